This design comes from an exercise in tuning for small area, a short achievable clock period and few clock cycles per item on the open sky130 flow, not from production work.
At most, simulation tests tie the RTL to the original design; equivalence was not proved.
Order is by start time. A run may have started before the one above it ended, and the first run may already hold edits.
Not every run is shown, and edits may drop behaviour that the tests do not exercise.
The RTL of run 1 was laid out without a check of its function.
Power figures rest on the tool's default switching activity, not on a simulated workload.

### flow/design.v
module fmul32 (
    input  wire [31:0] a,
    input  wire [31:0] b,
    output reg  [31:0] p
);
    wire        sa = a[31];
    wire        sb = b[31];
    wire [7:0]  ea = a[30:23];
    wire [7:0]  eb = b[30:23];
    wire [22:0] fa = a[22:0];
    wire [22:0] fb = b[22:0];
    wire a_nan  = (ea == 8'hFF) && (fa != 0);
    wire b_nan  = (eb == 8'hFF) && (fb != 0);
    wire a_inf  = (ea == 8'hFF) && (fa == 0);
    wire b_inf  = (eb == 8'hFF) && (fb == 0);
    wire a_zero = (ea == 8'h00) && (fa == 0);
    wire b_zero = (eb == 8'h00) && (fb == 0);
    wire sp     = sa ^ sb;
    wire [23:0] ma = {ea != 0, fa};
    wire [23:0] mb = {eb != 0, fb};
    wire [9:0]  xa = (ea == 0) ? 10'd1 : {2'b00, ea};
    wire [9:0]  xb = (eb == 0) ? 10'd1 : {2'b00, eb};
    wire [47:0] prod = ma * mb;
    reg  [5:0]  lead;
    integer i;
    always @* begin
        lead = 6'd0;
        for (i = 0; i < 48; i = i + 1)
            if (prod[i]) lead = i[5:0];
    end
    wire signed [11:0] be = $signed({6'b0, lead}) + $signed({2'b0, xa}) + $signed({2'b0, xb}) - 12'sd173;
    wire [47:0] norm = prod << (6'd47 - lead);
    wire [11:0] rsh_full = 12'sd1 - be;
    wire [6:0]  rsh = (be > 0) ? 7'd0 : ((rsh_full > 12'd60) ? 7'd60 : rsh_full[6:0]);
    wire [95:0] wide = {norm, 48'b0} >> rsh;
    wire [23:0] mant   = wide[95:72];
    wire        rbit   = wide[71];
    wire        sticky = |wide[70:0];
    wire [7:0]  efield = (be > 0) ? be[7:0] : 8'd0;
    wire        inc     = rbit & (sticky | mant[0]);
    wire [30:0] rounded = {efield, mant[22:0]} + {30'b0, inc};
    always @* begin
        if (a_nan)
            p = {a[31], 8'hFF, 1'b1, a[21:0]};
        else if (b_nan)
            p = {b[31], 8'hFF, 1'b1, b[21:0]};
        else if ((a_inf && b_zero) || (b_inf && a_zero))
            p = 32'hFFC00000;
        else if (a_inf || b_inf)
            p = {sp, 8'hFF, 23'b0};
        else if (a_zero || b_zero)
            p = {sp, 31'b0};
        else if (be >= 12'sd255 || rounded[30:23] == 8'hFF)
            p = {sp, 8'hFF, 23'b0};
        else
            p = {sp, rounded};
    end
endmodule
module f2int_sat (
    input  wire [31:0] f,
    input  wire        mode8,    
    output reg  [15:0] code
);
    wire        s    = f[31];
    wire [7:0]  e    = f[30:23];
    wire [22:0] frac = f[22:0];
    wire        nan  = (e == 8'hFF) && (frac != 0);
    wire [23:0] sig = {1'b1, frac};
    wire [7:0]  shf = 8'd150 - e;                  
    wire [4:0]  sh  = shf[4:0];
    wire [47:0] fx    = {sig, 24'b0} >> sh;        
    wire [16:0] ipart = fx[40:24];
    wire        rbit  = fx[23];
    wire        stk   = |fx[22:0];
    wire [17:0] mag   = {1'b0, ipart} + {17'b0, rbit & (stk | ipart[0])};
    wire        tiny = (e < 8'd126);
    wire        huge   = (e >= 8'd143);
    wire [17:0] lim_pos = mode8 ? 18'd127 : 18'd32767;
    wire [17:0] lim_neg = mode8 ? 18'd128 : 18'd32768;
    wire [15:0] max_c   = mode8 ? 16'h007F : 16'h7FFF;
    wire [15:0] min_c   = mode8 ? 16'hFF80 : 16'h8000;
    always @* begin
        if (nan)
            code = min_c;
        else if (tiny)
            code = 16'd0;
        else if (huge)
            code = s ? min_c : max_c;
        else if (!s)
            code = (mag > lim_pos) ? max_c : mag[15:0];
        else
            code = (mag > lim_neg) ? min_c : (16'd0 - mag[15:0]);
    end
endmodule
module intgemm_quant4 (
    input  wire         clk,
    input  wire         rst,         
    input  wire         in_valid,
    output wire         in_ready,
    input  wire         in_mode8,    
    input  wire [31:0]  in_scale,
    input  wire [127:0] in_data,     
    output reg          out_valid,
    input  wire         out_ready,
    output reg  [63:0]  out_codes    
);
    reg         s1_valid;
    reg         s1_mode8;
    reg [31:0]  s1_scale;
    reg [127:0] s1_data;
    wire out_adv = !out_valid || out_ready;
    assign in_ready = !s1_valid || out_adv;
    always @(posedge clk) begin
        if (rst) begin
            s1_valid <= 1'b0;
        end else if (in_ready) begin
            s1_valid <= in_valid;
        end
        if (in_ready && in_valid) begin
            s1_mode8 <= in_mode8;
            s1_scale <= in_scale;
            s1_data  <= in_data;
        end
    end
    wire [63:0] codes;
    genvar l;
    generate
        for (l = 0; l < 4; l = l + 1) begin : lane
            wire [31:0] prod;
            fmul32 u_mul (
                .a (s1_data[32*l +: 32]),
                .b (s1_scale),
                .p (prod)
            );
            f2int_sat u_cvt (
                .f     (prod),
                .mode8 (s1_mode8),
                .code  (codes[16*l +: 16])
            );
        end
    endgenerate
    always @(posedge clk) begin
        if (rst) begin
            out_valid <= 1'b0;
        end else if (out_adv) begin
            out_valid <= s1_valid;
        end
        if (out_adv && s1_valid) begin
            out_codes <= codes;
        end
    end
endmodule
### flow/run.sh
#!/bin/bash
# synth_recipe.tcl (not shown) runs the flow's synth.tcl, then flattens the netlist and writes it again
# the make line also repeats each setting of config.mk as NAME=value (left out here)
make -C /OpenROAD-flow-scripts/flow DESIGN_CONFIG=/design/flow/config.mk WORK_HOME=/design/flow/orfs CLKGATE_MAP_FILE= SYNTH_SCRIPT=/design/flow/synth_recipe.tcl finish
### flow/config.mk
export PLATFORM = sky130hd
export DESIGN_NAME = intgemm_quant4
export DESIGN_NICKNAME = intgemm_quant4
export VERILOG_FILES = /design/flow/design.v
export SDC_FILE = /design/flow/constraint.sdc
export NUM_CORES = 4
export LEC_CHECK = 0
export CAP_MARGIN = 20
export CORE_MARGIN = 2
export CORE_UTILIZATION = 30
export PLACE_DENSITY = 0.4
export SLEW_MARGIN = 20
### flow/constraint.sdc
create_clock -name core_clock -period 24.0 [get_ports {clk}]
set_input_delay 4.8000 -clock core_clock [delete_from_list [all_inputs] [get_ports {clk}]]
set_output_delay 4.8000 -clock core_clock [all_outputs]
set_load 0.01 [all_outputs]
==> key figures, run 1 <==
Final layout
  – Commonest cells after routing, fill and taps aside: sky130_fd_sc_hd__inv_1 (2,370), sky130_fd_sc_hd__and2_1 (2,213), sky130_fd_sc_hd__fa_1 (1,936)
  – Number of nets at the end of the flow: 22,600
  – Fraction of layout instances using a drive strength above 1: 8.26%
  – Area growth from synthesis to final layout: 9.88%
  – Most common cell after layout, fill and taps aside: sky130_fd_sc_hd__inv_1
  – Layout Cells excl Fill: 26,400

Floorplan
  – Number of placement rows: 261
  – Die Outline Area: 511,000 um^2
  – Die span in y: 715 um
  – DIE WIDTH: 715 um
  – Core Region: 505,000 um^2
  – I/O pin count: 231
  – Initial cell density of the core: 30.1%

Timing
  – Fraction of the cycle the final worst path needs: 95.2%
  – Number of setup violations in the final report: 0
  – Slew at the pin closest to its max-slew limit: 1.25 ns
  – Highest clock rate: 43.8 MHz
  – Count of pins over their slew limit: 0
  – Worst slew margin: 16.1%
  – Clock period minus worst slack: 22.85 ns
  – Final Hold Vio Count: 0
  – Worst path setup slack after routing: 1.15 ns
  – Setup Total Neg Slack: 0 ns
  – Worst hold margin: 0.528 ns
  – Worst Skew: 0.0615 ns

Clocking
  – Clock transition at the register clock pins on the worst setup and hold paths after CTS: 0.06 ns
  – Worst skew pair latency: 0.75 ns
  – Hold-fix buffer count after cts: 0
  – Number of clock sinks: 227
  – H-tree depth: 2
  – Max Root-Sink Buffers: 3
  – Number of clock buffers inserted by TritonCTS: 38
  – Clk Tree Root Cell: sky130_fd_sc_hd__clkbuf_16
  – Clock tree from TritonCTS: done

Synth
  – Async SR Flop Fraction: 0%
  – Cell count after synthesis: 19,800
  – Sequential share of the synthesized area: 4.48%
  – Average cell area after synthesis: 7.66 um^2
  – Post-synthesis instance area: 152,000 um^2
  – Total of warnings raised by yosys: 3
  – Number of storage elements in the synthesis netlist: 227
  – Synth unique cells: 146
  – Synth Flop Type: sky130_fd_sc_hd__edfxtp_1
  – Number of flops mapped to enable cells by yosys: 225

Drt
  – Post-detailed-route DRC marker count: 0
  – DR WL/cell: 28.2 um
  – Post-detailed-route via-to-cell ratio: 5.84
  – Residual antenna-violating net count after detailed routing: 0
  – Routed wire length: 746 mm
  – Pre-antenna DRT Iters: 7
  – Drt first-iter violations: 13,900
  – Total via count in the routed design: 154,000

Global routing
  – Pin count of the biggest net entering global routing: 76
  – Vias in the first global route: 156,000
  – Gr ovfl total: 0
  – Global-route wire length before repair: 1100 mm
  – Number of antenna violations at the first check in global routing: 48
  – GRT Util Overall: 28.4%

Worst setup path
  – CP Launch Point: s1_data[24]
  – Longest individual stage delay on the worst path: 0.60 ns
  – Maximum fanout along the worst path: 36
  – Arrival time worst endpoint: 23.28 ns
  – Launch point of the worst reg-to-reg path: s1_data[24]
  – Classification of the worst setup path: register to register
  – Critical path buffer and inverter count: 9
  – Cell mode on critical path: sky130_fd_sc_hd__ha_1
  – CP max stage cell: sky130_fd_sc_hd__or4_1
  – Critical Path Source Type: register
  – Data required time at the worst endpoint: 24.43 ns
  – Endpoint type of the worst setup path: register
  – Family with the most delay on the worst path: simple AND/OR/NAND/NOR gates

Hold path
  – Class of the worst hold path: register to register
  – HP Start: s1_valid

Outcome
  – Status: finished clean

Place
  – Final HPWL from detailed placement: 595 mm
  – RD Place Congestion: 0.972
  – Setup slack at placement: -0.273 ns
  – Number of cells after detailed placement: 26,300
  – Buffers on Ports: 230

Job
  – Number of maximum-capacitance constraint violations: 0
-- worst paths after layout --
path,slack (ns),depth (start not counted),endpoint
setup / recovery,1.15,88,out_codes[10]
hold / removal,0.53,2,out_valid
setup reg to reg,1.15,88,out_codes[10]
hold reg to reg,0.53,2,out_valid
-- worst register-to-register path: cells and delay by family (launching register included) --
| kind | cells | cell delay [ns] |
|---|---|---|
| buffers and inverters | 9 | 1.36 |
| and+or+nand+nor | 31 | 7.63 |
| xor gates and xnor gates | 1 | 0.10 |
| AOI/OAI and AO/OA | 32 | 7.00 |
| DFF | 1 | 0.57 |
| adders and majority gates | 15 | 5.89 |
-- per-stage QoR --
step           cell area, um^2  util, %
2_1_floorplan           152000        -
3_3_place_gp            164000     32.5
3_5_place_dp            164000     32.6
4_1_cts                 165000     32.8
5_1_grt                 167000     33.0
6_report                167000     33.0
-- timing repair --
| action | CTS | global route |
|---|---|---|
| pin swaps | 1 | 10 |
| resized for setup | 4 | 153 |
| setup buffers | 0 | 28 |
| cloned | 1 | 0 |
| setup endpoints to repair | 15 | 64 |
| endpoints found under the hold margin | 0 | 0 |
-- kinds of logic after synthesis --
family                   Yosys count  synth area share (%)
XOR/XNOR                         312                  1.80
multiplexers                     326                  2.33
adder cells (fa/ha/maj)         2805                  32.7
buffers and inverters           3668                  9.45
AO/OA/AOI/OAI                   4845                  22.6
flip-flops                       227                  4.48
AND/OR/NAND/NOR                 7614                  26.6
-- registers in the layout, summed over array words and instances (netlist names) --
| register | cells |
|---|---|
| out_valid | 1 |
| s1_data | 128 |
| s1_mode8 | 1 |
| out_codes | 64 |
| s1_scale | 32 |
| s1_valid | 1 |
-- per-layer routing --
layer | wire length, um | global-route usage [%] | vias up | part of all wire [%]
met3 | 42700 | 3.00 | 1186 | 5.7
met4 | 37200 | 11.8 | 16 | 5.0
met1 | 328000 | 38.5 | 78300 | 44
li1 | - | - | 69100 | -
met2 | 338000 | 46.0 | 5773 | 45
met5 | 107 | 0 | - | 0.014
-- synth_stat cells, types with 61 or more instances --
master | number | area [um^2]
sky130_fd_sc_hd__o211a_1 | 69 | 691
sky130_fd_sc_hd__nand2_1 | 1513 | 5680
sky130_fd_sc_hd__inv_1 | 2375 | 8910
sky130_fd_sc_hd__o21ai_1 | 78 | 390
sky130_fd_sc_hd__mux2_2 | 80 | 901
sky130_fd_sc_hd__edfxtp_1 | 225 | 6760
sky130_fd_sc_hd__o21a_1 | 120 | 901
sky130_fd_sc_hd__a32oi_1 | 76 | 666
sky130_fd_sc_hd__or2_2 | 107 | 669
sky130_fd_sc_hd__a21o_1 | 156 | 1170
sky130_fd_sc_hd__and3_1 | 167 | 1040
sky130_fd_sc_hd__nand3_1 | 584 | 2920
sky130_fd_sc_hd__a2111oi_0 | 66 | 578
sky130_fd_sc_hd__o2111ai_1 | 69 | 604
sky130_fd_sc_hd__a21oi_1 | 918 | 4590
sky130_fd_sc_hd__o31ai_1 | 126 | 946
sky130_fd_sc_hd__o31a_1 | 61 | 534
sky130_fd_sc_hd__buf_2 | 189 | 946
sky130_fd_sc_hd__buf_1 | 71 | 267
sky130_fd_sc_hd__clkbuf_1 | 953 | 3580
sky130_fd_sc_hd__nor3_1 | 609 | 3050
sky130_fd_sc_hd__or3_1 | 151 | 945
sky130_fd_sc_hd__ha_1 | 868 | 10900
sky130_fd_sc_hd__o211ai_1 | 274 | 2060
sky130_fd_sc_hd__o32ai_1 | 67 | 587
sky130_fd_sc_hd__o221ai_1 | 99 | 867
sky130_fd_sc_hd__nor2_1 | 1209 | 4540
sky130_fd_sc_hd__nand2b_1 | 97 | 607
sky130_fd_sc_hd__fa_1 | 1936 | 38800
sky130_fd_sc_hd__nor4_1 | 236 | 1480
sky130_fd_sc_hd__o22ai_1 | 178 | 1110
sky130_fd_sc_hd__mux2i_1 | 227 | 2270
sky130_fd_sc_hd__o21ai_0 | 782 | 3910
sky130_fd_sc_hd__a211oi_1 | 329 | 2470
sky130_fd_sc_hd__a22oi_1 | 128 | 961
sky130_fd_sc_hd__or4_1 | 93 | 698
sky130_fd_sc_hd__xor2_1 | 102 | 893
sky130_fd_sc_hd__xnor2_1 | 210 | 1840
sky130_fd_sc_hd__nand4_1 | 243 | 1520
sky130_fd_sc_hd__a31oi_1 | 228 | 1430
sky130_fd_sc_hd__a211o_1 | 95 | 832
sky130_fd_sc_hd__a221oi_1 | 103 | 902
sky130_fd_sc_hd__and2_1 | 2214 | 13900
-- area by class of cell --
| type | count | area [um^2] |
|---|---|---|
| fill | 54700 | 338000 |
| multi-input combinational | 15900 | 132000 |
| timing repair buffer | 1100 | 9530 |
| clock buffer | 42 | 966 |
| sequential | 227 | 6800 |
| inverter | 2394 | 8990 |
| tap | 6706 | 8390 |
| antenna | 35 | 87.6 |
| clock inverter | 24 | 234 |
Power of run 1 is left out: the tool's default activity adds up to more than one toggle a clock period on the data nets, which glitch-free logic cannot reach.
==> inputs of run 2 (changes only) <==
==> flow/design.v (replaced) <==
module iq_mul24 (input wire [22:0] a, input wire [11:0] one, input wire [11:0] two, input wire [11:0] neg, output wire [47:0] p);
  wire w0;
  wire w1;
  wire w2;
  wire w3;
  wire w4;
  wire w5;
  wire w6;
  wire w7;
  wire w8;
  wire w9;
  wire w10;
  wire w11;
  wire w12;
  wire w13;
  wire w14;
  wire w15;
  wire w16;
  wire w17;
  wire w18;
  wire w19;
  wire w20;
  wire w21;
  wire w22;
  wire w23;
  wire w24;
  wire w25;
  wire w26;
  wire w27;
  wire w28;
  wire w29;
  wire w30;
  wire w31;
  wire w32;
  wire w33;
  wire w34;
  wire w35;
  wire w36;
  wire w37;
  wire w38;
  wire w39;
  wire w40;
  wire w41;
  wire w42;
  wire w43;
  wire w44;
  wire w45;
  wire w46;
  wire w47;
  wire w48;
  wire w49;
  wire w50;
  wire w51;
  wire w52;
  wire w53;
  wire w54;
  wire w55;
  wire w56;
  wire w57;
  wire w58;
  wire w59;
  wire w60;
  wire w61;
  wire w62;
  wire w63;
  wire w64;
  wire w65;
  wire w66;
  wire w67;
  wire w68;
  wire w69;
  wire w70;
  wire w71;
  wire w72;
  wire w73;
  wire w74;
  wire w75;
  wire w76;
  wire w77;
  wire w78;
  wire w79;
  wire w80;
  wire w81;
  wire w82;
  wire w83;
  wire w84;
  wire w85;
  wire w86;
  wire w87;
  wire w88;
  wire w89;
  wire w90;
  wire w91;
  wire w92;
  wire w93;
  wire w94;
  wire w95;
  wire w96;
  wire w97;
  wire w98;
  wire w99;
  wire w100;
  wire w101;
  wire w102;
  wire w103;
  wire w104;
  wire w105;
  wire w106;
  wire w107;
  wire w108;
  wire w109;
  wire w110;
  wire w111;
  wire w112;
  wire w113;
  wire w114;
  wire w115;
  wire w116;
  wire w117;
  wire w118;
  wire w119;
  wire w120;
  wire w121;
  wire w122;
  wire w123;
  wire w124;
  wire w125;
  wire w126;
  wire w127;
  wire w128;
  wire w129;
  wire w130;
  wire w131;
  wire w132;
  wire w133;
  wire w134;
  wire w135;
  wire w136;
  wire w137;
  wire w138;
  wire w139;
  wire w140;
  wire w141;
  wire w142;
  wire w143;
  wire w144;
  wire w145;
  wire w146;
  wire w147;
  wire w148;
  wire w149;
  wire w150;
  wire w151;
  wire w152;
  wire w153;
  wire w154;
  wire w155;
  wire w156;
  wire w157;
  wire w158;
  wire w159;
  wire w160;
  wire w161;
  wire w162;
  wire w163;
  wire w164;
  wire w165;
  wire w166;
  wire w167;
  wire w168;
  wire w169;
  wire w170;
  wire w171;
  wire w172;
  wire w173;
  wire w174;
  wire w175;
  wire w176;
  wire w177;
  wire w178;
  wire w179;
  wire w180;
  wire w181;
  wire w182;
  wire w183;
  wire w184;
  wire w185;
  wire w186;
  wire w187;
  wire w188;
  wire w189;
  wire w190;
  wire w191;
  wire w192;
  wire w193;
  wire w194;
  wire w195;
  wire w196;
  wire w197;
  wire w198;
  wire w199;
  wire w200;
  wire w201;
  wire w202;
  wire w203;
  wire w204;
  wire w205;
  wire w206;
  wire w207;
  wire w208;
  wire w209;
  wire w210;
  wire w211;
  wire w212;
  wire w213;
  wire w214;
  wire w215;
  wire w216;
  wire w217;
  wire w218;
  wire w219;
  wire w220;
  wire w221;
  wire w222;
  wire w223;
  wire w224;
  wire w225;
  wire w226;
  wire w227;
  wire w228;
  wire w229;
  wire w230;
  wire w231;
  wire w232;
  wire w233;
  wire w234;
  wire w235;
  wire w236;
  wire w237;
  wire w238;
  wire w239;
  wire w240;
  wire w241;
  wire w242;
  wire w243;
  wire w244;
  wire w245;
  wire w246;
  wire w247;
  wire w248;
  wire w249;
  wire w250;
  wire w251;
  wire w252;
  wire w253;
  wire w254;
  wire w255;
  wire w256;
  wire w257;
  wire w258;
  wire w259;
  wire w260;
  wire w261;
  wire w262;
  wire w263;
  wire w264;
  wire w265;
  wire w266;
  wire w267;
  wire w268;
  wire w269;
  wire w270;
  wire w271;
  wire w272;
  wire w273;
  wire w274;
  wire w275;
  wire w276;
  wire w277;
  wire w278;
  wire w279;
  wire w280;
  wire w281;
  wire w282;
  wire w283;
  wire w284;
  wire w285;
  wire w286;
  wire w287;
  wire w288;
  wire w289;
  wire w290;
  wire w291;
  wire w292;
  wire w293;
  wire w294;
  wire w295;
  wire w296;
  wire w297;
  wire w298;
  wire w299;
  wire w300;
  wire w301;
  wire w302;
  wire w303;
  wire w304;
  wire w305;
  wire w306;
  wire w307;
  wire w308;
  wire w309;
  wire w310;
  wire w311;
  wire w312;
  wire w313;
  wire w314;
  wire w315;
  wire w316;
  wire w317;
  wire w318;
  wire w319;
  wire w320;
  wire w321;
  wire w322;
  wire w323;
  wire w324;
  wire w325;
  wire w326;
  wire w327;
  wire w328;
  wire w329;
  wire w330;
  wire w331;
  wire w332;
  wire w333;
  wire w334;
  wire w335;
  wire w336;
  wire w337;
  wire w338;
  wire w339;
  wire w340;
  wire w341;
  wire w342;
  wire w343;
  wire w344;
  wire w345;
  wire w346;
  wire w347;
  wire w348;
  wire w349;
  wire w350;
  wire w351;
  wire w352;
  wire w353;
  wire w354;
  wire w355;
  wire w356;
  wire w357;
  wire w358;
  wire w359;
  wire w360;
  wire w361;
  wire w362;
  wire w363;
  wire w364;
  wire w365;
  wire w366;
  wire w367;
  wire w368;
  wire w369;
  wire w370;
  wire w371;
  wire w372;
  wire w373;
  wire w374;
  wire w375;
  wire w376;
  wire w377;
  wire w378;
  wire w379;
  wire w380;
  wire w381;
  wire w382;
  wire w383;
  wire w384;
  wire w385;
  wire w386;
  wire w387;
  wire w388;
  wire w389;
  wire w390;
  wire w391;
  wire w392;
  wire w393;
  wire w394;
  wire w395;
  wire w396;
  wire w397;
  wire w398;
  wire w399;
  wire w400;
  wire w401;
  wire w402;
  wire w403;
  wire w404;
  wire w405;
  wire w406;
  wire w407;
  wire w408;
  wire w409;
  wire w410;
  wire w411;
  wire w412;
  wire w413;
  wire w414;
  wire w415;
  wire w416;
  wire w417;
  wire w418;
  wire w419;
  wire w420;
  wire w421;
  wire w422;
  wire w423;
  wire w424;
  wire w425;
  wire w426;
  wire w427;
  wire w428;
  wire w429;
  wire w430;
  wire w431;
  wire w432;
  wire w433;
  wire w434;
  wire w435;
  wire w436;
  wire w437;
  wire w438;
  wire w439;
  wire w440;
  wire w441;
  wire w442;
  wire w443;
  wire w444;
  wire w445;
  wire w446;
  wire w447;
  wire w448;
  wire w449;
  wire w450;
  wire w451;
  wire w452;
  wire w453;
  wire w454;
  wire w455;
  wire w456;
  wire w457;
  wire w458;
  wire w459;
  wire w460;
  wire w461;
  wire w462;
  wire w463;
  wire w464;
  wire w465;
  wire w466;
  wire w467;
  wire w468;
  wire w469;
  wire w470;
  wire w471;
  wire w472;
  wire w473;
  wire w474;
  wire w475;
  wire w476;
  wire w477;
  wire w478;
  wire w479;
  wire w480;
  wire w481;
  wire w482;
  wire w483;
  wire w484;
  wire w485;
  wire w486;
  wire w487;
  wire w488;
  wire w489;
  wire w490;
  wire w491;
  wire w492;
  wire w493;
  wire w494;
  wire w495;
  wire w496;
  wire w497;
  wire w498;
  wire w499;
  wire w500;
  wire w501;
  wire w502;
  wire w503;
  wire w504;
  wire w505;
  wire w506;
  wire w507;
  wire w508;
  wire w509;
  wire w510;
  wire w511;
  wire w512;
  wire w513;
  wire w514;
  wire w515;
  wire w516;
  wire w517;
  wire w518;
  wire w519;
  wire w520;
  wire w521;
  wire w522;
  wire w523;
  wire w524;
  wire w525;
  wire w526;
  wire w527;
  wire w528;
  wire w529;
  wire w530;
  wire w531;
  wire w532;
  wire w533;
  wire w534;
  wire w535;
  wire w536;
  wire w537;
  wire w538;
  wire w539;
  wire w540;
  wire w541;
  wire w542;
  wire w543;
  wire w544;
  wire w545;
  wire w546;
  wire w547;
  wire w548;
  wire w549;
  wire w550;
  wire w551;
  wire w552;
  wire w553;
  wire w554;
  wire w555;
  wire w556;
  wire w557;
  wire w558;
  wire w559;
  wire w560;
  wire w561;
  wire w562;
  wire w563;
  wire w564;
  wire w565;
  wire w566;
  wire w567;
  wire w568;
  wire w569;
  wire w570;
  wire w571;
  wire w572;
  wire w573;
  wire w574;
  wire w575;
  wire w576;
  wire w577;
  wire w578;
  wire w579;
  wire w580;
  wire w581;
  wire w582;
  wire w583;
  wire w584;
  wire w585;
  wire w586;
  wire w587;
  wire w588;
  wire w589;
  wire w590;
  wire w591;
  wire w592;
  wire w593;
  wire w594;
  wire w595;
  wire w596;
  wire w597;
  wire w598;
  wire w599;
  wire w600;
  wire w601;
  wire w602;
  wire w603;
  wire w604;
  wire w605;
  wire w606;
  wire w607;
  wire w608;
  wire w609;
  wire w610;
  wire w611;
  wire w612;
  wire w613;
  wire w614;
  wire w615;
  wire w616;
  wire w617;
  wire w618;
  wire w619;
  wire w620;
  wire w621;
  wire w622;
  wire w623;
  wire w624;
  wire w625;
  wire w626;
  wire w627;
  wire w628;
  wire w629;
  wire w630;
  wire w631;
  wire w632;
  wire w633;
  wire w634;
  wire w635;
  wire w636;
  wire w637;
  wire w638;
  wire w639;
  wire w640;
  wire w641;
  wire w642;
  wire w643;
  wire w644;
  wire w645;
  wire w646;
  wire w647;
  wire w648;
  wire w649;
  wire w650;
  wire w651;
  wire w652;
  wire w653;
  wire w654;
  wire w655;
  wire w656;
  wire w657;
  wire w658;
  wire w659;
  wire w660;
  wire w661;
  wire w662;
  wire w663;
  wire w664;
  wire w665;
  wire w666;
  wire w667;
  wire w668;
  wire w669;
  wire w670;
  wire w671;
  wire w672;
  wire w673;
  wire w674;
  wire w675;
  wire w676;
  wire w677;
  wire w678;
  wire w679;
  wire w680;
  wire w681;
  wire w682;
  wire w683;
  wire w684;
  wire w685;
  wire w686;
  wire w687;
  wire w688;
  wire w689;
  wire w690;
  wire w691;
  wire w692;
  wire w693;
  wire w694;
  wire w695;
  wire w696;
  wire w697;
  wire w698;
  wire w699;
  wire w700;
  wire w701;
  wire w702;
  wire w703;
  wire w704;
  wire w705;
  wire w706;
  wire w707;
  wire w708;
  wire w709;
  wire w710;
  wire w711;
  wire w712;
  wire w713;
  wire w714;
  wire w715;
  wire w716;
  wire w717;
  wire w718;
  wire w719;
  wire w720;
  wire w721;
  wire w722;
  wire w723;
  wire w724;
  wire w725;
  wire w726;
  wire w727;
  wire w728;
  wire w729;
  wire w730;
  wire w731;
  wire w732;
  wire w733;
  wire w734;
  wire w735;
  wire w736;
  wire w737;
  wire w738;
  wire w739;
  wire w740;
  wire w741;
  wire w742;
  wire w743;
  wire w744;
  wire w745;
  wire w746;
  wire w747;
  wire w748;
  wire w749;
  wire w750;
  wire w751;
  wire w752;
  wire w753;
  wire w754;
  wire w755;
  wire w756;
  wire w757;
  wire w758;
  wire w759;
  wire w760;
  wire w761;
  wire w762;
  wire w763;
  wire w764;
  wire w765;
  wire w766;
  wire w767;
  wire w768;
  wire w769;
  wire w770;
  wire w771;
  wire w772;
  wire w773;
  wire w774;
  wire w775;
  wire w776;
  wire w777;
  wire w778;
  wire w779;
  wire w780;
  wire w781;
  wire w782;
  wire w783;
  wire w784;
  wire w785;
  wire w786;
  wire w787;
  wire w788;
  wire w789;
  wire w790;
  wire w791;
  wire w792;
  wire w793;
  wire w794;
  wire w795;
  wire w796;
  wire w797;
  wire w798;
  wire w799;
  wire w800;
  wire w801;
  wire w802;
  wire w803;
  wire w804;
  wire w805;
  wire w806;
  wire w807;
  wire w808;
  wire w809;
  wire w810;
  wire w811;
  wire w812;
  wire w813;
  wire w814;
  wire w815;
  wire w816;
  wire w817;
  wire w818;
  wire w819;
  wire w820;
  wire w821;
  wire w822;
  wire w823;
  wire w824;
  wire w825;
  wire w826;
  wire w827;
  wire w828;
  wire w829;
  wire w830;
  wire w831;
  wire w832;
  wire w833;
  wire w834;
  wire w835;
  wire w836;
  wire w837;
  wire w838;
  wire w839;
  wire w840;
  wire w841;
  wire w842;
  wire w843;
  wire w844;
  wire w845;
  wire w846;
  wire w847;
  wire w848;
  wire w849;
  wire w850;
  wire w851;
  wire w852;
  wire w853;
  wire w854;
  wire w855;
  wire w856;
  wire w857;
  wire w858;
  wire w859;
  wire w860;
  wire w861;
  wire w862;
  wire w863;
  wire w864;
  wire w865;
  wire w866;
  wire w867;
  wire w868;
  wire w869;
  wire w870;
  wire w871;
  wire w872;
  wire w873;
  wire w874;
  wire w875;
  wire w876;
  wire w877;
  wire w878;
  wire w879;
  wire w880;
  wire w881;
  wire w882;
  wire w883;
  wire w884;
  wire w885;
  wire w886;
  wire w887;
  wire w888;
  wire w889;
  wire w890;
  wire w891;
  wire w892;
  wire w893;
  wire w894;
  wire w895;
  wire w896;
  wire w897;
  wire w898;
  wire w899;
  wire w900;
  wire w901;
  wire w902;
  wire w903;
  wire w904;
  wire w905;
  wire w906;
  wire w907;
  wire w908;
  wire w909;
  wire w910;
  wire w911;
  wire w912;
  wire w913;
  wire w914;
  wire w915;
  wire w916;
  wire w917;
  wire w918;
  wire w919;
  wire w920;
  wire w921;
  wire w922;
  wire w923;
  wire w924;
  wire w925;
  wire w926;
  wire w927;
  wire w928;
  wire w929;
  wire w930;
  wire w931;
  assign w0 = ((one[0] & a[0]) ^ neg[0]);
  assign w1 = neg[0];
  assign w2 = (((one[0] & a[1]) | (two[0] & a[0])) ^ neg[0]);
  assign w3 = (((one[0] & a[2]) | (two[0] & a[1])) ^ neg[0]);
  assign w4 = ((one[1] & a[0]) ^ neg[1]);
  assign w5 = neg[1];
  assign w6 = (((one[0] & a[3]) | (two[0] & a[2])) ^ neg[0]);
  assign w7 = (((one[1] & a[1]) | (two[1] & a[0])) ^ neg[1]);
  assign w8 = (((one[0] & a[4]) | (two[0] & a[3])) ^ neg[0]);
  assign w9 = (((one[1] & a[2]) | (two[1] & a[1])) ^ neg[1]);
  assign w10 = ((one[2] & a[0]) ^ neg[2]);
  assign w11 = neg[2];
  assign w12 = (((one[0] & a[5]) | (two[0] & a[4])) ^ neg[0]);
  assign w13 = (((one[1] & a[3]) | (two[1] & a[2])) ^ neg[1]);
  assign w14 = (((one[2] & a[1]) | (two[2] & a[0])) ^ neg[2]);
  assign w15 = (((one[0] & a[6]) | (two[0] & a[5])) ^ neg[0]);
  assign w16 = (((one[1] & a[4]) | (two[1] & a[3])) ^ neg[1]);
  assign w17 = (((one[2] & a[2]) | (two[2] & a[1])) ^ neg[2]);
  assign w18 = ((one[3] & a[0]) ^ neg[3]);
  assign w19 = neg[3];
  assign w20 = (((one[0] & a[7]) | (two[0] & a[6])) ^ neg[0]);
  assign w21 = (((one[1] & a[5]) | (two[1] & a[4])) ^ neg[1]);
  assign w22 = (((one[2] & a[3]) | (two[2] & a[2])) ^ neg[2]);
  assign w23 = (((one[3] & a[1]) | (two[3] & a[0])) ^ neg[3]);
  assign w24 = (((one[0] & a[8]) | (two[0] & a[7])) ^ neg[0]);
  assign w25 = (((one[1] & a[6]) | (two[1] & a[5])) ^ neg[1]);
  assign w26 = (((one[2] & a[4]) | (two[2] & a[3])) ^ neg[2]);
  assign w27 = (((one[3] & a[2]) | (two[3] & a[1])) ^ neg[3]);
  assign w28 = ((one[4] & a[0]) ^ neg[4]);
  assign w29 = neg[4];
  assign w30 = (((one[0] & a[9]) | (two[0] & a[8])) ^ neg[0]);
  assign w31 = (((one[1] & a[7]) | (two[1] & a[6])) ^ neg[1]);
  assign w32 = (((one[2] & a[5]) | (two[2] & a[4])) ^ neg[2]);
  assign w33 = (((one[3] & a[3]) | (two[3] & a[2])) ^ neg[3]);
  assign w34 = (((one[4] & a[1]) | (two[4] & a[0])) ^ neg[4]);
  assign w35 = (((one[0] & a[10]) | (two[0] & a[9])) ^ neg[0]);
  assign w36 = (((one[1] & a[8]) | (two[1] & a[7])) ^ neg[1]);
  assign w37 = (((one[2] & a[6]) | (two[2] & a[5])) ^ neg[2]);
  assign w38 = (((one[3] & a[4]) | (two[3] & a[3])) ^ neg[3]);
  assign w39 = (((one[4] & a[2]) | (two[4] & a[1])) ^ neg[4]);
  assign w40 = ((one[5] & a[0]) ^ neg[5]);
  assign w41 = neg[5];
  assign w42 = (((one[0] & a[11]) | (two[0] & a[10])) ^ neg[0]);
  assign w43 = (((one[1] & a[9]) | (two[1] & a[8])) ^ neg[1]);
  assign w44 = (((one[2] & a[7]) | (two[2] & a[6])) ^ neg[2]);
  assign w45 = (((one[3] & a[5]) | (two[3] & a[4])) ^ neg[3]);
  assign w46 = (((one[4] & a[3]) | (two[4] & a[2])) ^ neg[4]);
  assign w47 = (((one[5] & a[1]) | (two[5] & a[0])) ^ neg[5]);
  assign w48 = (((one[0] & a[12]) | (two[0] & a[11])) ^ neg[0]);
  assign w49 = (((one[1] & a[10]) | (two[1] & a[9])) ^ neg[1]);
  assign w50 = (((one[2] & a[8]) | (two[2] & a[7])) ^ neg[2]);
  assign w51 = (((one[3] & a[6]) | (two[3] & a[5])) ^ neg[3]);
  assign w52 = (((one[4] & a[4]) | (two[4] & a[3])) ^ neg[4]);
  assign w53 = (((one[5] & a[2]) | (two[5] & a[1])) ^ neg[5]);
  assign w54 = ((one[6] & a[0]) ^ neg[6]);
  assign w55 = neg[6];
  assign w56 = (((one[0] & a[13]) | (two[0] & a[12])) ^ neg[0]);
  assign w57 = (((one[1] & a[11]) | (two[1] & a[10])) ^ neg[1]);
  assign w58 = (((one[2] & a[9]) | (two[2] & a[8])) ^ neg[2]);
  assign w59 = (((one[3] & a[7]) | (two[3] & a[6])) ^ neg[3]);
  assign w60 = (((one[4] & a[5]) | (two[4] & a[4])) ^ neg[4]);
  assign w61 = (((one[5] & a[3]) | (two[5] & a[2])) ^ neg[5]);
  assign w62 = (((one[6] & a[1]) | (two[6] & a[0])) ^ neg[6]);
  assign w63 = (((one[0] & a[14]) | (two[0] & a[13])) ^ neg[0]);
  assign w64 = (((one[1] & a[12]) | (two[1] & a[11])) ^ neg[1]);
  assign w65 = (((one[2] & a[10]) | (two[2] & a[9])) ^ neg[2]);
  assign w66 = (((one[3] & a[8]) | (two[3] & a[7])) ^ neg[3]);
  assign w67 = (((one[4] & a[6]) | (two[4] & a[5])) ^ neg[4]);
  assign w68 = (((one[5] & a[4]) | (two[5] & a[3])) ^ neg[5]);
  assign w69 = (((one[6] & a[2]) | (two[6] & a[1])) ^ neg[6]);
  assign w70 = ((one[7] & a[0]) ^ neg[7]);
  assign w71 = neg[7];
  assign w72 = (((one[0] & a[15]) | (two[0] & a[14])) ^ neg[0]);
  assign w73 = (((one[1] & a[13]) | (two[1] & a[12])) ^ neg[1]);
  assign w74 = (((one[2] & a[11]) | (two[2] & a[10])) ^ neg[2]);
  assign w75 = (((one[3] & a[9]) | (two[3] & a[8])) ^ neg[3]);
  assign w76 = (((one[4] & a[7]) | (two[4] & a[6])) ^ neg[4]);
  assign w77 = (((one[5] & a[5]) | (two[5] & a[4])) ^ neg[5]);
  assign w78 = (((one[6] & a[3]) | (two[6] & a[2])) ^ neg[6]);
  assign w79 = (((one[7] & a[1]) | (two[7] & a[0])) ^ neg[7]);
  assign w80 = (((one[0] & a[16]) | (two[0] & a[15])) ^ neg[0]);
  assign w81 = (((one[1] & a[14]) | (two[1] & a[13])) ^ neg[1]);
  assign w82 = (((one[2] & a[12]) | (two[2] & a[11])) ^ neg[2]);
  assign w83 = (((one[3] & a[10]) | (two[3] & a[9])) ^ neg[3]);
  assign w84 = (((one[4] & a[8]) | (two[4] & a[7])) ^ neg[4]);
  assign w85 = (((one[5] & a[6]) | (two[5] & a[5])) ^ neg[5]);
  assign w86 = (((one[6] & a[4]) | (two[6] & a[3])) ^ neg[6]);
  assign w87 = (((one[7] & a[2]) | (two[7] & a[1])) ^ neg[7]);
  assign w88 = ((one[8] & a[0]) ^ neg[8]);
  assign w89 = neg[8];
  assign w90 = (((one[0] & a[17]) | (two[0] & a[16])) ^ neg[0]);
  assign w91 = (((one[1] & a[15]) | (two[1] & a[14])) ^ neg[1]);
  assign w92 = (((one[2] & a[13]) | (two[2] & a[12])) ^ neg[2]);
  assign w93 = (((one[3] & a[11]) | (two[3] & a[10])) ^ neg[3]);
  assign w94 = (((one[4] & a[9]) | (two[4] & a[8])) ^ neg[4]);
  assign w95 = (((one[5] & a[7]) | (two[5] & a[6])) ^ neg[5]);
  assign w96 = (((one[6] & a[5]) | (two[6] & a[4])) ^ neg[6]);
  assign w97 = (((one[7] & a[3]) | (two[7] & a[2])) ^ neg[7]);
  assign w98 = (((one[8] & a[1]) | (two[8] & a[0])) ^ neg[8]);
  assign w99 = (((one[0] & a[18]) | (two[0] & a[17])) ^ neg[0]);
  assign w100 = (((one[1] & a[16]) | (two[1] & a[15])) ^ neg[1]);
  assign w101 = (((one[2] & a[14]) | (two[2] & a[13])) ^ neg[2]);
  assign w102 = (((one[3] & a[12]) | (two[3] & a[11])) ^ neg[3]);
  assign w103 = (((one[4] & a[10]) | (two[4] & a[9])) ^ neg[4]);
  assign w104 = (((one[5] & a[8]) | (two[5] & a[7])) ^ neg[5]);
  assign w105 = (((one[6] & a[6]) | (two[6] & a[5])) ^ neg[6]);
  assign w106 = (((one[7] & a[4]) | (two[7] & a[3])) ^ neg[7]);
  assign w107 = (((one[8] & a[2]) | (two[8] & a[1])) ^ neg[8]);
  assign w108 = ((one[9] & a[0]) ^ neg[9]);
  assign w109 = neg[9];
  assign w110 = (((one[0] & a[19]) | (two[0] & a[18])) ^ neg[0]);
  assign w111 = (((one[1] & a[17]) | (two[1] & a[16])) ^ neg[1]);
  assign w112 = (((one[2] & a[15]) | (two[2] & a[14])) ^ neg[2]);
  assign w113 = (((one[3] & a[13]) | (two[3] & a[12])) ^ neg[3]);
  assign w114 = (((one[4] & a[11]) | (two[4] & a[10])) ^ neg[4]);
  assign w115 = (((one[5] & a[9]) | (two[5] & a[8])) ^ neg[5]);
  assign w116 = (((one[6] & a[7]) | (two[6] & a[6])) ^ neg[6]);
  assign w117 = (((one[7] & a[5]) | (two[7] & a[4])) ^ neg[7]);
  assign w118 = (((one[8] & a[3]) | (two[8] & a[2])) ^ neg[8]);
  assign w119 = (((one[9] & a[1]) | (two[9] & a[0])) ^ neg[9]);
  assign w120 = (((one[0] & a[20]) | (two[0] & a[19])) ^ neg[0]);
  assign w121 = (((one[1] & a[18]) | (two[1] & a[17])) ^ neg[1]);
  assign w122 = (((one[2] & a[16]) | (two[2] & a[15])) ^ neg[2]);
  assign w123 = (((one[3] & a[14]) | (two[3] & a[13])) ^ neg[3]);
  assign w124 = (((one[4] & a[12]) | (two[4] & a[11])) ^ neg[4]);
  assign w125 = (((one[5] & a[10]) | (two[5] & a[9])) ^ neg[5]);
  assign w126 = (((one[6] & a[8]) | (two[6] & a[7])) ^ neg[6]);
  assign w127 = (((one[7] & a[6]) | (two[7] & a[5])) ^ neg[7]);
  assign w128 = (((one[8] & a[4]) | (two[8] & a[3])) ^ neg[8]);
  assign w129 = (((one[9] & a[2]) | (two[9] & a[1])) ^ neg[9]);
  assign w130 = ((one[10] & a[0]) ^ neg[10]);
  assign w131 = neg[10];
  assign w132 = (((one[0] & a[21]) | (two[0] & a[20])) ^ neg[0]);
  assign w133 = (((one[1] & a[19]) | (two[1] & a[18])) ^ neg[1]);
  assign w134 = (((one[2] & a[17]) | (two[2] & a[16])) ^ neg[2]);
  assign w135 = (((one[3] & a[15]) | (two[3] & a[14])) ^ neg[3]);
  assign w136 = (((one[4] & a[13]) | (two[4] & a[12])) ^ neg[4]);
  assign w137 = (((one[5] & a[11]) | (two[5] & a[10])) ^ neg[5]);
  assign w138 = (((one[6] & a[9]) | (two[6] & a[8])) ^ neg[6]);
  assign w139 = (((one[7] & a[7]) | (two[7] & a[6])) ^ neg[7]);
  assign w140 = (((one[8] & a[5]) | (two[8] & a[4])) ^ neg[8]);
  assign w141 = (((one[9] & a[3]) | (two[9] & a[2])) ^ neg[9]);
  assign w142 = (((one[10] & a[1]) | (two[10] & a[0])) ^ neg[10]);
  assign w143 = (((one[0] & a[22]) | (two[0] & a[21])) ^ neg[0]);
  assign w144 = (((one[1] & a[20]) | (two[1] & a[19])) ^ neg[1]);
  assign w145 = (((one[2] & a[18]) | (two[2] & a[17])) ^ neg[2]);
  assign w146 = (((one[3] & a[16]) | (two[3] & a[15])) ^ neg[3]);
  assign w147 = (((one[4] & a[14]) | (two[4] & a[13])) ^ neg[4]);
  assign w148 = (((one[5] & a[12]) | (two[5] & a[11])) ^ neg[5]);
  assign w149 = (((one[6] & a[10]) | (two[6] & a[9])) ^ neg[6]);
  assign w150 = (((one[7] & a[8]) | (two[7] & a[7])) ^ neg[7]);
  assign w151 = (((one[8] & a[6]) | (two[8] & a[5])) ^ neg[8]);
  assign w152 = (((one[9] & a[4]) | (two[9] & a[3])) ^ neg[9]);
  assign w153 = (((one[10] & a[2]) | (two[10] & a[1])) ^ neg[10]);
  assign w154 = ((one[11] & a[0]) ^ neg[11]);
  assign w155 = neg[11];
  assign w156 = ((one[0] | (two[0] & a[22])) ^ neg[0]);
  assign w157 = (((one[1] & a[21]) | (two[1] & a[20])) ^ neg[1]);
  assign w158 = (((one[2] & a[19]) | (two[2] & a[18])) ^ neg[2]);
  assign w159 = (((one[3] & a[17]) | (two[3] & a[16])) ^ neg[3]);
  assign w160 = (((one[4] & a[15]) | (two[4] & a[14])) ^ neg[4]);
  assign w161 = (((one[5] & a[13]) | (two[5] & a[12])) ^ neg[5]);
  assign w162 = (((one[6] & a[11]) | (two[6] & a[10])) ^ neg[6]);
  assign w163 = (((one[7] & a[9]) | (two[7] & a[8])) ^ neg[7]);
  assign w164 = (((one[8] & a[7]) | (two[8] & a[6])) ^ neg[8]);
  assign w165 = (((one[9] & a[5]) | (two[9] & a[4])) ^ neg[9]);
  assign w166 = (((one[10] & a[3]) | (two[10] & a[2])) ^ neg[10]);
  assign w167 = (((one[11] & a[1]) | (two[11] & a[0])) ^ neg[11]);
  assign w168 = ((1'b0 | two[0]) ^ neg[0]);
  assign w169 = (((one[1] & a[22]) | (two[1] & a[21])) ^ neg[1]);
  assign w170 = (((one[2] & a[20]) | (two[2] & a[19])) ^ neg[2]);
  assign w171 = (((one[3] & a[18]) | (two[3] & a[17])) ^ neg[3]);
  assign w172 = (((one[4] & a[16]) | (two[4] & a[15])) ^ neg[4]);
  assign w173 = (((one[5] & a[14]) | (two[5] & a[13])) ^ neg[5]);
  assign w174 = (((one[6] & a[12]) | (two[6] & a[11])) ^ neg[6]);
  assign w175 = (((one[7] & a[10]) | (two[7] & a[9])) ^ neg[7]);
  assign w176 = (((one[8] & a[8]) | (two[8] & a[7])) ^ neg[8]);
  assign w177 = (((one[9] & a[6]) | (two[9] & a[5])) ^ neg[9]);
  assign w178 = (((one[10] & a[4]) | (two[10] & a[3])) ^ neg[10]);
  assign w179 = (((one[11] & a[2]) | (two[11] & a[1])) ^ neg[11]);
  assign w180 = a[0];
  assign w181 = ~neg[0];
  assign w182 = ((one[1] | (two[1] & a[22])) ^ neg[1]);
  assign w183 = (((one[2] & a[21]) | (two[2] & a[20])) ^ neg[2]);
  assign w184 = (((one[3] & a[19]) | (two[3] & a[18])) ^ neg[3]);
  assign w185 = (((one[4] & a[17]) | (two[4] & a[16])) ^ neg[4]);
  assign w186 = (((one[5] & a[15]) | (two[5] & a[14])) ^ neg[5]);
  assign w187 = (((one[6] & a[13]) | (two[6] & a[12])) ^ neg[6]);
  assign w188 = (((one[7] & a[11]) | (two[7] & a[10])) ^ neg[7]);
  assign w189 = (((one[8] & a[9]) | (two[8] & a[8])) ^ neg[8]);
  assign w190 = (((one[9] & a[7]) | (two[9] & a[6])) ^ neg[9]);
  assign w191 = (((one[10] & a[5]) | (two[10] & a[4])) ^ neg[10]);
  assign w192 = (((one[11] & a[3]) | (two[11] & a[2])) ^ neg[11]);
  assign w193 = a[1];
  assign w194 = ((1'b0 | two[1]) ^ neg[1]);
  assign w195 = (((one[2] & a[22]) | (two[2] & a[21])) ^ neg[2]);
  assign w196 = (((one[3] & a[20]) | (two[3] & a[19])) ^ neg[3]);
  assign w197 = (((one[4] & a[18]) | (two[4] & a[17])) ^ neg[4]);
  assign w198 = (((one[5] & a[16]) | (two[5] & a[15])) ^ neg[5]);
  assign w199 = (((one[6] & a[14]) | (two[6] & a[13])) ^ neg[6]);
  assign w200 = (((one[7] & a[12]) | (two[7] & a[11])) ^ neg[7]);
  assign w201 = (((one[8] & a[10]) | (two[8] & a[9])) ^ neg[8]);
  assign w202 = (((one[9] & a[8]) | (two[9] & a[7])) ^ neg[9]);
  assign w203 = (((one[10] & a[6]) | (two[10] & a[5])) ^ neg[10]);
  assign w204 = (((one[11] & a[4]) | (two[11] & a[3])) ^ neg[11]);
  assign w205 = a[2];
  assign w206 = ~neg[1];
  assign w207 = ((one[2] | (two[2] & a[22])) ^ neg[2]);
  assign w208 = (((one[3] & a[21]) | (two[3] & a[20])) ^ neg[3]);
  assign w209 = (((one[4] & a[19]) | (two[4] & a[18])) ^ neg[4]);
  assign w210 = (((one[5] & a[17]) | (two[5] & a[16])) ^ neg[5]);
  assign w211 = (((one[6] & a[15]) | (two[6] & a[14])) ^ neg[6]);
  assign w212 = (((one[7] & a[13]) | (two[7] & a[12])) ^ neg[7]);
  assign w213 = (((one[8] & a[11]) | (two[8] & a[10])) ^ neg[8]);
  assign w214 = (((one[9] & a[9]) | (two[9] & a[8])) ^ neg[9]);
  assign w215 = (((one[10] & a[7]) | (two[10] & a[6])) ^ neg[10]);
  assign w216 = (((one[11] & a[5]) | (two[11] & a[4])) ^ neg[11]);
  assign w217 = a[3];
  assign w218 = ((1'b0 | two[2]) ^ neg[2]);
  assign w219 = (((one[3] & a[22]) | (two[3] & a[21])) ^ neg[3]);
  assign w220 = (((one[4] & a[20]) | (two[4] & a[19])) ^ neg[4]);
  assign w221 = (((one[5] & a[18]) | (two[5] & a[17])) ^ neg[5]);
  assign w222 = (((one[6] & a[16]) | (two[6] & a[15])) ^ neg[6]);
  assign w223 = (((one[7] & a[14]) | (two[7] & a[13])) ^ neg[7]);
  assign w224 = (((one[8] & a[12]) | (two[8] & a[11])) ^ neg[8]);
  assign w225 = (((one[9] & a[10]) | (two[9] & a[9])) ^ neg[9]);
  assign w226 = (((one[10] & a[8]) | (two[10] & a[7])) ^ neg[10]);
  assign w227 = (((one[11] & a[6]) | (two[11] & a[5])) ^ neg[11]);
  assign w228 = a[4];
  assign w229 = ~neg[2];
  assign w230 = ((one[3] | (two[3] & a[22])) ^ neg[3]);
  assign w231 = (((one[4] & a[21]) | (two[4] & a[20])) ^ neg[4]);
  assign w232 = (((one[5] & a[19]) | (two[5] & a[18])) ^ neg[5]);
  assign w233 = (((one[6] & a[17]) | (two[6] & a[16])) ^ neg[6]);
  assign w234 = (((one[7] & a[15]) | (two[7] & a[14])) ^ neg[7]);
  assign w235 = (((one[8] & a[13]) | (two[8] & a[12])) ^ neg[8]);
  assign w236 = (((one[9] & a[11]) | (two[9] & a[10])) ^ neg[9]);
  assign w237 = (((one[10] & a[9]) | (two[10] & a[8])) ^ neg[10]);
  assign w238 = (((one[11] & a[7]) | (two[11] & a[6])) ^ neg[11]);
  assign w239 = a[5];
  assign w240 = ((1'b0 | two[3]) ^ neg[3]);
  assign w241 = (((one[4] & a[22]) | (two[4] & a[21])) ^ neg[4]);
  assign w242 = (((one[5] & a[20]) | (two[5] & a[19])) ^ neg[5]);
  assign w243 = (((one[6] & a[18]) | (two[6] & a[17])) ^ neg[6]);
  assign w244 = (((one[7] & a[16]) | (two[7] & a[15])) ^ neg[7]);
  assign w245 = (((one[8] & a[14]) | (two[8] & a[13])) ^ neg[8]);
  assign w246 = (((one[9] & a[12]) | (two[9] & a[11])) ^ neg[9]);
  assign w247 = (((one[10] & a[10]) | (two[10] & a[9])) ^ neg[10]);
  assign w248 = (((one[11] & a[8]) | (two[11] & a[7])) ^ neg[11]);
  assign w249 = a[6];
  assign w250 = ~neg[3];
  assign w251 = ((one[4] | (two[4] & a[22])) ^ neg[4]);
  assign w252 = (((one[5] & a[21]) | (two[5] & a[20])) ^ neg[5]);
  assign w253 = (((one[6] & a[19]) | (two[6] & a[18])) ^ neg[6]);
  assign w254 = (((one[7] & a[17]) | (two[7] & a[16])) ^ neg[7]);
  assign w255 = (((one[8] & a[15]) | (two[8] & a[14])) ^ neg[8]);
  assign w256 = (((one[9] & a[13]) | (two[9] & a[12])) ^ neg[9]);
  assign w257 = (((one[10] & a[11]) | (two[10] & a[10])) ^ neg[10]);
  assign w258 = (((one[11] & a[9]) | (two[11] & a[8])) ^ neg[11]);
  assign w259 = a[7];
  assign w260 = ((1'b0 | two[4]) ^ neg[4]);
  assign w261 = (((one[5] & a[22]) | (two[5] & a[21])) ^ neg[5]);
  assign w262 = (((one[6] & a[20]) | (two[6] & a[19])) ^ neg[6]);
  assign w263 = (((one[7] & a[18]) | (two[7] & a[17])) ^ neg[7]);
  assign w264 = (((one[8] & a[16]) | (two[8] & a[15])) ^ neg[8]);
  assign w265 = (((one[9] & a[14]) | (two[9] & a[13])) ^ neg[9]);
  assign w266 = (((one[10] & a[12]) | (two[10] & a[11])) ^ neg[10]);
  assign w267 = (((one[11] & a[10]) | (two[11] & a[9])) ^ neg[11]);
  assign w268 = a[8];
  assign w269 = ~neg[4];
  assign w270 = ((one[5] | (two[5] & a[22])) ^ neg[5]);
  assign w271 = (((one[6] & a[21]) | (two[6] & a[20])) ^ neg[6]);
  assign w272 = (((one[7] & a[19]) | (two[7] & a[18])) ^ neg[7]);
  assign w273 = (((one[8] & a[17]) | (two[8] & a[16])) ^ neg[8]);
  assign w274 = (((one[9] & a[15]) | (two[9] & a[14])) ^ neg[9]);
  assign w275 = (((one[10] & a[13]) | (two[10] & a[12])) ^ neg[10]);
  assign w276 = (((one[11] & a[11]) | (two[11] & a[10])) ^ neg[11]);
  assign w277 = a[9];
  assign w278 = ((1'b0 | two[5]) ^ neg[5]);
  assign w279 = (((one[6] & a[22]) | (two[6] & a[21])) ^ neg[6]);
  assign w280 = (((one[7] & a[20]) | (two[7] & a[19])) ^ neg[7]);
  assign w281 = (((one[8] & a[18]) | (two[8] & a[17])) ^ neg[8]);
  assign w282 = (((one[9] & a[16]) | (two[9] & a[15])) ^ neg[9]);
  assign w283 = (((one[10] & a[14]) | (two[10] & a[13])) ^ neg[10]);
  assign w284 = (((one[11] & a[12]) | (two[11] & a[11])) ^ neg[11]);
  assign w285 = a[10];
  assign w286 = ~neg[5];
  assign w287 = ((one[6] | (two[6] & a[22])) ^ neg[6]);
  assign w288 = (((one[7] & a[21]) | (two[7] & a[20])) ^ neg[7]);
  assign w289 = (((one[8] & a[19]) | (two[8] & a[18])) ^ neg[8]);
  assign w290 = (((one[9] & a[17]) | (two[9] & a[16])) ^ neg[9]);
  assign w291 = (((one[10] & a[15]) | (two[10] & a[14])) ^ neg[10]);
  assign w292 = (((one[11] & a[13]) | (two[11] & a[12])) ^ neg[11]);
  assign w293 = a[11];
  assign w294 = ((1'b0 | two[6]) ^ neg[6]);
  assign w295 = (((one[7] & a[22]) | (two[7] & a[21])) ^ neg[7]);
  assign w296 = (((one[8] & a[20]) | (two[8] & a[19])) ^ neg[8]);
  assign w297 = (((one[9] & a[18]) | (two[9] & a[17])) ^ neg[9]);
  assign w298 = (((one[10] & a[16]) | (two[10] & a[15])) ^ neg[10]);
  assign w299 = (((one[11] & a[14]) | (two[11] & a[13])) ^ neg[11]);
  assign w300 = a[12];
  assign w301 = ~neg[6];
  assign w302 = ((one[7] | (two[7] & a[22])) ^ neg[7]);
  assign w303 = (((one[8] & a[21]) | (two[8] & a[20])) ^ neg[8]);
  assign w304 = (((one[9] & a[19]) | (two[9] & a[18])) ^ neg[9]);
  assign w305 = (((one[10] & a[17]) | (two[10] & a[16])) ^ neg[10]);
  assign w306 = (((one[11] & a[15]) | (two[11] & a[14])) ^ neg[11]);
  assign w307 = a[13];
  assign w308 = ((1'b0 | two[7]) ^ neg[7]);
  assign w309 = (((one[8] & a[22]) | (two[8] & a[21])) ^ neg[8]);
  assign w310 = (((one[9] & a[20]) | (two[9] & a[19])) ^ neg[9]);
  assign w311 = (((one[10] & a[18]) | (two[10] & a[17])) ^ neg[10]);
  assign w312 = (((one[11] & a[16]) | (two[11] & a[15])) ^ neg[11]);
  assign w313 = a[14];
  assign w314 = ~neg[7];
  assign w315 = ((one[8] | (two[8] & a[22])) ^ neg[8]);
  assign w316 = (((one[9] & a[21]) | (two[9] & a[20])) ^ neg[9]);
  assign w317 = (((one[10] & a[19]) | (two[10] & a[18])) ^ neg[10]);
  assign w318 = (((one[11] & a[17]) | (two[11] & a[16])) ^ neg[11]);
  assign w319 = a[15];
  assign w320 = ((1'b0 | two[8]) ^ neg[8]);
  assign w321 = (((one[9] & a[22]) | (two[9] & a[21])) ^ neg[9]);
  assign w322 = (((one[10] & a[20]) | (two[10] & a[19])) ^ neg[10]);
  assign w323 = (((one[11] & a[18]) | (two[11] & a[17])) ^ neg[11]);
  assign w324 = a[16];
  assign w325 = ~neg[8];
  assign w326 = ((one[9] | (two[9] & a[22])) ^ neg[9]);
  assign w327 = (((one[10] & a[21]) | (two[10] & a[20])) ^ neg[10]);
  assign w328 = (((one[11] & a[19]) | (two[11] & a[18])) ^ neg[11]);
  assign w329 = a[17];
  assign w330 = ((1'b0 | two[9]) ^ neg[9]);
  assign w331 = (((one[10] & a[22]) | (two[10] & a[21])) ^ neg[10]);
  assign w332 = (((one[11] & a[20]) | (two[11] & a[19])) ^ neg[11]);
  assign w333 = a[18];
  assign w334 = ~neg[9];
  assign w335 = ((one[10] | (two[10] & a[22])) ^ neg[10]);
  assign w336 = (((one[11] & a[21]) | (two[11] & a[20])) ^ neg[11]);
  assign w337 = a[19];
  assign w338 = ((1'b0 | two[10]) ^ neg[10]);
  assign w339 = (((one[11] & a[22]) | (two[11] & a[21])) ^ neg[11]);
  assign w340 = a[20];
  assign w341 = ~neg[10];
  assign w342 = ((one[11] | (two[11] & a[22])) ^ neg[11]);
  assign w343 = a[21];
  assign w344 = ((1'b0 | two[11]) ^ neg[11]);
  assign w345 = a[22];
  assign w346 = ~neg[11];
  assign w347 = 1'b1;
  assign w348 = ~w193;
  assign w349 = ~w193;
  assign w350 = ~w228;
  assign w351 = ~w249;
  assign w352 = ~w268;
  assign w353 = ~w285;
  assign w354 = ~w300;
  assign w355 = ~w313;
  assign w356 = ~w324;
  assign w357 = ~w333;
  assign w358 = ~w340;
  assign w359 = ~w345;
  assign w360 = w80 ^ w81;
  assign w361 = w80 & w81;
  assign w362 = w90 ^ w91;
  assign w363 = w90 & w91;
  assign w364 = w99 ^ w100 ^ w101;
  assign w365 = (w99 & w100) | (w99 & w101) | (w100 & w101);
  assign w366 = w102 ^ w103;
  assign w367 = w102 & w103;
  assign w368 = w110 ^ w111 ^ w112;
  assign w369 = (w110 & w111) | (w110 & w112) | (w111 & w112);
  assign w370 = w113 ^ w114;
  assign w371 = w113 & w114;
  assign w372 = w120 ^ w121 ^ w122;
  assign w373 = (w120 & w121) | (w120 & w122) | (w121 & w122);
  assign w374 = w123 ^ w124 ^ w125;
  assign w375 = (w123 & w124) | (w123 & w125) | (w124 & w125);
  assign w376 = w126 ^ w127;
  assign w377 = w126 & w127;
  assign w378 = w132 ^ w133 ^ w134;
  assign w379 = (w132 & w133) | (w132 & w134) | (w133 & w134);
  assign w380 = w135 ^ w136 ^ w137;
  assign w381 = (w135 & w136) | (w135 & w137) | (w136 & w137);
  assign w382 = w138 ^ w139;
  assign w383 = w138 & w139;
  assign w384 = w143 ^ w144 ^ w145;
  assign w385 = (w143 & w144) | (w143 & w145) | (w144 & w145);
  assign w386 = w146 ^ w147 ^ w148;
  assign w387 = (w146 & w147) | (w146 & w148) | (w147 & w148);
  assign w388 = w149 ^ w150 ^ w151;
  assign w389 = (w149 & w150) | (w149 & w151) | (w150 & w151);
  assign w390 = w152 ^ w153;
  assign w391 = w152 & w153;
  assign w392 = w156 ^ w157 ^ w158;
  assign w393 = (w156 & w157) | (w156 & w158) | (w157 & w158);
  assign w394 = w159 ^ w160 ^ w161;
  assign w395 = (w159 & w160) | (w159 & w161) | (w160 & w161);
  assign w396 = w162 ^ w163 ^ w164;
  assign w397 = (w162 & w163) | (w162 & w164) | (w163 & w164);
  assign w398 = w165 ^ w166;
  assign w399 = w165 & w166;
  assign w400 = w168 ^ w169 ^ w170;
  assign w401 = (w168 & w169) | (w168 & w170) | (w169 & w170);
  assign w402 = w171 ^ w172 ^ w173;
  assign w403 = (w171 & w172) | (w171 & w173) | (w172 & w173);
  assign w404 = w174 ^ w175 ^ w176;
  assign w405 = (w174 & w175) | (w174 & w176) | (w175 & w176);
  assign w406 = w177 ^ w178 ^ w179;
  assign w407 = (w177 & w178) | (w177 & w179) | (w178 & w179);
  assign w408 = w181 ^ w182 ^ w183;
  assign w409 = (w181 & w182) | (w181 & w183) | (w182 & w183);
  assign w410 = w184 ^ w185 ^ w186;
  assign w411 = (w184 & w185) | (w184 & w186) | (w185 & w186);
  assign w412 = w187 ^ w188 ^ w189;
  assign w413 = (w187 & w188) | (w187 & w189) | (w188 & w189);
  assign w414 = w190 ^ w191 ^ w192;
  assign w415 = (w190 & w191) | (w190 & w192) | (w191 & w192);
  assign w416 = w194 ^ w195 ^ w196;
  assign w417 = (w194 & w195) | (w194 & w196) | (w195 & w196);
  assign w418 = w197 ^ w198 ^ w199;
  assign w419 = (w197 & w198) | (w197 & w199) | (w198 & w199);
  assign w420 = w200 ^ w201 ^ w202;
  assign w421 = (w200 & w201) | (w200 & w202) | (w201 & w202);
  assign w422 = w203 ^ w204 ^ w205;
  assign w423 = (w203 & w204) | (w203 & w205) | (w204 & w205);
  assign w424 = w206 ^ w207 ^ w208;
  assign w425 = (w206 & w207) | (w206 & w208) | (w207 & w208);
  assign w426 = w209 ^ w210 ^ w211;
  assign w427 = (w209 & w210) | (w209 & w211) | (w210 & w211);
  assign w428 = w212 ^ w213 ^ w214;
  assign w429 = (w212 & w213) | (w212 & w214) | (w213 & w214);
  assign w430 = w215 ^ w216 ^ w217;
  assign w431 = (w215 & w216) | (w215 & w217) | (w216 & w217);
  assign w432 = w218 ^ w219 ^ w220;
  assign w433 = (w218 & w219) | (w218 & w220) | (w219 & w220);
  assign w434 = w221 ^ w222 ^ w223;
  assign w435 = (w221 & w222) | (w221 & w223) | (w222 & w223);
  assign w436 = w224 ^ w225 ^ w226;
  assign w437 = (w224 & w225) | (w224 & w226) | (w225 & w226);
  assign w438 = w229 ^ w230 ^ w231;
  assign w439 = (w229 & w230) | (w229 & w231) | (w230 & w231);
  assign w440 = w232 ^ w233 ^ w234;
  assign w441 = (w232 & w233) | (w232 & w234) | (w233 & w234);
  assign w442 = w235 ^ w236 ^ w237;
  assign w443 = (w235 & w236) | (w235 & w237) | (w236 & w237);
  assign w444 = w240 ^ w241 ^ w242;
  assign w445 = (w240 & w241) | (w240 & w242) | (w241 & w242);
  assign w446 = w243 ^ w244 ^ w245;
  assign w447 = (w243 & w244) | (w243 & w245) | (w244 & w245);
  assign w448 = w250 ^ w251 ^ w252;
  assign w449 = (w250 & w251) | (w250 & w252) | (w251 & w252);
  assign w450 = w253 ^ w254 ^ w255;
  assign w451 = (w253 & w254) | (w253 & w255) | (w254 & w255);
  assign w452 = w260 ^ w261 ^ w262;
  assign w453 = (w260 & w261) | (w260 & w262) | (w261 & w262);
  assign w454 = w269 ^ w270 ^ w271;
  assign w455 = (w269 & w270) | (w269 & w271) | (w270 & w271);
  assign w456 = w35 ^ w36;
  assign w457 = w35 & w36;
  assign w458 = w42 ^ w43;
  assign w459 = w42 & w43;
  assign w460 = w48 ^ w49 ^ w50;
  assign w461 = (w48 & w49) | (w48 & w50) | (w49 & w50);
  assign w462 = w51 ^ w52;
  assign w463 = w51 & w52;
  assign w464 = w56 ^ w57 ^ w58;
  assign w465 = (w56 & w57) | (w56 & w58) | (w57 & w58);
  assign w466 = w59 ^ w60;
  assign w467 = w59 & w60;
  assign w468 = w63 ^ w64 ^ w65;
  assign w469 = (w63 & w64) | (w63 & w65) | (w64 & w65);
  assign w470 = w66 ^ w67 ^ w68;
  assign w471 = (w66 & w67) | (w66 & w68) | (w67 & w68);
  assign w472 = w69 ^ w70;
  assign w473 = w69 & w70;
  assign w474 = w72 ^ w73 ^ w74;
  assign w475 = (w72 & w73) | (w72 & w74) | (w73 & w74);
  assign w476 = w75 ^ w76 ^ w77;
  assign w477 = (w75 & w76) | (w75 & w77) | (w76 & w77);
  assign w478 = w78 ^ w79;
  assign w479 = w78 & w79;
  assign w480 = w360 ^ w82 ^ w83;
  assign w481 = (w360 & w82) | (w360 & w83) | (w82 & w83);
  assign w482 = w84 ^ w85 ^ w86;
  assign w483 = (w84 & w85) | (w84 & w86) | (w85 & w86);
  assign w484 = w87 ^ w88 ^ w89;
  assign w485 = (w87 & w88) | (w87 & w89) | (w88 & w89);
  assign w486 = w361 ^ w362 ^ w92;
  assign w487 = (w361 & w362) | (w361 & w92) | (w362 & w92);
  assign w488 = w93 ^ w94 ^ w95;
  assign w489 = (w93 & w94) | (w93 & w95) | (w94 & w95);
  assign w490 = w96 ^ w97 ^ w98;
  assign w491 = (w96 & w97) | (w96 & w98) | (w97 & w98);
  assign w492 = w363 ^ w364 ^ w366;
  assign w493 = (w363 & w364) | (w363 & w366) | (w364 & w366);
  assign w494 = w104 ^ w105 ^ w106;
  assign w495 = (w104 & w105) | (w104 & w106) | (w105 & w106);
  assign w496 = w107 ^ w108 ^ w109;
  assign w497 = (w107 & w108) | (w107 & w109) | (w108 & w109);
  assign w498 = w365 ^ w367 ^ w368;
  assign w499 = (w365 & w367) | (w365 & w368) | (w367 & w368);
  assign w500 = w370 ^ w115 ^ w116;
  assign w501 = (w370 & w115) | (w370 & w116) | (w115 & w116);
  assign w502 = w117 ^ w118 ^ w119;
  assign w503 = (w117 & w118) | (w117 & w119) | (w118 & w119);
  assign w504 = w369 ^ w371 ^ w372;
  assign w505 = (w369 & w371) | (w369 & w372) | (w371 & w372);
  assign w506 = w374 ^ w376 ^ w128;
  assign w507 = (w374 & w376) | (w374 & w128) | (w376 & w128);
  assign w508 = w129 ^ w130 ^ w131;
  assign w509 = (w129 & w130) | (w129 & w131) | (w130 & w131);
  assign w510 = w373 ^ w375 ^ w377;
  assign w511 = (w373 & w375) | (w373 & w377) | (w375 & w377);
  assign w512 = w378 ^ w380 ^ w382;
  assign w513 = (w378 & w380) | (w378 & w382) | (w380 & w382);
  assign w514 = w140 ^ w141 ^ w142;
  assign w515 = (w140 & w141) | (w140 & w142) | (w141 & w142);
  assign w516 = w379 ^ w381 ^ w383;
  assign w517 = (w379 & w381) | (w379 & w383) | (w381 & w383);
  assign w518 = w384 ^ w386 ^ w388;
  assign w519 = (w384 & w386) | (w384 & w388) | (w386 & w388);
  assign w520 = w390 ^ w154 ^ w155;
  assign w521 = (w390 & w154) | (w390 & w155) | (w154 & w155);
  assign w522 = w385 ^ w387 ^ w389;
  assign w523 = (w385 & w387) | (w385 & w389) | (w387 & w389);
  assign w524 = w391 ^ w392 ^ w394;
  assign w525 = (w391 & w392) | (w391 & w394) | (w392 & w394);
  assign w526 = w396 ^ w398 ^ w167;
  assign w527 = (w396 & w398) | (w396 & w167) | (w398 & w167);
  assign w528 = w393 ^ w395 ^ w397;
  assign w529 = (w393 & w395) | (w393 & w397) | (w395 & w397);
  assign w530 = w399 ^ w400 ^ w402;
  assign w531 = (w399 & w400) | (w399 & w402) | (w400 & w402);
  assign w532 = w404 ^ w406 ^ w180;
  assign w533 = (w404 & w406) | (w404 & w180) | (w406 & w180);
  assign w534 = w401 ^ w403 ^ w405;
  assign w535 = (w401 & w403) | (w401 & w405) | (w403 & w405);
  assign w536 = w407 ^ w408 ^ w410;
  assign w537 = (w407 & w408) | (w407 & w410) | (w408 & w410);
  assign w538 = w412 ^ w414 ^ w348;
  assign w539 = (w412 & w414) | (w412 & w348) | (w414 & w348);
  assign w540 = w409 ^ w411 ^ w413;
  assign w541 = (w409 & w411) | (w409 & w413) | (w411 & w413);
  assign w542 = w415 ^ w416 ^ w418;
  assign w543 = (w415 & w416) | (w415 & w418) | (w416 & w418);
  assign w544 = w420 ^ w422 ^ w349;
  assign w545 = (w420 & w422) | (w420 & w349) | (w422 & w349);
  assign w546 = w417 ^ w419 ^ w421;
  assign w547 = (w417 & w419) | (w417 & w421) | (w419 & w421);
  assign w548 = w423 ^ w424 ^ w426;
  assign w549 = (w423 & w424) | (w423 & w426) | (w424 & w426);
  assign w550 = w428 ^ w430 ^ w193;
  assign w551 = (w428 & w430) | (w428 & w193) | (w430 & w193);
  assign w552 = w425 ^ w427 ^ w429;
  assign w553 = (w425 & w427) | (w425 & w429) | (w427 & w429);
  assign w554 = w431 ^ w432 ^ w434;
  assign w555 = (w431 & w432) | (w431 & w434) | (w432 & w434);
  assign w556 = w436 ^ w227 ^ w350;
  assign w557 = (w436 & w227) | (w436 & w350) | (w227 & w350);
  assign w558 = w433 ^ w435 ^ w437;
  assign w559 = (w433 & w435) | (w433 & w437) | (w435 & w437);
  assign w560 = w438 ^ w440 ^ w442;
  assign w561 = (w438 & w440) | (w438 & w442) | (w440 & w442);
  assign w562 = w238 ^ w239 ^ w228;
  assign w563 = (w238 & w239) | (w238 & w228) | (w239 & w228);
  assign w564 = w439 ^ w441 ^ w443;
  assign w565 = (w439 & w441) | (w439 & w443) | (w441 & w443);
  assign w566 = w444 ^ w446 ^ w246;
  assign w567 = (w444 & w446) | (w444 & w246) | (w446 & w246);
  assign w568 = w247 ^ w248 ^ w351;
  assign w569 = (w247 & w248) | (w247 & w351) | (w248 & w351);
  assign w570 = w445 ^ w447 ^ w448;
  assign w571 = (w445 & w447) | (w445 & w448) | (w447 & w448);
  assign w572 = w450 ^ w256 ^ w257;
  assign w573 = (w450 & w256) | (w450 & w257) | (w256 & w257);
  assign w574 = w258 ^ w259 ^ w249;
  assign w575 = (w258 & w259) | (w258 & w249) | (w259 & w249);
  assign w576 = w449 ^ w451 ^ w452;
  assign w577 = (w449 & w451) | (w449 & w452) | (w451 & w452);
  assign w578 = w263 ^ w264 ^ w265;
  assign w579 = (w263 & w264) | (w263 & w265) | (w264 & w265);
  assign w580 = w266 ^ w267 ^ w352;
  assign w581 = (w266 & w267) | (w266 & w352) | (w267 & w352);
  assign w582 = w453 ^ w454 ^ w272;
  assign w583 = (w453 & w454) | (w453 & w272) | (w454 & w272);
  assign w584 = w273 ^ w274 ^ w275;
  assign w585 = (w273 & w274) | (w273 & w275) | (w274 & w275);
  assign w586 = w276 ^ w277 ^ w268;
  assign w587 = (w276 & w277) | (w276 & w268) | (w277 & w268);
  assign w588 = w455 ^ w278 ^ w279;
  assign w589 = (w455 & w278) | (w455 & w279) | (w278 & w279);
  assign w590 = w280 ^ w281 ^ w282;
  assign w591 = (w280 & w281) | (w280 & w282) | (w281 & w282);
  assign w592 = w283 ^ w284 ^ w353;
  assign w593 = (w283 & w284) | (w283 & w353) | (w284 & w353);
  assign w594 = w286 ^ w287 ^ w288;
  assign w595 = (w286 & w287) | (w286 & w288) | (w287 & w288);
  assign w596 = w289 ^ w290 ^ w291;
  assign w597 = (w289 & w290) | (w289 & w291) | (w290 & w291);
  assign w598 = w292 ^ w293 ^ w285;
  assign w599 = (w292 & w293) | (w292 & w285) | (w293 & w285);
  assign w600 = w294 ^ w295 ^ w296;
  assign w601 = (w294 & w295) | (w294 & w296) | (w295 & w296);
  assign w602 = w297 ^ w298 ^ w299;
  assign w603 = (w297 & w298) | (w297 & w299) | (w298 & w299);
  assign w604 = w301 ^ w302 ^ w303;
  assign w605 = (w301 & w302) | (w301 & w303) | (w302 & w303);
  assign w606 = w304 ^ w305 ^ w306;
  assign w607 = (w304 & w305) | (w304 & w306) | (w305 & w306);
  assign w608 = w308 ^ w309 ^ w310;
  assign w609 = (w308 & w309) | (w308 & w310) | (w309 & w310);
  assign w610 = w314 ^ w315 ^ w316;
  assign w611 = (w314 & w315) | (w314 & w316) | (w315 & w316);
  assign w612 = w15 ^ w16;
  assign w613 = w15 & w16;
  assign w614 = w20 ^ w21;
  assign w615 = w20 & w21;
  assign w616 = w24 ^ w25 ^ w26;
  assign w617 = (w24 & w25) | (w24 & w26) | (w25 & w26);
  assign w618 = w27 ^ w28;
  assign w619 = w27 & w28;
  assign w620 = w30 ^ w31 ^ w32;
  assign w621 = (w30 & w31) | (w30 & w32) | (w31 & w32);
  assign w622 = w33 ^ w34;
  assign w623 = w33 & w34;
  assign w624 = w456 ^ w37 ^ w38;
  assign w625 = (w456 & w37) | (w456 & w38) | (w37 & w38);
  assign w626 = w39 ^ w40 ^ w41;
  assign w627 = (w39 & w40) | (w39 & w41) | (w40 & w41);
  assign w628 = w457 ^ w458 ^ w44;
  assign w629 = (w457 & w458) | (w457 & w44) | (w458 & w44);
  assign w630 = w45 ^ w46 ^ w47;
  assign w631 = (w45 & w46) | (w45 & w47) | (w46 & w47);
  assign w632 = w459 ^ w460 ^ w462;
  assign w633 = (w459 & w460) | (w459 & w462) | (w460 & w462);
  assign w634 = w53 ^ w54 ^ w55;
  assign w635 = (w53 & w54) | (w53 & w55) | (w54 & w55);
  assign w636 = w461 ^ w463 ^ w464;
  assign w637 = (w461 & w463) | (w461 & w464) | (w463 & w464);
  assign w638 = w466 ^ w61 ^ w62;
  assign w639 = (w466 & w61) | (w466 & w62) | (w61 & w62);
  assign w640 = w465 ^ w467 ^ w468;
  assign w641 = (w465 & w467) | (w465 & w468) | (w467 & w468);
  assign w642 = w470 ^ w472 ^ w71;
  assign w643 = (w470 & w472) | (w470 & w71) | (w472 & w71);
  assign w644 = w469 ^ w471 ^ w473;
  assign w645 = (w469 & w471) | (w469 & w473) | (w471 & w473);
  assign w646 = w474 ^ w476 ^ w478;
  assign w647 = (w474 & w476) | (w474 & w478) | (w476 & w478);
  assign w648 = w475 ^ w477 ^ w479;
  assign w649 = (w475 & w477) | (w475 & w479) | (w477 & w479);
  assign w650 = w480 ^ w482 ^ w484;
  assign w651 = (w480 & w482) | (w480 & w484) | (w482 & w484);
  assign w652 = w481 ^ w483 ^ w485;
  assign w653 = (w481 & w483) | (w481 & w485) | (w483 & w485);
  assign w654 = w486 ^ w488 ^ w490;
  assign w655 = (w486 & w488) | (w486 & w490) | (w488 & w490);
  assign w656 = w487 ^ w489 ^ w491;
  assign w657 = (w487 & w489) | (w487 & w491) | (w489 & w491);
  assign w658 = w492 ^ w494 ^ w496;
  assign w659 = (w492 & w494) | (w492 & w496) | (w494 & w496);
  assign w660 = w493 ^ w495 ^ w497;
  assign w661 = (w493 & w495) | (w493 & w497) | (w495 & w497);
  assign w662 = w498 ^ w500 ^ w502;
  assign w663 = (w498 & w500) | (w498 & w502) | (w500 & w502);
  assign w664 = w499 ^ w501 ^ w503;
  assign w665 = (w499 & w501) | (w499 & w503) | (w501 & w503);
  assign w666 = w504 ^ w506 ^ w508;
  assign w667 = (w504 & w506) | (w504 & w508) | (w506 & w508);
  assign w668 = w505 ^ w507 ^ w509;
  assign w669 = (w505 & w507) | (w505 & w509) | (w507 & w509);
  assign w670 = w510 ^ w512 ^ w514;
  assign w671 = (w510 & w512) | (w510 & w514) | (w512 & w514);
  assign w672 = w511 ^ w513 ^ w515;
  assign w673 = (w511 & w513) | (w511 & w515) | (w513 & w515);
  assign w674 = w516 ^ w518 ^ w520;
  assign w675 = (w516 & w518) | (w516 & w520) | (w518 & w520);
  assign w676 = w517 ^ w519 ^ w521;
  assign w677 = (w517 & w519) | (w517 & w521) | (w519 & w521);
  assign w678 = w522 ^ w524 ^ w526;
  assign w679 = (w522 & w524) | (w522 & w526) | (w524 & w526);
  assign w680 = w523 ^ w525 ^ w527;
  assign w681 = (w523 & w525) | (w523 & w527) | (w525 & w527);
  assign w682 = w528 ^ w530 ^ w532;
  assign w683 = (w528 & w530) | (w528 & w532) | (w530 & w532);
  assign w684 = w529 ^ w531 ^ w533;
  assign w685 = (w529 & w531) | (w529 & w533) | (w531 & w533);
  assign w686 = w534 ^ w536 ^ w538;
  assign w687 = (w534 & w536) | (w534 & w538) | (w536 & w538);
  assign w688 = w535 ^ w537 ^ w539;
  assign w689 = (w535 & w537) | (w535 & w539) | (w537 & w539);
  assign w690 = w540 ^ w542 ^ w544;
  assign w691 = (w540 & w542) | (w540 & w544) | (w542 & w544);
  assign w692 = w541 ^ w543 ^ w545;
  assign w693 = (w541 & w543) | (w541 & w545) | (w543 & w545);
  assign w694 = w546 ^ w548 ^ w550;
  assign w695 = (w546 & w548) | (w546 & w550) | (w548 & w550);
  assign w696 = w547 ^ w549 ^ w551;
  assign w697 = (w547 & w549) | (w547 & w551) | (w549 & w551);
  assign w698 = w552 ^ w554 ^ w556;
  assign w699 = (w552 & w554) | (w552 & w556) | (w554 & w556);
  assign w700 = w553 ^ w555 ^ w557;
  assign w701 = (w553 & w555) | (w553 & w557) | (w555 & w557);
  assign w702 = w558 ^ w560 ^ w562;
  assign w703 = (w558 & w560) | (w558 & w562) | (w560 & w562);
  assign w704 = w559 ^ w561 ^ w563;
  assign w705 = (w559 & w561) | (w559 & w563) | (w561 & w563);
  assign w706 = w564 ^ w566 ^ w568;
  assign w707 = (w564 & w566) | (w564 & w568) | (w566 & w568);
  assign w708 = w565 ^ w567 ^ w569;
  assign w709 = (w565 & w567) | (w565 & w569) | (w567 & w569);
  assign w710 = w570 ^ w572 ^ w574;
  assign w711 = (w570 & w572) | (w570 & w574) | (w572 & w574);
  assign w712 = w571 ^ w573 ^ w575;
  assign w713 = (w571 & w573) | (w571 & w575) | (w573 & w575);
  assign w714 = w576 ^ w578 ^ w580;
  assign w715 = (w576 & w578) | (w576 & w580) | (w578 & w580);
  assign w716 = w577 ^ w579 ^ w581;
  assign w717 = (w577 & w579) | (w577 & w581) | (w579 & w581);
  assign w718 = w582 ^ w584 ^ w586;
  assign w719 = (w582 & w584) | (w582 & w586) | (w584 & w586);
  assign w720 = w583 ^ w585 ^ w587;
  assign w721 = (w583 & w585) | (w583 & w587) | (w585 & w587);
  assign w722 = w588 ^ w590 ^ w592;
  assign w723 = (w588 & w590) | (w588 & w592) | (w590 & w592);
  assign w724 = w589 ^ w591 ^ w593;
  assign w725 = (w589 & w591) | (w589 & w593) | (w591 & w593);
  assign w726 = w594 ^ w596 ^ w598;
  assign w727 = (w594 & w596) | (w594 & w598) | (w596 & w598);
  assign w728 = w595 ^ w597 ^ w599;
  assign w729 = (w595 & w597) | (w595 & w599) | (w597 & w599);
  assign w730 = w600 ^ w602 ^ w354;
  assign w731 = (w600 & w602) | (w600 & w354) | (w602 & w354);
  assign w732 = w601 ^ w603 ^ w604;
  assign w733 = (w601 & w603) | (w601 & w604) | (w603 & w604);
  assign w734 = w606 ^ w307 ^ w300;
  assign w735 = (w606 & w307) | (w606 & w300) | (w307 & w300);
  assign w736 = w605 ^ w607 ^ w608;
  assign w737 = (w605 & w607) | (w605 & w608) | (w607 & w608);
  assign w738 = w311 ^ w312 ^ w355;
  assign w739 = (w311 & w312) | (w311 & w355) | (w312 & w355);
  assign w740 = w609 ^ w610 ^ w317;
  assign w741 = (w609 & w610) | (w609 & w317) | (w610 & w317);
  assign w742 = w318 ^ w319 ^ w313;
  assign w743 = (w318 & w319) | (w318 & w313) | (w319 & w313);
  assign w744 = w611 ^ w320 ^ w321;
  assign w745 = (w611 & w320) | (w611 & w321) | (w320 & w321);
  assign w746 = w322 ^ w323 ^ w356;
  assign w747 = (w322 & w323) | (w322 & w356) | (w323 & w356);
  assign w748 = w325 ^ w326 ^ w327;
  assign w749 = (w325 & w326) | (w325 & w327) | (w326 & w327);
  assign w750 = w328 ^ w329 ^ w324;
  assign w751 = (w328 & w329) | (w328 & w324) | (w329 & w324);
  assign w752 = w330 ^ w331 ^ w332;
  assign w753 = (w330 & w331) | (w330 & w332) | (w331 & w332);
  assign w754 = w334 ^ w335 ^ w336;
  assign w755 = (w334 & w335) | (w334 & w336) | (w335 & w336);
  assign w756 = w8 ^ w9;
  assign w757 = w8 & w9;
  assign w758 = w12 ^ w13;
  assign w759 = w12 & w13;
  assign w760 = w612 ^ w17 ^ w18;
  assign w761 = (w612 & w17) | (w612 & w18) | (w17 & w18);
  assign w762 = w613 ^ w614 ^ w22;
  assign w763 = (w613 & w614) | (w613 & w22) | (w614 & w22);
  assign w764 = w615 ^ w616 ^ w618;
  assign w765 = (w615 & w616) | (w615 & w618) | (w616 & w618);
  assign w766 = w617 ^ w619 ^ w620;
  assign w767 = (w617 & w619) | (w617 & w620) | (w619 & w620);
  assign w768 = w621 ^ w623 ^ w624;
  assign w769 = (w621 & w623) | (w621 & w624) | (w623 & w624);
  assign w770 = w625 ^ w627 ^ w628;
  assign w771 = (w625 & w627) | (w625 & w628) | (w627 & w628);
  assign w772 = w629 ^ w631 ^ w632;
  assign w773 = (w629 & w631) | (w629 & w632) | (w631 & w632);
  assign w774 = w633 ^ w635 ^ w636;
  assign w775 = (w633 & w635) | (w633 & w636) | (w635 & w636);
  assign w776 = w637 ^ w639 ^ w640;
  assign w777 = (w637 & w639) | (w637 & w640) | (w639 & w640);
  assign w778 = w641 ^ w643 ^ w644;
  assign w779 = (w641 & w643) | (w641 & w644) | (w643 & w644);
  assign w780 = w645 ^ w647 ^ w648;
  assign w781 = (w645 & w647) | (w645 & w648) | (w647 & w648);
  assign w782 = w649 ^ w651 ^ w652;
  assign w783 = (w649 & w651) | (w649 & w652) | (w651 & w652);
  assign w784 = w653 ^ w655 ^ w656;
  assign w785 = (w653 & w655) | (w653 & w656) | (w655 & w656);
  assign w786 = w657 ^ w659 ^ w660;
  assign w787 = (w657 & w659) | (w657 & w660) | (w659 & w660);
  assign w788 = w661 ^ w663 ^ w664;
  assign w789 = (w661 & w663) | (w661 & w664) | (w663 & w664);
  assign w790 = w665 ^ w667 ^ w668;
  assign w791 = (w665 & w667) | (w665 & w668) | (w667 & w668);
  assign w792 = w669 ^ w671 ^ w672;
  assign w793 = (w669 & w671) | (w669 & w672) | (w671 & w672);
  assign w794 = w673 ^ w675 ^ w676;
  assign w795 = (w673 & w675) | (w673 & w676) | (w675 & w676);
  assign w796 = w677 ^ w679 ^ w680;
  assign w797 = (w677 & w679) | (w677 & w680) | (w679 & w680);
  assign w798 = w681 ^ w683 ^ w684;
  assign w799 = (w681 & w683) | (w681 & w684) | (w683 & w684);
  assign w800 = w685 ^ w687 ^ w688;
  assign w801 = (w685 & w687) | (w685 & w688) | (w687 & w688);
  assign w802 = w689 ^ w691 ^ w692;
  assign w803 = (w689 & w691) | (w689 & w692) | (w691 & w692);
  assign w804 = w693 ^ w695 ^ w696;
  assign w805 = (w693 & w695) | (w693 & w696) | (w695 & w696);
  assign w806 = w697 ^ w699 ^ w700;
  assign w807 = (w697 & w699) | (w697 & w700) | (w699 & w700);
  assign w808 = w701 ^ w703 ^ w704;
  assign w809 = (w701 & w703) | (w701 & w704) | (w703 & w704);
  assign w810 = w705 ^ w707 ^ w708;
  assign w811 = (w705 & w707) | (w705 & w708) | (w707 & w708);
  assign w812 = w709 ^ w711 ^ w712;
  assign w813 = (w709 & w711) | (w709 & w712) | (w711 & w712);
  assign w814 = w713 ^ w715 ^ w716;
  assign w815 = (w713 & w715) | (w713 & w716) | (w715 & w716);
  assign w816 = w717 ^ w719 ^ w720;
  assign w817 = (w717 & w719) | (w717 & w720) | (w719 & w720);
  assign w818 = w721 ^ w723 ^ w724;
  assign w819 = (w721 & w723) | (w721 & w724) | (w723 & w724);
  assign w820 = w725 ^ w727 ^ w728;
  assign w821 = (w725 & w727) | (w725 & w728) | (w727 & w728);
  assign w822 = w729 ^ w731 ^ w732;
  assign w823 = (w729 & w731) | (w729 & w732) | (w731 & w732);
  assign w824 = w733 ^ w735 ^ w736;
  assign w825 = (w733 & w735) | (w733 & w736) | (w735 & w736);
  assign w826 = w737 ^ w739 ^ w740;
  assign w827 = (w737 & w739) | (w737 & w740) | (w739 & w740);
  assign w828 = w741 ^ w743 ^ w744;
  assign w829 = (w741 & w743) | (w741 & w744) | (w743 & w744);
  assign w830 = w745 ^ w747 ^ w748;
  assign w831 = (w745 & w747) | (w745 & w748) | (w747 & w748);
  assign w832 = w749 ^ w751 ^ w752;
  assign w833 = (w749 & w751) | (w749 & w752) | (w751 & w752);
  assign w834 = w753 ^ w754 ^ w337;
  assign w835 = (w753 & w754) | (w753 & w337) | (w754 & w337);
  assign w836 = w755 ^ w338 ^ w339;
  assign w837 = (w755 & w338) | (w755 & w339) | (w338 & w339);
  assign w838 = w341 ^ w342 ^ w343;
  assign w839 = (w341 & w342) | (w341 & w343) | (w342 & w343);
  assign w840 = w3 ^ w4;
  assign w841 = w3 & w4;
  assign w842 = w6 ^ w7;
  assign w843 = w6 & w7;
  assign w844 = w756 ^ w10 ^ w11;
  assign w845 = (w756 & w10) | (w756 & w11) | (w10 & w11);
  assign w846 = w757 ^ w758 ^ w14;
  assign w847 = (w757 & w758) | (w757 & w14) | (w758 & w14);
  assign w848 = w759 ^ w760 ^ w19;
  assign w849 = (w759 & w760) | (w759 & w19) | (w760 & w19);
  assign w850 = w761 ^ w762 ^ w23;
  assign w851 = (w761 & w762) | (w761 & w23) | (w762 & w23);
  assign w852 = w763 ^ w764 ^ w29;
  assign w853 = (w763 & w764) | (w763 & w29) | (w764 & w29);
  assign w854 = w765 ^ w766 ^ w622;
  assign w855 = (w765 & w766) | (w765 & w622) | (w766 & w622);
  assign w856 = w767 ^ w768 ^ w626;
  assign w857 = (w767 & w768) | (w767 & w626) | (w768 & w626);
  assign w858 = w769 ^ w770 ^ w630;
  assign w859 = (w769 & w770) | (w769 & w630) | (w770 & w630);
  assign w860 = w771 ^ w772 ^ w634;
  assign w861 = (w771 & w772) | (w771 & w634) | (w772 & w634);
  assign w862 = w773 ^ w774 ^ w638;
  assign w863 = (w773 & w774) | (w773 & w638) | (w774 & w638);
  assign w864 = w775 ^ w776 ^ w642;
  assign w865 = (w775 & w776) | (w775 & w642) | (w776 & w642);
  assign w866 = w777 ^ w778 ^ w646;
  assign w867 = (w777 & w778) | (w777 & w646) | (w778 & w646);
  assign w868 = w779 ^ w780 ^ w650;
  assign w869 = (w779 & w780) | (w779 & w650) | (w780 & w650);
  assign w870 = w781 ^ w782 ^ w654;
  assign w871 = (w781 & w782) | (w781 & w654) | (w782 & w654);
  assign w872 = w783 ^ w784 ^ w658;
  assign w873 = (w783 & w784) | (w783 & w658) | (w784 & w658);
  assign w874 = w785 ^ w786 ^ w662;
  assign w875 = (w785 & w786) | (w785 & w662) | (w786 & w662);
  assign w876 = w787 ^ w788 ^ w666;
  assign w877 = (w787 & w788) | (w787 & w666) | (w788 & w666);
  assign w878 = w789 ^ w790 ^ w670;
  assign w879 = (w789 & w790) | (w789 & w670) | (w790 & w670);
  assign w880 = w791 ^ w792 ^ w674;
  assign w881 = (w791 & w792) | (w791 & w674) | (w792 & w674);
  assign w882 = w793 ^ w794 ^ w678;
  assign w883 = (w793 & w794) | (w793 & w678) | (w794 & w678);
  assign w884 = w795 ^ w796 ^ w682;
  assign w885 = (w795 & w796) | (w795 & w682) | (w796 & w682);
  assign w886 = w797 ^ w798 ^ w686;
  assign w887 = (w797 & w798) | (w797 & w686) | (w798 & w686);
  assign w888 = w799 ^ w800 ^ w690;
  assign w889 = (w799 & w800) | (w799 & w690) | (w800 & w690);
  assign w890 = w801 ^ w802 ^ w694;
  assign w891 = (w801 & w802) | (w801 & w694) | (w802 & w694);
  assign w892 = w803 ^ w804 ^ w698;
  assign w893 = (w803 & w804) | (w803 & w698) | (w804 & w698);
  assign w894 = w805 ^ w806 ^ w702;
  assign w895 = (w805 & w806) | (w805 & w702) | (w806 & w702);
  assign w896 = w807 ^ w808 ^ w706;
  assign w897 = (w807 & w808) | (w807 & w706) | (w808 & w706);
  assign w898 = w809 ^ w810 ^ w710;
  assign w899 = (w809 & w810) | (w809 & w710) | (w810 & w710);
  assign w900 = w811 ^ w812 ^ w714;
  assign w901 = (w811 & w812) | (w811 & w714) | (w812 & w714);
  assign w902 = w813 ^ w814 ^ w718;
  assign w903 = (w813 & w814) | (w813 & w718) | (w814 & w718);
  assign w904 = w815 ^ w816 ^ w722;
  assign w905 = (w815 & w816) | (w815 & w722) | (w816 & w722);
  assign w906 = w817 ^ w818 ^ w726;
  assign w907 = (w817 & w818) | (w817 & w726) | (w818 & w726);
  assign w908 = w819 ^ w820 ^ w730;
  assign w909 = (w819 & w820) | (w819 & w730) | (w820 & w730);
  assign w910 = w821 ^ w822 ^ w734;
  assign w911 = (w821 & w822) | (w821 & w734) | (w822 & w734);
  assign w912 = w823 ^ w824 ^ w738;
  assign w913 = (w823 & w824) | (w823 & w738) | (w824 & w738);
  assign w914 = w825 ^ w826 ^ w742;
  assign w915 = (w825 & w826) | (w825 & w742) | (w826 & w742);
  assign w916 = w827 ^ w828 ^ w746;
  assign w917 = (w827 & w828) | (w827 & w746) | (w828 & w746);
  assign w918 = w829 ^ w830 ^ w750;
  assign w919 = (w829 & w830) | (w829 & w750) | (w830 & w750);
  assign w920 = w831 ^ w832 ^ w357;
  assign w921 = (w831 & w832) | (w831 & w357) | (w832 & w357);
  assign w922 = w833 ^ w834 ^ w333;
  assign w923 = (w833 & w834) | (w833 & w333) | (w834 & w333);
  assign w924 = w835 ^ w836 ^ w358;
  assign w925 = (w835 & w836) | (w835 & w358) | (w836 & w358);
  assign w926 = w837 ^ w838 ^ w340;
  assign w927 = (w837 & w838) | (w837 & w340) | (w838 & w340);
  assign w928 = w839 ^ w344 ^ w359;
  assign w929 = (w839 & w344) | (w839 & w359) | (w344 & w359);
  assign w930 = w346 ^ w347 ^ w345;
  assign w931 = (w346 & w347) | (w346 & w345) | (w347 & w345);
  wire [47:0] ra = {w929, w927, w925, w923, w921, w919, w917, w915, w913, w911, w909, w907, w905, w903, w901, w899, w897, w895, w893, w891, w889, w887, w885, w883, w881, w879, w877, w875, w873, w871, w869, w867, w865, w863, w861, w859, w857, w855, w853, w851, w849, w847, w845, w843, w841, w840, w2, w0};
  wire [47:0] rb = {w930, w928, w926, w924, w922, w920, w918, w916, w914, w912, w910, w908, w906, w904, w902, w900, w898, w896, w894, w892, w890, w888, w886, w884, w882, w880, w878, w876, w874, w872, w870, w868, w866, w864, w862, w860, w858, w856, w854, w852, w850, w848, w846, w844, w842, w5, 1'b0, w1};
  assign p = ra + rb;
endmodule
module iq_cvt (
    input  wire [24:0] v,        
    input  wire        m22,      
    input  wire        st,       
    input  wire [4:0]  sh,       
    input  wire [1:0]  cls,      
    input  wire        sign,
    input  wire        mode8,
    output wire [15:0] code
);
    wire        m47   = v[24];
    wire        inc_r = m47 ? (v[0] & (v[1] | m22 | st)) : (m22 & (v[0] | st));
    wire [17:0] y  = v[24:7] >> sh;
    wire [16:0] z  = y[17:1];
    wire        rb = y[0];
    reg  [23:0] msk;
    integer i;
    always @* begin
        for (i = 0; i < 24; i = i + 1)
            msk[i] = (i <= sh + 6) && !(i == 0 && m47);
    end
    wire s_nz = |(v[23:0] & msk);
    wire s_ao = &(v[23:0] | ~msk);
    wire up = inc_r ? (rb | (s_ao & z[0])) : (rb & (s_nz | z[0]));
    wire big = mode8 ? ((|z[16:7]) | (up & (&z[6:0])))
                     : ((|z[16:15]) | (up & (&z[14:0])));
    wire [15:0] val   = (z[15:0] ^ {16{sign}}) + {15'd0, up ^ sign};
    wire [15:0] c_max = mode8 ? 16'h007F : 16'h7FFF;
    wire [15:0] c_min = mode8 ? 16'hFF80 : 16'h8000;
    assign code = (cls == 2'd3) ? c_min :
                  (cls == 2'd1) ? 16'd0 :
                  (cls == 2'd2 || big) ? (sign ? c_min : c_max) : val;
endmodule
module intgemm_quant4 (
    input  wire         clk,
    input  wire         rst,         
    input  wire         in_valid,
    output wire         in_ready,
    input  wire         in_mode8,    
    input  wire [31:0]  in_scale,
    input  wire [127:0] in_data,     
    output reg          out_valid,
    input  wire         out_ready,
    output reg  [63:0]  out_codes    
);
    reg         s1_valid;
    reg         s1_mode8;
    reg  [4:0]  s1_sgn;
    reg  [4:0]  s1_sub;      
    reg  [4:0]  s1_h;        
    reg  [7:0]  s1_exp [0:4];
    reg  [22:0] s1_frc [0:4];
    reg         k_valid;     
    wire        adv = !k_valid;
    wire [159:0] opnd = {in_scale, in_data};
    wire [4:0]   shift;
    wire [4:0]   big_e;
    wire [4:0]   rel;
    genvar r;
    generate
        for (r = 0; r < 5; r = r + 1) begin : relv
            assign big_e[r] = !s1_sub[r] && (s1_exp[r][7:2] == 6'b111111) && (s1_exp[r][1:0] != 2'b11);
        end
    endgenerate
    assign rel = {|big_e[3:0], {4{big_e[4]}}};
    reg          busy;
    wire [4:0]   in_big;     
    wire [4:0]   in_nrm;     
    generate
        for (r = 0; r < 5; r = r + 1) begin : relin
            wire [31:0] f = opnd[32*r +: 32];
            assign in_big[r] = (f[30:25] == 6'b111111) && (f[24:23] != 2'b11);
            assign in_nrm[r] = (f[30:23] == 8'd0) && (f[22:0] != 23'd0);
        end
    endgenerate
    wire         busy_in = |(in_nrm & {|in_big[3:0], {4{in_big[4]}}});
    assign in_ready = !s1_valid || !(k_valid || busy);
    always @(posedge clk) begin
        if (in_ready)
            busy <= busy_in;
        else
            busy <= |(shift & ~{s1_frc[4][22], s1_frc[3][22], s1_frc[2][22], s1_frc[1][22], s1_frc[0][22]});
    end
    genvar o;
    generate
        for (o = 0; o < 5; o = o + 1) begin : op
            wire [31:0] f = opnd[32*o +: 32];
            assign shift[o] = s1_valid && s1_sub[o] && !s1_h[o] && (s1_frc[o] != 23'd0) && rel[o];
            always @(posedge clk) begin
                if (in_ready) begin
                    s1_sgn[o] <= f[31];
                    s1_exp[o] <= f[30:23];
                    s1_frc[o] <= f[22:0];
                    s1_sub[o] <= (f[30:23] == 8'd0);
                    s1_h[o]   <= (f[30:23] != 8'd0);
                end else if (shift[o]) begin
                    s1_exp[o] <= s1_exp[o] - 8'd1;
                    s1_frc[o] <= {s1_frc[o][21:0], 1'b0};
                    s1_h[o]   <= s1_frc[o][22];
                end
            end
        end
    endgenerate
    always @(posedge clk) begin
        if (rst)
            s1_valid <= 1'b0;
        else if (in_ready)
            s1_valid <= in_valid;
        if (in_ready)
            s1_mode8 <= in_mode8;
    end
    wire        sc_sub  = s1_sub[4];
    wire        sc_zero = !s1_h[4] && (s1_frc[4] == 23'd0);
    wire        sc_spec = !sc_sub && (s1_exp[4] == 8'hFF);
    wire        sc_nan  = sc_spec && (s1_frc[4] != 23'd0);
    wire        sc_inf  = sc_spec && (s1_frc[4] == 23'd0);
    wire [9:0]  sc_e    = {2'b00, s1_exp[4]} - (sc_sub ? 10'd255 : 10'd0);
    wire [25:0] bb = {2'b01, s1_frc[4]};
    wire [11:0] b_one, b_two, b_neg;
    genvar j;
    generate
        for (j = 0; j < 12; j = j + 1) begin : benc
            wire b2 = bb[2*j+1];
            wire b1 = bb[2*j];
            wire b0 = (j == 0) ? 1'b0 : bb[2*j-1];
            assign b_one[j] = b1 ^ b0;
            assign b_two[j] = (b2 & ~b1 & ~b0) | (~b2 & b1 & b0);
            assign b_neg[j] = b2;
        end
    endgenerate
    reg         s2_valid;
    reg         s2_mode8;
    reg  [24:0] s2_v   [0:3];
    reg  [3:0]  s2_m22;
    reg  [3:0]  s2_st;
    reg  [4:0]  s2_sh  [0:3];
    reg  [1:0]  s2_cls [0:3];
    reg  [3:0]  s2_sgn;
    always @(posedge clk) begin
        if (rst)
            s2_valid <= 1'b0;
        else if (adv)
            s2_valid <= s1_valid && !busy;
        if (adv)
            s2_mode8 <= s1_mode8;
    end
    wire [63:0] codes;
    genvar l;
    generate
        for (l = 0; l < 4; l = l + 1) begin : lane
            wire [47:0] m;
            iq_mul24 u_mul (
                .a   (s1_frc[l]),
                .one (b_one),
                .two (b_two),
                .neg (b_neg),
                .p   (m)
            );
            wire        x_sub  = s1_sub[l];
            wire        x_zero = !s1_h[l] && (s1_frc[l] == 23'd0);
            wire        x_spec = !x_sub && (s1_exp[l] == 8'hFF);
            wire        x_nan  = x_spec && (s1_frc[l] != 23'd0);
            wire        x_inf  = x_spec && (s1_frc[l] == 23'd0);
            wire [9:0]  x_e    = {2'b00, s1_exp[l]} - (x_sub ? 10'd255 : 10'd0);
            wire [10:0] e      = {x_e[9], x_e} + {sc_e[9], sc_e} - 11'd254;
            wire        e_hi   = !e[10] && (e[9:0] >= 10'd16);
            wire        e_lo   = e[10] ? (e[9:0] < 10'h3FE) : 1'b0;    
            wire nan  = x_nan || sc_nan || (x_inf && sc_zero) || (sc_inf && x_zero);
            wire inf  = x_inf || sc_inf;
            wire zero = x_zero || sc_zero || (x_sub && sc_sub) || e_lo;
            wire [1:0] cls = nan ? 2'd3 : inf ? 2'd2 : zero ? 2'd1 : e_hi ? 2'd2 : 2'd0;
            wire [10:0] shw = 11'd15 - e;
            always @(posedge clk) begin
                if (adv) begin
                    s2_v[l]   <= m[47:23];
                    s2_m22[l] <= m[22];
                    s2_st[l]  <= |m[21:0];
                    s2_sh[l]  <= shw[4:0];
                    s2_cls[l] <= cls;
                    s2_sgn[l] <= s1_sgn[l] ^ s1_sgn[4];
                end
            end
            iq_cvt u_cvt (
                .v     (s2_v[l]),
                .m22   (s2_m22[l]),
                .st    (s2_st[l]),
                .sh    (s2_sh[l]),
                .cls   (s2_cls[l]),
                .sign  (s2_sgn[l]),
                .mode8 (s2_mode8),
                .code  (codes[16*l +: 16])
            );
        end
    endgenerate
    reg  [63:0] skid;
    wire        push = adv && s2_valid;
    wire        xfer = out_valid && out_ready;
    always @(posedge clk) begin
        if (rst) begin
            out_valid <= 1'b0;
            k_valid   <= 1'b0;
        end else if (k_valid) begin
            if (xfer)
                k_valid <= 1'b0;
        end else if (push) begin
            if (out_valid && !xfer)
                k_valid <= 1'b1;
            out_valid <= 1'b1;
        end else if (xfer) begin
            out_valid <= 1'b0;
        end
        if (k_valid ? xfer : (push && (!out_valid || xfer)))
            out_codes <= k_valid ? skid : codes;
        if (!k_valid && push && out_valid && !xfer)
            skid <= codes;
    end
endmodule
--- a/flow/config.mk
+++ b/flow/config.mk
@@ -5,8 +5,10 @@
 export SDC_FILE = /design/flow/constraint.sdc
 export NUM_CORES = 4
 export LEC_CHECK = 0
+export ABC_AREA = 1
+export ABC_CLOCK_PERIOD_IN_PS = 6000
 export CAP_MARGIN = 20
 export CORE_MARGIN = 2
-export CORE_UTILIZATION = 30
-export PLACE_DENSITY = 0.4
+export CORE_UTILIZATION = 45
+export PLACE_DENSITY = 0.55
 export SLEW_MARGIN = 20
==> run 2 against run 1 <==
Effect of this change: register-to-register slack better by 14 ns; via count is 46% lower; area after synthesis is 42% lower; die area is 61% lower; flip-flop and latch count is 218 higher; clock skew is 0.014 ns lower; hold slack worse by 0.10 ns; first-iteration DRC count is 39% lower; largest cell class unchanged.
==> key figures, run 2 <==
Synth
  – Sequential share of the synthesized area: 15.1% (+11 points)
  – Synth Flop Type: sky130_fd_sc_hd__edfxtp_1
  – Total of warnings raised by yosys: 12 (+9)
  – Cell taking the most area after synthesis: sky130_fd_sc_hd__fa_1
  – Top-count cell post-synth: sky130_fd_sc_hd__inv_1
  – Number of storage elements in the synthesis netlist: 445 (+96%)
  – Synth unique cells: 69 (-53%)
  – Async SR Flop Fraction: 0% (unchanged)
  – Leading post-synthesis cells by instance count: sky130_fd_sc_hd__inv_1 (1,906), sky130_fd_sc_hd__nand2_1 (1,857), sky130_fd_sc_hd__xor2_1 (1,217)
  – Area fraction of the dominant cell type after synthesis: 23.3% (-2.2 points)
  – Most area-consuming cells after synthesis: sky130_fd_sc_hd__fa_1 (23%), sky130_fd_sc_hd__edfxtp_1 (15%), sky130_fd_sc_hd__xor2_1 (12%)
  – Post-synthesis instance area: 88,000 um^2 (-42%)
  – Average cell area after synthesis: 7.70 um^2 (+0.54%)
  – Number of flops mapped to enable cells by yosys: 440 (+96%)
  – Cell count after synthesis: 11,400 (-42%)

Timing
  – Fraction of the cycle the final worst path needs: 37.0% (-58 points)
  – Highest clock rate: 113 MHz (+160%)
  – Final Hold Vio Count: 0 (unchanged)
  – Count of pins over their slew limit: 0 (unchanged)
  – Clock period minus worst slack: 8.88 ns (-13.97 ns)
  – Number of setup violations in the final report: 0 (unchanged)
  – Setup repair after global routing missed its margin: no
  – Worst slew margin: 21.6% (+5.4 points)
  – Setup Total Neg Slack: 0 ns (unchanged)
  – Worst Skew: 0.0478 ns (-0.0138 ns)
  – Slew at the pin closest to its max-slew limit: 1.18 ns (-0.0728 ns)

Floorplan
  – Die Outline Area: 199,000 um^2 (-61%)
  – I/O pin count: 231 (unchanged)
  – Die span in y: 446 um (-38%)
  – Number of placement rows: 162 (-38%)
  – Initial cell density of the core: 45.2% (+15 points)
  – Core Region: 195,000 um^2 (-61%)
  – DIE WIDTH: 446 um (-38%)

Final layout
  – Max FFs per register: 115 (-10%)
  – Number of nets at the end of the flow: 12,800 (-43%)
  – Fraction of layout instances using a drive strength above 1: 3.85% (-4.4 points)
  – Post-route core utilization: 48.5% (+15 points)
  – Post-layout instance area: 94,300 um^2 (-43%)
  – Commonest cells after routing, fill and taps aside: sky130_fd_sc_hd__inv_1 (1,900), sky130_fd_sc_hd__nand2_1 (1,836), sky130_fd_sc_hd__xor2_1 (1,217)
  – Area growth from synthesis to final layout: 7.19%
  – Top register by number of flip-flops: s1_frc
  – Top Registers: s1_frc: 115 flops, s2_v: 100 flops
  – Most common cell after layout, fill and taps aside: sky130_fd_sc_hd__inv_1

Clocking
  – Number of clock sinks: 445 (+96%)
  – Hold-fix buffer count after cts: 0 (unchanged)
  – Max Root-Sink Buffers: 3 (unchanged)
  – Count of instances resized after the clock tree is built: 0 (-4)
  – H-tree depth: 2 (unchanged)
  – Clk Tree Root Cell: sky130_fd_sc_hd__clkbuf_16
  – Clock tree from TritonCTS: done
  – Worst skew pair latency: 0.74 ns (about the same)
  – Clock transition at the register clock pins on the worst setup and hold paths after CTS: 0.06 ns (about the same)
  – Postcts setup bufs: 0 (unchanged)
  – Number of clock buffers inserted by TritonCTS: 58 (+53%)

Place
  – Final HPWL from detailed placement: 250 mm (-58%)
  – Buffers on Ports: 230 (unchanged)
  – Post-detailed-placement cell area: 92,400 um^2 (-44%)
  – RD Place Congestion: 0.948 (-2.4%)

Outcome
  – Status: finished clean

Global routing
  – Global-route wire length before repair: 537 mm (-51%)
  – Pin count of the biggest net entering global routing: 97 (+28%)
  – GRT Util Overall: 35.7% (+7.3 points)
  – Gr ovfl total: 0 (unchanged)
  – Number of antenna violations at the first check in global routing: 15 (-69%)
  – Vias in the first global route: 83,800 (-46%)

Worst setup path
  – Critical Path Source Type: register
  – Data required time at the worst endpoint: 24.47 ns (+0.04 ns)
  – Classification of the worst setup path: register to register
  – Maximum fanout along the worst path: 49 (+36%)
  – Arrival time worst endpoint: 9.35 ns (-13.93 ns)
  – Endpoint type of the worst setup path: register

Drt
  – Residual antenna-violating net count after detailed routing: 0 (unchanged)
  – DR WL/cell: 26.1 um (-7.5%)
  – Post-detailed-route via-to-cell ratio: 6.00 (+2.7%)
  – Total via count in the routed design: 82,800 (-46%)
  – Post-detailed-route DRC marker count: 0 (unchanged)
  – Drt first-iter violations: 8,564 (-39%)
  – Pre-antenna DRT Iters: 9 (+2)
  – Routed wire length: 360 mm (-52%)

Job
  – Number of maximum-capacitance constraint violations: 0 (unchanged)

Hold path
  – Class of the worst hold path: register to register
-- run 2: cell count changes after synthesis, sizes merged, moves of 373 or more --
cell    previous run  this run
and2            2226        11
xor2             102      1217
fa              1936      1025
o22ai            179      1063
nor2            1220       632
nor3             623        76
a21oi            933       406
clkbuf           954       501
inv             2392      1946
ha               868       427
o21ai            867       477
nand2           1520      1893
-- run 2: cell type report --
cell class,instances,area [um^2]
repair buffers,395,3580
diodes,7,17.5
fillers,19600,100000
multi-input cells,8307,64800
well taps,2542,3180
clock inverters,44,483
inverters,2003,7550
flip-flops and latches,445,13300
clock buffers,63,1470
-- run 2: kinds of logic (layout without fill, tap and decap cells) --
group	after synthesis	count (layout)	synth area share (%)
simple gates	3380	3380	16.4
buf+inv	2674	2505	11.6
compound gates	2149	2149	14.4
fa+ha+maj	1452	1452	29.4
xor+xnor	1324	1324	13.2
flops	445	445	15.1
mux	2	2	0.0227
other cells	0	7	0
-- run 2: final timing paths --
path,cells past startpoint,slack [ns],end,startpoint
hold reg to reg,0,0.42,s2_mode8,s1_mode8
setup reg to reg,26,15.12,s2_v[3][17],s1_frc[4][9]
setup / recovery,26,15.12,s2_v[3][17],s1_frc[4][9]
hold / removal,0,0.42,s2_mode8,s1_mode8
-- run 2: critical path, cell delays in order, from the launching register on --
cell,delay (ns)
sky130_fd_sc_hd__edfxtp_1,0.32
sky130_fd_sc_hd__buf_4,0.47
sky130_fd_sc_hd__clkinv_2,0.79
sky130_fd_sc_hd__o21ai_4,0.73
sky130_fd_sc_hd__buf_4,0.52
sky130_fd_sc_hd__buf_4,0.73
sky130_fd_sc_hd__o22ai_1,0.16
sky130_fd_sc_hd__xor2_1,0.19
sky130_fd_sc_hd__ha_1,0.33
sky130_fd_sc_hd__fa_1,0.49
sky130_fd_sc_hd__fa_1,0.46
sky130_fd_sc_hd__fa_1,0.52
sky130_fd_sc_hd__inv_1,0.05
sky130_fd_sc_hd__fa_1,0.49
sky130_fd_sc_hd__inv_1,0.04
sky130_fd_sc_hd__ha_1,0.33
sky130_fd_sc_hd__nand2_1,0.12
sky130_fd_sc_hd__nor2_1,0.16
sky130_fd_sc_hd__inv_1,0.07
sky130_fd_sc_hd__nor3_1,0.19
sky130_fd_sc_hd__a21oi_1,0.14
sky130_fd_sc_hd__o21ai_0,0.37
sky130_fd_sc_hd__nand4_1,0.23
sky130_fd_sc_hd__nor2_1,0.14
sky130_fd_sc_hd__inv_1,0.07
sky130_fd_sc_hd__o21ai_0,0.27
sky130_fd_sc_hd__xor2_1,0.12
-- run 2: layer usage --
metal | global-route usage (%) | share of wire (%) | vias to the layer above
li1 | - | - | 36700
met1 | 46.1 | 40 | 40300
met2 | 55.4 | 43 | 4616
met3 | 8.28 | 10 | 1177
met4 | 19.4 | 6.6 | 10
met5 | 0 | 0.019 | -
-- run 2: per-stage QoR --
step	instances	worst slack (ns)	hold slack, ns
CTS	13800	15.38	0.421
global route	13800	14.88	0.438
floorplan	11400	15.95	0.400
global placement	13700	15.48	0.410
detailed placement	13700	15.43	0.407
finish	13800	15.12	0.424
Testbench counts for the RTL of run 2, summed over its fixed seeds: cycles 8,024, items 8,000.
Power of run 2 is left out for the same reason.
==> inputs of run 3 (changes only) <==
==> flow/design.v (replaced) <==
module iq_fa (input wire a, input wire b, input wire c, output wire s, output wire co);
    assign s  = a ^ b ^ c;
    assign co = (a & b) | (a & c) | (b & c);
endmodule
module iq_mul24 (input wire [22:0] a, input wire [22:0] s, input wire [25:0] t,
                 output wire [23:0] hi_a, output wire [23:0] hi_b, output wire ck, output wire [1:0] lo);
  wire [10:0] d1, d2, d3;
  genvar j;
  generate
    for (j = 0; j < 11; j = j + 1) begin : dig
      assign d1[j] = ~a[2*j+1] &  a[2*j];
      assign d2[j] =  a[2*j+1] & ~a[2*j];
      assign d3[j] =  a[2*j+1] &  a[2*j];
    end
  endgenerate
  wire w0;
  wire w1;
  wire w2;
  wire w3;
  wire w4;
  wire w5;
  wire w6;
  wire w7;
  wire w8;
  wire w9;
  wire w10;
  wire w11;
  wire w12;
  wire w13;
  wire w14;
  wire w15;
  wire w16;
  wire w17;
  wire w18;
  wire w19;
  wire w20;
  wire w21;
  wire w22;
  wire w23;
  wire w24;
  wire w25;
  wire w26;
  wire w27;
  wire w28;
  wire w29;
  wire w30;
  wire w31;
  wire w32;
  wire w33;
  wire w34;
  wire w35;
  wire w36;
  wire w37;
  wire w38;
  wire w39;
  wire w40;
  wire w41;
  wire w42;
  wire w43;
  wire w44;
  wire w45;
  wire w46;
  wire w47;
  wire w48;
  wire w49;
  wire w50;
  wire w51;
  wire w52;
  wire w53;
  wire w54;
  wire w55;
  wire w56;
  wire w57;
  wire w58;
  wire w59;
  wire w60;
  wire w61;
  wire w62;
  wire w63;
  wire w64;
  wire w65;
  wire w66;
  wire w67;
  wire w68;
  wire w69;
  wire w70;
  wire w71;
  wire w72;
  wire w73;
  wire w74;
  wire w75;
  wire w76;
  wire w77;
  wire w78;
  wire w79;
  wire w80;
  wire w81;
  wire w82;
  wire w83;
  wire w84;
  wire w85;
  wire w86;
  wire w87;
  wire w88;
  wire w89;
  wire w90;
  wire w91;
  wire w92;
  wire w93;
  wire w94;
  wire w95;
  wire w96;
  wire w97;
  wire w98;
  wire w99;
  wire w100;
  wire w101;
  wire w102;
  wire w103;
  wire w104;
  wire w105;
  wire w106;
  wire w107;
  wire w108;
  wire w109;
  wire w110;
  wire w111;
  wire w112;
  wire w113;
  wire w114;
  wire w115;
  wire w116;
  wire w117;
  wire w118;
  wire w119;
  wire w120;
  wire w121;
  wire w122;
  wire w123;
  wire w124;
  wire w125;
  wire w126;
  wire w127;
  wire w128;
  wire w129;
  wire w130;
  wire w131;
  wire w132;
  wire w133;
  wire w134;
  wire w135;
  wire w136;
  wire w137;
  wire w138;
  wire w139;
  wire w140;
  wire w141;
  wire w142;
  wire w143;
  wire w144;
  wire w145;
  wire w146;
  wire w147;
  wire w148;
  wire w149;
  wire w150;
  wire w151;
  wire w152;
  wire w153;
  wire w154;
  wire w155;
  wire w156;
  wire w157;
  wire w158;
  wire w159;
  wire w160;
  wire w161;
  wire w162;
  wire w163;
  wire w164;
  wire w165;
  wire w166;
  wire w167;
  wire w168;
  wire w169;
  wire w170;
  wire w171;
  wire w172;
  wire w173;
  wire w174;
  wire w175;
  wire w176;
  wire w177;
  wire w178;
  wire w179;
  wire w180;
  wire w181;
  wire w182;
  wire w183;
  wire w184;
  wire w185;
  wire w186;
  wire w187;
  wire w188;
  wire w189;
  wire w190;
  wire w191;
  wire w192;
  wire w193;
  wire w194;
  wire w195;
  wire w196;
  wire w197;
  wire w198;
  wire w199;
  wire w200;
  wire w201;
  wire w202;
  wire w203;
  wire w204;
  wire w205;
  wire w206;
  wire w207;
  wire w208;
  wire w209;
  wire w210;
  wire w211;
  wire w212;
  wire w213;
  wire w214;
  wire w215;
  wire w216;
  wire w217;
  wire w218;
  wire w219;
  wire w220;
  wire w221;
  wire w222;
  wire w223;
  wire w224;
  wire w225;
  wire w226;
  wire w227;
  wire w228;
  wire w229;
  wire w230;
  wire w231;
  wire w232;
  wire w233;
  wire w234;
  wire w235;
  wire w236;
  wire w237;
  wire w238;
  wire w239;
  wire w240;
  wire w241;
  wire w242;
  wire w243;
  wire w244;
  wire w245;
  wire w246;
  wire w247;
  wire w248;
  wire w249;
  wire w250;
  wire w251;
  wire w252;
  wire w253;
  wire w254;
  wire w255;
  wire w256;
  wire w257;
  wire w258;
  wire w259;
  wire w260;
  wire w261;
  wire w262;
  wire w263;
  wire w264;
  wire w265;
  wire w266;
  wire w267;
  wire w268;
  wire w269;
  wire w270;
  wire w271;
  wire w272;
  wire w273;
  wire w274;
  wire w275;
  wire w276;
  wire w277;
  wire w278;
  wire w279;
  wire w280;
  wire w281;
  wire w282;
  wire w283;
  wire w284;
  wire w285;
  wire w286;
  wire w287;
  wire w288;
  wire w289;
  wire w290;
  wire w291;
  wire w292;
  wire w293;
  wire w294;
  wire w295;
  wire w296;
  wire w297;
  wire w298;
  wire w299;
  wire w300;
  wire w301;
  wire w302;
  wire w303;
  wire w304;
  wire w305;
  wire w306;
  wire w307;
  wire w308;
  wire w309;
  wire w310;
  wire w311;
  wire w312;
  wire w313;
  wire w314;
  wire w315;
  wire w316;
  wire w317;
  wire w318;
  wire w319;
  wire w320;
  wire w321;
  wire w322;
  wire w323;
  wire w324;
  wire w325;
  wire w326;
  wire w327;
  wire w328;
  wire w329;
  wire w330;
  wire w331;
  wire w332;
  wire w333;
  wire w334;
  wire w335;
  wire w336;
  wire w337;
  wire w338;
  wire w339;
  wire w340;
  wire w341;
  wire w342;
  wire w343;
  wire w344;
  wire w345;
  wire w346;
  wire w347;
  wire w348;
  wire w349;
  wire w350;
  wire w351;
  wire w352;
  wire w353;
  wire w354;
  wire w355;
  wire w356;
  wire w357;
  wire w358;
  wire w359;
  wire w360;
  wire w361;
  wire w362;
  wire w363;
  wire w364;
  wire w365;
  wire w366;
  wire w367;
  wire w368;
  wire w369;
  wire w370;
  wire w371;
  wire w372;
  wire w373;
  wire w374;
  wire w375;
  wire w376;
  wire w377;
  wire w378;
  wire w379;
  wire w380;
  wire w381;
  wire w382;
  wire w383;
  wire w384;
  wire w385;
  wire w386;
  wire w387;
  wire w388;
  wire w389;
  wire w390;
  wire w391;
  wire w392;
  wire w393;
  wire w394;
  wire w395;
  wire w396;
  wire w397;
  wire w398;
  wire w399;
  wire w400;
  wire w401;
  wire w402;
  wire w403;
  wire w404;
  wire w405;
  wire w406;
  wire w407;
  wire w408;
  wire w409;
  wire w410;
  wire w411;
  wire w412;
  wire w413;
  wire w414;
  wire w415;
  wire w416;
  wire w417;
  wire w418;
  wire w419;
  wire w420;
  wire w421;
  wire w422;
  wire w423;
  wire w424;
  wire w425;
  wire w426;
  wire w427;
  wire w428;
  wire w429;
  wire w430;
  wire w431;
  wire w432;
  wire w433;
  wire w434;
  wire w435;
  wire w436;
  wire w437;
  wire w438;
  wire w439;
  wire w440;
  wire w441;
  wire w442;
  wire w443;
  wire w444;
  wire w445;
  wire w446;
  wire w447;
  wire w448;
  wire w449;
  wire w450;
  wire w451;
  wire w452;
  wire w453;
  wire w454;
  wire w455;
  wire w456;
  wire w457;
  wire w458;
  wire w459;
  wire w460;
  wire w461;
  wire w462;
  wire w463;
  wire w464;
  wire w465;
  wire w466;
  wire w467;
  wire w468;
  wire w469;
  wire w470;
  wire w471;
  wire w472;
  wire w473;
  wire w474;
  wire w475;
  wire w476;
  wire w477;
  wire w478;
  wire w479;
  wire w480;
  wire w481;
  wire w482;
  wire w483;
  wire w484;
  wire w485;
  wire w486;
  wire w487;
  wire w488;
  wire w489;
  wire w490;
  wire w491;
  wire w492;
  wire w493;
  wire w494;
  wire w495;
  wire w496;
  wire w497;
  wire w498;
  wire w499;
  wire w500;
  wire w501;
  wire w502;
  wire w503;
  wire w504;
  wire w505;
  wire w506;
  wire w507;
  wire w508;
  wire w509;
  wire w510;
  wire w511;
  wire w512;
  wire w513;
  wire w514;
  wire w515;
  wire w516;
  wire w517;
  wire w518;
  wire w519;
  wire w520;
  wire w521;
  wire w522;
  wire w523;
  wire w524;
  wire w525;
  wire w526;
  wire w527;
  wire w528;
  wire w529;
  wire w530;
  wire w531;
  wire w532;
  wire w533;
  wire w534;
  wire w535;
  wire w536;
  wire w537;
  wire w538;
  wire w539;
  wire w540;
  wire w541;
  wire w542;
  wire w543;
  wire w544;
  wire w545;
  wire w546;
  wire w547;
  wire w548;
  wire w549;
  wire w550;
  wire w551;
  wire w552;
  wire w553;
  wire w554;
  wire w555;
  wire w556;
  wire w557;
  wire w558;
  wire w559;
  wire w560;
  wire w561;
  wire w562;
  wire w563;
  wire w564;
  wire w565;
  wire w566;
  wire w567;
  wire w568;
  wire w569;
  wire w570;
  wire w571;
  wire w572;
  wire w573;
  wire w574;
  wire w575;
  wire w576;
  wire w577;
  wire w578;
  wire w579;
  wire w580;
  wire w581;
  wire w582;
  wire w583;
  wire w584;
  wire w585;
  wire w586;
  wire w587;
  wire w588;
  wire w589;
  wire w590;
  wire w591;
  wire w592;
  wire w593;
  wire w594;
  wire w595;
  wire w596;
  wire w597;
  wire w598;
  wire w599;
  wire w600;
  wire w601;
  wire w602;
  wire w603;
  wire w604;
  wire w605;
  wire w606;
  wire w607;
  wire w608;
  wire w609;
  wire w610;
  wire w611;
  wire w612;
  wire w613;
  wire w614;
  wire w615;
  wire w616;
  wire w617;
  wire w618;
  wire w619;
  wire w620;
  wire w621;
  wire w622;
  wire w623;
  wire w624;
  wire w625;
  wire w626;
  wire w627;
  wire w628;
  wire w629;
  wire w630;
  wire w631;
  wire w632;
  wire w633;
  wire w634;
  wire w635;
  wire w636;
  wire w637;
  wire w638;
  wire w639;
  wire w640;
  wire w641;
  wire w642;
  wire w643;
  wire w644;
  wire w645;
  wire w646;
  wire w647;
  wire w648;
  wire w649;
  wire w650;
  wire w651;
  wire w652;
  wire w653;
  wire w654;
  wire w655;
  wire w656;
  wire w657;
  wire w658;
  wire w659;
  wire w660;
  wire w661;
  wire w662;
  wire w663;
  wire w664;
  wire w665;
  wire w666;
  wire w667;
  wire w668;
  wire w669;
  wire w670;
  wire w671;
  wire w672;
  wire w673;
  wire w674;
  wire w675;
  wire w676;
  wire w677;
  wire w678;
  wire w679;
  wire w680;
  wire w681;
  wire w682;
  wire w683;
  wire w684;
  wire w685;
  wire w686;
  wire w687;
  wire w688;
  wire w689;
  wire w690;
  wire w691;
  wire w692;
  wire w693;
  wire w694;
  wire w695;
  wire w696;
  wire w697;
  wire w698;
  wire w699;
  wire w700;
  wire w701;
  wire w702;
  wire w703;
  wire w704;
  wire w705;
  wire w706;
  wire w707;
  wire w708;
  wire w709;
  wire w710;
  wire w711;
  wire w712;
  wire w713;
  wire w714;
  wire w715;
  wire w716;
  wire w717;
  wire w718;
  wire w719;
  wire w720;
  wire w721;
  wire w722;
  wire w723;
  wire w724;
  wire w725;
  wire w726;
  wire w727;
  wire w728;
  wire w729;
  wire w730;
  wire w731;
  wire w732;
  wire w733;
  wire w734;
  wire w735;
  wire w736;
  wire w737;
  wire w738;
  wire w739;
  wire w740;
  wire w741;
  wire w742;
  wire w743;
  wire w744;
  wire w745;
  wire w746;
  wire w747;
  wire w748;
  wire w749;
  wire w750;
  wire w751;
  wire w752;
  wire w753;
  wire w754;
  wire w755;
  wire w756;
  wire w757;
  wire w758;
  wire w759;
  wire w760;
  wire w761;
  wire w762;
  wire w763;
  wire w764;
  wire w765;
  wire w766;
  wire w767;
  wire w768;
  wire w769;
  wire w770;
  wire w771;
  wire w772;
  wire w773;
  wire w774;
  wire w775;
  wire w776;
  wire w777;
  wire w778;
  wire w779;
  wire w780;
  wire w781;
  wire w782;
  wire w783;
  wire w784;
  wire w785;
  wire w786;
  wire w787;
  wire w788;
  wire w789;
  wire w790;
  wire w791;
  assign w0 = ~((d1[0] & s[0]) | (d3[0] & t[0]));
  assign w1 = ~((d1[0] & s[1]) | (d2[0] & s[0]) | (d3[0] & t[1]));
  assign w2 = ~((d1[0] & s[2]) | (d2[0] & s[1]) | (d3[0] & t[2]));
  assign w3 = ~((d1[1] & s[0]) | (d3[1] & t[0]));
  assign w4 = ~((d1[0] & s[3]) | (d2[0] & s[2]) | (d3[0] & t[3]));
  assign w5 = ~((d1[1] & s[1]) | (d2[1] & s[0]) | (d3[1] & t[1]));
  assign w6 = ~((d1[0] & s[4]) | (d2[0] & s[3]) | (d3[0] & t[4]));
  assign w7 = ~((d1[1] & s[2]) | (d2[1] & s[1]) | (d3[1] & t[2]));
  assign w8 = ~((d1[2] & s[0]) | (d3[2] & t[0]));
  assign w9 = ~((d1[0] & s[5]) | (d2[0] & s[4]) | (d3[0] & t[5]));
  assign w10 = ~((d1[1] & s[3]) | (d2[1] & s[2]) | (d3[1] & t[3]));
  assign w11 = ~((d1[2] & s[1]) | (d2[2] & s[0]) | (d3[2] & t[1]));
  assign w12 = ~((d1[0] & s[6]) | (d2[0] & s[5]) | (d3[0] & t[6]));
  assign w13 = ~((d1[1] & s[4]) | (d2[1] & s[3]) | (d3[1] & t[4]));
  assign w14 = ~((d1[2] & s[2]) | (d2[2] & s[1]) | (d3[2] & t[2]));
  assign w15 = ~((d1[3] & s[0]) | (d3[3] & t[0]));
  assign w16 = ~((d1[0] & s[7]) | (d2[0] & s[6]) | (d3[0] & t[7]));
  assign w17 = ~((d1[1] & s[5]) | (d2[1] & s[4]) | (d3[1] & t[5]));
  assign w18 = ~((d1[2] & s[3]) | (d2[2] & s[2]) | (d3[2] & t[3]));
  assign w19 = ~((d1[3] & s[1]) | (d2[3] & s[0]) | (d3[3] & t[1]));
  assign w20 = ~((d1[0] & s[8]) | (d2[0] & s[7]) | (d3[0] & t[8]));
  assign w21 = ~((d1[1] & s[6]) | (d2[1] & s[5]) | (d3[1] & t[6]));
  assign w22 = ~((d1[2] & s[4]) | (d2[2] & s[3]) | (d3[2] & t[4]));
  assign w23 = ~((d1[3] & s[2]) | (d2[3] & s[1]) | (d3[3] & t[2]));
  assign w24 = ~((d1[4] & s[0]) | (d3[4] & t[0]));
  assign w25 = ~((d1[0] & s[9]) | (d2[0] & s[8]) | (d3[0] & t[9]));
  assign w26 = ~((d1[1] & s[7]) | (d2[1] & s[6]) | (d3[1] & t[7]));
  assign w27 = ~((d1[2] & s[5]) | (d2[2] & s[4]) | (d3[2] & t[5]));
  assign w28 = ~((d1[3] & s[3]) | (d2[3] & s[2]) | (d3[3] & t[3]));
  assign w29 = ~((d1[4] & s[1]) | (d2[4] & s[0]) | (d3[4] & t[1]));
  assign w30 = ~((d1[0] & s[10]) | (d2[0] & s[9]) | (d3[0] & t[10]));
  assign w31 = ~((d1[1] & s[8]) | (d2[1] & s[7]) | (d3[1] & t[8]));
  assign w32 = ~((d1[2] & s[6]) | (d2[2] & s[5]) | (d3[2] & t[6]));
  assign w33 = ~((d1[3] & s[4]) | (d2[3] & s[3]) | (d3[3] & t[4]));
  assign w34 = ~((d1[4] & s[2]) | (d2[4] & s[1]) | (d3[4] & t[2]));
  assign w35 = ~((d1[5] & s[0]) | (d3[5] & t[0]));
  assign w36 = ~((d1[0] & s[11]) | (d2[0] & s[10]) | (d3[0] & t[11]));
  assign w37 = ~((d1[1] & s[9]) | (d2[1] & s[8]) | (d3[1] & t[9]));
  assign w38 = ~((d1[2] & s[7]) | (d2[2] & s[6]) | (d3[2] & t[7]));
  assign w39 = ~((d1[3] & s[5]) | (d2[3] & s[4]) | (d3[3] & t[5]));
  assign w40 = ~((d1[4] & s[3]) | (d2[4] & s[2]) | (d3[4] & t[3]));
  assign w41 = ~((d1[5] & s[1]) | (d2[5] & s[0]) | (d3[5] & t[1]));
  assign w42 = ~((d1[0] & s[12]) | (d2[0] & s[11]) | (d3[0] & t[12]));
  assign w43 = ~((d1[1] & s[10]) | (d2[1] & s[9]) | (d3[1] & t[10]));
  assign w44 = ~((d1[2] & s[8]) | (d2[2] & s[7]) | (d3[2] & t[8]));
  assign w45 = ~((d1[3] & s[6]) | (d2[3] & s[5]) | (d3[3] & t[6]));
  assign w46 = ~((d1[4] & s[4]) | (d2[4] & s[3]) | (d3[4] & t[4]));
  assign w47 = ~((d1[5] & s[2]) | (d2[5] & s[1]) | (d3[5] & t[2]));
  assign w48 = ~((d1[6] & s[0]) | (d3[6] & t[0]));
  assign w49 = ~((d1[0] & s[13]) | (d2[0] & s[12]) | (d3[0] & t[13]));
  assign w50 = ~((d1[1] & s[11]) | (d2[1] & s[10]) | (d3[1] & t[11]));
  assign w51 = ~((d1[2] & s[9]) | (d2[2] & s[8]) | (d3[2] & t[9]));
  assign w52 = ~((d1[3] & s[7]) | (d2[3] & s[6]) | (d3[3] & t[7]));
  assign w53 = ~((d1[4] & s[5]) | (d2[4] & s[4]) | (d3[4] & t[5]));
  assign w54 = ~((d1[5] & s[3]) | (d2[5] & s[2]) | (d3[5] & t[3]));
  assign w55 = ~((d1[6] & s[1]) | (d2[6] & s[0]) | (d3[6] & t[1]));
  assign w56 = ~((d1[0] & s[14]) | (d2[0] & s[13]) | (d3[0] & t[14]));
  assign w57 = ~((d1[1] & s[12]) | (d2[1] & s[11]) | (d3[1] & t[12]));
  assign w58 = ~((d1[2] & s[10]) | (d2[2] & s[9]) | (d3[2] & t[10]));
  assign w59 = ~((d1[3] & s[8]) | (d2[3] & s[7]) | (d3[3] & t[8]));
  assign w60 = ~((d1[4] & s[6]) | (d2[4] & s[5]) | (d3[4] & t[6]));
  assign w61 = ~((d1[5] & s[4]) | (d2[5] & s[3]) | (d3[5] & t[4]));
  assign w62 = ~((d1[6] & s[2]) | (d2[6] & s[1]) | (d3[6] & t[2]));
  assign w63 = ~((d1[7] & s[0]) | (d3[7] & t[0]));
  assign w64 = ~((d1[0] & s[15]) | (d2[0] & s[14]) | (d3[0] & t[15]));
  assign w65 = ~((d1[1] & s[13]) | (d2[1] & s[12]) | (d3[1] & t[13]));
  assign w66 = ~((d1[2] & s[11]) | (d2[2] & s[10]) | (d3[2] & t[11]));
  assign w67 = ~((d1[3] & s[9]) | (d2[3] & s[8]) | (d3[3] & t[9]));
  assign w68 = ~((d1[4] & s[7]) | (d2[4] & s[6]) | (d3[4] & t[7]));
  assign w69 = ~((d1[5] & s[5]) | (d2[5] & s[4]) | (d3[5] & t[5]));
  assign w70 = ~((d1[6] & s[3]) | (d2[6] & s[2]) | (d3[6] & t[3]));
  assign w71 = ~((d1[7] & s[1]) | (d2[7] & s[0]) | (d3[7] & t[1]));
  assign w72 = ~((d1[0] & s[16]) | (d2[0] & s[15]) | (d3[0] & t[16]));
  assign w73 = ~((d1[1] & s[14]) | (d2[1] & s[13]) | (d3[1] & t[14]));
  assign w74 = ~((d1[2] & s[12]) | (d2[2] & s[11]) | (d3[2] & t[12]));
  assign w75 = ~((d1[3] & s[10]) | (d2[3] & s[9]) | (d3[3] & t[10]));
  assign w76 = ~((d1[4] & s[8]) | (d2[4] & s[7]) | (d3[4] & t[8]));
  assign w77 = ~((d1[5] & s[6]) | (d2[5] & s[5]) | (d3[5] & t[6]));
  assign w78 = ~((d1[6] & s[4]) | (d2[6] & s[3]) | (d3[6] & t[4]));
  assign w79 = ~((d1[7] & s[2]) | (d2[7] & s[1]) | (d3[7] & t[2]));
  assign w80 = ~((d1[8] & s[0]) | (d3[8] & t[0]));
  assign w81 = ~((d1[0] & s[17]) | (d2[0] & s[16]) | (d3[0] & t[17]));
  assign w82 = ~((d1[1] & s[15]) | (d2[1] & s[14]) | (d3[1] & t[15]));
  assign w83 = ~((d1[2] & s[13]) | (d2[2] & s[12]) | (d3[2] & t[13]));
  assign w84 = ~((d1[3] & s[11]) | (d2[3] & s[10]) | (d3[3] & t[11]));
  assign w85 = ~((d1[4] & s[9]) | (d2[4] & s[8]) | (d3[4] & t[9]));
  assign w86 = ~((d1[5] & s[7]) | (d2[5] & s[6]) | (d3[5] & t[7]));
  assign w87 = ~((d1[6] & s[5]) | (d2[6] & s[4]) | (d3[6] & t[5]));
  assign w88 = ~((d1[7] & s[3]) | (d2[7] & s[2]) | (d3[7] & t[3]));
  assign w89 = ~((d1[8] & s[1]) | (d2[8] & s[0]) | (d3[8] & t[1]));
  assign w90 = ~((d1[0] & s[18]) | (d2[0] & s[17]) | (d3[0] & t[18]));
  assign w91 = ~((d1[1] & s[16]) | (d2[1] & s[15]) | (d3[1] & t[16]));
  assign w92 = ~((d1[2] & s[14]) | (d2[2] & s[13]) | (d3[2] & t[14]));
  assign w93 = ~((d1[3] & s[12]) | (d2[3] & s[11]) | (d3[3] & t[12]));
  assign w94 = ~((d1[4] & s[10]) | (d2[4] & s[9]) | (d3[4] & t[10]));
  assign w95 = ~((d1[5] & s[8]) | (d2[5] & s[7]) | (d3[5] & t[8]));
  assign w96 = ~((d1[6] & s[6]) | (d2[6] & s[5]) | (d3[6] & t[6]));
  assign w97 = ~((d1[7] & s[4]) | (d2[7] & s[3]) | (d3[7] & t[4]));
  assign w98 = ~((d1[8] & s[2]) | (d2[8] & s[1]) | (d3[8] & t[2]));
  assign w99 = ~((d1[9] & s[0]) | (d3[9] & t[0]));
  assign w100 = ~((d1[0] & s[19]) | (d2[0] & s[18]) | (d3[0] & t[19]));
  assign w101 = ~((d1[1] & s[17]) | (d2[1] & s[16]) | (d3[1] & t[17]));
  assign w102 = ~((d1[2] & s[15]) | (d2[2] & s[14]) | (d3[2] & t[15]));
  assign w103 = ~((d1[3] & s[13]) | (d2[3] & s[12]) | (d3[3] & t[13]));
  assign w104 = ~((d1[4] & s[11]) | (d2[4] & s[10]) | (d3[4] & t[11]));
  assign w105 = ~((d1[5] & s[9]) | (d2[5] & s[8]) | (d3[5] & t[9]));
  assign w106 = ~((d1[6] & s[7]) | (d2[6] & s[6]) | (d3[6] & t[7]));
  assign w107 = ~((d1[7] & s[5]) | (d2[7] & s[4]) | (d3[7] & t[5]));
  assign w108 = ~((d1[8] & s[3]) | (d2[8] & s[2]) | (d3[8] & t[3]));
  assign w109 = ~((d1[9] & s[1]) | (d2[9] & s[0]) | (d3[9] & t[1]));
  assign w110 = ~((d1[0] & s[20]) | (d2[0] & s[19]) | (d3[0] & t[20]));
  assign w111 = ~((d1[1] & s[18]) | (d2[1] & s[17]) | (d3[1] & t[18]));
  assign w112 = ~((d1[2] & s[16]) | (d2[2] & s[15]) | (d3[2] & t[16]));
  assign w113 = ~((d1[3] & s[14]) | (d2[3] & s[13]) | (d3[3] & t[14]));
  assign w114 = ~((d1[4] & s[12]) | (d2[4] & s[11]) | (d3[4] & t[12]));
  assign w115 = ~((d1[5] & s[10]) | (d2[5] & s[9]) | (d3[5] & t[10]));
  assign w116 = ~((d1[6] & s[8]) | (d2[6] & s[7]) | (d3[6] & t[8]));
  assign w117 = ~((d1[7] & s[6]) | (d2[7] & s[5]) | (d3[7] & t[6]));
  assign w118 = ~((d1[8] & s[4]) | (d2[8] & s[3]) | (d3[8] & t[4]));
  assign w119 = ~((d1[9] & s[2]) | (d2[9] & s[1]) | (d3[9] & t[2]));
  assign w120 = ~((d1[10] & s[0]) | (d3[10] & t[0]));
  assign w121 = ~((d1[0] & s[21]) | (d2[0] & s[20]) | (d3[0] & t[21]));
  assign w122 = ~((d1[1] & s[19]) | (d2[1] & s[18]) | (d3[1] & t[19]));
  assign w123 = ~((d1[2] & s[17]) | (d2[2] & s[16]) | (d3[2] & t[17]));
  assign w124 = ~((d1[3] & s[15]) | (d2[3] & s[14]) | (d3[3] & t[15]));
  assign w125 = ~((d1[4] & s[13]) | (d2[4] & s[12]) | (d3[4] & t[13]));
  assign w126 = ~((d1[5] & s[11]) | (d2[5] & s[10]) | (d3[5] & t[11]));
  assign w127 = ~((d1[6] & s[9]) | (d2[6] & s[8]) | (d3[6] & t[9]));
  assign w128 = ~((d1[7] & s[7]) | (d2[7] & s[6]) | (d3[7] & t[7]));
  assign w129 = ~((d1[8] & s[5]) | (d2[8] & s[4]) | (d3[8] & t[5]));
  assign w130 = ~((d1[9] & s[3]) | (d2[9] & s[2]) | (d3[9] & t[3]));
  assign w131 = ~((d1[10] & s[1]) | (d2[10] & s[0]) | (d3[10] & t[1]));
  assign w132 = ~((d1[0] & s[22]) | (d2[0] & s[21]) | (d3[0] & t[22]));
  assign w133 = ~((d1[1] & s[20]) | (d2[1] & s[19]) | (d3[1] & t[20]));
  assign w134 = ~((d1[2] & s[18]) | (d2[2] & s[17]) | (d3[2] & t[18]));
  assign w135 = ~((d1[3] & s[16]) | (d2[3] & s[15]) | (d3[3] & t[16]));
  assign w136 = ~((d1[4] & s[14]) | (d2[4] & s[13]) | (d3[4] & t[14]));
  assign w137 = ~((d1[5] & s[12]) | (d2[5] & s[11]) | (d3[5] & t[12]));
  assign w138 = ~((d1[6] & s[10]) | (d2[6] & s[9]) | (d3[6] & t[10]));
  assign w139 = ~((d1[7] & s[8]) | (d2[7] & s[7]) | (d3[7] & t[8]));
  assign w140 = ~((d1[8] & s[6]) | (d2[8] & s[5]) | (d3[8] & t[6]));
  assign w141 = ~((d1[9] & s[4]) | (d2[9] & s[3]) | (d3[9] & t[4]));
  assign w142 = ~((d1[10] & s[2]) | (d2[10] & s[1]) | (d3[10] & t[2]));
  assign w143 = ~((a[22] & t[0]));
  assign w144 = ~(d1[0] | (d2[0] & s[22]) | (d3[0] & t[23]));
  assign w145 = ~((d1[1] & s[21]) | (d2[1] & s[20]) | (d3[1] & t[21]));
  assign w146 = ~((d1[2] & s[19]) | (d2[2] & s[18]) | (d3[2] & t[19]));
  assign w147 = ~((d1[3] & s[17]) | (d2[3] & s[16]) | (d3[3] & t[17]));
  assign w148 = ~((d1[4] & s[15]) | (d2[4] & s[14]) | (d3[4] & t[15]));
  assign w149 = ~((d1[5] & s[13]) | (d2[5] & s[12]) | (d3[5] & t[13]));
  assign w150 = ~((d1[6] & s[11]) | (d2[6] & s[10]) | (d3[6] & t[11]));
  assign w151 = ~((d1[7] & s[9]) | (d2[7] & s[8]) | (d3[7] & t[9]));
  assign w152 = ~((d1[8] & s[7]) | (d2[8] & s[6]) | (d3[8] & t[7]));
  assign w153 = ~((d1[9] & s[5]) | (d2[9] & s[4]) | (d3[9] & t[5]));
  assign w154 = ~((d1[10] & s[3]) | (d2[10] & s[2]) | (d3[10] & t[3]));
  assign w155 = ~((~a[22] & s[0]) | (a[22] & t[1]));
  assign w156 = ~(d2[0] | (d3[0] & t[24]));
  assign w157 = ~((d1[1] & s[22]) | (d2[1] & s[21]) | (d3[1] & t[22]));
  assign w158 = ~((d1[2] & s[20]) | (d2[2] & s[19]) | (d3[2] & t[20]));
  assign w159 = ~((d1[3] & s[18]) | (d2[3] & s[17]) | (d3[3] & t[18]));
  assign w160 = ~((d1[4] & s[16]) | (d2[4] & s[15]) | (d3[4] & t[16]));
  assign w161 = ~((d1[5] & s[14]) | (d2[5] & s[13]) | (d3[5] & t[14]));
  assign w162 = ~((d1[6] & s[12]) | (d2[6] & s[11]) | (d3[6] & t[12]));
  assign w163 = ~((d1[7] & s[10]) | (d2[7] & s[9]) | (d3[7] & t[10]));
  assign w164 = ~((d1[8] & s[8]) | (d2[8] & s[7]) | (d3[8] & t[8]));
  assign w165 = ~((d1[9] & s[6]) | (d2[9] & s[5]) | (d3[9] & t[6]));
  assign w166 = ~((d1[10] & s[4]) | (d2[10] & s[3]) | (d3[10] & t[4]));
  assign w167 = ~((~a[22] & s[1]) | (a[22] & t[2]));
  assign w168 = ~((d3[0] & t[25]));
  assign w169 = ~(d1[1] | (d2[1] & s[22]) | (d3[1] & t[23]));
  assign w170 = ~((d1[2] & s[21]) | (d2[2] & s[20]) | (d3[2] & t[21]));
  assign w171 = ~((d1[3] & s[19]) | (d2[3] & s[18]) | (d3[3] & t[19]));
  assign w172 = ~((d1[4] & s[17]) | (d2[4] & s[16]) | (d3[4] & t[17]));
  assign w173 = ~((d1[5] & s[15]) | (d2[5] & s[14]) | (d3[5] & t[15]));
  assign w174 = ~((d1[6] & s[13]) | (d2[6] & s[12]) | (d3[6] & t[13]));
  assign w175 = ~((d1[7] & s[11]) | (d2[7] & s[10]) | (d3[7] & t[11]));
  assign w176 = ~((d1[8] & s[9]) | (d2[8] & s[8]) | (d3[8] & t[9]));
  assign w177 = ~((d1[9] & s[7]) | (d2[9] & s[6]) | (d3[9] & t[7]));
  assign w178 = ~((d1[10] & s[5]) | (d2[10] & s[4]) | (d3[10] & t[5]));
  assign w179 = ~((~a[22] & s[2]) | (a[22] & t[3]));
  assign w180 = ~(d2[1] | (d3[1] & t[24]));
  assign w181 = ~((d1[2] & s[22]) | (d2[2] & s[21]) | (d3[2] & t[22]));
  assign w182 = ~((d1[3] & s[20]) | (d2[3] & s[19]) | (d3[3] & t[20]));
  assign w183 = ~((d1[4] & s[18]) | (d2[4] & s[17]) | (d3[4] & t[18]));
  assign w184 = ~((d1[5] & s[16]) | (d2[5] & s[15]) | (d3[5] & t[16]));
  assign w185 = ~((d1[6] & s[14]) | (d2[6] & s[13]) | (d3[6] & t[14]));
  assign w186 = ~((d1[7] & s[12]) | (d2[7] & s[11]) | (d3[7] & t[12]));
  assign w187 = ~((d1[8] & s[10]) | (d2[8] & s[9]) | (d3[8] & t[10]));
  assign w188 = ~((d1[9] & s[8]) | (d2[9] & s[7]) | (d3[9] & t[8]));
  assign w189 = ~((d1[10] & s[6]) | (d2[10] & s[5]) | (d3[10] & t[6]));
  assign w190 = ~((~a[22] & s[3]) | (a[22] & t[4]));
  assign w191 = ~((d3[1] & t[25]));
  assign w192 = ~(d1[2] | (d2[2] & s[22]) | (d3[2] & t[23]));
  assign w193 = ~((d1[3] & s[21]) | (d2[3] & s[20]) | (d3[3] & t[21]));
  assign w194 = ~((d1[4] & s[19]) | (d2[4] & s[18]) | (d3[4] & t[19]));
  assign w195 = ~((d1[5] & s[17]) | (d2[5] & s[16]) | (d3[5] & t[17]));
  assign w196 = ~((d1[6] & s[15]) | (d2[6] & s[14]) | (d3[6] & t[15]));
  assign w197 = ~((d1[7] & s[13]) | (d2[7] & s[12]) | (d3[7] & t[13]));
  assign w198 = ~((d1[8] & s[11]) | (d2[8] & s[10]) | (d3[8] & t[11]));
  assign w199 = ~((d1[9] & s[9]) | (d2[9] & s[8]) | (d3[9] & t[9]));
  assign w200 = ~((d1[10] & s[7]) | (d2[10] & s[6]) | (d3[10] & t[7]));
  assign w201 = ~((~a[22] & s[4]) | (a[22] & t[5]));
  assign w202 = ~(d2[2] | (d3[2] & t[24]));
  assign w203 = ~((d1[3] & s[22]) | (d2[3] & s[21]) | (d3[3] & t[22]));
  assign w204 = ~((d1[4] & s[20]) | (d2[4] & s[19]) | (d3[4] & t[20]));
  assign w205 = ~((d1[5] & s[18]) | (d2[5] & s[17]) | (d3[5] & t[18]));
  assign w206 = ~((d1[6] & s[16]) | (d2[6] & s[15]) | (d3[6] & t[16]));
  assign w207 = ~((d1[7] & s[14]) | (d2[7] & s[13]) | (d3[7] & t[14]));
  assign w208 = ~((d1[8] & s[12]) | (d2[8] & s[11]) | (d3[8] & t[12]));
  assign w209 = ~((d1[9] & s[10]) | (d2[9] & s[9]) | (d3[9] & t[10]));
  assign w210 = ~((d1[10] & s[8]) | (d2[10] & s[7]) | (d3[10] & t[8]));
  assign w211 = ~((~a[22] & s[5]) | (a[22] & t[6]));
  assign w212 = ~((d3[2] & t[25]));
  assign w213 = ~(d1[3] | (d2[3] & s[22]) | (d3[3] & t[23]));
  assign w214 = ~((d1[4] & s[21]) | (d2[4] & s[20]) | (d3[4] & t[21]));
  assign w215 = ~((d1[5] & s[19]) | (d2[5] & s[18]) | (d3[5] & t[19]));
  assign w216 = ~((d1[6] & s[17]) | (d2[6] & s[16]) | (d3[6] & t[17]));
  assign w217 = ~((d1[7] & s[15]) | (d2[7] & s[14]) | (d3[7] & t[15]));
  assign w218 = ~((d1[8] & s[13]) | (d2[8] & s[12]) | (d3[8] & t[13]));
  assign w219 = ~((d1[9] & s[11]) | (d2[9] & s[10]) | (d3[9] & t[11]));
  assign w220 = ~((d1[10] & s[9]) | (d2[10] & s[8]) | (d3[10] & t[9]));
  assign w221 = ~((~a[22] & s[6]) | (a[22] & t[7]));
  assign w222 = ~(d2[3] | (d3[3] & t[24]));
  assign w223 = ~((d1[4] & s[22]) | (d2[4] & s[21]) | (d3[4] & t[22]));
  assign w224 = ~((d1[5] & s[20]) | (d2[5] & s[19]) | (d3[5] & t[20]));
  assign w225 = ~((d1[6] & s[18]) | (d2[6] & s[17]) | (d3[6] & t[18]));
  assign w226 = ~((d1[7] & s[16]) | (d2[7] & s[15]) | (d3[7] & t[16]));
  assign w227 = ~((d1[8] & s[14]) | (d2[8] & s[13]) | (d3[8] & t[14]));
  assign w228 = ~((d1[9] & s[12]) | (d2[9] & s[11]) | (d3[9] & t[12]));
  assign w229 = ~((d1[10] & s[10]) | (d2[10] & s[9]) | (d3[10] & t[10]));
  assign w230 = ~((~a[22] & s[7]) | (a[22] & t[8]));
  assign w231 = ~((d3[3] & t[25]));
  assign w232 = ~(d1[4] | (d2[4] & s[22]) | (d3[4] & t[23]));
  assign w233 = ~((d1[5] & s[21]) | (d2[5] & s[20]) | (d3[5] & t[21]));
  assign w234 = ~((d1[6] & s[19]) | (d2[6] & s[18]) | (d3[6] & t[19]));
  assign w235 = ~((d1[7] & s[17]) | (d2[7] & s[16]) | (d3[7] & t[17]));
  assign w236 = ~((d1[8] & s[15]) | (d2[8] & s[14]) | (d3[8] & t[15]));
  assign w237 = ~((d1[9] & s[13]) | (d2[9] & s[12]) | (d3[9] & t[13]));
  assign w238 = ~((d1[10] & s[11]) | (d2[10] & s[10]) | (d3[10] & t[11]));
  assign w239 = ~((~a[22] & s[8]) | (a[22] & t[9]));
  assign w240 = ~(d2[4] | (d3[4] & t[24]));
  assign w241 = ~((d1[5] & s[22]) | (d2[5] & s[21]) | (d3[5] & t[22]));
  assign w242 = ~((d1[6] & s[20]) | (d2[6] & s[19]) | (d3[6] & t[20]));
  assign w243 = ~((d1[7] & s[18]) | (d2[7] & s[17]) | (d3[7] & t[18]));
  assign w244 = ~((d1[8] & s[16]) | (d2[8] & s[15]) | (d3[8] & t[16]));
  assign w245 = ~((d1[9] & s[14]) | (d2[9] & s[13]) | (d3[9] & t[14]));
  assign w246 = ~((d1[10] & s[12]) | (d2[10] & s[11]) | (d3[10] & t[12]));
  assign w247 = ~((~a[22] & s[9]) | (a[22] & t[10]));
  assign w248 = ~((d3[4] & t[25]));
  assign w249 = ~(d1[5] | (d2[5] & s[22]) | (d3[5] & t[23]));
  assign w250 = ~((d1[6] & s[21]) | (d2[6] & s[20]) | (d3[6] & t[21]));
  assign w251 = ~((d1[7] & s[19]) | (d2[7] & s[18]) | (d3[7] & t[19]));
  assign w252 = ~((d1[8] & s[17]) | (d2[8] & s[16]) | (d3[8] & t[17]));
  assign w253 = ~((d1[9] & s[15]) | (d2[9] & s[14]) | (d3[9] & t[15]));
  assign w254 = ~((d1[10] & s[13]) | (d2[10] & s[12]) | (d3[10] & t[13]));
  assign w255 = ~((~a[22] & s[10]) | (a[22] & t[11]));
  assign w256 = ~(d2[5] | (d3[5] & t[24]));
  assign w257 = ~((d1[6] & s[22]) | (d2[6] & s[21]) | (d3[6] & t[22]));
  assign w258 = ~((d1[7] & s[20]) | (d2[7] & s[19]) | (d3[7] & t[20]));
  assign w259 = ~((d1[8] & s[18]) | (d2[8] & s[17]) | (d3[8] & t[18]));
  assign w260 = ~((d1[9] & s[16]) | (d2[9] & s[15]) | (d3[9] & t[16]));
  assign w261 = ~((d1[10] & s[14]) | (d2[10] & s[13]) | (d3[10] & t[14]));
  assign w262 = ~((~a[22] & s[11]) | (a[22] & t[12]));
  assign w263 = ~((d3[5] & t[25]));
  assign w264 = ~(d1[6] | (d2[6] & s[22]) | (d3[6] & t[23]));
  assign w265 = ~((d1[7] & s[21]) | (d2[7] & s[20]) | (d3[7] & t[21]));
  assign w266 = ~((d1[8] & s[19]) | (d2[8] & s[18]) | (d3[8] & t[19]));
  assign w267 = ~((d1[9] & s[17]) | (d2[9] & s[16]) | (d3[9] & t[17]));
  assign w268 = ~((d1[10] & s[15]) | (d2[10] & s[14]) | (d3[10] & t[15]));
  assign w269 = ~((~a[22] & s[12]) | (a[22] & t[13]));
  assign w270 = ~(d2[6] | (d3[6] & t[24]));
  assign w271 = ~((d1[7] & s[22]) | (d2[7] & s[21]) | (d3[7] & t[22]));
  assign w272 = ~((d1[8] & s[20]) | (d2[8] & s[19]) | (d3[8] & t[20]));
  assign w273 = ~((d1[9] & s[18]) | (d2[9] & s[17]) | (d3[9] & t[18]));
  assign w274 = ~((d1[10] & s[16]) | (d2[10] & s[15]) | (d3[10] & t[16]));
  assign w275 = ~((~a[22] & s[13]) | (a[22] & t[14]));
  assign w276 = ~((d3[6] & t[25]));
  assign w277 = ~(d1[7] | (d2[7] & s[22]) | (d3[7] & t[23]));
  assign w278 = ~((d1[8] & s[21]) | (d2[8] & s[20]) | (d3[8] & t[21]));
  assign w279 = ~((d1[9] & s[19]) | (d2[9] & s[18]) | (d3[9] & t[19]));
  assign w280 = ~((d1[10] & s[17]) | (d2[10] & s[16]) | (d3[10] & t[17]));
  assign w281 = ~((~a[22] & s[14]) | (a[22] & t[15]));
  assign w282 = ~(d2[7] | (d3[7] & t[24]));
  assign w283 = ~((d1[8] & s[22]) | (d2[8] & s[21]) | (d3[8] & t[22]));
  assign w284 = ~((d1[9] & s[20]) | (d2[9] & s[19]) | (d3[9] & t[20]));
  assign w285 = ~((d1[10] & s[18]) | (d2[10] & s[17]) | (d3[10] & t[18]));
  assign w286 = ~((~a[22] & s[15]) | (a[22] & t[16]));
  assign w287 = ~((d3[7] & t[25]));
  assign w288 = ~(d1[8] | (d2[8] & s[22]) | (d3[8] & t[23]));
  assign w289 = ~((d1[9] & s[21]) | (d2[9] & s[20]) | (d3[9] & t[21]));
  assign w290 = ~((d1[10] & s[19]) | (d2[10] & s[18]) | (d3[10] & t[19]));
  assign w291 = ~((~a[22] & s[16]) | (a[22] & t[17]));
  assign w292 = ~(d2[8] | (d3[8] & t[24]));
  assign w293 = ~((d1[9] & s[22]) | (d2[9] & s[21]) | (d3[9] & t[22]));
  assign w294 = ~((d1[10] & s[20]) | (d2[10] & s[19]) | (d3[10] & t[20]));
  assign w295 = ~((~a[22] & s[17]) | (a[22] & t[18]));
  assign w296 = ~((d3[8] & t[25]));
  assign w297 = ~(d1[9] | (d2[9] & s[22]) | (d3[9] & t[23]));
  assign w298 = ~((d1[10] & s[21]) | (d2[10] & s[20]) | (d3[10] & t[21]));
  assign w299 = ~((~a[22] & s[18]) | (a[22] & t[19]));
  assign w300 = ~(d2[9] | (d3[9] & t[24]));
  assign w301 = ~((d1[10] & s[22]) | (d2[10] & s[21]) | (d3[10] & t[22]));
  assign w302 = ~((~a[22] & s[19]) | (a[22] & t[20]));
  assign w303 = ~((d3[9] & t[25]));
  assign w304 = ~(d1[10] | (d2[10] & s[22]) | (d3[10] & t[23]));
  assign w305 = ~((~a[22] & s[20]) | (a[22] & t[21]));
  assign w306 = ~(d2[10] | (d3[10] & t[24]));
  assign w307 = ~((~a[22] & s[21]) | (a[22] & t[22]));
  assign w308 = ~((d3[10] & t[25]));
  assign w309 = ~((~a[22] & s[22]) | (a[22] & t[23]));
  assign w310 = ~(~a[22] | (a[22] & t[24]));
  assign w311 = ~((a[22] & t[25]));
  iq_fa u_w312 (.a(w90), .b(w91), .c(1'b1), .s(w312), .co(w313));
  iq_fa u_w314 (.a(w100), .b(w101), .c(w102), .s(w314), .co(w315));
  iq_fa u_w316 (.a(w110), .b(w111), .c(w112), .s(w316), .co(w317));
  iq_fa u_w318 (.a(w113), .b(w114), .c(1'b1), .s(w318), .co(w319));
  iq_fa u_w320 (.a(w121), .b(w122), .c(w123), .s(w320), .co(w321));
  iq_fa u_w322 (.a(w124), .b(w125), .c(w126), .s(w322), .co(w323));
  iq_fa u_w324 (.a(w132), .b(w133), .c(w134), .s(w324), .co(w325));
  iq_fa u_w326 (.a(w135), .b(w136), .c(w137), .s(w326), .co(w327));
  iq_fa u_w328 (.a(w138), .b(w139), .c(1'b1), .s(w328), .co(w329));
  iq_fa u_w330 (.a(w144), .b(w145), .c(w146), .s(w330), .co(w331));
  iq_fa u_w332 (.a(w147), .b(w148), .c(w149), .s(w332), .co(w333));
  iq_fa u_w334 (.a(w150), .b(w151), .c(w152), .s(w334), .co(w335));
  iq_fa u_w336 (.a(w156), .b(w157), .c(w158), .s(w336), .co(w337));
  iq_fa u_w338 (.a(w159), .b(w160), .c(w161), .s(w338), .co(w339));
  iq_fa u_w340 (.a(w162), .b(w163), .c(w164), .s(w340), .co(w341));
  iq_fa u_w342 (.a(w168), .b(w169), .c(w170), .s(w342), .co(w343));
  iq_fa u_w344 (.a(w171), .b(w172), .c(w173), .s(w344), .co(w345));
  iq_fa u_w346 (.a(w174), .b(w175), .c(w176), .s(w346), .co(w347));
  iq_fa u_w348 (.a(w180), .b(w181), .c(w182), .s(w348), .co(w349));
  iq_fa u_w350 (.a(w183), .b(w184), .c(w185), .s(w350), .co(w351));
  iq_fa u_w352 (.a(w186), .b(w187), .c(1'b1), .s(w352), .co(w353));
  iq_fa u_w354 (.a(w191), .b(w192), .c(w193), .s(w354), .co(w355));
  iq_fa u_w356 (.a(w194), .b(w195), .c(w196), .s(w356), .co(w357));
  iq_fa u_w358 (.a(w197), .b(w198), .c(1'b1), .s(w358), .co(w359));
  iq_fa u_w360 (.a(w202), .b(w203), .c(w204), .s(w360), .co(w361));
  iq_fa u_w362 (.a(w205), .b(w206), .c(w207), .s(w362), .co(w363));
  iq_fa u_w364 (.a(w212), .b(w213), .c(w214), .s(w364), .co(w365));
  iq_fa u_w366 (.a(w215), .b(w216), .c(1'b1), .s(w366), .co(w367));
  iq_fa u_w368 (.a(w222), .b(w223), .c(w224), .s(w368), .co(w369));
  iq_fa u_w370 (.a(w231), .b(w232), .c(1'b1), .s(w370), .co(w371));
  iq_fa u_w372 (.a(w42), .b(w43), .c(1'b1), .s(w372), .co(w373));
  iq_fa u_w374 (.a(w49), .b(w50), .c(w51), .s(w374), .co(w375));
  iq_fa u_w376 (.a(w56), .b(w57), .c(w58), .s(w376), .co(w377));
  iq_fa u_w378 (.a(w59), .b(w60), .c(1'b1), .s(w378), .co(w379));
  iq_fa u_w380 (.a(w64), .b(w65), .c(w66), .s(w380), .co(w381));
  iq_fa u_w382 (.a(w67), .b(w68), .c(w69), .s(w382), .co(w383));
  iq_fa u_w384 (.a(w72), .b(w73), .c(w74), .s(w384), .co(w385));
  iq_fa u_w386 (.a(w75), .b(w76), .c(w77), .s(w386), .co(w387));
  iq_fa u_w388 (.a(w78), .b(w79), .c(1'b1), .s(w388), .co(w389));
  iq_fa u_w390 (.a(w81), .b(w82), .c(w83), .s(w390), .co(w391));
  iq_fa u_w392 (.a(w84), .b(w85), .c(w86), .s(w392), .co(w393));
  iq_fa u_w394 (.a(w87), .b(w88), .c(w89), .s(w394), .co(w395));
  iq_fa u_w396 (.a(w312), .b(w92), .c(w93), .s(w396), .co(w397));
  iq_fa u_w398 (.a(w94), .b(w95), .c(w96), .s(w398), .co(w399));
  iq_fa u_w400 (.a(w97), .b(w98), .c(w99), .s(w400), .co(w401));
  iq_fa u_w402 (.a(w313), .b(w314), .c(w103), .s(w402), .co(w403));
  iq_fa u_w404 (.a(w104), .b(w105), .c(w106), .s(w404), .co(w405));
  iq_fa u_w406 (.a(w107), .b(w108), .c(w109), .s(w406), .co(w407));
  iq_fa u_w408 (.a(w315), .b(w316), .c(w318), .s(w408), .co(w409));
  iq_fa u_w410 (.a(w115), .b(w116), .c(w117), .s(w410), .co(w411));
  iq_fa u_w412 (.a(w118), .b(w119), .c(w120), .s(w412), .co(w413));
  iq_fa u_w414 (.a(w317), .b(w319), .c(w320), .s(w414), .co(w415));
  iq_fa u_w416 (.a(w322), .b(w127), .c(w128), .s(w416), .co(w417));
  iq_fa u_w418 (.a(w129), .b(w130), .c(w131), .s(w418), .co(w419));
  iq_fa u_w420 (.a(w321), .b(w323), .c(w324), .s(w420), .co(w421));
  iq_fa u_w422 (.a(w326), .b(w328), .c(w140), .s(w422), .co(w423));
  iq_fa u_w424 (.a(w141), .b(w142), .c(w143), .s(w424), .co(w425));
  iq_fa u_w426 (.a(w325), .b(w327), .c(w329), .s(w426), .co(w427));
  iq_fa u_w428 (.a(w330), .b(w332), .c(w334), .s(w428), .co(w429));
  iq_fa u_w430 (.a(w153), .b(w154), .c(w155), .s(w430), .co(w431));
  iq_fa u_w432 (.a(w331), .b(w333), .c(w335), .s(w432), .co(w433));
  iq_fa u_w434 (.a(w336), .b(w338), .c(w340), .s(w434), .co(w435));
  iq_fa u_w436 (.a(w165), .b(w166), .c(w167), .s(w436), .co(w437));
  iq_fa u_w438 (.a(w337), .b(w339), .c(w341), .s(w438), .co(w439));
  iq_fa u_w440 (.a(w342), .b(w344), .c(w346), .s(w440), .co(w441));
  iq_fa u_w442 (.a(w177), .b(w178), .c(w179), .s(w442), .co(w443));
  iq_fa u_w444 (.a(w343), .b(w345), .c(w347), .s(w444), .co(w445));
  iq_fa u_w446 (.a(w348), .b(w350), .c(w352), .s(w446), .co(w447));
  iq_fa u_w448 (.a(w188), .b(w189), .c(w190), .s(w448), .co(w449));
  iq_fa u_w450 (.a(w349), .b(w351), .c(w353), .s(w450), .co(w451));
  iq_fa u_w452 (.a(w354), .b(w356), .c(w358), .s(w452), .co(w453));
  iq_fa u_w454 (.a(w199), .b(w200), .c(w201), .s(w454), .co(w455));
  iq_fa u_w456 (.a(w355), .b(w357), .c(w359), .s(w456), .co(w457));
  iq_fa u_w458 (.a(w360), .b(w362), .c(w208), .s(w458), .co(w459));
  iq_fa u_w460 (.a(w209), .b(w210), .c(w211), .s(w460), .co(w461));
  iq_fa u_w462 (.a(w361), .b(w363), .c(w364), .s(w462), .co(w463));
  iq_fa u_w464 (.a(w366), .b(w217), .c(w218), .s(w464), .co(w465));
  iq_fa u_w466 (.a(w219), .b(w220), .c(w221), .s(w466), .co(w467));
  iq_fa u_w468 (.a(w365), .b(w367), .c(w368), .s(w468), .co(w469));
  iq_fa u_w470 (.a(w225), .b(w226), .c(w227), .s(w470), .co(w471));
  iq_fa u_w472 (.a(w228), .b(w229), .c(w230), .s(w472), .co(w473));
  iq_fa u_w474 (.a(w369), .b(w370), .c(w233), .s(w474), .co(w475));
  iq_fa u_w476 (.a(w234), .b(w235), .c(w236), .s(w476), .co(w477));
  iq_fa u_w478 (.a(w237), .b(w238), .c(w239), .s(w478), .co(w479));
  iq_fa u_w480 (.a(w371), .b(w240), .c(w241), .s(w480), .co(w481));
  iq_fa u_w482 (.a(w242), .b(w243), .c(w244), .s(w482), .co(w483));
  iq_fa u_w484 (.a(w245), .b(w246), .c(w247), .s(w484), .co(w485));
  iq_fa u_w486 (.a(w248), .b(w249), .c(w250), .s(w486), .co(w487));
  iq_fa u_w488 (.a(w251), .b(w252), .c(w253), .s(w488), .co(w489));
  iq_fa u_w490 (.a(w254), .b(w255), .c(1'b1), .s(w490), .co(w491));
  iq_fa u_w492 (.a(w256), .b(w257), .c(w258), .s(w492), .co(w493));
  iq_fa u_w494 (.a(w259), .b(w260), .c(w261), .s(w494), .co(w495));
  iq_fa u_w496 (.a(w263), .b(w264), .c(w265), .s(w496), .co(w497));
  iq_fa u_w498 (.a(w266), .b(w267), .c(1'b1), .s(w498), .co(w499));
  iq_fa u_w500 (.a(w270), .b(w271), .c(w272), .s(w500), .co(w501));
  iq_fa u_w502 (.a(w276), .b(w277), .c(1'b1), .s(w502), .co(w503));
  iq_fa u_w504 (.a(w20), .b(w21), .c(1'b1), .s(w504), .co(w505));
  iq_fa u_w506 (.a(w25), .b(w26), .c(w27), .s(w506), .co(w507));
  iq_fa u_w508 (.a(w30), .b(w31), .c(w32), .s(w508), .co(w509));
  iq_fa u_w510 (.a(w33), .b(w34), .c(1'b1), .s(w510), .co(w511));
  iq_fa u_w512 (.a(w36), .b(w37), .c(w38), .s(w512), .co(w513));
  iq_fa u_w514 (.a(w39), .b(w40), .c(w41), .s(w514), .co(w515));
  iq_fa u_w516 (.a(w372), .b(w44), .c(w45), .s(w516), .co(w517));
  iq_fa u_w518 (.a(w46), .b(w47), .c(w48), .s(w518), .co(w519));
  iq_fa u_w520 (.a(w373), .b(w374), .c(w52), .s(w520), .co(w521));
  iq_fa u_w522 (.a(w53), .b(w54), .c(w55), .s(w522), .co(w523));
  iq_fa u_w524 (.a(w375), .b(w376), .c(w378), .s(w524), .co(w525));
  iq_fa u_w526 (.a(w61), .b(w62), .c(w63), .s(w526), .co(w527));
  iq_fa u_w528 (.a(w377), .b(w379), .c(w380), .s(w528), .co(w529));
  iq_fa u_w530 (.a(w382), .b(w70), .c(w71), .s(w530), .co(w531));
  iq_fa u_w532 (.a(w381), .b(w383), .c(w384), .s(w532), .co(w533));
  iq_fa u_w534 (.a(w386), .b(w388), .c(w80), .s(w534), .co(w535));
  iq_fa u_w536 (.a(w385), .b(w387), .c(w389), .s(w536), .co(w537));
  iq_fa u_w538 (.a(w390), .b(w392), .c(w394), .s(w538), .co(w539));
  iq_fa u_w540 (.a(w391), .b(w393), .c(w395), .s(w540), .co(w541));
  iq_fa u_w542 (.a(w396), .b(w398), .c(w400), .s(w542), .co(w543));
  iq_fa u_w544 (.a(w397), .b(w399), .c(w401), .s(w544), .co(w545));
  iq_fa u_w546 (.a(w402), .b(w404), .c(w406), .s(w546), .co(w547));
  iq_fa u_w548 (.a(w403), .b(w405), .c(w407), .s(w548), .co(w549));
  iq_fa u_w550 (.a(w408), .b(w410), .c(w412), .s(w550), .co(w551));
  iq_fa u_w552 (.a(w409), .b(w411), .c(w413), .s(w552), .co(w553));
  iq_fa u_w554 (.a(w414), .b(w416), .c(w418), .s(w554), .co(w555));
  iq_fa u_w556 (.a(w415), .b(w417), .c(w419), .s(w556), .co(w557));
  iq_fa u_w558 (.a(w420), .b(w422), .c(w424), .s(w558), .co(w559));
  iq_fa u_w560 (.a(w421), .b(w423), .c(w425), .s(w560), .co(w561));
  iq_fa u_w562 (.a(w426), .b(w428), .c(w430), .s(w562), .co(w563));
  iq_fa u_w564 (.a(w427), .b(w429), .c(w431), .s(w564), .co(w565));
  iq_fa u_w566 (.a(w432), .b(w434), .c(w436), .s(w566), .co(w567));
  iq_fa u_w568 (.a(w433), .b(w435), .c(w437), .s(w568), .co(w569));
  iq_fa u_w570 (.a(w438), .b(w440), .c(w442), .s(w570), .co(w571));
  iq_fa u_w572 (.a(w439), .b(w441), .c(w443), .s(w572), .co(w573));
  iq_fa u_w574 (.a(w444), .b(w446), .c(w448), .s(w574), .co(w575));
  iq_fa u_w576 (.a(w445), .b(w447), .c(w449), .s(w576), .co(w577));
  iq_fa u_w578 (.a(w450), .b(w452), .c(w454), .s(w578), .co(w579));
  iq_fa u_w580 (.a(w451), .b(w453), .c(w455), .s(w580), .co(w581));
  iq_fa u_w582 (.a(w456), .b(w458), .c(w460), .s(w582), .co(w583));
  iq_fa u_w584 (.a(w457), .b(w459), .c(w461), .s(w584), .co(w585));
  iq_fa u_w586 (.a(w462), .b(w464), .c(w466), .s(w586), .co(w587));
  iq_fa u_w588 (.a(w463), .b(w465), .c(w467), .s(w588), .co(w589));
  iq_fa u_w590 (.a(w468), .b(w470), .c(w472), .s(w590), .co(w591));
  iq_fa u_w592 (.a(w469), .b(w471), .c(w473), .s(w592), .co(w593));
  iq_fa u_w594 (.a(w474), .b(w476), .c(w478), .s(w594), .co(w595));
  iq_fa u_w596 (.a(w475), .b(w477), .c(w479), .s(w596), .co(w597));
  iq_fa u_w598 (.a(w480), .b(w482), .c(w484), .s(w598), .co(w599));
  iq_fa u_w600 (.a(w481), .b(w483), .c(w485), .s(w600), .co(w601));
  iq_fa u_w602 (.a(w486), .b(w488), .c(w490), .s(w602), .co(w603));
  iq_fa u_w604 (.a(w487), .b(w489), .c(w491), .s(w604), .co(w605));
  iq_fa u_w606 (.a(w492), .b(w494), .c(w262), .s(w606), .co(w607));
  iq_fa u_w608 (.a(w493), .b(w495), .c(w496), .s(w608), .co(w609));
  iq_fa u_w610 (.a(w498), .b(w268), .c(w269), .s(w610), .co(w611));
  iq_fa u_w612 (.a(w497), .b(w499), .c(w500), .s(w612), .co(w613));
  iq_fa u_w614 (.a(w273), .b(w274), .c(w275), .s(w614), .co(w615));
  iq_fa u_w616 (.a(w501), .b(w502), .c(w278), .s(w616), .co(w617));
  iq_fa u_w618 (.a(w279), .b(w280), .c(w281), .s(w618), .co(w619));
  iq_fa u_w620 (.a(w503), .b(w282), .c(w283), .s(w620), .co(w621));
  iq_fa u_w622 (.a(w284), .b(w285), .c(w286), .s(w622), .co(w623));
  iq_fa u_w624 (.a(w287), .b(w288), .c(w289), .s(w624), .co(w625));
  iq_fa u_w626 (.a(w290), .b(w291), .c(1'b1), .s(w626), .co(w627));
  iq_fa u_w628 (.a(w292), .b(w293), .c(w294), .s(w628), .co(w629));
  iq_fa u_w630 (.a(w296), .b(w297), .c(1'b1), .s(w630), .co(w631));
  iq_fa u_w632 (.a(w12), .b(w13), .c(1'b1), .s(w632), .co(w633));
  iq_fa u_w634 (.a(w16), .b(w17), .c(w18), .s(w634), .co(w635));
  iq_fa u_w636 (.a(w504), .b(w22), .c(w23), .s(w636), .co(w637));
  iq_fa u_w638 (.a(w505), .b(w506), .c(w28), .s(w638), .co(w639));
  iq_fa u_w640 (.a(w507), .b(w508), .c(w510), .s(w640), .co(w641));
  iq_fa u_w642 (.a(w509), .b(w511), .c(w512), .s(w642), .co(w643));
  iq_fa u_w644 (.a(w513), .b(w515), .c(w516), .s(w644), .co(w645));
  iq_fa u_w646 (.a(w517), .b(w519), .c(w520), .s(w646), .co(w647));
  iq_fa u_w648 (.a(w521), .b(w523), .c(w524), .s(w648), .co(w649));
  iq_fa u_w650 (.a(w525), .b(w527), .c(w528), .s(w650), .co(w651));
  iq_fa u_w652 (.a(w529), .b(w531), .c(w532), .s(w652), .co(w653));
  iq_fa u_w654 (.a(w533), .b(w535), .c(w536), .s(w654), .co(w655));
  iq_fa u_w656 (.a(w537), .b(w539), .c(w540), .s(w656), .co(w657));
  iq_fa u_w658 (.a(w541), .b(w543), .c(w544), .s(w658), .co(w659));
  iq_fa u_w660 (.a(w545), .b(w547), .c(w548), .s(w660), .co(w661));
  iq_fa u_w662 (.a(w549), .b(w551), .c(w552), .s(w662), .co(w663));
  iq_fa u_w664 (.a(w553), .b(w555), .c(w556), .s(w664), .co(w665));
  iq_fa u_w666 (.a(w557), .b(w559), .c(w560), .s(w666), .co(w667));
  iq_fa u_w668 (.a(w561), .b(w563), .c(w564), .s(w668), .co(w669));
  iq_fa u_w670 (.a(w565), .b(w567), .c(w568), .s(w670), .co(w671));
  iq_fa u_w672 (.a(w569), .b(w571), .c(w572), .s(w672), .co(w673));
  iq_fa u_w674 (.a(w573), .b(w575), .c(w576), .s(w674), .co(w675));
  iq_fa u_w676 (.a(w577), .b(w579), .c(w580), .s(w676), .co(w677));
  iq_fa u_w678 (.a(w581), .b(w583), .c(w584), .s(w678), .co(w679));
  iq_fa u_w680 (.a(w585), .b(w587), .c(w588), .s(w680), .co(w681));
  iq_fa u_w682 (.a(w589), .b(w591), .c(w592), .s(w682), .co(w683));
  iq_fa u_w684 (.a(w593), .b(w595), .c(w596), .s(w684), .co(w685));
  iq_fa u_w686 (.a(w597), .b(w599), .c(w600), .s(w686), .co(w687));
  iq_fa u_w688 (.a(w601), .b(w603), .c(w604), .s(w688), .co(w689));
  iq_fa u_w690 (.a(w605), .b(w607), .c(w608), .s(w690), .co(w691));
  iq_fa u_w692 (.a(w609), .b(w611), .c(w612), .s(w692), .co(w693));
  iq_fa u_w694 (.a(w613), .b(w615), .c(w616), .s(w694), .co(w695));
  iq_fa u_w696 (.a(w617), .b(w619), .c(w620), .s(w696), .co(w697));
  iq_fa u_w698 (.a(w621), .b(w623), .c(w624), .s(w698), .co(w699));
  iq_fa u_w700 (.a(w625), .b(w627), .c(w628), .s(w700), .co(w701));
  iq_fa u_w702 (.a(w629), .b(w630), .c(w298), .s(w702), .co(w703));
  iq_fa u_w704 (.a(w631), .b(w300), .c(w301), .s(w704), .co(w705));
  iq_fa u_w706 (.a(w303), .b(w304), .c(1'b1), .s(w706), .co(w707));
  iq_fa u_w708 (.a(w6), .b(w7), .c(1'b1), .s(w708), .co(w709));
  iq_fa u_w710 (.a(w9), .b(w10), .c(w11), .s(w710), .co(w711));
  iq_fa u_w712 (.a(w632), .b(w14), .c(w15), .s(w712), .co(w713));
  iq_fa u_w714 (.a(w633), .b(w634), .c(w19), .s(w714), .co(w715));
  iq_fa u_w716 (.a(w635), .b(w636), .c(w24), .s(w716), .co(w717));
  iq_fa u_w718 (.a(w637), .b(w638), .c(w29), .s(w718), .co(w719));
  iq_fa u_w720 (.a(w639), .b(w640), .c(w35), .s(w720), .co(w721));
  iq_fa u_w722 (.a(w641), .b(w642), .c(w514), .s(w722), .co(w723));
  iq_fa u_w724 (.a(w643), .b(w644), .c(w518), .s(w724), .co(w725));
  iq_fa u_w726 (.a(w645), .b(w646), .c(w522), .s(w726), .co(w727));
  iq_fa u_w728 (.a(w647), .b(w648), .c(w526), .s(w728), .co(w729));
  iq_fa u_w730 (.a(w649), .b(w650), .c(w530), .s(w730), .co(w731));
  iq_fa u_w732 (.a(w651), .b(w652), .c(w534), .s(w732), .co(w733));
  iq_fa u_w734 (.a(w653), .b(w654), .c(w538), .s(w734), .co(w735));
  iq_fa u_w736 (.a(w655), .b(w656), .c(w542), .s(w736), .co(w737));
  iq_fa u_w738 (.a(w657), .b(w658), .c(w546), .s(w738), .co(w739));
  iq_fa u_w740 (.a(w659), .b(w660), .c(w550), .s(w740), .co(w741));
  iq_fa u_w742 (.a(w661), .b(w662), .c(w554), .s(w742), .co(w743));
  iq_fa u_w744 (.a(w663), .b(w664), .c(w558), .s(w744), .co(w745));
  iq_fa u_w746 (.a(w665), .b(w666), .c(w562), .s(w746), .co(w747));
  iq_fa u_w748 (.a(w667), .b(w668), .c(w566), .s(w748), .co(w749));
  iq_fa u_w750 (.a(w669), .b(w670), .c(w570), .s(w750), .co(w751));
  iq_fa u_w752 (.a(w671), .b(w672), .c(w574), .s(w752), .co(w753));
  iq_fa u_w754 (.a(w673), .b(w674), .c(w578), .s(w754), .co(w755));
  iq_fa u_w756 (.a(w675), .b(w676), .c(w582), .s(w756), .co(w757));
  iq_fa u_w758 (.a(w677), .b(w678), .c(w586), .s(w758), .co(w759));
  iq_fa u_w760 (.a(w679), .b(w680), .c(w590), .s(w760), .co(w761));
  iq_fa u_w762 (.a(w681), .b(w682), .c(w594), .s(w762), .co(w763));
  iq_fa u_w764 (.a(w683), .b(w684), .c(w598), .s(w764), .co(w765));
  iq_fa u_w766 (.a(w685), .b(w686), .c(w602), .s(w766), .co(w767));
  iq_fa u_w768 (.a(w687), .b(w688), .c(w606), .s(w768), .co(w769));
  iq_fa u_w770 (.a(w689), .b(w690), .c(w610), .s(w770), .co(w771));
  iq_fa u_w772 (.a(w691), .b(w692), .c(w614), .s(w772), .co(w773));
  iq_fa u_w774 (.a(w693), .b(w694), .c(w618), .s(w774), .co(w775));
  iq_fa u_w776 (.a(w695), .b(w696), .c(w622), .s(w776), .co(w777));
  iq_fa u_w778 (.a(w697), .b(w698), .c(w626), .s(w778), .co(w779));
  iq_fa u_w780 (.a(w699), .b(w700), .c(w295), .s(w780), .co(w781));
  iq_fa u_w782 (.a(w701), .b(w702), .c(w299), .s(w782), .co(w783));
  iq_fa u_w784 (.a(w703), .b(w704), .c(w302), .s(w784), .co(w785));
  iq_fa u_w786 (.a(w705), .b(w706), .c(w305), .s(w786), .co(w787));
  iq_fa u_w788 (.a(w707), .b(w306), .c(w307), .s(w788), .co(w789));
  iq_fa u_w790 (.a(w308), .b(w309), .c(1'b1), .s(w790), .co(w791));
  wire [23:0] ca = {~w745, ~w743, ~w741, ~w739, ~w737, ~w735, ~w733, ~w731, ~w729, ~w727, ~w725, ~w723, ~w721, ~w719, ~w717, ~w715, ~w713, ~w711, ~w709, ~w708, ~w4, ~w2, ~w1, ~w0};
  wire [23:0] cb = {~w746, ~w744, ~w742, ~w740, ~w738, ~w736, ~w734, ~w732, ~w730, ~w728, ~w726, ~w724, ~w722, ~w720, ~w718, ~w716, ~w714, ~w712, ~w710, ~w8, ~w5, ~w3, 1'b0, 1'b0};
  wire [23:0] pp = ca ^ cb;
  wire [23:0] gg = ca & cb;
  wire g_0 = gg[1] | (pp[1] & gg[0]);
  wire p_0 = pp[1] & pp[0];
  wire g_1 = gg[3] | (pp[3] & gg[2]);
  wire p_1 = pp[3] & pp[2];
  wire g_2 = gg[5] | (pp[5] & gg[4]);
  wire p_2 = pp[5] & pp[4];
  wire g_3 = gg[7] | (pp[7] & gg[6]);
  wire p_3 = pp[7] & pp[6];
  wire g_4 = gg[9] | (pp[9] & gg[8]);
  wire p_4 = pp[9] & pp[8];
  wire g_5 = gg[11] | (pp[11] & gg[10]);
  wire p_5 = pp[11] & pp[10];
  wire g_6 = gg[13] | (pp[13] & gg[12]);
  wire p_6 = pp[13] & pp[12];
  wire g_7 = gg[15] | (pp[15] & gg[14]);
  wire p_7 = pp[15] & pp[14];
  wire g_8 = gg[17] | (pp[17] & gg[16]);
  wire p_8 = pp[17] & pp[16];
  wire g_9 = gg[19] | (pp[19] & gg[18]);
  wire p_9 = pp[19] & pp[18];
  wire g_10 = gg[21] | (pp[21] & gg[20]);
  wire p_10 = pp[21] & pp[20];
  wire g_11 = gg[23] | (pp[23] & gg[22]);
  wire p_11 = pp[23] & pp[22];
  wire g_12 = g_1 | (p_1 & g_0);
  wire p_12 = p_1 & p_0;
  wire g_13 = g_3 | (p_3 & g_2);
  wire p_13 = p_3 & p_2;
  wire g_14 = g_5 | (p_5 & g_4);
  wire p_14 = p_5 & p_4;
  wire g_15 = g_7 | (p_7 & g_6);
  wire p_15 = p_7 & p_6;
  wire g_16 = g_9 | (p_9 & g_8);
  wire p_16 = p_9 & p_8;
  wire g_17 = g_11 | (p_11 & g_10);
  wire p_17 = p_11 & p_10;
  wire g_18 = g_13 | (p_13 & g_12);
  wire p_18 = p_13 & p_12;
  wire g_19 = g_15 | (p_15 & g_14);
  wire p_19 = p_15 & p_14;
  wire g_20 = g_17 | (p_17 & g_16);
  wire p_20 = p_17 & p_16;
  wire g_21 = g_19 | (p_19 & g_18);
  wire p_21 = p_19 & p_18;
  wire g_22 = g_20 | (p_20 & g_21);
  wire p_22 = p_20 & p_21;
  wire g_23 = g_14 | (p_14 & g_18);
  wire p_23 = p_14 & p_18;
  wire g_24 = g_16 | (p_16 & g_21);
  wire p_24 = p_16 & p_21;
  wire g_25 = g_2 | (p_2 & g_12);
  wire p_25 = p_2 & p_12;
  wire g_26 = g_4 | (p_4 & g_18);
  wire p_26 = p_4 & p_18;
  wire g_27 = g_6 | (p_6 & g_23);
  wire p_27 = p_6 & p_23;
  wire g_28 = g_8 | (p_8 & g_21);
  wire p_28 = p_8 & p_21;
  wire g_29 = g_10 | (p_10 & g_24);
  wire p_29 = p_10 & p_24;
  wire g_30 = gg[2] | (pp[2] & g_0);
  wire p_30 = pp[2] & p_0;
  wire g_31 = gg[4] | (pp[4] & g_12);
  wire p_31 = pp[4] & p_12;
  wire g_32 = gg[6] | (pp[6] & g_25);
  wire p_32 = pp[6] & p_25;
  wire g_33 = gg[8] | (pp[8] & g_18);
  wire p_33 = pp[8] & p_18;
  wire g_34 = gg[10] | (pp[10] & g_26);
  wire p_34 = pp[10] & p_26;
  wire g_35 = gg[12] | (pp[12] & g_23);
  wire p_35 = pp[12] & p_23;
  wire g_36 = gg[14] | (pp[14] & g_27);
  wire p_36 = pp[14] & p_27;
  wire g_37 = gg[16] | (pp[16] & g_21);
  wire p_37 = pp[16] & p_21;
  wire g_38 = gg[18] | (pp[18] & g_28);
  wire p_38 = pp[18] & p_28;
  wire g_39 = gg[20] | (pp[20] & g_24);
  wire p_39 = pp[20] & p_24;
  wire g_40 = gg[22] | (pp[22] & g_29);
  wire p_40 = pp[22] & p_29;
  assign lo = {pp[23] ^ g_40, pp[22] ^ g_29};
  assign ck = g_22;
  assign hi_a = {~w311, ~w791, ~w789, ~w787, ~w785, ~w783, ~w781, ~w779, ~w777, ~w775, ~w773, ~w771, ~w769, ~w767, ~w765, ~w763, ~w761, ~w759, ~w757, ~w755, ~w753, ~w751, ~w749, ~w747};
  assign hi_b = {1'b0, ~w310, ~w790, ~w788, ~w786, ~w784, ~w782, ~w780, ~w778, ~w776, ~w774, ~w772, ~w770, ~w768, ~w766, ~w764, ~w762, ~w760, ~w758, ~w756, ~w754, ~w752, ~w750, ~w748};
endmodule
module iq_addhi (input wire [23:0] a, input wire [23:0] b, input wire ci, output wire [23:0] s);
  wire [23:0] pp = a ^ b;
  wire [23:0] gg = a & b;
  wire g0c = gg[0] | (pp[0] & ci);
  wire g_0 = gg[1] | (pp[1] & g0c);
  wire p_0 = pp[1] & pp[0];
  wire g_1 = gg[3] | (pp[3] & gg[2]);
  wire p_1 = pp[3] & pp[2];
  wire g_2 = gg[5] | (pp[5] & gg[4]);
  wire p_2 = pp[5] & pp[4];
  wire g_3 = gg[7] | (pp[7] & gg[6]);
  wire p_3 = pp[7] & pp[6];
  wire g_4 = gg[9] | (pp[9] & gg[8]);
  wire p_4 = pp[9] & pp[8];
  wire g_5 = gg[11] | (pp[11] & gg[10]);
  wire p_5 = pp[11] & pp[10];
  wire g_6 = gg[13] | (pp[13] & gg[12]);
  wire p_6 = pp[13] & pp[12];
  wire g_7 = gg[15] | (pp[15] & gg[14]);
  wire p_7 = pp[15] & pp[14];
  wire g_8 = gg[17] | (pp[17] & gg[16]);
  wire p_8 = pp[17] & pp[16];
  wire g_9 = gg[19] | (pp[19] & gg[18]);
  wire p_9 = pp[19] & pp[18];
  wire g_10 = gg[21] | (pp[21] & gg[20]);
  wire p_10 = pp[21] & pp[20];
  wire g_11 = gg[23] | (pp[23] & gg[22]);
  wire p_11 = pp[23] & pp[22];
  wire g_12 = g_1 | (p_1 & g_0);
  wire p_12 = p_1 & p_0;
  wire g_13 = g_3 | (p_3 & g_2);
  wire p_13 = p_3 & p_2;
  wire g_14 = g_5 | (p_5 & g_4);
  wire p_14 = p_5 & p_4;
  wire g_15 = g_7 | (p_7 & g_6);
  wire p_15 = p_7 & p_6;
  wire g_16 = g_9 | (p_9 & g_8);
  wire p_16 = p_9 & p_8;
  wire g_17 = g_11 | (p_11 & g_10);
  wire p_17 = p_11 & p_10;
  wire g_18 = g_13 | (p_13 & g_12);
  wire p_18 = p_13 & p_12;
  wire g_19 = g_15 | (p_15 & g_14);
  wire p_19 = p_15 & p_14;
  wire g_20 = g_17 | (p_17 & g_16);
  wire p_20 = p_17 & p_16;
  wire g_21 = g_19 | (p_19 & g_18);
  wire p_21 = p_19 & p_18;
  wire g_22 = g_20 | (p_20 & g_21);
  wire p_22 = p_20 & p_21;
  wire g_23 = g_14 | (p_14 & g_18);
  wire p_23 = p_14 & p_18;
  wire g_24 = g_16 | (p_16 & g_21);
  wire p_24 = p_16 & p_21;
  wire g_25 = g_2 | (p_2 & g_12);
  wire p_25 = p_2 & p_12;
  wire g_26 = g_4 | (p_4 & g_18);
  wire p_26 = p_4 & p_18;
  wire g_27 = g_6 | (p_6 & g_23);
  wire p_27 = p_6 & p_23;
  wire g_28 = g_8 | (p_8 & g_21);
  wire p_28 = p_8 & p_21;
  wire g_29 = g_10 | (p_10 & g_24);
  wire p_29 = p_10 & p_24;
  wire g_30 = gg[2] | (pp[2] & g_0);
  wire p_30 = pp[2] & p_0;
  wire g_31 = gg[4] | (pp[4] & g_12);
  wire p_31 = pp[4] & p_12;
  wire g_32 = gg[6] | (pp[6] & g_25);
  wire p_32 = pp[6] & p_25;
  wire g_33 = gg[8] | (pp[8] & g_18);
  wire p_33 = pp[8] & p_18;
  wire g_34 = gg[10] | (pp[10] & g_26);
  wire p_34 = pp[10] & p_26;
  wire g_35 = gg[12] | (pp[12] & g_23);
  wire p_35 = pp[12] & p_23;
  wire g_36 = gg[14] | (pp[14] & g_27);
  wire p_36 = pp[14] & p_27;
  wire g_37 = gg[16] | (pp[16] & g_21);
  wire p_37 = pp[16] & p_21;
  wire g_38 = gg[18] | (pp[18] & g_28);
  wire p_38 = pp[18] & p_28;
  wire g_39 = gg[20] | (pp[20] & g_24);
  wire p_39 = pp[20] & p_24;
  wire g_40 = gg[22] | (pp[22] & g_29);
  wire p_40 = pp[22] & p_29;
  assign s = {pp[23] ^ g_40, pp[22] ^ g_29, pp[21] ^ g_39, pp[20] ^ g_24, pp[19] ^ g_38, pp[18] ^ g_28, pp[17] ^ g_37, pp[16] ^ g_21, pp[15] ^ g_36, pp[14] ^ g_27, pp[13] ^ g_35, pp[12] ^ g_23, pp[11] ^ g_34, pp[10] ^ g_26, pp[9] ^ g_33, pp[8] ^ g_18, pp[7] ^ g_32, pp[6] ^ g_25, pp[5] ^ g_31, pp[4] ^ g_12, pp[3] ^ g_30, pp[2] ^ g_0, pp[1] ^ g0c, pp[0] ^ ci};
endmodule
module iq_cvt (
    input  wire [24:0] v,        
    input  wire        m22,      
    input  wire        st,       
    input  wire [4:0]  sh,
    input  wire        sign,
    input  wire        mode8,
    output wire [15:0] code
);
    wire        spec  = sh[4] & sh[3];
    wire        m47   = v[24];
    wire        inc_r = m47 ? (v[0] & (v[1] | m22 | st)) : (m22 & (v[0] | st));
    wire [17:0] y  = v[24:7] >> sh;
    wire [16:0] z  = y[17:1];
    wire        rb = y[0];
    reg  [23:0] msk;
    integer i;
    always @* begin
        for (i = 0; i < 24; i = i + 1)
            msk[i] = (i <= sh + 6) && !(i == 0 && m47);
    end
    wire s_nz = |(v[23:0] & msk);
    wire s_ao = &(v[23:0] | ~msk);
    wire up = inc_r ? (rb | (s_ao & z[0])) : (rb & (s_nz | z[0]));
    wire big = mode8 ? ((|z[16:7]) | (up & (&z[6:0])))
                     : ((|z[16:15]) | (up & (&z[14:0])));
    wire [15:0] zs    = z[15:0] ^ {16{sign}};
    wire [15:0] zi    = zs + 16'd1;
    wire [15:0] val   = (up ^ sign) ? zi : zs;
    wire [15:0] c_max = mode8 ? 16'h007F : 16'h7FFF;
    wire [15:0] c_min = mode8 ? 16'hFF80 : 16'h8000;
    assign code = (spec && sh[1])  ? c_min :
                  (spec && !sh[2]) ? 16'd0 :
                  (spec || big)    ? (sign ? c_min : c_max) : val;
endmodule
module intgemm_quant4 (
    input  wire         clk,
    input  wire         rst,         
    input  wire         in_valid,
    output wire         in_ready,
    input  wire         in_mode8,    
    input  wire [31:0]  in_scale,
    input  wire [127:0] in_data,     
    output wire         out_valid,
    input  wire         out_ready,
    output reg  [63:0]  out_codes    
);
    reg         s1_valid;
    reg         s1_mode8;
    reg  [4:0]  s1_sgn;
    reg  [4:0]  s1_sub;      
    reg  [4:0]  s1_h;        
    reg  [7:0]  s1_exp [0:4];
    reg  [22:0] s1_frc [0:4];
    reg         k_valid;     
    reg         ov;          
    wire        adv = !k_valid;
    wire [159:0] opnd = {in_scale, in_data};
    wire [4:0]   big_e;
    wire [4:0]   rel;
    wire [4:0]   shift;
    genvar r;
    generate
        for (r = 0; r < 5; r = r + 1) begin : relv
            assign big_e[r]  = !s1_sub[r] && (s1_exp[r][7:2] == 6'b111111) && (s1_exp[r][1:0] != 2'b11);
        end
    endgenerate
    assign rel = {|big_e[3:0], {4{big_e[4]}}};
    reg          busy;
    reg          ir;
    wire [4:0]   in_sub;     
    wire [4:0]   in_top;     
    generate
        for (r = 0; r < 5; r = r + 1) begin : inflag
            assign in_sub[r] = (opnd[32*r+23 +: 8] == 8'd0);
            assign in_top[r] = &opnd[32*r+25 +: 6];
        end
    endgenerate
    wire         busy_in = (|in_sub[3:0] && in_top[4]) || (in_sub[4] && |in_top[3:0]);
    wire         busy_nx = ir ? busy_in
                              : |(shift & ~{s1_frc[4][22], s1_frc[3][22], s1_frc[2][22], s1_frc[1][22], s1_frc[0][22]});
    always @(posedge clk)
        busy <= busy_nx;
    genvar o;
    generate
        for (o = 0; o < 5; o = o + 1) begin : op
            wire [31:0] f = opnd[32*o +: 32];
            assign shift[o] = s1_valid && s1_sub[o] && !s1_h[o] && (s1_frc[o] != 23'd0) && rel[o];
            always @(posedge clk) begin
                if (ir) begin
                    s1_sgn[o] <= f[31];
                    s1_exp[o] <= f[30:23];
                    s1_frc[o] <= f[22:0];
                    s1_sub[o] <= (f[30:23] == 8'd0);
                    s1_h[o]   <= (f[30:23] != 8'd0);
                end else if (shift[o]) begin
                    s1_exp[o] <= s1_exp[o] - 8'd1;
                    s1_frc[o] <= {s1_frc[o][21:0], 1'b0};
                    s1_h[o]   <= s1_frc[o][22];
                end
            end
        end
    endgenerate
    always @(posedge clk) begin
        if (rst)
            s1_valid <= 1'b0;
        else if (ir)
            s1_valid <= in_valid;
        if (ir)
            s1_mode8 <= in_mode8;
    end
    reg  [25:0] s1_t3;
    wire [25:0] in_t3;
    iq_t3 u_t3 (
        .f (in_scale[22:0]),
        .h (in_scale[30:23] != 8'd0),
        .t (in_t3)
    );
    always @(posedge clk) begin
        if (ir)
            s1_t3 <= in_t3;
        else if (shift[4])
            s1_t3 <= {s1_t3[24:0], 1'b0};
    end
    wire        sc_sub  = s1_sub[4];
    wire        sc_zero = !s1_h[4] && (s1_frc[4] == 23'd0);
    wire        sc_spec = !sc_sub && (s1_exp[4] == 8'hFF);
    wire        sc_nan  = sc_spec && (s1_frc[4] != 23'd0);
    wire        sc_inf  = sc_spec && (s1_frc[4] == 23'd0);
    wire [9:0]  sc_e    = {2'b00, s1_exp[4]} - (sc_sub ? 10'd255 : 10'd0);
    wire [21:0] sc_nz;
    assign sc_nz[0] = s1_frc[4][0];
    genvar k;
    generate
        for (k = 1; k < 22; k = k + 1) begin : scnz
            assign sc_nz[k] = sc_nz[k-1] | s1_frc[4][k];
        end
    endgenerate
    reg         s2_valid;
    reg         s2_mode8;
    reg  [23:0] s2_ha  [0:3];    
    reg  [23:0] s2_hb  [0:3];
    reg  [3:0]  s2_ck;           
    reg  [1:0] s2_lo  [0:3];    
    reg  [3:0]  s2_st;
    reg  [4:0]  s2_sh  [0:3];
    reg  [3:0]  s2_sgn;
    always @(posedge clk) begin
        if (rst)
            s2_valid <= 1'b0;
        else if (adv)
            s2_valid <= s1_valid && !busy;
        if (adv)
            s2_mode8 <= s1_mode8;
    end
    wire [63:0] codes;
    genvar l;
    generate
        for (l = 0; l < 4; l = l + 1) begin : lane
            wire [23:0] hi_a, hi_b;
            wire        ck;
            wire [1:0] lo;
            iq_mul24 u_mul (
                .a    (s1_frc[l]),
                .s    (s1_frc[4]),
                .t    (s1_t3),
                .hi_a (hi_a),
                .hi_b (hi_b),
                .ck   (ck),
                .lo   (lo)
            );
            wire [21:0] st_t;
            genvar t;
            for (t = 0; t < 22; t = t + 1) begin : stk
                assign st_t[t] = s1_frc[l][t] & sc_nz[21-t];
            end
            wire        st_x = |st_t;
            wire        x_sub  = s1_sub[l];
            wire        x_zero = !s1_h[l] && (s1_frc[l] == 23'd0);
            wire        x_spec = !x_sub && (s1_exp[l] == 8'hFF);
            wire        x_nan  = x_spec && (s1_frc[l] != 23'd0);
            wire        x_inf  = x_spec && (s1_frc[l] == 23'd0);
            wire [9:0]  x_e    = {2'b00, s1_exp[l]} - (x_sub ? 10'd255 : 10'd0);
            wire [10:0] e      = {x_e[9], x_e} + {sc_e[9], sc_e} - 11'd254;
            wire        e_hi   = !e[10] && (e[9:0] >= 10'd16);
            wire        e_lo   = e[10] ? (e[9:0] < 10'h3FE) : 1'b0;    
            wire nan  = x_nan || sc_nan || (x_inf && sc_zero) || (sc_inf && x_zero);
            wire inf  = x_inf || sc_inf;
            wire zero = x_zero || sc_zero || (x_sub && sc_sub) || e_lo;
            wire [10:0] shw = 11'd15 - e;
            wire [4:0]  sh  = nan  ? 5'b11110 :
                              inf  ? 5'b11100 :
                              zero ? 5'b11000 :
                              e_hi ? 5'b11100 : shw[4:0];
            always @(posedge clk) begin
                if (adv) begin
                    s2_ha[l]  <= hi_a;
                    s2_hb[l]  <= hi_b;
                    s2_ck[l]  <= ck;
                    s2_lo[l]  <= lo;
                    s2_st[l]  <= st_x;
                    s2_sh[l]  <= sh;
                    s2_sgn[l] <= s1_sgn[l] ^ s1_sgn[4];
                end
            end
            wire [23:0] vh;
            iq_addhi u_add (
                .a  (s2_ha[l]),
                .b  (s2_hb[l]),
                .ci (s2_ck[l]),
                .s  (vh)
            );
            wire [24:0] v = {vh, s2_lo[l][1:1]};
            iq_cvt u_cvt (
                .v     (v),
                .m22   (s2_lo[l][0]),
                .st    (s2_st[l]),
                .sh    (s2_sh[l]),
                .sign  (s2_sgn[l]),
                .mode8 (s2_mode8),
                .code  (codes[16*l +: 16])
            );
        end
    endgenerate
    reg  [63:0] skid;
    wire        push    = adv && s2_valid;
    wire        skid_en = push && ov;
    wire        ov_nx   = k_valid || push || (ov && !out_ready);
    wire        kv_nx   = !out_ready && (k_valid || (s2_valid && ov));
    wire        ir_nx   = ir ? (!in_valid || !(kv_nx || busy_in))
                             : !(kv_nx || busy_nx);
    wire [63:0] head_d  = k_valid ? skid : codes;
    iq_oreg #(.RV(1'b1)) u_irq (
        .clk (clk),
        .rst (rst),
        .d   (ir_nx),
        .q   (in_ready)
    );
    iq_oreg #(.RV(1'b0)) u_ovq (
        .clk (clk),
        .rst (rst),
        .d   (ov_nx),
        .q   (out_valid)
    );
    always @(posedge clk) begin
        if (rst) begin
            ov <= 1'b0;
            k_valid   <= 1'b0;
            ir        <= 1'b1;
        end else begin
            ov <= ov_nx;
            k_valid   <= kv_nx;
            ir        <= ir_nx;
        end
        if (skid_en)
            skid <= codes;
    end
    genvar h;
    generate
        for (h = 0; h < 4; h = h + 1) begin : hd
            wire en;
            iq_hen u_en (
                .out_ready (out_ready),
                .out_valid (ov),
                .en        (en)
            );
            always @(posedge clk)
                if (en)
                    out_codes[16*h +: 16] <= head_d[16*h +: 16];
        end
    endgenerate
endmodule
module iq_hen (
    input  wire out_ready,
    input  wire out_valid,
    output wire en
);
    assign en = out_ready || !out_valid;
endmodule
module iq_oreg #(parameter RV = 1'b0) (
    input  wire clk,
    input  wire rst,
    input  wire d,
    output reg  q
);
    always @(posedge clk)
        q <= rst ? RV : d;
endmodule
module iq_t3 (input wire [22:0] f, input wire h, output wire [25:0] t);
    wire [24:0] y = {1'b0, f, 1'b0} + {2'b00, f};
    assign t[22:0] = y[22:0];
    assign t[23]   = y[23] ^ h;
    assign t[24]   = h ? ~(y[24] ^ y[23]) : y[24];
    assign t[25]   = h & (y[24] | y[23]);
endmodule
==> flow/flow/run.sh (new file) <==
#!/bin/bash
# The standard layout (standard.sh, all steps), except that the port buffers
# that global placement inserts are plain sky130_fd_sc_hd__buf_4 cells rather
# than the delay cells buffer_ports picks by itself.  Every port keeps its
# buffer.  standard.sh's full output goes to standard.log here; ORFS keeps
# each step's own log under orfs/logs.
set -euo pipefail
export BUFFER_PORTS_ARGS="-buffer_cell sky130_fd_sc_hd__buf_4"
bash standard.sh > standard.log 2>&1
==> flow/standard.sh (new file) <==
#!/bin/bash
# synth_recipe.tcl (not shown) runs the flow's synth.tcl, then flattens the netlist and writes it again
# the make line also repeats each setting of config.mk as NAME=value (left out here)
make -C /OpenROAD-flow-scripts/flow DESIGN_CONFIG=/design/flow/config.mk WORK_HOME=/design/flow/orfs CLKGATE_MAP_FILE= SYNTH_SCRIPT=/design/flow/synth_recipe.tcl "${@:-finish}"
--- a/flow/config.mk
+++ b/flow/config.mk
@@ -7,8 +7,9 @@
 export LEC_CHECK = 0
 export ABC_AREA = 1
 export ABC_CLOCK_PERIOD_IN_PS = 6000
-export CAP_MARGIN = 20
+export CAP_MARGIN = 50
 export CORE_MARGIN = 2
-export CORE_UTILIZATION = 45
-export PLACE_DENSITY = 0.55
-export SLEW_MARGIN = 20
+export CORE_UTILIZATION = 55
+export PLACE_DENSITY = 0.65
+export SLEW_MARGIN = 50
+export SYNTH_HIERARCHICAL = 1
removed: flow/run.sh
==> run 3 against run 2 <==
Effect of this change: highest routed layer unchanged; maximum frequency rose by 34%; first-iteration DRC count up 53%; still clean on timing, DRC and antenna; clock-buffer cell count increased by 21.
==> key figures, run 3 <==
Synth
  – Total of warnings raised by yosys: 22 (+10)
  – Main combinational cell family by area after synthesis: adder cells
  – Async SR Flop Fraction: 0% (unchanged)
  – Top-count cell post-synth: sky130_fd_sc_hd__nand2_1
  – Fraction of synthesized cell area in xor and xnor cells: 1.37% (-12 points)
  – Most area-consuming cells after synthesis: sky130_fd_sc_hd__fa_1 (25%), sky130_fd_sc_hd__edfxtp_1 (20%), sky130_fd_sc_hd__nand2_1 (10%)
  – Synth unique cells: 68 (-1.4%)
  – Cell taking the most area after synthesis: sky130_fd_sc_hd__fa_1
  – Post-synthesis instance area: 82,600 um^2 (-6.2%)
  – Mux contribution to synthesized area: 0.0485% (+0.026 points)
  – Average cell area after synthesis: 7.82 um^2 (+1.5%)
  – Leading post-synthesis cells by instance count: sky130_fd_sc_hd__nand2_1 (2,228), sky130_fd_sc_hd__inv_1 (1,343), sky130_fd_sc_hd__a21oi_1 (1,148)
  – Cell count after synthesis: 10,600 (-7.6%)
  – Number of flops mapped to enable cells by yosys: 558 (+27%)
  – Fraction of the mapped netlist area in simple logic gates: 18.9% (+2.6 points)
  – Synth Flop Type: sky130_fd_sc_hd__edfxtp_1
  – Area share of fa/ha/maj cells after synthesis: 29.8% (+0.45 points)
  – Share of the synthesized area in compound gates (AO/OA/AOI/OAI): 19.3% (+5.0 points)
  – Sequential share of the synthesized area: 20.5% (+5.4 points)
  – Area fraction of the dominant cell type after synthesis: 24.9% (+1.6 points)
  – Number of storage elements in the synthesis netlist: 566 (+27%)

Clocking
  – Clock tree from TritonCTS: done
  – Worst skew pair latency: 0.74 ns (about the same)
  – Count of instances resized after the clock tree is built: 0 (unchanged)
  – Postcts setup bufs: 0 (unchanged)
  – Hold-fix buffer count after cts: 0 (unchanged)
  – Max Root-Sink Buffers: 3 (unchanged)
  – H-tree depth: 3 (+1)
  – Clock transition at the register clock pins on the worst setup and hold paths after CTS: 0.07 ns (about the same)
  – Clk Tree Root Cell: sky130_fd_sc_hd__clkbuf_16
  – Number of clock sinks: 566 (+27%)
  – Number of clock buffers inserted by TritonCTS: 70 (+21%)

Worst setup path
  – CP max stage cell: sky130_fd_sc_hd__fa_1
  – Flop-to-flop setup slack: 17.62 ns (+2.50 ns)
  – Endpoint type of the worst setup path: register
  – Ordered list of cells on the worst path: buf_4, ha_1, fa_1, nand2_1, nand2_1, nand3_1, nand2_1, nand2_1, nand3_2, nand2_1, nand2_1, ha_1, o21ai_0, nand2_1, nand2_1
  – Arrival time worst endpoint: 7.23 ns (-2.12 ns)
  – Cell mode on critical path: sky130_fd_sc_hd__nand2_1
  – Family with the most delay on the worst path: adder cells
  – Critical path buffer and inverter count: 1 (-7)
  – Data required time at the worst endpoint: 24.58 ns (+0.11 ns)
  – Maximum fanout along the worst path: 4 (-92%)
  – Classification of the worst setup path: input pin to register
  – Critical Path Source Type: input pin
  – Longest individual stage delay on the worst path: 0.50 ns (-0.29 ns)

Pwr
  – Leakage: 38.6 nW
  – Total power divided by cell area: 139 nW/um^2
  – Overall power: 12.3 mW
  – Worst supply voltage drop on vdd: 311 uV

Drt
  – Post-detailed-route via-to-cell ratio: 6.65 (+11%)
  – Total via count in the routed design: 84,000 (+1.4%)
  – Routed wire length: 356 mm (-1.3%)
  – Drt first-iter violations: 13,100 (+53%)
  – Post-detailed-route DRC marker count: 0 (unchanged)
  – Pre-antenna DRT Iters: 14 (+5)
  – DR WL/cell: 28.2 um (+7.9%)
  – Residual antenna-violating net count after detailed routing: 0 (unchanged)

Final layout
  – Max FFs per register: 115 (unchanged)
  – Top Registers: s1_frc: 115 flops, s2_ha: 96 flops, s2_hb: 96 flops
  – Commonest cells after routing, fill and taps aside: sky130_fd_sc_hd__nand2_1 (2,209), sky130_fd_sc_hd__inv_1 (1,329), sky130_fd_sc_hd__a21oi_1 (1,145)
  – Combined area of the multi-input logic cells: 57,900 um^2 (-11%)
  – Storage element area: 16,900 um^2 (+27%)
  – Most common cell after layout, fill and taps aside: sky130_fd_sc_hd__nand2_1
  – Number of nets at the end of the flow: 12,100 (-5.9%)
  – Area growth from synthesis to final layout: 7.46%
  – Fraction of layout instances using a drive strength above 1: 8.04% (+4.2 points)
  – Number of filler cells placed in the layout: 13,700 (-30%)
  – Top register by number of flip-flops: s1_frc

Place
  – Setup slack at placement: 16.69 ns (+1.26 ns)
  – RD Place Congestion: 1.08 (+14%)
  – Buffers on Ports: 230 (unchanged)
  – Final HPWL from detailed placement: 254 mm (+1.6%)

Global routing
  – Gr ovfl total: 0 (unchanged)
  – Pin count of the biggest net entering global routing: 102 (+5.2%)
  – Number of antenna violations at the first check in global routing: 25 (+10)
  – Vias in the first global route: 82,000 (-2.1%)
  – GRT Util Overall: 46.0% (+10 points)
  – Global-route wire length before repair: 523 mm (-2.7%)

Timing
  – Worst path setup slack after routing: 17.36 ns (+2.24 ns)
  – Setup Total Neg Slack: 0 ns (unchanged)
  – Setup repair after global routing missed its margin: no
  – Fraction of the cycle the final worst path needs: 27.7% (-9.3 points)
  – Final Hold Vio Count: 0 (unchanged)
  – Slew at the pin closest to its max-slew limit: 0.842 ns (-0.334 ns)
  – Count of pins over their slew limit: 0 (unchanged)
  – Worst slew margin: 43.9% (+22 points)
  – Number of setup violations in the final report: 0 (unchanged)
  – Worst Skew: 0.0576 ns (+0.00985 ns)
  – Highest clock rate: 150 MHz (+34%)
  – Clock period minus worst slack: 6.64 ns (-2.24 ns)

Floorplan
  – I/O pin count: 231 (unchanged)
  – Die span in y: 391 um (-12%)
  – Core Region: 149,000 um^2 (-23%)
  – Number of placement rows: 142 (-12%)
  – Initial cell density of the core: 55.3% (+10 points)
  – DIE WIDTH: 391 um (-12%)
  – Die Outline Area: 153,000 um^2 (-23%)

Outcome
  – Status: finished clean

Hold path
  – Class of the worst hold path: register to register

Job
  – Number of maximum-capacitance constraint violations: 0 (unchanged)
## run 3: cell count changes after synthesis, moves of 41 or more
cell,before,now
sky130_fd_sc_hd__a21oi_1,402,1148
sky130_fd_sc_hd__buf_2,39,129
sky130_fd_sc_hd__clkbuf_1,500,341
sky130_fd_sc_hd__edfxtp_1,440,558
sky130_fd_sc_hd__ha_1,427,327
sky130_fd_sc_hd__inv_1,1906,1343
sky130_fd_sc_hd__nand2_1,1857,2228
sky130_fd_sc_hd__nand2_2,17,70
sky130_fd_sc_hd__nand3_1,539,454
sky130_fd_sc_hd__nor2_1,602,492
sky130_fd_sc_hd__nor4_1,46,5
sky130_fd_sc_hd__o22ai_1,1063,1007
sky130_fd_sc_hd__xnor2_1,107,49
sky130_fd_sc_hd__xor2_1,1217,80
## run 3: cell type report
cell class                 count  area share (%)
sequential                   566            19.1
inverter                    1462            6.21
tap                         2016            2.84
timing repair buffer         455            4.00
multi-input combinational   7994            65.2
clock inverter                39           0.522
clock buffer                  84            2.08
antenna                       17          0.0479
## run 3: kinds of logic after synthesis
kind of cell | Yosys count
other cells | 8
fa+ha+maj | 1353
flops | 566
simple gates | 3597
mux | 4
xor+xnor | 129
buf+inv | 2083
compound gates | 2823
## run 3: worst paths after layout
check,from,end,cells after the start
setup / recovery,in_scale[0],s1_t3[24],15
hold / removal,s1_mode8,s2_mode8,0
setup reg to reg,s1_frc[4][14],s2_lo[2][1],16
hold reg to reg,s1_mode8,s2_mode8,0
## run 3: modules after synthesis (local to each module, per instance), excerpt
module          cells  times used  flip-flops and latches  cell area (um^2)
iq_cvt            565           4                       0              2740
iq_mul24          991           4                       0              5030
iq_t3             276           1                       0              1500
iq_fa               1         960                       0              20.0
iq_addhi          127           4                       0               980
intgemm_quant4   2580           1                     564             26800
iq_hen              2           4                       0              7.51
## run 3: power breakdown
group | switching (mW) | internal [mW]
Combinational | 5.89 | 3.44
Clock | 0.474 | 0.639
Sequential | 0.185 | 1.68
Total | 6.55 | 5.76
## run 3: worst register-to-register path, cell delays in order, from the launching register on
cell and delay, ns:
sky130_fd_sc_hd__edfxtp_1 0.37, sky130_fd_sc_hd__buf_4 0.30, sky130_fd_sc_hd__buf_4 0.37, sky130_fd_sc_hd__inv_1 0.59, sky130_fd_sc_hd__o22ai_1 0.19, sky130_fd_sc_hd__a21oi_1 0.60
sky130_fd_sc_hd__fa_1 0.53, sky130_fd_sc_hd__fa_1 0.51, sky130_fd_sc_hd__fa_1 0.46, sky130_fd_sc_hd__fa_1 0.50, sky130_fd_sc_hd__fa_1 0.52, sky130_fd_sc_hd__inv_1 0.05
sky130_fd_sc_hd__ha_1 0.28, sky130_fd_sc_hd__a21oi_1 0.21, sky130_fd_sc_hd__nand2_1 0.10, sky130_fd_sc_hd__fa_1 0.38, sky130_fd_sc_hd__xor2_1 0.15
## run 3: metal layers
metal / vias to the layer above / global-route usage (%) / share of wire [%]
met2: 6881 / 63.5 / 40
met3: 2000 / 21.6 / 16
met1: 39500 / 58.0 / 36
met4: 40 / 27.6 / 7.7
li1: 35600 / - / -
met5: - / 2.17 / 0.16
## run 3: stage by stage
step | util (%) | area (um^2) | hold slack [ns] | cells
6_report | 59.4 | 88700 | 0.424 | 12600
5_1_grt | 59.4 | 88700 | 0.430 | 12600
4_1_cts | 59.3 | 88500 | 0.421 | 12600
3_5_place_dp | 57.7 | 86200 | 0.406 | 12500
3_3_place_gp | 57.5 | 85900 | 0.406 | 12500
2_1_floorplan | - | 82900 | 0.400 | 10600
Testbench counts for the RTL of run 3, summed over its fixed seeds: cycles 8,024, items 8,000.
==> inputs of run 4 (changes only) <==
--- a/flow/config.mk
+++ b/flow/config.mk
@@ -9,7 +9,7 @@
 export ABC_CLOCK_PERIOD_IN_PS = 6000
 export CAP_MARGIN = 50
 export CORE_MARGIN = 2
-export CORE_UTILIZATION = 55
-export PLACE_DENSITY = 0.65
+export CORE_UTILIZATION = 45
+export PLACE_DENSITY = 0.55
 export SLEW_MARGIN = 50
 export SYNTH_HIERARCHICAL = 1
==> run 4 against run 3 <==
Effect of this change: still clean on timing, DRC and antenna; global-route usage is 7.9 points lower; non-clock buffer count rose by 27; total power down 0.24%; utilization shrank 10 points; worst setup slack improved by 0.093 ns; die area is 22% higher; final cell count rose by 3.2%; wire length up 1.5%; clock-buffer cell count fell by 3; combinational power shrank 1%; cell area rose by 0.98%; critical path type unchanged; highest routed layer is now met4.
==> key figures, run 4 <==
Outcome
  – Status: finished clean

Final layout
  – Top register by number of flip-flops: s1_frc
  – Max FFs per register: 115 (unchanged)
  – Fraction of layout instances using a drive strength above 1: 8.19% (+0.15 points)
  – Most common cell after layout, fill and taps aside: sky130_fd_sc_hd__nand2_1
  – Layout Cells excl Fill: 13,000 (+3.2%)
  – Area growth from synthesis to final layout: 8.52%
  – Number of nets at the end of the flow: 12,100 (+0.27%)
  – Top Registers: s1_frc: 115 flops, s2_ha: 96 flops, s2_hb: 96 flops
  – Commonest cells after routing, fill and taps aside: sky130_fd_sc_hd__nand2_1 (2,215), sky130_fd_sc_hd__inv_1 (1,337), sky130_fd_sc_hd__a21oi_1 (1,147)

Floorplan
  – Initial cell density of the core: 45.2% (-10 points)
  – Number of placement rows: 157 (+11%)
  – I/O pin count: 231 (unchanged)
  – Die Outline Area: 187,000 um^2 (+22%)
  – Core Region: 183,000 um^2 (+22%)
  – Die span in y: 432 um (+10%)
  – DIE WIDTH: 432 um (+10%)

Timing
  – Fraction of the cycle the final worst path needs: 27.3% (-0.39 points)
  – Number of setup violations in the final report: 0 (unchanged)
  – Worst hold margin: 0.421 ns (-0.00330 ns)
  – Highest clock rate: 153 MHz (+1.4%)
  – Count of pins over their slew limit: 0 (unchanged)
  – Setup repair after global routing missed its margin: no
  – Final Hold Vio Count: 0 (unchanged)
  – Worst slew margin: 48.5% (+4.6 points)
  – Setup Total Neg Slack: 0 ns (unchanged)
  – Slew at the pin closest to its max-slew limit: 0.773 ns (-0.0692 ns)
  – Worst Skew: 0.0561 ns (-0.00155 ns)
  – Clock period minus worst slack: 6.55 ns (-0.0928 ns)

Pwr
  – Switching Power: 6.51 mW (-0.62%)
  – Sw frac: 53.0% (-0.21 points)
  – Fraction of power consumed by combinational cells: 75.2% (-0.6 points)
  – Overall power: 12.3 mW (-0.24%)
  – Internal power: 5.77 mW (+0.20%)
  – Worst supply voltage drop on vdd: 238 uV (-24%)
  – Part of the power in the clock network: 9.6% (+0.6 points)
  – Total power divided by cell area: 137 nW/um^2 (-1.2%)
  – Sequential share of power: 15.2% (about the same)
  – Leakage: 38.8 nW (+0.63%)

Worst setup path
  – Endpoint type of the worst setup path: register
  – Maximum fanout along the worst path: 4 (unchanged)
  – Data required time at the worst endpoint: 24.50 ns (-0.08 ns)
  – FF-to-FF path depth: 21 (+5)
  – Arrival time worst endpoint: 7.05 ns (-0.18 ns)
  – Critical Path Source Type: input pin
  – Classification of the worst setup path: input pin to register

Place
  – Buffers on Ports: 230 (unchanged)
  – Final HPWL from detailed placement: 264 mm (+4.0%)
  – Number of cells after detailed placement: 12,900 (+3.2%)
  – RD Place Congestion: 1.01 (-6.0%)

Drt
  – Post-detailed-route DRC marker count: 0 (unchanged)
  – Routed wire length: 361 mm (+1.5%)
  – Pre-antenna DRT Iters: 9 (-5)
  – Total via count in the routed design: 81,400 (-3.2%)
  – DR WL/cell: 27.7 um (-1.6%)
  – Residual antenna-violating net count after detailed routing: 0 (unchanged)
  – Post-detailed-route via-to-cell ratio: 6.24 (-6.2%)
  – Drt first-iter violations: 10,500 (-20%)

Global routing
  – Number of antenna violations at the first check in global routing: 19 (-24%)
  – Gr ovfl total: 0 (unchanged)
  – Global routing usage on met1: 47.6% (-10 points)
  – Vias in the first global route: 80,800 (-1.5%)
  – GRT Util Overall: 38.1% (-7.9 points)
  – Global-route wire length before repair: 530 mm (+1.3%)
  – Pin count of the biggest net entering global routing: 135 (+32%)
  – Met3 track utilization from global routing: 11.2% (-10 points)
  – Global route hottest layer: met2
  – GRT met2 Usage: 57.4% (-6.2 points)

Synth
  – Sequential share of the synthesized area: 20.5% (unchanged)
  – Top-count cell post-synth: sky130_fd_sc_hd__nand2_1
  – Async SR Flop Fraction: 0% (unchanged)
  – Most area-consuming cells after synthesis: sky130_fd_sc_hd__fa_1 (25%), sky130_fd_sc_hd__edfxtp_1 (20%), sky130_fd_sc_hd__nand2_1 (10%)
  – Cell count after synthesis: 10,600 (unchanged)
  – Post-synthesis instance area: 82,600 um^2 (unchanged)
  – Cell taking the most area after synthesis: sky130_fd_sc_hd__fa_1
  – Leading post-synthesis cells by instance count: sky130_fd_sc_hd__nand2_1 (2,228), sky130_fd_sc_hd__inv_1 (1,343), sky130_fd_sc_hd__a21oi_1 (1,148)
  – Area fraction of the dominant cell type after synthesis: 24.9% (unchanged)
  – Synth unique cells: 68 (unchanged)
  – Total of warnings raised by yosys: 22 (unchanged)
  – Average cell area after synthesis: 7.82 um^2 (unchanged)
  – Synth Flop Type: sky130_fd_sc_hd__edfxtp_1
  – Number of flops mapped to enable cells by yosys: 558 (unchanged)
  – Number of storage elements in the synthesis netlist: 566 (unchanged)

Hold path
  – Class of the worst hold path: register to register
  – Number of cells on the worst hold path: 0 (unchanged)

Job
  – Number of maximum-capacitance constraint violations: 0 (unchanged)

Clocking
  – Clock tree from TritonCTS: done
  – Number of clock sinks: 566 (unchanged)
  – Hold-fix buffer count after cts: 0 (unchanged)
  – Max Root-Sink Buffers: 3 (unchanged)
  – H-tree depth: 3 (unchanged)
  – Count of instances resized after the clock tree is built: 0 (unchanged)
  – Postcts setup bufs: 0 (unchanged)
  – Clk Tree Root Cell: sky130_fd_sc_hd__clkbuf_16
  – Number of clock buffers inserted by TritonCTS: 76 (+8.6%)
  – Worst skew pair latency: 0.74 ns (about the same)
  – Clock transition at the register clock pins on the worst setup and hold paths after CTS: 0.06 ns (about the same)
## run 4: worst paths after layout
path                  to  slack, ns          start
max            s1_t3[24]      17.45    in_scale[0]
min reg2reg     s2_mode8       0.42       s1_mode8
max reg2reg  s2_lo[3][1]      17.50  s1_frc[4][12]
min             s2_mode8       0.42       s1_mode8
## run 4: critical path, cell delays in order
cell                      delay (ns)
sky130_fd_sc_hd__buf_4          0.14
sky130_fd_sc_hd__ha_1           0.26
sky130_fd_sc_hd__fa_1           0.47
sky130_fd_sc_hd__nand2_1        0.09
sky130_fd_sc_hd__nand2_1        0.08
sky130_fd_sc_hd__nand3_1        0.08
sky130_fd_sc_hd__nand2_1        0.17
sky130_fd_sc_hd__nand2_1        0.22
sky130_fd_sc_hd__nand3_2        0.10
sky130_fd_sc_hd__nand2_1        0.09
sky130_fd_sc_hd__nand2_1        0.06
sky130_fd_sc_hd__ha_1           0.27
sky130_fd_sc_hd__o21ai_0        0.08
sky130_fd_sc_hd__nand2_1        0.07
sky130_fd_sc_hd__nand2_1        0.06
## run 4: cell type report
cell class / instances / area (um^2)
Fill cell: 18300 / 93100
Multi-Input combinational cell: 7994 / 57800
Sequential cell: 566 / 16900
Inverter: 1462 / 5520
Timing Repair Buffer: 482 / 3810
Tap cell: 2385 / 2980
Clock buffer: 81 / 1960
Clock inverter: 56 / 532
Antenna cell: 16 / 40.0
## run 4: metal layers
metal	wire, um	up-vias
li1	-	35600
met1	136000	39000
met2	156000	5265
met3	41300	1463
met4	28000	0
met5	0	-
## run 4: logic make-up after synthesis
group | after synthesis | synth area share [%]
buf+inv | 2083 | 9.96
flops | 566 | 20.5
other cells | 8 | 0.0364
simple gates | 3597 | 18.9
xor+xnor | 129 | 1.37
compound gates | 2823 | 19.3
fa+ha+maj | 1353 | 29.8
mux | 4 | 0.0485
## run 4: Yosys stat by module, one instance, submodules excluded, excerpt
module	cells inside	copies in the design	flip-flops and latches	area (um^2)
iq_fa	1	960	0	20.0
iq_hen	2	4	0	7.51
iq_cvt	565	4	0	2740
iq_mul24	991	4	0	5030
intgemm_quant4	2580	1	564	26800
iq_addhi	127	4	0	980
iq_t3	276	1	0	1500
## run 4: power groups by stage
stage	sequential [mW]	combinational (mW)	clock (mW)
after floorplan	1.84	6.38	0
after global placement	1.91	8.96	0
after detailed placement	1.89	9.13	0
after CTS	1.87	9.22	1.20
after global routing	1.89	10.5	1.23
final	1.87	9.23	1.18
## run 4: per-stage QoR
stage	utilization, %	instance area, um^2	setup slack [ns]
2_1_floorplan	-	82900	16.42
5_1_grt	49.0	89600	17.32
3_5_place_dp	47.6	87000	16.72
3_3_place_gp	47.4	86500	16.68
4_1_cts	49.0	89500	17.52
6_report	49.0	89600	17.45

## what the ideal ports hide
How much do the figures lean on ideal ports? The routed layouts below were timed once more, with nothing changed but the port constraints. Step 1, drivers: a clkbuf_16 drives clk and a buf_2 each remaining input, both assumed. Step 2 also shifts input and output timing later by t, the mid clock arrival at the registers, as if the neighbouring blocks saw the same clock. Three values: ideal, step 1, step 2; two values: the first two.
run	t, ns	setup slack, ns	clock arrival spread, ns	slew at the worst register clock pin (ns)
run 1	0.825	1.149 / 1.149 / 1.149	0.063 / 0.063	0.09 / 0.09
run 2	0.818	15.116 / 15.116 / 15.116	0.048 / 0.048	0.08 / 0.08
run 3	0.802	17.355 / 17.361 / 16.559	0.059 / 0.059	0.09 / 0.09
run 4	0.808	17.448 / 17.496 / 16.688	0.056 / 0.056	0.07 / 0.07
After both steps every run listed still meets setup and hold. For run 3, which loses most, drivers alone change the setup slack by +0.006 ns; drivers and shift together by -0.796 ns.
